This is an optimization exercise on Yosys and OpenROAD, whose aim is small area, not a production implementation.
RTL that was checked went through simulation tests only; none was proved equivalent to the original.
Order is by start time. A run may have started before the one above it ended, and the first run may already hold edits.
Some runs may be left out. An edit can pass the tests and still lose a function that they never use.
For runs 2 to 5, only the layout was checked, not whether the RTL still works.
Power figures rest on the tool's default switching activity, not on a simulated workload.

## flow/design.v

```verilog
module pmu_engine (
    input             clk,
    input             rst,         
    input             cmd_we,      
    input      [31:0] cmd_in,
    input             arg_we,      
    input      [31:0] arg_in,
    input      [3:0]  dbuf_we,     
    input      [31:0] dbuf_in,     
    output     [7:0]  status,
    output     [7:0]  seq_pc,
    output     [95:0] res,
    output     [31:0] dbuf,
    output reg        bus_req,
    output reg        bus_we,
    output reg [7:0]  bus_addr,
    output reg [2:0]  bus_len,
    output reg [31:0] bus_wdata,   
    input             bus_ack,
    input             bus_err,
    input      [31:0] bus_rdata,   
    output reg        slp_req,
    input             slp_ack
);
    localparam [7:0] OP_RDREG   = 8'h01, OP_WRREG   = 8'h02,
                     OP_RDBIT   = 8'h10, OP_SETBIT  = 8'h11,
                     OP_RDFLD   = 8'h12, OP_WRFLD   = 8'h13,
                     OP_DEC8    = 8'h20, OP_DEC12   = 8'h21,
                     OP_DEC13   = 8'h22, OP_DEC16   = 8'h23,
                     OP_DEC24   = 8'h24, OP_DEC32   = 8'h25,
                     OP_BATV    = 8'h30, OP_BATI    = 8'h31,
                     OP_BATICHG = 8'h32, OP_BATP    = 8'h33,
                     OP_VINV    = 8'h34, OP_VINI    = 8'h35,
                     OP_VBUSV   = 8'h36, OP_VBUSI   = 8'h37,
                     OP_APSV    = 8'h38, OP_TEMP    = 8'h39,
                     OP_CCIN    = 8'h3A, OP_CCOUT   = 8'h3B,
                     OP_BATPCT  = 8'h3C, OP_CVTPCT  = 8'h3D,
                     OP_WRDCDC  = 8'h40, OP_WRLDO   = 8'h41,
                     OP_WRCHGI  = 8'h42, OP_WRBRT   = 8'h43,
                     OP_INIT    = 8'h50, OP_SLPPREP = 8'h51,
                     OP_SLPREST = 8'h52, OP_BUSPWR  = 8'h53,
                     OP_PWROFF  = 8'h54;
    localparam [1:0] ERR_OK = 2'd0, ERR_BUS = 2'd1, ERR_ARG = 2'd2, ERR_ILL = 2'd3;
    localparam [2:0] E_END = 3'd0, E_RD = 3'd1, E_WR = 3'd2, E_RMW = 3'd3,
                     E_SLP = 3'd4, E_BR = 3'd5;
    localparam [3:0] S_IDLE = 4'd0, S_EXEC = 4'd1, S_RD = 4'd2, S_WR = 4'd3,
                     S_SLP = 4'd4, S_DIV = 4'd5, S_PRE = 4'd6, S_MUL = 4'd7,
                     S_FPS = 4'd8, S_FIN = 4'd9;
    reg  [3:0]  state;
    reg  [6:0]  opr;         
    reg  [7:0]  fa;          
    reg  [7:0]  fm;          
    reg  [2:0]  fi;          
    reg  [31:0] arg;
    reg  [31:0] dbuf_r;
    reg  [83:0] P;           
    reg  [7:0]  tmp;         
    reg  [4:0]  pc;
    reg  [6:0]  cnt;         
    reg  [1:0]  cpass;       
    reg         c1, c2, b3;  
    reg         bw;          
    reg         flt, fgt;    
    reg         st_busy, st_done, st_wrote, st_inited, st_failw;
    reg  [1:0]  st_err;
    wire neg = P[83] & P[82] & P[81];
    assign status = {1'b0, st_failw, st_inited, st_wrote, st_err & {2{~st_busy}}, st_done, st_busy};
    assign seq_pc = {3'b000, pc};
    assign res    = {{12{neg}}, P};
    assign dbuf   = dbuf_r;
    wire [7:0] op     = {1'b0, opr};
    wire [7:0] f_a    = fa;
    wire [7:0] f_m    = fm;
    wire [2:0] f_len  = fm[2:0];
    wire [2:0] f_bit  = fm[2:0];
    wire [2:0] f_sh   = fi;
    wire [7:0] nop = cmd_in[31:24];
    reg n_legal;
    always @* begin
        case (nop)
            OP_RDREG, OP_WRREG, OP_RDBIT:      n_legal = (cmd_in[23:0] & 24'h00F8FF) == 24'd0;
            OP_SETBIT:                         n_legal = (cmd_in[23:0] & 24'h00F8FE) == 24'd0;
            OP_RDFLD, OP_WRFLD:                n_legal = (cmd_in[23:0] & 24'h0000F8) == 24'd0;
            OP_WRDCDC, OP_WRLDO:               n_legal = (cmd_in[23:0] & 24'h00FFFF) == 24'd0;
            OP_BUSPWR:                         n_legal = (cmd_in[23:0] & 24'hFFFFFE) == 24'd0;
            OP_DEC8, OP_DEC12, OP_DEC13, OP_DEC16, OP_DEC24, OP_DEC32,
            OP_BATV, OP_BATI, OP_BATICHG, OP_BATP, OP_VINV, OP_VINI,
            OP_VBUSV, OP_VBUSI, OP_APSV, OP_TEMP, OP_CCIN, OP_CCOUT,
            OP_BATPCT, OP_CVTPCT, OP_WRCHGI, OP_WRBRT,
            OP_INIT, OP_SLPPREP, OP_SLPREST, OP_PWROFF:
                                               n_legal = cmd_in[23:0] == 24'd0;
            default:                           n_legal = 1'b0;
        endcase
    end
    reg       chg_hit;
    reg [3:0] chg_code;
    always @* begin
        chg_hit  = 1'b1;
        chg_code = 4'd0;
        case (arg)
            32'd100:  chg_code = 4'd0;
            32'd190:  chg_code = 4'd1;
            32'd280:  chg_code = 4'd2;
            32'd360:  chg_code = 4'd3;
            32'd450:  chg_code = 4'd4;
            32'd550:  chg_code = 4'd5;
            32'd630:  chg_code = 4'd6;
            32'd700:  chg_code = 4'd7;
            32'd780:  chg_code = 4'd8;
            32'd880:  chg_code = 4'd9;
            32'd960:  chg_code = 4'd10;
            32'd1000: chg_code = 4'd11;
            32'd1080: chg_code = 4'd12;
            32'd1160: chg_code = 4'd13;
            32'd1240: chg_code = 4'd14;
            32'd1320: chg_code = 4'd15;
            default:  chg_hit  = 1'b0;
        endcase
    end
    wire [2:0] n_len = cmd_in[10:8];
    wire [7:0] n_a   = cmd_in[23:16];
    reg n_invalid;
    always @* begin
        case (nop)
            OP_RDREG, OP_WRREG: n_invalid = (n_len == 3'd0) || (n_len > 3'd4) ||
                                            ({1'b0, n_a} + {6'd0, n_len} > 9'd256);
            OP_WRDCDC:          n_invalid = n_a > 8'd2;
            OP_WRLDO:           n_invalid = n_a > 8'd1;
            OP_WRCHGI:          n_invalid = !chg_hit;
            OP_WRBRT:           n_invalid = arg == 32'd0;
            default:            n_invalid = 1'b0;
        endcase
    end
    wire n_dec = (nop[7:3] == 5'b00100) && (nop[2:0] <= 3'd5);
    wire n_cvt = nop == OP_CVTPCT;
    wire n_div = (nop == OP_WRDCDC) || (nop == OP_WRLDO);
    wire        q_lt28  = !fi[0] && (fm < 8'd28);
    wire        q_lt72  = !fi[0] && (fm < 8'd72);
    wire        q_ge136 = fi[0] || (fm >= 8'd136);
    wire [6:0]  dcdc_q  = q_lt28 ? 7'd0 : (fm[6:0] - 7'd28);
    wire [3:0]  ldo_q   = q_lt72 ? 4'd0 : q_ge136 ? 4'd15 : (fm[5:2] - 4'd2);
    wire [3:0]  bright  = (arg > 32'd12) ? 4'd12 : arg[3:0];
    wire [3:0] ol = opr[3:0];
    wire g0 = opr[6:4] == 3'b000;     
    wire g1 = opr[6:4] == 3'b001;     
    wire g2 = opr[6:4] == 3'b010;     
    wire g3 = opr[6:4] == 3'b011;     
    wire g4 = opr[6:4] == 3'b100;     
    wire g5 = opr[6:4] == 3'b101;     
    reg [4:0] u;
    reg       p_end;
    always @* begin
        u     = pc;
        p_end = 1'b0;
        case (ol[2:0])
            3'd0: p_end = pc == 5'd26;                                
            3'd1: begin u = 5'd26 + pc; p_end = pc == 5'd3; end       
            3'd2: begin                                               
                      u = (pc == 5'd2) ? 5'd12 : 5'd9 + pc;
                      p_end = pc == 5'd3;
                  end
            3'd3: begin                                               
                      u = (fi[0] ? 5'd18 : 5'd22) + pc;
                      p_end = pc == 5'd4;
                  end
            default: begin u = 5'd29; p_end = pc == 5'd1; end         
        endcase
    end
    reg [2:0] r_kind;
    reg [7:0] r_addr, r_keep, r_or;
    always @* begin
        r_kind = E_RMW;
        r_keep = 8'hFF;
        r_or   = 8'h00;
        case (u)
            5'd0:  begin r_addr = 8'h30; r_keep = 8'h04; r_or = 8'h02; end
            5'd1:  begin r_addr = 8'h92; r_keep = 8'hF8; end
            5'd2:  begin r_addr = 8'h93; r_keep = 8'hF8; end
            5'd3:  begin r_addr = 8'h35; r_keep = 8'h1C; r_or = 8'hA2; end
            5'd4:  begin r_addr = 8'h26; r_keep = 8'h80; r_or = 8'h6A; end
            5'd5:  begin r_addr = 8'h27; r_keep = 8'h80; r_or = 8'h54; end
            5'd6:  begin r_addr = 8'h28; r_keep = 8'h0F; r_or = 8'hF0; end
            5'd7:  begin r_addr = 8'h28; r_keep = 8'hF0; r_or = 8'h02; end
            5'd8:  begin r_addr = 8'h12; r_or = 8'h04; end
            5'd9:  begin r_addr = 8'h12; r_or = 8'h02; end
            5'd10: begin r_addr = 8'h94; r_keep = 8'hFD; end
            5'd11: begin r_addr = 8'h33; r_keep = 8'hF0; end
            5'd12: begin r_kind = E_WR; r_addr = 8'h82; r_keep = 8'h00; r_or = 8'hFF; end
            5'd13: begin r_addr = 8'h96; r_keep = 8'hFD; end
            5'd14: begin r_kind = E_SLP; r_addr = 8'h00; end
            5'd15: begin r_addr = 8'h96; r_or = 8'h02; end
            5'd16: begin r_kind = E_BR; r_addr = 8'h00; end
            5'd17: begin r_addr = 8'h30; r_or = 8'h80; end
            5'd18: begin r_addr = 8'hE2; r_keep = 8'hFB; end
            5'd19: begin r_addr = 8'hE1; r_keep = 8'hF8; r_or = 8'h07; end
            5'd20: begin r_addr = 8'hE0; end
            5'd21: begin r_addr = 8'hE3; end
            5'd22: begin r_addr = 8'hE0; r_keep = 8'h0F; r_or = 8'hF0; end
            5'd23: begin r_addr = 8'hE1; r_keep = 8'hF8; r_or = 8'h02; end
            5'd24: begin r_addr = 8'hE2; r_or = 8'h04; end
            5'd25: begin r_addr = 8'hE3; end
            5'd26: begin r_kind = E_WR; r_addr = 8'h82; r_keep = 8'h00; end
            5'd27: begin r_addr = 8'h94; r_or = 8'h02; end
            5'd28: begin r_addr = 8'h12; r_keep = 8'hFD; end
            default: begin r_addr = 8'h32; r_or = 8'h80; end
        endcase
    end
    reg [2:0] e_kind;
    reg [7:0] e_addr;
    reg [2:0] e_len;
    reg [7:0] e_keep;
    reg [7:0] e_or;
    wire      e_jmp = (ol[2:0] == 3'd0) && (pc == 5'd21);    
    reg [7:0] c_addr;
    always @* begin
        case (ol)
            4'h0, 4'hC: c_addr = 8'h78;
            4'h1:       c_addr = (pc == 5'd0) ? 8'h7A : 8'h7C;
            4'h2:       c_addr = 8'h7A;
            4'h3:       c_addr = 8'h70;
            4'h4:       c_addr = 8'h56;
            4'h5:       c_addr = 8'h58;
            4'h6:       c_addr = 8'h5A;
            4'h7:       c_addr = 8'h5C;
            4'h8:       c_addr = 8'h7E;
            4'h9:       c_addr = 8'h5E;
            4'hA:       c_addr = 8'hB0;
            default:    c_addr = 8'hB4;
        endcase
    end
    wire [7:0] bmask = 8'd1 << f_bit;
    always @* begin
        e_kind = E_END;
        e_addr = f_a;
        e_len  = 3'd1;
        e_keep = 8'hFF;
        e_or   = 8'h00;
        if (g0) begin
            if (pc == 5'd0) e_kind = ol[1] ? E_WR : E_RD;
            e_len = f_len;
        end else if (g1) begin
            if (pc == 5'd0) e_kind = ol[0] ? E_RMW : E_RD;
            if (ol[1]) begin
                e_keep = ~f_m;
                e_or   = (arg[7:0] << f_sh) & f_m;
            end else begin
                e_keep = fi[0] ? 8'hFF : ~bmask;
                e_or   = fi[0] ? bmask : 8'h00;
            end
        end else if (g3) begin
            e_addr = c_addr;
            e_len  = (ol == 4'h3) ? 3'd3 : (ol[3:1] == 3'b101) ? 3'd4 : 3'd2;
            if (pc == 5'd0 || (ol == 4'h1 && pc == 5'd1)) e_kind = E_RD;
        end else if (g4) begin
            if (pc == 5'd0) e_kind = E_RMW;
            case (ol[1:0])
                2'd0: begin
                    case (f_a[1:0])
                        2'd0:    begin e_addr = 8'h26; e_keep = 8'h80; e_or = {1'b0, dcdc_q[6:0]}; end
                        2'd1:    begin e_addr = 8'h23; e_keep = 8'hC0; e_or = {2'b0, dcdc_q[5:0]}; end
                        default: begin e_addr = 8'h27; e_keep = 8'h80; e_or = {1'b0, dcdc_q[6:0]}; end
                    endcase
                end
                2'd1: begin
                    e_addr = 8'h28;
                    if (!f_a[0]) begin e_keep = 8'h0F; e_or = {ldo_q[3:0], 4'h0}; end
                    else         begin e_keep = 8'hF0; e_or = {4'h0, ldo_q[3:0]}; end
                end
                2'd2: begin e_addr = 8'h33; e_keep = 8'hF0; e_or = {4'h0, chg_code}; end
                default: begin e_addr = 8'h28; e_keep = 8'h0F; e_or = {bright, 4'h0}; end
            endcase
        end else if (g5) begin
            e_kind = p_end ? E_END : r_kind;
            e_addr = r_addr;
            e_keep = r_keep;
            e_or   = r_or;
        end
    end
    wire [7:0] wbyte = (tmp & e_keep) | e_or;
    always @* begin
        bus_req   = (state == S_RD) || (state == S_WR);
        bus_we    = (state == S_WR);
        bus_addr  = e_addr;
        bus_len   = e_len;
        bus_wdata = {g0 ? dbuf_r[31:24] : wbyte, dbuf_r[23:0]};
        slp_req   = (state == S_SLP);
    end
    wire is_rd12 = (g3 && (ol == 4'h0 || ol == 4'h2 || (ol[3:2] == 2'b01) ||
                           ol == 4'h8 || ol == 4'h9 || ol == 4'hC)) ||
                   (g2 && ol[2:0] == 3'd1);
    wire is_cc   = g3 && ol[3:1] == 3'b101;
    wire is_pct  = g3 && ol[3:1] == 3'b110;
    wire is_bati = g3 && ol == 4'h1;
    wire is_temp = g3 && ol == 4'h9;
    wire is_cvt  = g3 && ol == 4'hD;
    wire res_rd  = (g1 && !ol[0]) || (g3 && !(is_bati && pc == 5'd0));
    wire need_fps = is_pct || is_bati || is_temp;
    reg [6:0] pre_last;
    always @* begin
        if ((g2 && ol[2:0] == 3'd5) || is_cc || is_bati) pre_last = 7'd51;
        else if ((g2 && ol[2:0] == 3'd4) || (g3 && ol == 4'h3)) pre_last = 7'd59;
        else if (g2 && ol[2:0] == 3'd0) pre_last = 7'd75;
        else if (g1) pre_last = 7'd75 + {4'd0, ol[1] ? fi : fm[2:0]};
        else if (is_cvt) pre_last = 7'd17;
        else pre_last = 7'd67;    
    end
    reg [17:0] mconst;
    always @* begin
        mconst = 18'd1;
        if (g3)
            case (ol)
                4'hA, 4'hB:
                    mconst = (cpass == 2'd0) ? 18'd106667 :
                             (cpass == 2'd1) ? 18'd136009 : 18'd250963;
                4'h0, 4'hC: mconst = 18'd1100;
                4'h1, 4'h2: mconst = 18'd500;
                4'h3:       mconst = 18'd550;
                4'h4, 4'h6: mconst = 18'd1700;
                4'h5:       mconst = 18'd625;
                4'h7:       mconst = 18'd375;
                4'h8:       mconst = 18'd1400;
                default:    mconst = 18'd1;
            endcase
    end
    wire [4:0] aidx   = (state == S_DIV) ? ~cnt[4:0] : cnt[4:0];
    wire       argbit = arg[aidx];
    wire       t_lo   = cnt <= 7'd7;
    wire       t_h12  = (cnt >= 7'd4) && (cnt <= 7'd11);
    wire       t_h13  = (cnt >= 7'd5) && (cnt <= 7'd12);
    wire       is_rd13 = (g2 && ol[2:0] == 3'd2) || is_bati;
    reg u1, u2, v1, v2;
    always @* begin
        v1 = 1'b0;
        v2 = 1'b0;
        if (is_rd12) begin
            u1 = t_lo & P[0];
            u2 = t_h12 & P[4];
        end else if (is_rd13) begin
            u1 = t_lo & P[0];
            u2 = t_h13 & P[3];
            if (is_bati) begin
                v1 = t_lo & P[16];
                v2 = t_h13 & P[19];
            end
        end else if (is_cvt) begin
            u1 = (cnt[6:5] == 2'd0) & argbit;
            u2 = 1'b0;
        end else begin
            u1 = P[0];
            u2 = 1'b0;
        end
    end
    wire xs  = u1 ^ u2 ^ c1;
    wire xc  = (u1 & u2) | (u1 & c1) | (u2 & c1);
    wire ys  = v1 ^ v2 ^ c2;
    wire yc  = (v1 & v2) | (v1 & c2) | (v2 & c2);
    wire mb  = xs ^ ys ^ b3;
    wire mbw = (~xs & ys) | (~xs & b3) | (ys & b3);
    wire [18:0] msum = {1'b0, P[83:66]} + (mb ? {1'b0, mconst} : 19'd0);
    wire        pbit = msum[0];
    wire [21:0] K_LT = 22'd3248088;
    wire [21:0] K_GT = 22'd4120712;
    wire        klt  = (cnt < 7'd22) ? K_LT[cnt[4:0]] : 1'b0;
    wire        kgt  = (cnt < 7'd22) ? K_GT[cnt[4:0]] : 1'b0;
    wire [21:0] K_SUB = is_temp ? 22'd1447 : is_pct ? 22'd3120712 : 22'd0;
    wire [19:0] K_1M  = 20'd1000000;
    wire        ks    = (cnt < 7'd22) ? K_SUB[cnt[4:0]] : 1'b0;
    wire        k1m   = (cnt < 7'd20) ? K_1M[cnt[4:0]] : 1'b0;
    wire        fd    = P[0] ^ ks ^ bw;
    wire        fbw   = (~P[0] & ks) | (~P[0] & bw) | (ks & bw);
    wire        fout  = (is_pct & flt) ? 1'b0 :
                        (is_pct & fgt) ? k1m :
                        (is_bati && cnt >= 7'd32) ? bw : fd;
    wire [5:0] r2   = {fa[6:2], argbit};
    wire       dge  = r2 >= 6'd25;
    wire [5:0] r2s  = r2 - 6'd25;
    wire [7:0]  ld_b0 = bus_rdata[31:24] & (g1 ? (ol[1] ? fm : bmask) : 8'hFF);
    integer k;
    always @(posedge clk) begin
        if (arg_we)
            arg <= arg_in;
        for (k = 0; k < 4; k = k + 1)
            if (dbuf_we[3-k])
                dbuf_r[31-8*k -: 8] <= dbuf_in[31-8*k -: 8];
        c1 <= 1'b0;
        c2 <= 1'b0;
        b3 <= 1'b0;
        bw <= 1'b0;
        if (rst) begin
            state     <= S_IDLE;
            pc        <= 5'd0;
            st_busy   <= 1'b0;
            st_done   <= 1'b0;
            st_err    <= ERR_OK;
            st_wrote  <= 1'b0;
            st_inited <= 1'b0;
            st_failw  <= 1'b0;
        end else begin
            case (state)
                S_IDLE: begin
                    if (cmd_we) begin
                        opr      <= cmd_in[30:24];
                        fa       <= cmd_in[23:16];
                        fm       <= cmd_in[15:8];
                        fi       <= cmd_in[2:0];
                        st_busy  <= 1'b1;
                        st_done  <= 1'b0;
                        st_wrote <= 1'b0;
                        st_failw <= 1'b0;
                        pc       <= 5'd0;
                        cnt      <= 7'd0;
                        cpass    <= 2'd0;
                        flt      <= 1'b0;
                        fgt      <= 1'b0;
                        if (!n_legal) begin
                            st_err <= ERR_ILL;
                            state  <= S_FIN;
                        end else if (n_invalid) begin
                            st_err <= ERR_ARG;
                            state  <= S_FIN;
                        end else begin
                            st_err <= ERR_OK;
                            if (n_dec) begin
                                P[83:52] <= dbuf_r;
                                state    <= S_PRE;
                            end else if (n_cvt)
                                state <= S_PRE;
                            else if (n_div)
                                state <= S_DIV;
                            else
                                state <= S_EXEC;
                        end
                    end
                end
                S_EXEC: begin
                    case (e_kind)
                        E_RD, E_RMW, E_BR: state <= S_RD;
                        E_WR:              state <= S_WR;
                        E_SLP:             state <= S_SLP;
                        default:           state <= S_FIN;
                    endcase
                end
                S_RD: begin
                    if (bus_ack) begin
                        if (bus_err) begin
                            st_err  <= ERR_BUS;
                            st_busy <= 1'b0;
                            st_done <= 1'b1;
                            state   <= S_IDLE;
                        end else begin
                            tmp <= bus_rdata[31:24];
                            if (g0)
                                for (k = 0; k < 4; k = k + 1)
                                    if (k < e_len)
                                        dbuf_r[31-8*k -: 8] <= bus_rdata[31-8*k -: 8];
                            if (is_bati && pc == 5'd0)
                                fm <= bus_rdata[23:16];
                            if (res_rd) begin
                                P[83:76] <= ld_b0;
                                P[75:68] <= bus_rdata[23:16];
                                P[67:52] <= is_bati ? {tmp, fm} : bus_rdata[15:0];
                                pc    <= pc + 5'd1;
                                cnt   <= 7'd0;
                                state <= S_PRE;
                            end else if (e_kind == E_RMW) begin
                                state <= S_WR;
                            end else if (e_kind == E_BR) begin
                                pc    <= bus_rdata[27] ? 5'd17 : 5'd22;
                                state <= S_EXEC;
                            end else begin
                                pc    <= pc + 5'd1;
                                state <= S_EXEC;
                            end
                        end
                    end
                end
                S_WR: begin
                    if (bus_ack) begin
                        if (bus_err) begin
                            st_err   <= ERR_BUS;
                            st_failw <= 1'b1;
                            st_busy  <= 1'b0;
                            st_done  <= 1'b1;
                            state    <= S_IDLE;
                        end else begin
                            st_wrote <= 1'b1;
                            pc       <= e_jmp ? 5'd26 : pc + 5'd1;
                            state    <= S_EXEC;
                        end
                    end
                end
                S_SLP: begin
                    if (slp_ack) begin
                        pc    <= pc + 5'd1;
                        state <= S_EXEC;
                    end
                end
                S_DIV: begin
                    fa[6:2] <= dge ? r2s[4:0] : r2[4:0];
                    fm      <= {fm[6:0], dge};
                    fi[0]   <= fi[0] | fm[7];
                    cnt     <= cnt + 7'd1;
                    if (cnt == 7'd31)
                        state <= S_EXEC;
                end
                S_PRE: begin
                    P   <= {1'b0, P[83:1]};
                    cnt <= cnt + 7'd1;
                    if (cnt == pre_last) begin
                        cnt   <= 7'd0;
                        state <= S_MUL;
                    end
                end
                S_MUL: begin
                    P  <= {msum, P[65:1]};
                    c1 <= xc;
                    c2 <= yc;
                    b3 <= mbw;
                    if (is_pct) begin
                        flt <= klt ? (~pbit | flt) : (~pbit & flt);
                        fgt <= kgt ? (pbit & fgt) : (pbit | fgt);
                    end
                    cnt <= cnt + 7'd1;
                    if (cnt == 7'd65) begin
                        cnt <= 7'd0;
                        c1  <= 1'b0;
                        c2  <= 1'b0;
                        b3  <= 1'b0;
                        if (is_cc && cpass != 2'd2)
                            cpass <= cpass + 2'd1;
                        else if (need_fps)
                            state <= S_FPS;
                        else
                            state <= S_FIN;
                    end
                end
                S_FPS: begin
                    P   <= {fout, P[83:1]};
                    bw  <= is_bati ? ((cnt == 7'd31) ? P[0] : bw) : fbw;
                    cnt <= cnt + 7'd1;
                    if (cnt == 7'd83)
                        state <= S_FIN;
                end
                S_FIN: begin
                    if (g5 && ol[2:0] == 3'd0 && st_err == ERR_OK)
                        st_inited <= 1'b1;
                    st_busy <= 1'b0;
                    st_done <= 1'b1;
                    state   <= S_IDLE;
                end
                default: state <= S_IDLE;
            endcase
        end
    end
endmodule
```

## flow/run.sh

```bash
#!/bin/bash
# synth_recipe.tcl (not shown) runs the flow's synth.tcl, then flattens the netlist and writes it again
# the make line also repeats each setting of config.mk as NAME=value (left out here)
make -C /OpenROAD-flow-scripts/flow DESIGN_CONFIG=/design/flow/config.mk WORK_HOME=/design/flow/orfs CLKGATE_MAP_FILE= SYNTH_SCRIPT=/design/flow/synth_recipe.tcl finish
```

## flow/config.mk

```make
export PLATFORM = sky130hd
export DESIGN_NAME = pmu_engine
export DESIGN_NICKNAME = pmu_engine
export VERILOG_FILES = /design/flow/design.v
export SDC_FILE = /design/flow/constraint.sdc
export NUM_CORES = 4
export LEC_CHECK = 0
export CAP_MARGIN = 20
export CORE_MARGIN = 2
export CORE_UTILIZATION = 40
export PLACE_DENSITY = 0.6
export SLEW_MARGIN = 20
```

## flow/constraint.sdc

```tcl
create_clock -name core_clock -period 30.0 [get_ports {clk}]
set_input_delay 6.0000 -clock core_clock [delete_from_list [all_inputs] [get_ports {clk}]]
set_output_delay 6.0000 -clock core_clock [all_outputs]
set_load 0.01 [all_outputs]
```

==> impl_metrics.tcl, run 1 <==
set metrics [dict create \
    insertion_delay_ns 0.56 \
    drc_errors 0 \
    design_area_um2 20200 \
    power_density_nw_per_um2 68.1 \
    period_minus_slack_ns 11.35 \
    max_slew_margin_pct 29.8 \
    wire_per_inst_um 24.2 \
    power_leakage_nw 7.29 \
    maxCapViolations 0 \
    syn_area_um2 16100 \
    critPathKind "reg2out" \
    fillCellCount 3745 \
    area_growth_pct 25.7 \
    num_vias 16000 \
    setup_violations 0 \
    peakVddDrop_mv 0.0361 \
    die-area_um2 41800 \
    post-dp-hpwl_um 47300 \
    firstDrtPassIters 7 \
    cts-hold-fix-buffers 0 \
    start_kind "flip-flop" \
    drv_slew 0 \
    grt_max_degree 66 \
    grt_pass1_vias 14700 \
    synthDistinctLibCells 105 \
    ys_warn_count 1 \
    rsz0062_at_grt "false" \
    cts_buffers 25 \
    antenna_found_initial 2 \
    antenna_left 0 \
    finish.utilization_pct 50.8 \
    async_flop_share_pct 0 \
    drive_above_1_share_pct 6.20 \
    tns_ns 0 \
    vias_per_cell 6.20 \
    ys_seq_area_share_pct 36.6 \
    initial_utilization_pct 40.4 \
    synth_area_per_cell_um2 8.83 \
    fp.dieW_um 204 \
    htreeDepth 1 \
    min_path_type "reg2reg" \
    grt_pass1_wl_um 92600 \
    num_io_pins 329 \
    fmax_mhz 88.1 \
    crit_chain "buf_4 -> and2_1 -> nand2b_1 -> nor2_1 -> ha_1 -> a21o_1 -> a31oi_1 -> o2bb2ai_2 -> nor2_1 -> buf_4 -> nor2_1 -> a221o_1 -> a21oi_1 -> a21oi_1 -> a21oi_1 -> clkdlybuf4s50_1" \
    finClkSkew_ns 0.0116 \
    outcome "finished clean" \
    drt_first_iter_violations 1940 \
    cts_resized 0 \
    crit_path_end_kind "output pin" \
    rows 73 \
    placed_cells 2528 \
    syn_inst 1819 \
    routed_wl_um 62300 \
    critPathMaxStageDelay_ns 0.67 \
    multi_input_area_um2 9120 \
    ctsLongestPathBuffers 3 \
    track_usage_pct 28.9 \
    placed_area_um2 19300 \
    cts_root_buffer "clkbuf_16" \
    postCtsSetupBuffers 0 \
    stdcell_count 2574 \
    fp.coreArea_um2 39700 \
    die_h_um 204 \
    regArea_um2 5880 \
    synth_flop_cell "edfxtp_1" \
    cp_slowest_cell "nor2_1" \
    worstPathRequired_ns 24.00 \
    diodes 0 \
    grt.overflow.total 0 \
    timing.final.hold_violations 0 \
    gp_congestion 0.975 \
    portBuffers 324 \
    clk_pin_slew_ns 0.06 \
    ys_seq_elements 213 \
    tritoncts "built" \
    path_max_fanout 41 \
    worstPathArrival_ns 5.35 \
    synth_edf_count 161 \
    nets 2232 \
    worst_slew_pin_slew_ns 1.05 \
    finalCritPeriodShare_pct 37.8 \
    cts.sinks 213 \
]
[flip-flops by register name, indices dropped and copies added (netlist names), 2 cells and up]
signal and flops:
cpass 2, pc 5, fa 8, opr 7, dbuf_r 32, P 84, state 4, fm 8
cnt 7, tmp 8, fi 3, st_err 2, arg 32
[synthesized netlist by cell type (13+ instances only)]
| master | count | area [um2] |
|---|---|---|
| nor2b_1 | 22 | 138 |
| clkbuf_1 | 81 | 304 |
| a31oi_1 | 32 | 200 |
| a21oi_1 | 147 | 736 |
| inv_1 | 56 | 210 |
| nor3_1 | 53 | 265 |
| nand2b_1 | 26 | 163 |
| o21ai_0 | 157 | 786 |
| nand4_1 | 13 | 81.3 |
| buf_2 | 14 | 70.1 |
| mux2i_1 | 61 | 611 |
| nor4_1 | 19 | 119 |
| mux4_2 | 21 | 473 |
| buf_1 | 20 | 75.1 |
| nor2_1 | 180 | 676 |
| a211oi_1 | 19 | 143 |
| and3_1 | 14 | 87.6 |
| nand2_1 | 169 | 634 |
| nand3_1 | 44 | 220 |
| a21o_1 | 19 | 143 |
| o22ai_1 | 19 | 119 |
| a32oi_1 | 14 | 123 |
| xor2_1 | 20 | 175 |
| buf_4 | 52 | 390 |
| ha_1 | 56 | 701 |
| a22oi_1 | 29 | 218 |
| edfxtp_1 | 161 | 4830 |
| dfxtp_1 | 52 | 1040 |
[metrics by stage]
step | power [mW] | hold slack, ns | setup slack (ns)
2_1_floorplan | 0.808 | 0.438 | 20.06
3_3_place_gp | 1.04 | 0.432 | 19.38
3_5_place_dp | 1.05 | 0.434 | 19.37
4_1_cts | 1.37 | 0.450 | 18.78
5_1_grt | 1.44 | 0.460 | 18.40
6_report | 1.38 | 0.447 | 18.65
[final timing paths]
check	start	to	slack, ns	cells after the start
min reg2reg	P[11]	P[10]	0.45	0
max	opr[0]	bus_wdata[25]	18.65	16
min	P[11]	P[10]	0.45	0
max reg2reg	state[1]	P[82]	22.22	25
[area by class of cell]
type / count / share of cell area, %
Tap cell: 525 / 3.25
Clock buffer: 35 / 3.54
Multi-Input combinational cell: 1379 / 45.2
Timing Repair Buffer: 353 / 17.2
Clock inverter: 11 / 0.675
Sequential cell: 213 / 29.1
Inverter: 58 / 1.08
[worst max-delay path: cells and delay by family, from the launching register on]
family / cells / cell delay (ns)
compound gates: 7 / 1.55
buf+inv: 3 / 1.33
simple gates: 5 / 1.29
flops: 1 / 0.32
fa+ha+maj: 1 / 0.28
[layer usage]
| layer | vias to the layer above | track usage (%) | wire length, um |
|---|---|---|---|
| li1 | 7256 | - | - |
| met1 | 7803 | 41.9 | 27400 |
| met2 | 796 | 43.4 | 27600 |
| met3 | 102 | 4.51 | 5190 |
| met4 | 2 | 10.2 | 2160 |
| met5 | - | 0 | 10 |
[placed cells by master (no fill, tap or decap), types with 53 or more instances in the layout]
cell | Yosys | layout
edfxtp_1 | 161 | 161
nor2_1 | 180 | 177
nor3_1 | 53 | 53
a21oi_1 | 147 | 145
o21ai_0 | 157 | 155
mux2i_1 | 61 | 61
inv_1 | 56 | 56
ha_1 | 56 | 56
clkdlybuf4s50_1 | 0 | 324
nand2_1 | 169 | 169
[logic make-up after synthesis]
group	Yosys count	synth area share, %
and+or+nand+nor	611	18.5
AOI/OAI and AO/OA	578	23.6
buffers and inverters	230	6.89
DFF	213	36.6
muxes	89	7.26
adders and majority gates	65	5.36
xor gates and xnor gates	32	1.74
other	1	0.0233
[where the power goes]
group / internal (mW) / leakage [nW] / switching [mW]
clock network: 0.192 / 0.422 / 0.129
registers: 0.384 / 1.93 / 0.0779
logic: 0.248 / 4.94 / 0.344
==> run 2, diff against run 1 <==
--- a/flow/design.v
+++ b/flow/design.v
@@ -54,14 +54,16 @@
     reg  [31:0] arg;
     reg  [31:0] dbuf_r;
     reg  [83:0] P;           
-    reg  [7:0]  tmp;         
     reg  [4:0]  pc;
     reg  [6:0]  cnt;         
-    reg  [1:0]  cpass;       
     reg         c1, c2, b3;  
     reg         bw;          
-    reg         flt, fgt;    
-    reg         st_busy, st_done, st_wrote, st_inited, st_failw;
+    wire [7:0]  tmp = {bw, cnt};
+    wire [1:0]  cpass = fi[1:0];    
+    wire        flt = fa[0];        
+    wire        fgt = fa[1];        
+    reg         st_done, st_wrote, st_inited, st_failw;
+    wire        st_busy = state != S_IDLE;
     reg  [1:0]  st_err;
     wire neg = P[83] & P[82] & P[81];
     assign status = {1'b0, st_failw, st_inited, st_wrote, st_err & {2{~st_busy}}, st_done, st_busy};
@@ -92,30 +94,33 @@
             default:                           n_legal = 1'b0;
         endcase
     end
+    wire        arg_zh  = ~|arg[31:11];
+    wire        arg_zm  = ~|arg[10:4];
     reg       chg_hit;
     reg [3:0] chg_code;
     always @* begin
         chg_hit  = 1'b1;
         chg_code = 4'd0;
-        case (arg)
-            32'd100:  chg_code = 4'd0;
-            32'd190:  chg_code = 4'd1;
-            32'd280:  chg_code = 4'd2;
-            32'd360:  chg_code = 4'd3;
-            32'd450:  chg_code = 4'd4;
-            32'd550:  chg_code = 4'd5;
-            32'd630:  chg_code = 4'd6;
-            32'd700:  chg_code = 4'd7;
-            32'd780:  chg_code = 4'd8;
-            32'd880:  chg_code = 4'd9;
-            32'd960:  chg_code = 4'd10;
-            32'd1000: chg_code = 4'd11;
-            32'd1080: chg_code = 4'd12;
-            32'd1160: chg_code = 4'd13;
-            32'd1240: chg_code = 4'd14;
-            32'd1320: chg_code = 4'd15;
+        case (arg[10:0])
+            11'd100:  chg_code = 4'd0;
+            11'd190:  chg_code = 4'd1;
+            11'd280:  chg_code = 4'd2;
+            11'd360:  chg_code = 4'd3;
+            11'd450:  chg_code = 4'd4;
+            11'd550:  chg_code = 4'd5;
+            11'd630:  chg_code = 4'd6;
+            11'd700:  chg_code = 4'd7;
+            11'd780:  chg_code = 4'd8;
+            11'd880:  chg_code = 4'd9;
+            11'd960:  chg_code = 4'd10;
+            11'd1000: chg_code = 4'd11;
+            11'd1080: chg_code = 4'd12;
+            11'd1160: chg_code = 4'd13;
+            11'd1240: chg_code = 4'd14;
+            11'd1320: chg_code = 4'd15;
             default:  chg_hit  = 1'b0;
         endcase
+        if (!arg_zh) chg_hit = 1'b0;
     end
     wire [2:0] n_len = cmd_in[10:8];
     wire [7:0] n_a   = cmd_in[23:16];
@@ -123,11 +128,14 @@
     always @* begin
         case (nop)
             OP_RDREG, OP_WRREG: n_invalid = (n_len == 3'd0) || (n_len > 3'd4) ||
-                                            ({1'b0, n_a} + {6'd0, n_len} > 9'd256);
+                                            ((n_a[7:2] == 6'h3F) &&
+                                             ((n_len == 3'd4 && n_a[1:0] != 2'd0) ||
+                                              (n_len == 3'd3 && n_a[1]) ||
+                                              (n_len == 3'd2 && n_a[1:0] == 2'd3)));
             OP_WRDCDC:          n_invalid = n_a > 8'd2;
             OP_WRLDO:           n_invalid = n_a > 8'd1;
             OP_WRCHGI:          n_invalid = !chg_hit;
-            OP_WRBRT:           n_invalid = arg == 32'd0;
+            OP_WRBRT:           n_invalid = arg_zh && arg_zm && (arg[3:0] == 4'd0);
             default:            n_invalid = 1'b0;
         endcase
     end
@@ -139,7 +147,8 @@
     wire        q_ge136 = fi[0] || (fm >= 8'd136);
     wire [6:0]  dcdc_q  = q_lt28 ? 7'd0 : (fm[6:0] - 7'd28);
     wire [3:0]  ldo_q   = q_lt72 ? 4'd0 : q_ge136 ? 4'd15 : (fm[5:2] - 4'd2);
-    wire [3:0]  bright  = (arg > 32'd12) ? 4'd12 : arg[3:0];
+    wire        arg_gt12 = !(arg_zh && arg_zm) || (arg[3:0] > 4'd12);
+    wire [3:0]  bright  = arg_gt12 ? 4'd12 : arg[3:0];
     wire [3:0] ol = opr[3:0];
     wire g0 = opr[6:4] == 3'b000;     
     wire g1 = opr[6:4] == 3'b001;     
@@ -297,11 +306,17 @@
     wire need_fps = is_pct || is_bati || is_temp;
     reg [6:0] pre_last;
     always @* begin
-        if ((g2 && ol[2:0] == 3'd5) || is_cc || is_bati) pre_last = 7'd51;
-        else if ((g2 && ol[2:0] == 3'd4) || (g3 && ol == 4'h3)) pre_last = 7'd59;
-        else if (g2 && ol[2:0] == 3'd0) pre_last = 7'd75;
+        if (g2)
+            case (ol[2:0])
+                3'd0:       pre_last = 7'd107;
+                3'd4:       pre_last = 7'd91;
+                3'd5:       pre_last = 7'd83;
+                default:    pre_last = 7'd99;
+            endcase
+        else if (is_cc || is_bati) pre_last = 7'd51;
+        else if (g3 && ol == 4'h3) pre_last = 7'd59;
         else if (g1) pre_last = 7'd75 + {4'd0, ol[1] ? fi : fm[2:0]};
-        else if (is_cvt) pre_last = 7'd17;
+        else if (is_cvt) pre_last = 7'd83;
         else pre_last = 7'd67;    
     end
     reg [17:0] mconst;
@@ -324,6 +339,7 @@
     end
     wire [4:0] aidx   = (state == S_DIV) ? ~cnt[4:0] : cnt[4:0];
     wire       argbit = arg[aidx];
+    wire       sin    = (cnt[6:5] == 2'd0) & (g2 ? dbuf_r[cnt[4:0]] : (is_cvt & argbit));
     wire       t_lo   = cnt <= 7'd7;
     wire       t_h12  = (cnt >= 7'd4) && (cnt <= 7'd11);
     wire       t_h13  = (cnt >= 7'd5) && (cnt <= 7'd12);
@@ -342,9 +358,6 @@
                 v1 = t_lo & P[16];
                 v2 = t_h13 & P[19];
             end
-        end else if (is_cvt) begin
-            u1 = (cnt[6:5] == 2'd0) & argbit;
-            u2 = 1'b0;
         end else begin
             u1 = P[0];
             u2 = 1'b0;
@@ -385,11 +398,9 @@
         c1 <= 1'b0;
         c2 <= 1'b0;
         b3 <= 1'b0;
-        bw <= 1'b0;
         if (rst) begin
             state     <= S_IDLE;
             pc        <= 5'd0;
-            st_busy   <= 1'b0;
             st_done   <= 1'b0;
             st_err    <= ERR_OK;
             st_wrote  <= 1'b0;
@@ -403,15 +414,11 @@
                         fa       <= cmd_in[23:16];
                         fm       <= cmd_in[15:8];
                         fi       <= cmd_in[2:0];
-                        st_busy  <= 1'b1;
                         st_done  <= 1'b0;
                         st_wrote <= 1'b0;
                         st_failw <= 1'b0;
                         pc       <= 5'd0;
                         cnt      <= 7'd0;
-                        cpass    <= 2'd0;
-                        flt      <= 1'b0;
-                        fgt      <= 1'b0;
                         if (!n_legal) begin
                             st_err <= ERR_ILL;
                             state  <= S_FIN;
@@ -420,10 +427,7 @@
                             state  <= S_FIN;
                         end else begin
                             st_err <= ERR_OK;
-                            if (n_dec) begin
-                                P[83:52] <= dbuf_r;
-                                state    <= S_PRE;
-                            end else if (n_cvt)
+                            if (n_dec || n_cvt)
                                 state <= S_PRE;
                             else if (n_div)
                                 state <= S_DIV;
@@ -444,11 +448,10 @@
                     if (bus_ack) begin
                         if (bus_err) begin
                             st_err  <= ERR_BUS;
-                            st_busy <= 1'b0;
                             st_done <= 1'b1;
                             state   <= S_IDLE;
                         end else begin
-                            tmp <= bus_rdata[31:24];
+                            {bw, cnt} <= bus_rdata[31:24];
                             if (g0)
                                 for (k = 0; k < 4; k = k + 1)
                                     if (k < e_len)
@@ -479,7 +482,6 @@
                         if (bus_err) begin
                             st_err   <= ERR_BUS;
                             st_failw <= 1'b1;
-                            st_busy  <= 1'b0;
                             st_done  <= 1'b1;
                             state    <= S_IDLE;
                         end else begin
@@ -504,7 +506,7 @@
                         state <= S_EXEC;
                 end
                 S_PRE: begin
-                    P   <= {1'b0, P[83:1]};
+                    P   <= {sin, P[83:1]};
                     cnt <= cnt + 7'd1;
                     if (cnt == pre_last) begin
                         cnt   <= 7'd0;
@@ -512,13 +514,14 @@
                     end
                 end
                 S_MUL: begin
+                    bw <= 1'b0;
                     P  <= {msum, P[65:1]};
                     c1 <= xc;
                     c2 <= yc;
                     b3 <= mbw;
                     if (is_pct) begin
-                        flt <= klt ? (~pbit | flt) : (~pbit & flt);
-                        fgt <= kgt ? (pbit & fgt) : (pbit | fgt);
+                        fa[0] <= klt ? (~pbit | flt) : (~pbit & flt);
+                        fa[1] <= kgt ? (pbit & fgt) : (pbit | fgt);
                     end
                     cnt <= cnt + 7'd1;
                     if (cnt == 7'd65) begin
@@ -527,7 +530,7 @@
                         c2  <= 1'b0;
                         b3  <= 1'b0;
                         if (is_cc && cpass != 2'd2)
-                            cpass <= cpass + 2'd1;
+                            fi[1:0] <= cpass + 2'd1;
                         else if (need_fps)
                             state <= S_FPS;
                         else
@@ -544,7 +547,6 @@
                 S_FIN: begin
                     if (g5 && ol[2:0] == 3'd0 && st_err == ERR_OK)
                         st_inited <= 1'b1;
-                    st_busy <= 1'b0;
                     st_done <= 1'b1;
                     state   <= S_IDLE;
                 end
==> flow/flow/run.sh (new file) <==
#!/bin/bash
# Standard layout, with the smallest buffer cell for the port buffers and a
# flatter clock tree without dummy loads. Each tool's output goes to its own
# log file in this folder (ORFS keeps its per-step logs under orfs/logs).
set -euo pipefail
bash standard.sh \
  "BUFFER_PORTS_ARGS=-buffer_cell sky130_fd_sc_hd__buf_1" \
  "CTS_ARGS=-repair_clock_nets -buf_list sky130_fd_sc_hd__clkbuf_8 -sink_clustering_size 16 -sink_clustering_max_diameter 60 -dont_use_dummy_load" \
  finish > orfs_make.log 2>&1
==> flow/standard.sh (new file) <==
#!/bin/bash
# synth_recipe.tcl (not shown) runs the flow's synth.tcl, then flattens the netlist and writes it again
# the make line also repeats each setting of config.mk as NAME=value (left out here)
make -C /OpenROAD-flow-scripts/flow DESIGN_CONFIG=/design/flow/config.mk WORK_HOME=/design/flow/orfs CLKGATE_MAP_FILE= SYNTH_SCRIPT=/design/flow/synth_recipe.tcl "${@:-finish}"
--- a/flow/config.mk
+++ b/flow/config.mk
@@ -5,6 +5,7 @@
 export SDC_FILE = /design/flow/constraint.sdc
 export NUM_CORES = 4
 export LEC_CHECK = 0
+export ABC_AREA = 1
 export CAP_MARGIN = 20
 export CORE_MARGIN = 2
 export CORE_UTILIZATION = 40
removed: flow/run.sh
==> impl_metrics.tcl, run 2 <==
set metrics [dict create \
    reg2reg_slack_ns 22.61 \
    layout_common_cells "455 x nand2_1, 324 x buf_1, 246 x nor2_1" \
    num_io_pins 329 \
    whs_path_depth 2 \
    timing.final.hold_violations 0 \
    critPathKind "reg2out" \
    antenna_found_initial 0 \
    finish.utilization_pct 44.6 \
    finalCritPeriodShare_pct 35.8 \
    drv_slew 0 \
    largest_reg_flops 84 \
    crit_chain "nand2_2 -> inv_2 -> nand2_1 -> nor2_1 -> fa_1 -> nand2_1 -> nand2_1 -> a21oi_2 -> nand2_2 -> inv_2 -> ha_1 -> nand2_1 -> nand2_1 -> nand2_1 -> o31ai_1 -> nand2_1 -> o21ai_0 -> nand2_1 -> nand3_1 -> nand4_1 -> buf_1" \
    start_kind "flip-flop" \
    drive_above_1_share_pct 4.33 \
    grt_pass1_wl_um 91800 \
    grt_max_degree 53 \
    rows 71 \
    dp_slack_ns 19.83 \
    synth_edf_count 150 \
    clockPowerShare_pct 13.9 \
    die-area_um2 39600 \
    synth_area_per_cell_um2 7.28 \
    fp.dieW_um 199 \
    post-dp-hpwl_um 50200 \
    switching_share_pct 46.8 \
    vias_per_cell 5.64 \
    seq_power_share_pct 40.6 \
    grt.overflow.total 0 \
    synth_common_cells "455 x nand2_1, 247 x nor2_1, 219 x inv_1" \
    drc_errors 0 \
    ys_warn_count 1 \
    htreeDepth 4 \
    synth_area_leaders "edfxtp_1 30%, nand2_1 11%, dfxtp_1 6.6%, nor2_1 6.1%, inv_1 5.4%" \
    yosysTopAreaCell "edfxtp_1" \
    diodes 0 \
    portBuffers 324 \
    initial_utilization_pct 40.5 \
    area_growth_pct 10.3 \
    r2r_end "P[77]" \
    p_sw_mw 0.473 \
    max_slew_margin_pct 31.8 \
    reg2regPathDepth 24 \
    synthDistinctLibCells 66 \
    peakVddDrop_mv 0.0329 \
    final_common_cell "nand2_1" \
    regMostFlops "P" \
    fp.coreArea_um2 37600 \
    worst_slew_pin_slew_ns 1.02 \
    syn_area_um2 15200 \
    synth.most_common_cell "nand2_1" \
    die_h_um 199 \
    path_delay_family "simple AND/OR/NAND/NOR gates" \
    cp_slowest_cell "edfxtp_1" \
    tritoncts "built" \
    critPathMostFrequentCell "nand2_1" \
    worstPathArrival_ns 4.73 \
    period_minus_slack_ns 10.73 \
    ctsLongestPathBuffers 2 \
    grt_pass1_vias 14700 \
    rsz0062_at_grt "false" \
    insertion_delay_ns 0.51 \
    gp_congestion 1.01 \
    r2r-start "opr[4]" \
    power.internal_mw 0.538 \
    min_path_type "reg2reg" \
    cts_resized 0 \
    routed_wl_um 62700 \
    power_leakage_nw 6.75 \
    fmax_mhz 93.2 \
    setup_violations 0 \
    syn_inst 2088 \
    setup_ws_ns 19.27 \
    finClkSkew_ns 0.0508 \
    crit_path_end_kind "output pin" \
    clk_pin_slew_ns 0.09 \
    ys_seq_elements 200 \
    cp.depth 21 \
    postCtsSetupBuffers 0 \
    antenna_left 0 \
    combPwrFrac_pct 45.4 \
    wire_per_inst_um 22.0 \
    power_density_nw_per_um2 60.2 \
    drt_first_iter_violations 1548 \
    worstPathRequired_ns 24.00 \
    async_flop_share_pct 0 \
    maxCapViolations 0 \
    outcome "finished clean" \
    tns_ns 0 \
    num_vias 16000 \
    nets 2535 \
    crit_buf_inv 3 \
    ys_seq_area_share_pct 36.2 \
    cts_buffers 17 \
    cts_root_buffer "clkbuf_8" \
    largestRegisters "P: 84 flops, arg: 32 flops, dbuf_r: 32 flops" \
    min_from "st_failw" \
    synth_top_area_share_pct 29.6 \
    cts-hold-fix-buffers 0 \
    synth_flop_cell "edfxtp_1" \
    track_usage_pct 31.3 \
    firstDrtPassIters 8 \
    whs_endpoint "st_failw" \
    critPathMaxStageDelay_ns 0.93 \
    path_max_fanout 22 \
    cts.sinks 200 \
]
==> run 2: cell count changes after synthesis, sizes merged, moves of 26 or more <==
cell    previous run  this run
nand3             44       118
nand2b            26         0
inv               57       239
nand2            169       473
o211ai             9        42
mux2i             61        21
nor2             180       263
clkbuf            82        38
==> run 2: worst register-to-register path, stage by stage (launching register included) <==
cell and delay [ns]:
edfxtp_1 0.48, inv_2 0.09, nor2_2 0.15, nand2_1 0.54, inv_2 0.51, nand2_2 0.39, inv_1 0.63, nand3b_1 0.18
fa_1 0.53, inv_1 0.05, fa_1 0.57, nor2_1 0.24, nand2_1 0.27, a31oi_1 0.43, ha_1 0.28, nand2_1 0.07
nand2_1 0.08, a31oi_1 0.07, o21ai_0 0.38, a31oi_1 0.20, o21ai_0 0.36, a31oi_1 0.17, or2_2 0.30, nand3_1 0.07
nand3_1 0.07
==> run 2: worst max-delay path by stage <==
stage	from	to	slack, ns
after floorplan	fi[0]	bus_wdata[31]	21.08
after global placement	opr[1]	bus_wdata[26]	19.92
after detailed placement	opr[1]	bus_wdata[26]	19.83
after CTS	opr[1]	bus_wdata[26]	19.30
after global routing	opr[1]	bus_wdata[26]	18.84
final	opr[1]	bus_wdata[26]	19.27
==> run 2: layer usage <==
metal	global-route usage, %	share of wire (%)
met2	47.5	44
met3	5.22	8.9
met5	0	0
met4	11.0	3.2
met1	44.7	44
==> run 2: layout make-up <==
cell class	count	area, um2
fill	4034	20800
multi-input combinational	1534	8150
sequential	200	5510
timing repair buffer	335	1320
inverter	247	930
tap	511	639
clock buffer	17	234
==> run 2: metrics by stage <==
stage	cell area, um2	total power [mW]	hold WS, ns	cells
finish	16800	1.01	0.453	2844
global route	16800	1.07	0.459	2844
CTS	16700	1.00	0.454	2843
detailed placement	16500	0.860	0.432	2826
global placement	16500	0.860	0.431	2826
floorplan	15200	0.694	0.423	2091
==> run 2: power by group through the flow <==
stage | clock (mW) | combinational, mW | sequential (mW)
finish | 0.141 | 0.459 | 0.411
global route | 0.152 | 0.502 | 0.415
CTS | 0.144 | 0.447 | 0.409
detailed placement | 0 | 0.445 | 0.415
global placement | 0 | 0.445 | 0.415
floorplan | 0 | 0.298 | 0.396
==> run 2: cell families after synthesis <==
logic type      synth area share [%]
simple gates                    27.2
buf+inv                         10.3
xor+xnor                        1.10
compound gates                  18.5
flops                           36.2
mux                             1.38
fa+ha+maj                       5.31
other cells                   0.0247
==> run 3, diff against run 2 <==
--- a/flow/flow/run.sh
+++ b/flow/flow/run.sh
@@ -5,5 +5,5 @@
 set -euo pipefail
 bash standard.sh \
   "BUFFER_PORTS_ARGS=-buffer_cell sky130_fd_sc_hd__buf_1" \
-  "CTS_ARGS=-repair_clock_nets -buf_list sky130_fd_sc_hd__clkbuf_8 -sink_clustering_size 16 -sink_clustering_max_diameter 60 -dont_use_dummy_load" \
+  "CTS_ARGS=-repair_clock_nets -buf_list sky130_fd_sc_hd__clkbuf_16 -sink_clustering_size 30 -sink_clustering_max_diameter 100 -dont_use_dummy_load" \
   finish > orfs_make.log 2>&1
==> impl_metrics.tcl, run 3 <==
set metrics [dict create \
    power.internal_mw 0.586 \
    synth_top_area_share_pct 29.6 \
    reg2reg_slack_ns 22.68 \
    crit_chain "nand2_2 -> inv_2 -> nand2_1 -> nor2_1 -> fa_1 -> nand2_1 -> nand2_1 -> a21oi_2 -> nand2_2 -> inv_2 -> ha_1 -> nand2_1 -> nand2_1 -> nand2_1 -> o31ai_1 -> nand2_1 -> o21ai_0 -> nand2_1 -> nand3_1 -> nand4_1 -> buf_1" \
    worstPathArrival_ns 4.69 \
    setup_violations 0 \
    peakVddDrop_mv 0.0442 \
    worstPathRequired_ns 24.00 \
    fin_hold_ws_ns 0.447 \
    die_h_um 199 \
    power_density_nw_per_um2 62.8 \
    num_io_pins 329 \
    post-dp-hpwl_um 50200 \
    nets 2535 \
    largestRegisters "P: 84 flops, arg: 32 flops, dbuf_r: 32 flops" \
    min_path_type "reg2reg" \
    fillCellCount 4001 \
    critPathKind "reg2out" \
    r2r-start "opr[4]" \
    critPathMaxStageDelay_ns 0.93 \
    clk_pin_slew_ns 0.08 \
    ys_seq_area_share_pct 36.2 \
    async_flop_share_pct 0 \
    critPathMostFrequentCell "nand2_1" \
    wire_per_inst_um 22.0 \
    cp_slowest_cell "edfxtp_1" \
    synth_common_cells "455 x nand2_1, 247 x nor2_1, 219 x inv_1" \
    firstDrtPassIters 8 \
    drc_errors 0 \
    maxCapViolations 0 \
    syn_area_um2 15200 \
    synth_area_per_cell_um2 7.28 \
    timing.final.hold_violations 0 \
    grt_pass1_wl_um 91900 \
    postCtsSetupBuffers 0 \
    rsz0062_at_grt "false" \
    drive_above_1_share_pct 4.33 \
    synthDistinctLibCells 66 \
    tritoncts "built" \
    fp.dieW_um 199 \
    cp.depth 21 \
    regArea_um2 5510 \
    syn_inst 2088 \
    fp.coreArea_um2 37600 \
    outcome "finished clean" \
    die-area_um2 39600 \
    fmax_mhz 93.5 \
    grt_pass1_vias 14700 \
    layout_common_cells "455 x nand2_1, 324 x buf_1, 246 x nor2_1" \
    final_common_cell "nand2_1" \
    drt_first_iter_violations 1574 \
    finalCritPeriodShare_pct 35.6 \
    drv_slew 0 \
    ys_warn_count 1 \
    grt.overflow.total 0 \
    cp-startpoint "opr[1]" \
    crit_end "bus_wdata[26]" \
    insertion_delay_ns 0.46 \
    start_kind "flip-flop" \
    ys_seq_elements 200 \
    cts_root_buffer "clkbuf_16" \
    vias_per_cell 5.64 \
    cts-hold-fix-buffers 0 \
    reg2regPathDepth 24 \
    seq_power_share_pct 38.6 \
    gp_congestion 1.01 \
    power_leakage_nw 6.84 \
    ctsLongestPathBuffers 2 \
    synth.most_common_cell "nand2_1" \
    max_slew_margin_pct 31.9 \
    synth_flop_cell "edfxtp_1" \
    path_delay_family "simple AND/OR/NAND/NOR gates" \
    switching_share_pct 45.0 \
    cts_buffers 17 \
    finish.utilization_pct 45.2 \
    combPwrFrac_pct 43.0 \
    area_growth_pct 11.6 \
    crit_path_end_kind "output pin" \
    cts.sinks 200 \
    antenna_found_initial 2 \
    largest_reg_flops 84 \
    num_vias 16000 \
    grt_max_degree 53 \
    regMostFlops "P" \
    period_minus_slack_ns 10.69 \
    htreeDepth 4 \
    worst_slew_pin_slew_ns 1.01 \
    track_usage_pct 31.3 \
    crit_buf_inv 3 \
    antenna_left 0 \
    synth_area_leaders "edfxtp_1 30%, nand2_1 11%, dfxtp_1 6.6%, nor2_1 6.1%, inv_1 5.4%" \
    clockPowerShare_pct 18.5 \
    yosysTopAreaCell "edfxtp_1" \
    rows 71 \
    p_sw_mw 0.480 \
    tns_ns 0 \
    multi_input_area_um2 8150 \
    r2r_end "P[77]" \
    portBuffers 324 \
    path_max_fanout 22 \
    cts_resized 0 \
    routed_wl_um 62500 \
    finClkSkew_ns 0.0345 \
    synth_edf_count 150 \
    initial_utilization_pct 40.5 \
]
## run 3: routing by layer
layer,wire length [um],global-route usage [%],share of wire [%]
met5,0,0,0
met4,1980,11.0,3.2
met2,27500,47.7,44
met1,27500,44.6,44
met3,5520,5.39,8.8
## run 3: metrics by stage
stage / power [mW] / worst slack [ns] / instances / cell area, um2
2_1_floorplan: 0.694 / 21.08 / 2091 / 15200
3_3_place_gp: 0.860 / 19.92 / 2826 / 16500
3_5_place_dp: 0.860 / 19.83 / 2826 / 16500
4_1_cts: 1.06 / 19.36 / 2843 / 16900
5_1_grt: 1.13 / 18.88 / 2844 / 17000
6_report: 1.07 / 19.31 / 2845 / 17000
## run 3: cells by family (layout without fill, tap and decap cells)
family | count (synthesis) | in the layout | synth area share (%)
xor+xnor | 17 | 17 | 1.10
simple gates | 952 | 952 | 27.2
compound gates | 479 | 479 | 18.5
fa+ha+maj | 61 | 61 | 5.31
mux | 21 | 21 | 1.38
flops | 200 | 200 | 36.2
buf+inv | 357 | 599 | 10.3
other cells | 1 | 5 | 0.0247
## run 3: worst min-delay path by stage
stage,to,start,slack (ns),depth (start not counted)
floorplan,st_wrote,st_wrote,0.42,2
global placement,P[41],P[42],0.43,0
detailed placement,P[46],P[47],0.43,0
CTS,P[23],P[24],0.45,0
global route,P[23],P[24],0.46,0
finish,P[23],P[24],0.45,0
## run 3: area by class of cell
type                            count  share of cell area (%)
Multi-Input combinational cell   1534                    48.0
Sequential cell                   200                    32.4
Timing Repair Buffer              335                    7.77
Inverter                          247                    5.48
Tap cell                          511                    3.77
Clock buffer                       17                    2.51
Antenna cell                        1                  0.0147
## run 3: power groups by stage
| stage | sequential, mW | clock [mW] | combinational (mW) |
|---|---|---|---|
| after floorplan | 0.396 | 0 | 0.298 |
| after global placement | 0.415 | 0 | 0.445 |
| after detailed placement | 0.415 | 0 | 0.445 |
| after CTS | 0.410 | 0.199 | 0.447 |
| after global routing | 0.415 | 0.209 | 0.502 |
| final | 0.411 | 0.197 | 0.458 |
==> run 4, diff against run 3 <==
==> flow/flow/run.sh (replaced) <==
#!/bin/bash
# Own layout flow: the standard ORFS flow with three changes.
#  1. Synthesis: the standard synthesis script (synth_recipe.tcl, via standard.sh) with an
#     area-oriented ABC script and without full-adder extraction. The registers are mapped
#     before ABC runs, so they are the standard synthesis's registers.
#  2. Port buffers use the smallest buffer cell (every port is still buffered).
#  3. Clock tree: clkbuf_8 buffers in small clusters, no dummy loads.
# Each tool's output goes to a log file of its own in this folder; ORFS also keeps its
# per-step logs under orfs/logs.
set -euo pipefail
here=$(pwd)
rm -rf "$here/synth_scripts"
cp -r "$FLOW_HOME/scripts" "$here/synth_scripts"
cp "$here/flow/abc_area.script" "$here/synth_scripts/abc_area.script"
bash standard.sh "SCRIPTS_DIR=$here/synth_scripts" "ADDER_MAP_FILE=" synth > synth.log 2>&1
bash standard.sh \
  "BUFFER_PORTS_ARGS=-buffer_cell sky130_fd_sc_hd__buf_1" \
  "CTS_ARGS=-repair_clock_nets -buf_list sky130_fd_sc_hd__clkbuf_8 -sink_clustering_enable -sink_clustering_size 12 -sink_clustering_max_diameter 50 -dont_use_dummy_load" \
  finish > pnr.log 2>&1
==> flow/flow/abc_area.script (new file) <==
strash
dch -f
amap
mfs2
strash
dch -f
amap
mfs2
strash
dch -f
amap
topo
==> impl_metrics.tcl, run 4 <==
set metrics [dict create \
    outcome "finished clean" \
    drv_slew 0 \
    fmax_mhz 69.3 \
    syn_inst 1648 \
    wire_per_inst_um 24.0 \
    fp.dieW_um 185 \
    drt_first_iter_violations 1850 \
    ys_seq_area_share_pct 42.2 \
    timing.final.hold_violations 0 \
    crit_path_end_kind "output pin" \
    vias_per_cell 6.19 \
    post-dp-hpwl_um 46000 \
    largestRegisters "P: 84 flops, arg: 32 flops, dbuf_r: 32 flops" \
    critPathMostFrequentCell "clkinv_1" \
    final_common_cell "nor2_1" \
    maxCapViolations 0 \
    synth_adder_area_share_pct 0 \
    setup_violations 0 \
    postCtsSetupBuffers 0 \
    p_sw_mw 0.489 \
    synth_edf_count 150 \
    async_flop_share_pct 0 \
    synth_mux_area_share_pct 0 \
    grt_pass1_wl_um 85100 \
    rows 66 \
    synth_flop_cell "edfxtp_1" \
    power.internal_mw 0.554 \
    ctsLongestPathBuffers 2 \
    synth.most_common_cell "nor2_1" \
    cts-hold-fix-buffers 0 \
    insertion_delay_ns 0.53 \
    power_leakage_nw 4.65 \
    worstPathRequired_ns 24.00 \
    min_path_type "reg2reg" \
    start_kind "flip-flop" \
    setup_ws_ns 15.58 \
    critPathMaxStageDelay_ns 0.89 \
    cts.sinks 200 \
    area_growth_pct 14.8 \
    finClkSkew_ns 0.0498 \
    syn_area_um2 13000 \
    synthDistinctLibCells 55 \
    grt_pass1_vias 13500 \
    path_max_fanout 22 \
    ys_warn_count 1 \
    gp_congestion 1.04 \
    rsz0062_at_grt "false" \
    drive_above_1_share_pct 2.59 \
    reg2reg_slack_ns 21.05 \
    grt_max_degree 53 \
    yosysTopAreaCell "edfxtp_1" \
    htreeDepth 4 \
    diodes 0 \
    cp_slowest_cell "a221oi_1" \
    switching_share_pct 46.9 \
    drc_errors 0 \
    largest_reg_flops 84 \
    tritoncts "built" \
    reg2regPathDepth 36 \
    critPathKind "reg2out" \
    synth_area_leaders "edfxtp_1 35%, nor2_1 9.7%, dfxtp_1 7.7%, clkinv_1 5.8%, a21oi_1 4.1%" \
    track_usage_pct 33.6 \
    nets 2112 \
    worstPathArrival_ns 8.42 \
    tns_ns 0 \
    r2r-start "opr[1]" \
    synth-simple-area-share_pct 21.5 \
    worst_slew_pin_slew_ns 1.13 \
    min_from "P[18]" \
    portBuffers 324 \
    cts_buffers 17 \
    grt.overflow.total 0 \
    initial_utilization_pct 40.4 \
    finalCritPeriodShare_pct 48.1 \
    ys_seq_elements 200 \
    antenna_found_initial 2 \
    synth_comb_area_leader "compound AO/OA/AOI/OAI gates" \
    clockPowerShare_pct 13.4 \
    fp.coreArea_um2 32300 \
    period_minus_slack_ns 14.42 \
    combPwrFrac_pct 46.2 \
    finish.utilization_pct 46.4 \
    synth-xor-area-share_pct 0 \
    cts_root_buffer "clkbuf_8" \
    synth_top_area_share_pct 34.5 \
    dp_slack_ns 16.43 \
    synth_common_cells "336 x nor2_1, 202 x clkinv_1, 150 x edfxtp_1" \
    peakVddDrop_mv 0.0341 \
    synth_area_per_cell_um2 7.92 \
    whs_endpoint "P[17]" \
    layout_common_cells "333 x nor2_1, 323 x buf_1, 202 x clkinv_1" \
    synth_compound_area_share_pct 27.8 \
    cts_resized 0 \
    num_vias 14900 \
    seq_power_share_pct 40.4 \
    antenna_left 0 \
    r2r_end "P[83]" \
    die-area_um2 34100 \
    crit_chain "clkinv_1 -> nor2_1 -> clkinv_1 -> a221oi_1 -> clkinv_1 -> nor2_1 -> a221oi_1 -> a2111oi_1 -> buf_4 -> clkinv_1 -> nor2_1 -> clkinv_1 -> o21ai_0 -> o21ai_0 -> o21ai_0 -> nor3_1 -> a311oi_1 -> o221ai_1 -> buf_1" \
    firstDrtPassIters 6 \
    die_h_um 185 \
    clk_pin_slew_ns 0.09 \
    max_slew_margin_pct 24.1 \
    whs_path_depth 0 \
    routed_wl_um 58000 \
    num_io_pins 329 \
    power_density_nw_per_um2 69.6 \
    regMostFlops "P" \
]
[run 4: kinds of logic (layout without fill, tap and decap cells)]
family,after synthesis,count (layout)
AND/OR/NAND/NOR,654,654
flip-flops,200,200
buffers and inverters,248,568
AO/OA/AOI/OAI,545,545
other,1,4
[run 4: layout make-up]
type                       instances  area [um2]
inverter                         202         758
fill                            3373       17300
sequential                       200        5510
tap                              442         553
multi-input combinational       1203        6500
timing repair buffer             349        1430
clock buffer                      17         234
[run 4: how the worst max path moves through the flow]
| stage | from | endpoint | slack [ns] |
|---|---|---|---|
| floorplan | opr[1] | bus_wdata[28] | 17.52 |
| global placement | opr[1] | bus_wdata[28] | 16.51 |
| detailed placement | opr[1] | bus_wdata[28] | 16.43 |
| CTS | opr[1] | bus_wdata[28] | 15.83 |
| global route | opr[1] | bus_wdata[28] | 15.13 |
| finish | opr[1] | bus_wdata[28] | 15.58 |
[run 4: routing by layer]
layer  GRT usage (%)  up-vias  wire (um)
li1                -     6786          -
met1            46.4     7124      24600
met2            52.3      900      25900
met3            6.03      129       5350
met4            13.2        2       2190
met5               0        -         13
[run 4: critical path: cells and delay by family (launching register included)]
family	cells	cell delay, ns
buf+inv	7	2.34
simple gates	4	1.80
compound gates	8	2.95
flops	1	0.83
[run 4: power by group through the flow]
| stage | clock, mW | combinational [mW] | sequential [mW] |
|---|---|---|---|
| 2_1_floorplan | 0 | 0.284 | 0.416 |
| 3_3_place_gp | 0 | 0.467 | 0.424 |
| 3_5_place_dp | 0 | 0.465 | 0.425 |
| 4_1_cts | 0.144 | 0.467 | 0.419 |
| 5_1_grt | 0.151 | 0.520 | 0.426 |
| 6_report | 0.140 | 0.482 | 0.422 |
[run 4: per-stage QoR]
stage,instances,area [um2],total power [mW],hold slack [ns]
5_1_grt,2413,15000,1.10,0.443
3_5_place_dp,2395,14700,0.890,0.433
2_1_floorplan,1651,13100,0.700,0.415
3_3_place_gp,2394,14700,0.890,0.428
4_1_cts,2412,14900,1.03,0.428
6_report,2413,15000,1.04,0.428
==> run 5, diff against run 4 <==
--- a/flow/flow/run.sh
+++ b/flow/flow/run.sh
@@ -15,5 +15,5 @@
 bash standard.sh "SCRIPTS_DIR=$here/synth_scripts" "ADDER_MAP_FILE=" synth > synth.log 2>&1
 bash standard.sh \
   "BUFFER_PORTS_ARGS=-buffer_cell sky130_fd_sc_hd__buf_1" \
-  "CTS_ARGS=-repair_clock_nets -buf_list sky130_fd_sc_hd__clkbuf_8 -sink_clustering_enable -sink_clustering_size 12 -sink_clustering_max_diameter 50 -dont_use_dummy_load" \
+  "CTS_ARGS=-repair_clock_nets -buf_list {sky130_fd_sc_hd__clkbuf_8 sky130_fd_sc_hd__clkbuf_16} -sink_clustering_size 16 -sink_clustering_max_diameter 60 -dont_use_dummy_load" \
   finish > pnr.log 2>&1
==> impl_metrics.tcl, run 5 <==
set metrics [dict create \
    clk_pin_slew_ns 0.06 \
    synth_flop_cell "edfxtp_1" \
    ctsLongestPathBuffers 2 \
    maxCapViolations 0 \
    setup_violations 0 \
    largestRegisters "P: 84 flops, arg: 32 flops, dbuf_r: 32 flops" \
    critPathKind "reg2out" \
    portBuffers 324 \
    routed_wl_um 58000 \
    timing.final.hold_violations 0 \
    final_common_cell "nor2_1" \
    insertion_delay_ns 0.47 \
    wire_per_inst_um 24.0 \
    die_h_um 185 \
    tns_ns 0 \
    min_path_type "reg2reg" \
    min_from "P[18]" \
    post-dp-hpwl_um 46000 \
    num_io_pins 329 \
    die-area_um2 34100 \
    synth.most_common_cell "nor2_1" \
    synth_edf_count 150 \
    largest_reg_flops 84 \
    num_vias 14900 \
    area_growth_pct 16.1 \
    tritoncts "built" \
    fillCellCount 3363 \
    peakVddDrop_mv 0.0463 \
    reg2regPathDepth 36 \
    postCtsSetupBuffers 0 \
    synth_area_per_cell_um2 7.92 \
    cts-hold-fix-buffers 0 \
    cts_root_buffer "clkbuf_16" \
    r2r_end "P[83]" \
    nets 2111 \
    drv_slew 0 \
    max_slew_margin_pct 23.3 \
    finish.utilization_pct 46.9 \
    grt_max_degree 53 \
    ys_seq_area_share_pct 42.2 \
    fp.dieW_um 185 \
    cts_buffers 17 \
    reg2reg_slack_ns 21.04 \
    syn_area_um2 13000 \
    finalCritPeriodShare_pct 48.0 \
    grt_pass1_vias 13500 \
    drc_errors 0 \
    synth_area_leaders "edfxtp_1 35%, nor2_1 9.7%, dfxtp_1 7.7%, clkinv_1 5.8%, a21oi_1 4.1%" \
    synth_common_cells "336 x nor2_1, 202 x clkinv_1, 150 x edfxtp_1" \
    fp.coreArea_um2 32300 \
    synthDistinctLibCells 55 \
    ys_warn_count 1 \
    gp_congestion 1.04 \
    whs_path_depth 0 \
    synth_top_area_share_pct 34.5 \
    drive_above_1_share_pct 2.54 \
    outcome "finished clean" \
    worstPathArrival_ns 8.39 \
    cts.sinks 200 \
    fmax_mhz 69.5 \
    r2r-start "opr[1]" \
    firstDrtPassIters 6 \
    ys_seq_elements 200 \
    syn_inst 1648 \
    grt_pass1_wl_um 85000 \
    worstPathRequired_ns 24.00 \
    initial_utilization_pct 40.4 \
    crit_path_end_kind "output pin" \
    period_minus_slack_ns 14.39 \
    track_usage_pct 33.6 \
    worst_slew_pin_slew_ns 1.14 \
    grt.overflow.total 0 \
    antenna_left 0 \
    start_kind "flip-flop" \
    finClkSkew_ns 0.0297 \
    rows 66 \
    cts_resized 0 \
    regMostFlops "P" \
    power_leakage_nw 4.72 \
    yosysTopAreaCell "edfxtp_1" \
    drt_first_iter_violations 1756 \
    antenna_found_initial 2 \
    htreeDepth 4 \
    vias_per_cell 6.18 \
    path_max_fanout 22 \
    layout_common_cells "333 x nor2_1, 323 x buf_1, 202 x clkinv_1" \
    power_density_nw_per_um2 72.4 \
    rsz0062_at_grt "false" \
    async_flop_share_pct 0 \
    whs_endpoint "P[17]" \
]
## run 5: changes by cell type in the layout (fill, tap and decap cells not counted), sizes merged
| cell | before | now |
|---|---|---|
| diode | 0 | 1 |
| buf | 348 | 347 |
## run 5: layout make-up
type                       count  area (um2)  area share [%]
timing repair buffer         348        1400            9.23
inverter                     202         758            5.01
tap                          442         553            3.65
clock buffer                  17         425            2.81
antenna                        1        2.50          0.0165
sequential                   200        5510            36.3
multi-input combinational   1203        6500            42.9
## run 5: cells by family (layout without fill, tap and decap cells)
| family | after synthesis | in the layout | synth area share (%) |
|---|---|---|---|
| and+or+nand+nor | 654 | 654 | 21.5 |
| other | 1 | 5 | 0.0287 |
| DFF | 200 | 200 | 42.2 |
| AOI/OAI and AO/OA | 545 | 545 | 27.8 |
| buffers and inverters | 248 | 567 | 8.43 |
## run 5: worst max-delay path by stage
stage | from | slack, ns | cells after the start | endpoint
floorplan | opr[1] | 17.52 | 17 | bus_wdata[28]
CTS | opr[1] | 15.88 | 19 | bus_wdata[28]
finish | opr[1] | 15.61 | 19 | bus_wdata[28]
global placement | opr[1] | 16.51 | 19 | bus_wdata[28]
global route | opr[1] | 15.20 | 19 | bus_wdata[28]
detailed placement | opr[1] | 16.43 | 19 | bus_wdata[28]
## run 5: through the flow
| stage | hold WS, ns | total power [mW] | setup WS [ns] | instances | area [um2] |
|---|---|---|---|---|---|
| floorplan | 0.415 | 0.700 | 17.52 | 1651 | 13100 |
| global placement | 0.428 | 0.890 | 16.51 | 2394 | 14700 |
| detailed placement | 0.433 | 0.890 | 16.43 | 2395 | 14700 |
| CTS | 0.434 | 1.09 | 15.88 | 2412 | 15100 |
| global route | 0.448 | 1.15 | 15.20 | 2412 | 15100 |
| finish | 0.433 | 1.10 | 15.61 | 2413 | 15100 |
## run 5: per-layer routing
layer | GRT usage (%) | share of wire [%] | vias up
met2 | 52.1 | 45 | 889
met3 | 6.42 | 8.9 | 129
met4 | 13.8 | 3.6 | 2
met1 | 46.1 | 42 | 7096
li1 | - | - | 6800
met5 | 0 | 0.031 | -
## run 5: worst max-delay path, stage by stage (launching register included)
cell and delay (ns):
edfxtp_1 0.84, clkinv_1 0.78, nor2_1 0.80, clkinv_1 0.31
a221oi_1 0.88, clkinv_1 0.37, nor2_1 0.58, a221oi_1 0.19
a2111oi_1 0.35, buf_4 0.24, clkinv_1 0.31, nor2_1 0.28
clkinv_1 0.13, o21ai_0 0.43, o21ai_0 0.21, o21ai_0 0.35
nor3_1 0.12, a311oi_1 0.30, o221ai_1 0.25, buf_1 0.19
## run 5: power breakdown
| part | total [mW] | internal (mW) | switching [mW] |
|---|---|---|---|
| clock network | 0.196 | 0.0987 | 0.0968 |
| logic | 0.479 | 0.139 | 0.340 |
| registers | 0.422 | 0.362 | 0.0596 |
==> run 6, diff against run 5 <==
--- a/flow/design.v
+++ b/flow/design.v
@@ -156,62 +156,59 @@
     wire g3 = opr[6:4] == 3'b011;     
     wire g4 = opr[6:4] == 3'b100;     
     wire g5 = opr[6:4] == 3'b101;     
-    reg [4:0] u;
-    reg       p_end;
+    wire       init = ol[2:0] == 3'd0;
+    wire [5:0] u    = init ? {1'b0, pc} : {1'b1, ol[1:0], fi[0], pc[1:0]};
+    reg        p_end;
     always @* begin
-        u     = pc;
-        p_end = 1'b0;
         case (ol[2:0])
-            3'd0: p_end = pc == 5'd26;                                
-            3'd1: begin u = 5'd26 + pc; p_end = pc == 5'd3; end       
-            3'd2: begin                                               
-                      u = (pc == 5'd2) ? 5'd12 : 5'd9 + pc;
-                      p_end = pc == 5'd3;
-                  end
-            3'd3: begin                                               
-                      u = (fi[0] ? 5'd18 : 5'd22) + pc;
-                      p_end = pc == 5'd4;
-                  end
-            default: begin u = 5'd29; p_end = pc == 5'd1; end         
+            3'd0:    p_end = pc == 5'd26;    
+            3'd1,
+            3'd2:    p_end = pc == 5'd3;     
+            3'd3:    p_end = pc == 5'd4;     
+            default: p_end = pc == 5'd1;     
         endcase
     end
     reg [2:0] r_kind;
     reg [7:0] r_addr, r_keep, r_or;
+    task automatic ent(input [7:0] a, input [7:0] k, input [7:0] o);
+        begin r_kind = E_RMW; r_addr = a; r_keep = k; r_or = o; end
+    endtask
     always @* begin
-        r_kind = E_RMW;
-        r_keep = 8'hFF;
-        r_or   = 8'h00;
+        r_kind = E_RMW; r_addr = 8'h00; r_keep = 8'hFF; r_or = 8'h00;
         case (u)
-            5'd0:  begin r_addr = 8'h30; r_keep = 8'h04; r_or = 8'h02; end
-            5'd1:  begin r_addr = 8'h92; r_keep = 8'hF8; end
-            5'd2:  begin r_addr = 8'h93; r_keep = 8'hF8; end
-            5'd3:  begin r_addr = 8'h35; r_keep = 8'h1C; r_or = 8'hA2; end
-            5'd4:  begin r_addr = 8'h26; r_keep = 8'h80; r_or = 8'h6A; end
-            5'd5:  begin r_addr = 8'h27; r_keep = 8'h80; r_or = 8'h54; end
-            5'd6:  begin r_addr = 8'h28; r_keep = 8'h0F; r_or = 8'hF0; end
-            5'd7:  begin r_addr = 8'h28; r_keep = 8'hF0; r_or = 8'h02; end
-            5'd8:  begin r_addr = 8'h12; r_or = 8'h04; end
-            5'd9:  begin r_addr = 8'h12; r_or = 8'h02; end
-            5'd10: begin r_addr = 8'h94; r_keep = 8'hFD; end
-            5'd11: begin r_addr = 8'h33; r_keep = 8'hF0; end
-            5'd12: begin r_kind = E_WR; r_addr = 8'h82; r_keep = 8'h00; r_or = 8'hFF; end
-            5'd13: begin r_addr = 8'h96; r_keep = 8'hFD; end
-            5'd14: begin r_kind = E_SLP; r_addr = 8'h00; end
-            5'd15: begin r_addr = 8'h96; r_or = 8'h02; end
-            5'd16: begin r_kind = E_BR; r_addr = 8'h00; end
-            5'd17: begin r_addr = 8'h30; r_or = 8'h80; end
-            5'd18: begin r_addr = 8'hE2; r_keep = 8'hFB; end
-            5'd19: begin r_addr = 8'hE1; r_keep = 8'hF8; r_or = 8'h07; end
-            5'd20: begin r_addr = 8'hE0; end
-            5'd21: begin r_addr = 8'hE3; end
-            5'd22: begin r_addr = 8'hE0; r_keep = 8'h0F; r_or = 8'hF0; end
-            5'd23: begin r_addr = 8'hE1; r_keep = 8'hF8; r_or = 8'h02; end
-            5'd24: begin r_addr = 8'hE2; r_or = 8'h04; end
-            5'd25: begin r_addr = 8'hE3; end
-            5'd26: begin r_kind = E_WR; r_addr = 8'h82; r_keep = 8'h00; end
-            5'd27: begin r_addr = 8'h94; r_or = 8'h02; end
-            5'd28: begin r_addr = 8'h12; r_keep = 8'hFD; end
-            default: begin r_addr = 8'h32; r_or = 8'h80; end
+            6'd0:  ent(8'h30, 8'h04, 8'h02);
+            6'd1:  ent(8'h92, 8'hF8, 8'h00);
+            6'd2:  ent(8'h93, 8'hF8, 8'h00);
+            6'd3:  ent(8'h35, 8'h1C, 8'hA2);
+            6'd4:  ent(8'h26, 8'h80, 8'h6A);
+            6'd5:  ent(8'h27, 8'h80, 8'h54);
+            6'd6:  ent(8'h28, 8'h0F, 8'hF0);
+            6'd7:  ent(8'h28, 8'hF0, 8'h02);
+            6'd8:  ent(8'h12, 8'hFF, 8'h04);
+            6'd9:  ent(8'h12, 8'hFF, 8'h02);
+            6'd10: ent(8'h94, 8'hFD, 8'h00);
+            6'd11: ent(8'h33, 8'hF0, 8'h00);
+            6'd12: begin r_kind = E_WR; r_addr = 8'h82; r_keep = 8'h00; r_or = 8'hFF; end
+            6'd13: ent(8'h96, 8'hFD, 8'h00);
+            6'd14: r_kind = E_SLP;
+            6'd15: ent(8'h96, 8'hFF, 8'h02);
+            6'd16: r_kind = E_BR;
+            6'd17: ent(8'h30, 8'hFF, 8'h80);
+            6'd18, 6'b111100: ent(8'hE2, 8'hFB, 8'h00);
+            6'd19, 6'b111101: ent(8'hE1, 8'hF8, 8'h07);
+            6'd20, 6'b111110: ent(8'hE0, 8'hFF, 8'h00);
+            6'd21, 6'b111111: ent(8'hE3, 8'hFF, 8'h00);
+            6'd22, 6'b111000: ent(8'hE0, 8'h0F, 8'hF0);
+            6'd23, 6'b111001: ent(8'hE1, 8'hF8, 8'h02);
+            6'd24, 6'b111010: ent(8'hE2, 8'hFF, 8'h04);
+            6'd25, 6'b111011: ent(8'hE3, 8'hFF, 8'h00);
+            6'b101000: begin r_kind = E_WR; r_addr = 8'h82; r_keep = 8'h00; end
+            6'b101001: ent(8'h94, 8'hFF, 8'h02);
+            6'b101010: ent(8'h12, 8'hFD, 8'h00);
+            6'b110000: ent(8'h12, 8'hFF, 8'h02);
+            6'b110001: ent(8'h94, 8'hFD, 8'h00);
+            6'b110010: begin r_kind = E_WR; r_addr = 8'h82; r_keep = 8'h00; r_or = 8'hFF; end
+            default:   ent(8'h32, 8'hFF, 8'h80);    
         endcase
     end
     reg [2:0] e_kind;
--- a/flow/flow/run.sh
+++ b/flow/flow/run.sh
@@ -4,7 +4,7 @@
 #     area-oriented ABC script and without full-adder extraction. The registers are mapped
 #     before ABC runs, so they are the standard synthesis's registers.
 #  2. Port buffers use the smallest buffer cell (every port is still buffered).
-#  3. Clock tree: clkbuf_8 buffers in small clusters, no dummy loads.
+#  3. Clock tree: clkbuf_8 / clkbuf_16 buffers, no dummy loads.
 # Each tool's output goes to a log file of its own in this folder; ORFS also keeps its
 # per-step logs under orfs/logs.
 set -euo pipefail
==> impl_metrics.tcl, run 6 <==
set metrics [dict create \
    fmax_mhz 81.8 \
    max_slew_margin_pct 28.5 \
    cts_buffers 17 \
    ys_warn_count 1 \
    ctsLongestPathBuffers 2 \
    peakVddDrop_mv 0.0461 \
    period_minus_slack_ns 12.22 \
    insertion_delay_ns 0.46 \
    drv_slew 0 \
    worstPathArrival_ns 6.22 \
    tritoncts "built" \
    gp_congestion 1.05 \
    crit_chain "buf_4 -> nor2_1 -> clkinv_1 -> nor2_1 -> buf_4 -> clkinv_1 -> o21ai_2 -> buf_4 -> clkinv_1 -> nor2_1 -> a21oi_1 -> or3_1 -> a21oi_1 -> nor3_1 -> a2111oi_0 -> o21ai_0 -> buf_1" \
    area_growth_pct 16.0 \
    synth_area_leaders "edfxtp_1 35%, nor2_1 9.1%, dfxtp_1 7.7%, clkinv_1 5.2%, nand2_1 5.1%" \
    tns_ns 0 \
    die_h_um 184 \
    finalCritPeriodShare_pct 40.7 \
    die-area_um2 33900 \
    reg2reg_slack_ns 20.76 \
    rsz0062_at_grt "false" \
    htreeDepth 4 \
    timing.final.hold_violations 0 \
    cts_resized 0 \
    critPathKind "reg2out" \
    power_leakage_nw 4.78 \
    power_density_nw_per_um2 72.6 \
    synth.most_common_cell "nor2_1" \
    layout_common_cells "324 x buf_1, 309 x nor2_1, 181 x clkinv_1" \
    num_io_pins 329 \
    synth_area_per_cell_um2 7.89 \
    worst_slew_pin_slew_ns 1.07 \
    syn_inst 1644 \
    maxCapViolations 0 \
    path_max_fanout 25 \
    drc_errors 0 \
    start_kind "flip-flop" \
    fp.dieW_um 184 \
    synth_top_area_share_pct 34.7 \
    syn_area_um2 13000 \
    clk_pin_slew_ns 0.07 \
    worstPathRequired_ns 24.00 \
    whs_endpoint "P[12]" \
    initial_utilization_pct 40.9 \
    ys_seq_elements 200 \
    async_flop_share_pct 0 \
    fp.coreArea_um2 31700 \
    postCtsSetupBuffers 0 \
    fin_total_pwr_mw 1.09 \
    synth_edf_count 150 \
    wire_per_inst_um 25.5 \
    grt_pass1_vias 13500 \
    yosysTopAreaCell "edfxtp_1" \
    rows 65 \
    crit_path_end_kind "output pin" \
    cp-startpoint "opr[1]" \
    vias_per_cell 6.26 \
    cts_root_buffer "clkbuf_16" \
    grt.overflow.total 0 \
    largest_reg_flops 84 \
    final_common_cell "buf_1" \
    regMostFlops "P" \
    ys_seq_area_share_pct 42.5 \
    finish.utilization_pct 47.4 \
    diodes 0 \
    synth_common_cells "313 x nor2_1, 181 x clkinv_1, 175 x nand2_1" \
    critPathMaxStageDelay_ns 0.60 \
    synthDistinctLibCells 55 \
    drive_above_1_share_pct 2.84 \
    nets 2112 \
    cp_slowest_cell "a2111oi_0" \
    firstDrtPassIters 6 \
    min_from "P[13]" \
    routed_wl_um 60400 \
    portBuffers 324 \
    antenna_found_initial 0 \
    reg2regPathDepth 41 \
    post-dp-hpwl_um 47700 \
    synth_flop_cell "edfxtp_1" \
    drt_first_iter_violations 1977 \
    grt_max_degree 53 \
    whs_path_depth 0 \
    outcome "finished clean" \
    antenna_left 0 \
    r2r_end "P[83]" \
    cts-hold-fix-buffers 0 \
    cts.sinks 200 \
    finClkSkew_ns 0.0202 \
    setup_violations 0 \
    fillCellCount 3279 \
    track_usage_pct 35.1 \
    largestRegisters "P: 84 flops, arg: 32 flops, dbuf_r: 32 flops" \
    min_path_type "reg2reg" \
    num_vias 14900 \
    grt_pass1_wl_um 87200 \
    r2r-start "opr[0]" \
]
[run 6: cell types whose count changed after synthesis, moves of 10 or more]
cell	before	now
a31oi_1	47	57
clkinv_1	202	181
nand2_1	130	175
nor2_1	336	313
nor3_1	72	62
nor4_1	20	30
o21ai_0	106	128
o22ai_1	67	56
o32ai_1	31	9
[run 6: cell families (layout without fill, tap and decap cells)]
family / count (synthesis) / after routing / synth area share, %
flops: 200 / 200 / 42.5
simple gates: 675 / 675 / 22.4
other cells: 1 / 4 / 0.0289
compound gates: 541 / 541 / 27.2
buf+inv: 227 / 551 / 7.87
[run 6: cell type report]
class	instances	area, um2	area share [%]
Clock buffer	17	425	2.83
Inverter	181	679	4.52
Multi-Input combinational cell	1220	6500	43.2
Sequential cell	200	5510	36.6
Tap cell	402	503	3.34
Timing Repair Buffer	353	1430	9.53
[run 6: critical path: cells and delay by family (launching register included)]
kind | cells | cell delay (ns)
DFF | 1 | 0.36
AOI/OAI and AO/OA | 5 | 1.58
and+or+nand+nor | 5 | 1.44
buffers and inverters | 7 | 2.36
[run 6: worst max-delay path by stage]
stage | slack (ns) | to | depth (start not counted)
finish | 17.78 | bus_wdata[27] | 17
global route | 17.54 | bus_wdata[27] | 17
CTS | 17.97 | bus_wdata[27] | 17
detailed placement | 18.49 | bus_wdata[27] | 17
global placement | 18.43 | bus_wdata[27] | 17
floorplan | 18.13 | bus_wdata[27] | 13
[run 6: through the flow]
stage | cells | hold WS, ns | worst slack (ns) | instance area [um2]
after detailed placement | 2356 | 0.431 | 18.49 | 14600
final | 2373 | 0.447 | 17.78 | 15000
after global routing | 2373 | 0.452 | 17.54 | 15000
after CTS | 2373 | 0.448 | 17.97 | 15000
after floorplan | 1647 | 0.438 | 18.13 | 13000
after global placement | 2356 | 0.428 | 18.43 | 14600
[run 6: where the power goes]
part	switching [mW]	internal (mW)	leakage (nW)	total, mW
Sequential	0.0519	0.357	1.81	0.408
Clock	0.0970	0.0986	0.209	0.196
Combinational	0.352	0.136	2.76	0.488
Total	0.501	0.591	4.78	1.09
[run 6: per-layer routing]
layer	vias to the layer above	part of all wire, %	global-route usage [%]
met1	7029	42	47.8
met2	911	44	53.3
met4	0	4.5	15.8
met5	-	0	0
li1	6767	-	-
met3	144	9.8	7.69
==> run 7, diff against run 6 <==
--- a/flow/flow/run.sh
+++ b/flow/flow/run.sh
@@ -15,5 +15,5 @@
 bash standard.sh "SCRIPTS_DIR=$here/synth_scripts" "ADDER_MAP_FILE=" synth > synth.log 2>&1
 bash standard.sh \
   "BUFFER_PORTS_ARGS=-buffer_cell sky130_fd_sc_hd__buf_1" \
-  "CTS_ARGS=-repair_clock_nets -buf_list {sky130_fd_sc_hd__clkbuf_8 sky130_fd_sc_hd__clkbuf_16} -sink_clustering_size 16 -sink_clustering_max_diameter 60 -dont_use_dummy_load" \
+  "CTS_ARGS=-repair_clock_nets -buf_list sky130_fd_sc_hd__clkbuf_8 -sink_clustering_enable -sink_clustering_size 8 -sink_clustering_max_diameter 40 -dont_use_dummy_load" \
   finish > pnr.log 2>&1
==> impl_metrics.tcl, run 7 <==
set metrics [dict create \
    outcome "finished clean" \
    synth_area_per_cell_um2 7.89 \
    firstDrtPassIters 6 \
    nets 2112 \
    cts.sinks 200 \
    tns_ns 0 \
    cts-hold-fix-buffers 0 \
    seq_power_share_pct 39.3 \
    num_io_pins 329 \
    syn_area_um2 13000 \
    synth_edf_count 150 \
    largestRegisters "P: 84 flops, arg: 32 flops, dbuf_r: 32 flops" \
    placed_cells 2356 \
    fp.coreArea_um2 31700 \
    ys_warn_count 1 \
    r2r-start "opr[0]" \
    min_path_type "reg2reg" \
    initial_utilization_pct 40.9 \
    worstPathArrival_ns 6.39 \
    combPwrFrac_pct 47.1 \
    htreeDepth 4 \
    finClkSkew_ns 0.0326 \
    clockPowerShare_pct 13.6 \
    switching_share_pct 47.7 \
    synth_top_area_share_pct 34.7 \
    worstPathRequired_ns 24.00 \
    power_leakage_nw 4.69 \
    synth_flop_cell "edfxtp_1" \
    postCtsSetupBuffers 0 \
    tritoncts "built" \
    fin_total_pwr_mw 1.04 \
    drv_slew 0 \
    drive_above_1_share_pct 2.84 \
    start_kind "flip-flop" \
    antenna_found_initial 0 \
    critPathMaxStageDelay_ns 0.65 \
    syn_inst 1644 \
    diodes 0 \
    peakVddDrop_mv 0.0399 \
    cp-startpoint "opr[1]" \
    setup_violations 0 \
    post-dp-hpwl_um 47700 \
    cp_slowest_cell "a2111oi_0" \
    min_from "P[12]" \
    fp.dieW_um 184 \
    final_common_cell "buf_1" \
    synth.most_common_cell "nor2_1" \
    insertion_delay_ns 0.51 \
    die-area_um2 33900 \
    synthDistinctLibCells 55 \
    power_density_nw_per_um2 69.8 \
    finalCritPeriodShare_pct 41.3 \
    drc_errors 0 \
    grt_pass1_vias 13400 \
    ys_seq_elements 200 \
    dp_slack_ns 18.49 \
    path_max_fanout 25 \
    area_growth_pct 14.5 \
    synth_area_leaders "edfxtp_1 35%, nor2_1 9.1%, dfxtp_1 7.7%, clkinv_1 5.2%, nand2_1 5.1%" \
    track_usage_pct 35.2 \
    routed_wl_um 60400 \
    gp_congestion 1.05 \
    crit_path_end_kind "output pin" \
    cts_resized 0 \
    maxCapViolations 0 \
    ys_seq_area_share_pct 42.5 \
    whs_path_depth 0 \
    p_sw_mw 0.495 \
    portBuffers 324 \
    setup_ws_ns 17.61 \
    regMostFlops "P" \
    cts_root_buffer "clkbuf_8" \
    layout_common_cells "324 x buf_1, 309 x nor2_1, 181 x clkinv_1" \
    timing.final.hold_violations 0 \
    yosysTopAreaCell "edfxtp_1" \
    num_vias 14800 \
    grt_max_degree 53 \
    power.internal_mw 0.542 \
    rsz0062_at_grt "false" \
    antenna_left 0 \
    rows 65 \
    die_h_um 184 \
    worst_slew_pin_slew_ns 1.06 \
    crit_chain "buf_4 -> nor2_1 -> clkinv_1 -> nor2_1 -> buf_4 -> clkinv_1 -> o21ai_2 -> buf_4 -> clkinv_1 -> nor2_1 -> a21oi_1 -> or3_1 -> a21oi_1 -> nor3_1 -> a2111oi_0 -> o21ai_0 -> buf_1" \
    clk_pin_slew_ns 0.10 \
    critPathKind "reg2out" \
    cts_buffers 17 \
    period_minus_slack_ns 12.39 \
    grt.overflow.total 0 \
    async_flop_share_pct 0 \
    grt_pass1_wl_um 87300 \
    fmax_mhz 80.7 \
    vias_per_cell 6.23 \
    max_slew_margin_pct 28.9 \
    stdcell_count 2373 \
    reg2regPathDepth 41 \
    largest_reg_flops 84 \
    ctsLongestPathBuffers 2 \
    synth_common_cells "313 x nor2_1, 181 x clkinv_1, 175 x nand2_1" \
    finish.utilization_pct 46.8 \
    wire_per_inst_um 25.4 \
    drt_first_iter_violations 1965 \
]
[run 7: cell counts after synthesis]
Identical to the previous run, type by type.
[run 7: path summary, 6_finish.rpt]
path / end / slack [ns]
hold / removal: P[11] / 0.45
hold reg to reg: P[11] / 0.45
setup reg to reg: P[83] / 20.76
setup / recovery: bus_wdata[27] / 17.61
[run 7: power by group through the flow]
stage	registers, mW	logic [mW]	clock network (mW)
2_1_floorplan	0.406	0.279	0
3_3_place_gp	0.411	0.473	0
3_5_place_dp	0.412	0.471	0
4_1_cts	0.406	0.473	0.143
5_1_grt	0.412	0.522	0.152
6_report	0.408	0.488	0.141
[run 7: worst max-delay path: cells and delay by family (launching register included)]
family / cells / cell delay, ns
simple gates: 5 / 1.43
flops: 1 / 0.38
buf+inv: 7 / 2.36
compound gates: 5 / 1.65
[run 7: final cells by class]
type	count	area, um2
sequential	200	5510
inverter	181	679
fill	3301	16900
clock buffer	17	234
timing repair buffer	353	1430
tap	402	503
multi-input combinational	1220	6500
[run 7: layer usage]
metal | vias to the layer above | routed length (um) | GRT usage, %
li1 | 6778 | - | -
met1 | 6975 | 25300 | 47.7
met2 | 885 | 26800 | 54.1
met3 | 138 | 5700 | 7.79
met4 | 0 | 2500 | 14.8
met5 | - | 0 | 0
[run 7: cell families (layout without fill, tap and decap cells)]
kind of cell           after synthesis  count (layout)  share of synthesized area (%)
buffers and inverters              227             551                           7.87
AO/OA/AOI/OAI                      541             541                           27.2
flip-flops                         200             200                           42.5
AND/OR/NAND/NOR                    675             675                           22.4
other                                1               4                         0.0289
[run 7: per-stage QoR]
step	hold slack [ns]	instance area, um2
2_1_floorplan	0.438	13000
3_3_place_gp	0.428	14600
3_5_place_dp	0.431	14600
4_1_cts	0.454	14800
5_1_grt	0.459	14900
6_report	0.450	14900
==> run 8, diff against run 7 <==
--- a/flow/flow/run.sh
+++ b/flow/flow/run.sh
@@ -4,7 +4,7 @@
 #     area-oriented ABC script and without full-adder extraction. The registers are mapped
 #     before ABC runs, so they are the standard synthesis's registers.
 #  2. Port buffers use the smallest buffer cell (every port is still buffered).
-#  3. Clock tree: clkbuf_8 / clkbuf_16 buffers, no dummy loads.
+#  3. Clock tree: clkbuf_8 buffers in small sink clusters, no dummy loads.
 # Each tool's output goes to a log file of its own in this folder; ORFS also keeps its
 # per-step logs under orfs/logs.
 set -euo pipefail
==> impl_metrics.tcl, run 8 <==
set metrics [dict create \
    reg2regPathDepth 41 \
    placed_cells 2356 \
    cp-startpoint "opr[1]" \
    stdcell_count 2373 \
    start_kind "flip-flop" \
    cts.sinks 200 \
    worstPathRequired_ns 24.00 \
    nets 2112 \
    cts_root_buffer "clkbuf_8" \
    tritoncts "built" \
    vias_per_cell 6.23 \
    rows 65 \
    fmax_mhz 80.7 \
    whs_path_depth 0 \
    finalCritPeriodShare_pct 41.3 \
    grt.overflow.total 0 \
    drive_above_1_share_pct 2.84 \
    insertion_delay_ns 0.51 \
    power.internal_mw 0.542 \
    synth.most_common_cell "nor2_1" \
    wire_per_inst_um 25.4 \
    die_h_um 184 \
    ys_seq_elements 200 \
    setup_violations 0 \
    ctsLongestPathBuffers 2 \
    min_path_type "reg2reg" \
    critPathKind "reg2out" \
    max_slew_margin_pct 28.9 \
    initial_utilization_pct 40.9 \
    diodes 0 \
    num_io_pins 329 \
    grt_pass1_vias 13400 \
    firstDrtPassIters 6 \
    synth_edf_count 150 \
    routed_wl_um 60400 \
    ys_seq_area_share_pct 42.5 \
    r2r-start "opr[0]" \
    min_from "P[12]" \
    synth_area_per_cell_um2 7.89 \
    cts_resized 0 \
    whs_endpoint "P[11]" \
    yosysTopAreaCell "edfxtp_1" \
    rsz0062_at_grt "false" \
    portBuffers 324 \
    drv_slew 0 \
    fillCellCount 3301 \
    switching_share_pct 47.7 \
    largestRegisters "P: 84 flops, arg: 32 flops, dbuf_r: 32 flops" \
    peakVddDrop_mv 0.0399 \
    clk_pin_slew_ns 0.10 \
    synth_flop_cell "edfxtp_1" \
    clockPowerShare_pct 13.6 \
    power_leakage_nw 4.69 \
    htreeDepth 4 \
    drc_errors 0 \
    finClkSkew_ns 0.0326 \
    cts_buffers 17 \
    async_flop_share_pct 0 \
    postCtsSetupBuffers 0 \
    gp_congestion 1.05 \
    grt_max_degree 53 \
    period_minus_slack_ns 12.39 \
    power_density_nw_per_um2 69.8 \
    regArea_um2 5510 \
    track_usage_pct 35.2 \
    synth_common_cells "313 x nor2_1, 181 x clkinv_1, 175 x nand2_1" \
    final_common_cell "buf_1" \
    path_max_fanout 25 \
    multi_input_area_um2 6500 \
    worst_slew_pin_slew_ns 1.06 \
    synth_top_area_share_pct 34.7 \
    synth_area_leaders "edfxtp_1 35%, nor2_1 9.1%, dfxtp_1 7.7%, clkinv_1 5.2%, nand2_1 5.1%" \
    largest_reg_flops 84 \
    worstPathArrival_ns 6.39 \
    cts-hold-fix-buffers 0 \
    combPwrFrac_pct 47.1 \
    seq_power_share_pct 39.3 \
    tns_ns 0 \
    antenna_left 0 \
    antenna_found_initial 0 \
    fp.dieW_um 184 \
    post-dp-hpwl_um 47700 \
    fp.coreArea_um2 31700 \
    crit_path_end_kind "output pin" \
    regMostFlops "P" \
    area_growth_pct 14.5 \
    syn_area_um2 13000 \
    ys_warn_count 1 \
    maxCapViolations 0 \
    layout_common_cells "324 x buf_1, 309 x nor2_1, 181 x clkinv_1" \
    grt_pass1_wl_um 87300 \
    reg2reg_slack_ns 20.76 \
    drt_first_iter_violations 1965 \
    timing.final.hold_violations 0 \
    synthDistinctLibCells 55 \
    outcome "finished clean" \
    r2r_end "P[83]" \
    p_sw_mw 0.495 \
    syn_inst 1644 \
    num_vias 14800 \
    die-area_um2 33900 \
]
run 8: cell counts in the layout (fill, tap and decap cells not counted):
No cell type changed its count.
run 8: cell type report:
type                    instances  area share [%]
well taps                     402            3.39
repair buffers                353            9.65
inverters                     181            4.57
flip-flops and latches        200            37.1
clock buffers                  17            1.58
multi-input cells            1220            43.7
run 8: power by group through the flow:
stage | registers, mW | clock network (mW) | logic [mW]
after floorplan | 0.406 | 0 | 0.279
after global placement | 0.411 | 0 | 0.473
after detailed placement | 0.412 | 0 | 0.471
after CTS | 0.406 | 0.143 | 0.473
after global routing | 0.412 | 0.152 | 0.522
final | 0.408 | 0.141 | 0.488
run 8: how the worst max path moves through the flow:
stage	end	slack, ns	depth (start not counted)
2_1_floorplan	bus_wdata[27]	18.13	13
3_3_place_gp	bus_wdata[27]	18.43	17
3_5_place_dp	bus_wdata[27]	18.49	17
4_1_cts	bus_wdata[27]	17.90	17
5_1_grt	bus_wdata[27]	17.47	17
6_report	bus_wdata[27]	17.61	17
run 8: routing by layer:
layer	vias up	global-route usage [%]	wire, um
met1	6975	47.7	25300
met5	-	0	0
li1	6778	-	-
met3	138	7.79	5700
met2	885	54.1	26800
met4	0	14.8	2500
run 8: logic make-up (layout without fill, tap and decap cells):
group           after synthesis  count (layout)  share of synthesized area, %
other cells                   1               4                        0.0289
buf+inv                     227             551                          7.87
simple gates                675             675                          22.4
flops                       200             200                          42.5
compound gates              541             541                          27.2
run 8: through the flow:
stage	cell area [um2]	power, mW	util [%]	worst slack (ns)	hold slack, ns
2_1_floorplan	13000	0.684	-	18.13	0.438
3_3_place_gp	14600	0.884	46.1	18.43	0.428
3_5_place_dp	14600	0.883	46.1	18.49	0.431
4_1_cts	14800	1.02	46.8	17.90	0.454
5_1_grt	14900	1.09	46.8	17.47	0.459
6_report	14900	1.04	46.8	17.61	0.450
run 8: critical path, cell delays in order, from the launching register on:
cell,delay [ns]
edfxtp_1,0.38
buf_4,0.24
nor2_1,0.31
clkinv_1,0.30
nor2_1,0.15
buf_4,0.29
clkinv_1,0.58
o21ai_2,0.30
buf_4,0.30
clkinv_1,0.44
nor2_1,0.47
a21oi_1,0.19
or3_1,0.42
a21oi_1,0.15
nor3_1,0.08
a2111oi_0,0.65
o21ai_0,0.36
buf_1,0.21
==> run 9, diff against run 8 <==
--- a/flow/config.mk
+++ b/flow/config.mk
@@ -6,8 +6,8 @@
 export NUM_CORES = 4
 export LEC_CHECK = 0
 export ABC_AREA = 1
-export CAP_MARGIN = 20
+export CAP_MARGIN = 5
 export CORE_MARGIN = 2
 export CORE_UTILIZATION = 40
 export PLACE_DENSITY = 0.6
-export SLEW_MARGIN = 20
+export SLEW_MARGIN = 5
==> impl_metrics.tcl, run 9 <==
set metrics [dict create \
    htreeDepth 4 \
    firstDrtPassIters 6 \
    fp.dieW_um 184 \
    yosysTopAreaCell "edfxtp_1" \
    nets 2112 \
    ys_seq_area_share_pct 42.5 \
    initial_utilization_pct 40.9 \
    grt.overflow.total 0 \
    synth_edf_count 150 \
    critPathKind "reg2out" \
    worstPathRequired_ns 24.00 \
    r2r_end "P[83]" \
    max_slew_margin_pct 14.1 \
    drc_errors 0 \
    post-dp-hpwl_um 47700 \
    worst_slew_pin_slew_ns 1.26 \
    power_leakage_nw 4.69 \
    synth_top_area_share_pct 34.7 \
    drt_first_iter_violations 2001 \
    peakVddDrop_mv 0.0400 \
    reg2reg_slack_ns 20.77 \
    track_usage_pct 35.2 \
    finClkSkew_ns 0.0331 \
    r2r-start "opr[0]" \
    routed_wl_um 60500 \
    multi_input_area_um2 6490 \
    worstPathArrival_ns 6.29 \
    maxCapViolations 0 \
    outcome "finished clean" \
    dp_slack_ns 18.49 \
    synth_area_per_cell_um2 7.89 \
    fmax_mhz 81.4 \
    fp.coreArea_um2 31700 \
    wire_per_inst_um 25.5 \
    rsz0062_at_grt "false" \
    ctsLongestPathBuffers 2 \
    rows 65 \
    period_minus_slack_ns 12.29 \
    grt_pass1_vias 13400 \
    fin_total_pwr_mw 1.04 \
    postCtsSetupBuffers 0 \
    vias_per_cell 6.25 \
    fin_hold_ws_ns 0.450 \
    largestRegisters "P: 84 flops, arg: 32 flops, dbuf_r: 32 flops" \
    whs_endpoint "P[11]" \
    start_kind "flip-flop" \
    syn_area_um2 13000 \
    cts_root_buffer "clkbuf_8" \
    portBuffers 324 \
    crit_path_end_kind "output pin" \
    reg2regPathDepth 41 \
    synth_flop_cell "edfxtp_1" \
    clk_pin_slew_ns 0.10 \
    cts.sinks 200 \
    setup_violations 0 \
    min_path_type "reg2reg" \
    antenna_found_initial 0 \
    synth.most_common_cell "nor2_1" \
    die_h_um 184 \
    synthDistinctLibCells 55 \
    ys_seq_elements 200 \
    antenna_left 0 \
    whs_path_depth 0 \
    largest_reg_flops 84 \
    setup_ws_ns 17.71 \
    ys_warn_count 1 \
    async_flop_share_pct 0 \
    gp_congestion 1.05 \
    drv_slew 0 \
    drive_above_1_share_pct 2.74 \
    cts_resized 0 \
    finalCritPeriodShare_pct 41.0 \
    path_max_fanout 25 \
    min_from "P[12]" \
    cts_buffers 17 \
    tritoncts "built" \
    power_density_nw_per_um2 69.9 \
    final_common_cell "buf_1" \
    grt_max_degree 53 \
    die-area_um2 33900 \
    tns_ns 0 \
    grt_pass1_wl_um 87300 \
    fillCellCount 3301 \
    cts-hold-fix-buffers 0 \
    num_vias 14800 \
    synth_area_leaders "edfxtp_1 35%, nor2_1 9.1%, dfxtp_1 7.7%, clkinv_1 5.2%, nand2_1 5.1%" \
    synth_common_cells "313 x nor2_1, 181 x clkinv_1, 175 x nand2_1" \
    num_io_pins 329 \
    timing.final.hold_violations 0 \
    regArea_um2 5510 \
    diodes 0 \
    regMostFlops "P" \
    area_growth_pct 14.5 \
    insertion_delay_ns 0.51 \
    layout_common_cells "324 x buf_1, 309 x nor2_1, 181 x clkinv_1" \
    syn_inst 1644 \
]
run 9: kinds of logic after synthesis:
kind of cell	Yosys count	synth area share (%)
AND/OR/NAND/NOR	675	22.4
flip-flops	200	42.5
AO/OA/AOI/OAI	541	27.2
buffers and inverters	227	7.87
other	1	0.0289
run 9: final cells by class:
class                   count  share of cell area, %
inverters                 181                   4.58
multi-input cells        1220                   43.7
flip-flops and latches    200                   37.1
well taps                 402                   3.39
clock buffers              17                   1.58
repair buffers            353                   9.66
run 9: routing by layer:
metal / global-route usage, % / wire, um / vias to the layer above
met5: 0 / 0 / -
met2: 54.1 / 26900 / 816
li1: - / - / 6774
met3: 7.79 / 5420 / 131
met1: 47.7 / 25700 / 7111
met4: 14.8 / 2500 / 0
run 9: metrics by stage:
step,cell area [um2],utilization [%],cells
2_1_floorplan,13000,-,1647
3_3_place_gp,14600,46.1,2356
3_5_place_dp,14600,46.1,2356
4_1_cts,14800,46.8,2373
5_1_grt,14800,46.8,2373
6_report,14800,46.8,2373
run 9: worst max path at each step:
stage	startpoint	to	slack, ns
floorplan	opr[1]	bus_wdata[27]	18.13
global placement	opr[1]	bus_wdata[27]	18.43
detailed placement	opr[1]	bus_wdata[27]	18.49
CTS	opr[1]	bus_wdata[27]	17.90
global route	opr[1]	bus_wdata[27]	17.47
finish	opr[1]	bus_wdata[27]	17.71
run 9: power breakdown:
group / internal [mW] / switching (mW)
sequential: 0.356 / 0.0520
clock: 0.0502 / 0.0906
combinational: 0.136 / 0.353
total: 0.542 / 0.495
run 9: critical path, stage by stage (launching register included):
cell and delay [ns]:
edfxtp_1 0.38, buf_4 0.24, nor2_1 0.31, clkinv_1 0.30, nor2_1 0.15, buf_4 0.30, clkinv_1 0.58, o21ai_2 0.30
buf_4 0.30, clkinv_1 0.43, nor2_1 0.45, a21oi_1 0.17, or3_1 0.41, a21oi_1 0.15, nor3_1 0.08, a2111oi_0 0.62
o21ai_0 0.35, buf_1 0.21
==> run 10, diff against run 9 <==
--- a/flow/design.v
+++ b/flow/design.v
@@ -62,7 +62,10 @@
     wire [1:0]  cpass = fi[1:0];    
     wire        flt = fa[0];        
     wire        fgt = fa[1];        
-    reg         st_done, st_wrote, st_inited, st_failw;
+    reg         st_done, st_inited, st_failw;
+    wire        w_op     = (g0 && ol[1]) || (g1 && ol[0]) || g4 || g5;
+    wire        st_wrote = st_done && w_op &&
+                           (st_err == ERR_OK || (st_err == ERR_BUS && pc != 5'd0));
     wire        st_busy = state != S_IDLE;
     reg  [1:0]  st_err;
     wire neg = P[83] & P[82] & P[81];
@@ -305,10 +308,10 @@
     always @* begin
         if (g2)
             case (ol[2:0])
-                3'd0:       pre_last = 7'd107;
-                3'd4:       pre_last = 7'd91;
-                3'd5:       pre_last = 7'd83;
-                default:    pre_last = 7'd99;
+                3'd0:       pre_last = 7'd75;
+                3'd4:       pre_last = 7'd59;
+                3'd5:       pre_last = 7'd51;
+                default:    pre_last = 7'd67;
             endcase
         else if (is_cc || is_bati) pre_last = 7'd51;
         else if (g3 && ol == 4'h3) pre_last = 7'd59;
@@ -336,7 +339,7 @@
     end
     wire [4:0] aidx   = (state == S_DIV) ? ~cnt[4:0] : cnt[4:0];
     wire       argbit = arg[aidx];
-    wire       sin    = (cnt[6:5] == 2'd0) & (g2 ? dbuf_r[cnt[4:0]] : (is_cvt & argbit));
+    wire       sin    = (cnt[6:5] == 2'd0) & is_cvt & argbit;
     wire       t_lo   = cnt <= 7'd7;
     wire       t_h12  = (cnt >= 7'd4) && (cnt <= 7'd11);
     wire       t_h13  = (cnt >= 7'd5) && (cnt <= 7'd12);
@@ -400,7 +403,6 @@
             pc        <= 5'd0;
             st_done   <= 1'b0;
             st_err    <= ERR_OK;
-            st_wrote  <= 1'b0;
             st_inited <= 1'b0;
             st_failw  <= 1'b0;
         end else begin
@@ -412,7 +414,6 @@
                         fm       <= cmd_in[15:8];
                         fi       <= cmd_in[2:0];
                         st_done  <= 1'b0;
-                        st_wrote <= 1'b0;
                         st_failw <= 1'b0;
                         pc       <= 5'd0;
                         cnt      <= 7'd0;
@@ -424,7 +425,10 @@
                             state  <= S_FIN;
                         end else begin
                             st_err <= ERR_OK;
-                            if (n_dec || n_cvt)
+                            if (n_dec) begin
+                                P[83:52] <= dbuf_r;
+                                state    <= S_PRE;
+                            end else if (n_cvt)
                                 state <= S_PRE;
                             else if (n_div)
                                 state <= S_DIV;
@@ -482,7 +486,6 @@
                             st_done  <= 1'b1;
                             state    <= S_IDLE;
                         end else begin
-                            st_wrote <= 1'b1;
                             pc       <= e_jmp ? 5'd26 : pc + 5'd1;
                             state    <= S_EXEC;
                         end
--- a/flow/config.mk
+++ b/flow/config.mk
@@ -6,8 +6,9 @@
 export NUM_CORES = 4
 export LEC_CHECK = 0
 export ABC_AREA = 1
-export CAP_MARGIN = 5
+export CAP_MARGIN = 20
 export CORE_MARGIN = 2
 export CORE_UTILIZATION = 40
+export GPL_TIMING_DRIVEN = 0
 export PLACE_DENSITY = 0.6
-export SLEW_MARGIN = 5
+export SLEW_MARGIN = 20
==> impl_metrics.tcl, run 10 <==
set metrics [dict create \
    insertion_delay_ns 0.52 \
    setup_ws_ns 16.33 \
    postCtsSetupBuffers 0 \
    drc_errors 0 \
    drive_above_1_share_pct 4.65 \
    power_density_nw_per_um2 72.0 \
    firstDrtPassIters 8 \
    synth.most_common_cell "nor2_1" \
    htreeDepth 4 \
    synth_flop_cell "edfxtp_1" \
    fin_hold_ws_ns 0.456 \
    cts.sinks 199 \
    synth_common_cells "298 x nor2_1, 209 x clkinv_1, 150 x edfxtp_1" \
    setup_violations 0 \
    yosysTopAreaCell "edfxtp_1" \
    syn_area_um2 12900 \
    antenna_found_initial 1 \
    fp.coreArea_um2 31600 \
    fp.dieW_um 183 \
    largestRegisters "P: 84 flops, arg: 32 flops, dbuf_r: 32 flops" \
    tns_ns 0 \
    dp_slack_ns 17.14 \
    grt.overflow.total 0 \
    critPathKind "reg2out" \
    fin_total_pwr_mw 1.08 \
    nets 2120 \
    ctsLongestPathBuffers 2 \
    cts_buffers 17 \
    period_minus_slack_ns 13.67 \
    worstPathArrival_ns 7.67 \
    ys_seq_elements 199 \
    synth_top_area_share_pct 35.0 \
    start_kind "flip-flop" \
    cts_resized 0 \
    cts-hold-fix-buffers 0 \
    ys_warn_count 1 \
    min_path_type "reg2reg" \
    die-area_um2 33700 \
    synth_area_per_cell_um2 7.95 \
    crit_chain "clkinv_1 -> nand2_1 -> nor2_2 -> clkinv_1 -> o21ai_2 -> clkinv_1 -> o21ai_0 -> nor2b_1 -> nor2_1 -> a31oi_1 -> nand2_1 -> o211ai_1 -> a21oi_1 -> o32a_1 -> o211ai_1 -> buf_1" \
    crit_path_end_kind "output pin" \
    gp_congestion 1.02 \
    max_slew_margin_pct 25.2 \
    outcome "finished clean" \
    largest_reg_flops 84 \
    finClkSkew_ns 0.0450 \
    fmax_mhz 73.2 \
    num_io_pins 329 \
    placed_cells 2364 \
    diodes 0 \
    peakVddDrop_mv 0.0438 \
    num_vias 14600 \
    worst_slew_pin_slew_ns 1.12 \
    cp_slowest_cell "clkinv_1" \
    synth_edf_count 150 \
    async_flop_share_pct 0 \
    rows 65 \
    crit_buf_inv 4 \
    wire_per_inst_um 23.5 \
    final_common_cell "buf_1" \
    drv_slew 0 \
    critPathMostFrequentCell "clkinv_1" \
    antenna_left 0 \
    worstPathRequired_ns 24.00 \
    routed_wl_um 55900 \
    maxCapViolations 0 \
    syn_inst 1622 \
    synthDistinctLibCells 49 \
    regMostFlops "P" \
    path_delay_family "compound AO/OA/AOI/OAI gates" \
    grt_pass1_wl_um 82200 \
    initial_utilization_pct 40.7 \
    cts_root_buffer "clkbuf_8" \
    path_max_fanout 25 \
    drt_first_iter_violations 1599 \
    clk_pin_slew_ns 0.10 \
    track_usage_pct 32.5 \
    layout_common_cells "324 x buf_1, 290 x nor2_1, 209 x clkinv_1" \
    synth_area_leaders "edfxtp_1 35%, nor2_1 8.7%, dfxtp_1 7.6%, clkinv_1 6.1%, o21ai_0 4.7%" \
    portBuffers 324 \
    vias_per_cell 6.15 \
    post-dp-hpwl_um 44400 \
    timing.final.hold_violations 0 \
    area_growth_pct 16.9 \
    finalCritPeriodShare_pct 45.6 \
    ys_seq_area_share_pct 42.6 \
    stdcell_count 2381 \
    grt_max_degree 33 \
    critPathMaxStageDelay_ns 0.97 \
    rsz0062_at_grt "false" \
    tritoncts "built" \
    die_h_um 183 \
    power_leakage_nw 4.75 \
    grt_pass1_vias 13400 \
]
run 10: cell count changes in the layout (fill, tap and decap cells not counted), sizes merged, moves of 10 or more:
cell    before  now
clkinv     181  209
nor3        62   79
nor2       313  298
o22a        17    6
nor4        30   18
nand2      175  131
a31oi       57   47
a221oi      16   26
nor2b        9   20
buf        353  383
a21oi      103  118
run 10: layer usage:
layer	routed length [um]	global-route usage, %	up-vias	share of wire [%]
li1	-	-	6763	-
met1	23400	43.8	6912	42
met2	24900	50.2	839	45
met3	4970	6.14	127	8.9
met4	2590	16.0	2	4.6
met5	11	0	-	0.020
run 10: metrics by stage:
step	util, %	cell area (um2)
after floorplan	-	12900
after CTS	47.6	15000
after global routing	47.6	15100
after detailed placement	46.8	14800
final	47.6	15100
after global placement	46.2	14600
run 10: area by class of cell:
cell class              instances  area [um2]
multi-input cells            1171        6360
repair buffers                337        1360
plain buffers                  46         342
inverters                     209         785
well taps                     402         503
flip-flops and latches        199        5490
clock buffers                  17         234
fillers                      3358       16600
run 10: worst reg2reg max path, delay by kind of cell (launching register included):
family / cells / cell delay (ns)
AND/OR/NAND/NOR: 18 / 4.19
AO/OA/AOI/OAI: 15 / 2.91
buffers and inverters: 6 / 1.98
flip-flops: 1 / 0.44
run 10: report_power, final:
part	internal (mW)	switching, mW	total, mW
sequential	0.360	0.0522	0.413
combinational	0.158	0.372	0.530
clock	0.0502	0.0909	0.141
total	0.568	0.516	1.08
run 10: logic make-up after synthesis:
| logic type | synth area share, % |
|---|---|
| and+or+nand+nor | 21.4 |
| AOI/OAI and AO/OA | 27.3 |
| buffers and inverters | 8.74 |
| DFF | 42.6 |
| other | 0.0291 |
run 10: path summary, 6_finish.rpt:
path              startpoint            end  slack (ns)  depth (start not counted)
hold reg to reg        P[41]          P[40]        0.46                          0
hold / removal         P[41]          P[40]        0.46                          0
setup / recovery      opr[1]  bus_wdata[26]       16.33                         16
setup reg to reg      opr[4]          P[82]       20.20                         39
==> run 11, diff against run 10 <==
--- a/flow/config.mk
+++ b/flow/config.mk
@@ -9,6 +9,5 @@
 export CAP_MARGIN = 20
 export CORE_MARGIN = 2
 export CORE_UTILIZATION = 40
-export GPL_TIMING_DRIVEN = 0
 export PLACE_DENSITY = 0.6
 export SLEW_MARGIN = 20
==> impl_metrics.tcl, run 11 <==
set metrics [dict create \
    grt.overflow.total 0 \
    cts-hold-fix-buffers 0 \
    min_path_type "reg2reg" \
    clk_pin_slew_ns 0.10 \
    synth.most_common_cell "nor2_1" \
    synthDistinctLibCells 49 \
    combPwrFrac_pct 48.6 \
    ctsLongestPathBuffers 2 \
    final_common_cell "buf_1" \
    ys_warn_count 1 \
    setup_violations 0 \
    wire_per_inst_um 23.9 \
    outcome "finished clean" \
    routed_wl_um 56000 \
    track_usage_pct 32.3 \
    ys_seq_elements 199 \
    worstPathArrival_ns 6.12 \
    r2r-start "opr[1]" \
    drc_errors 0 \
    reg2reg_slack_ns 21.09 \
    tns_ns 0 \
    crit_path_end_kind "output pin" \
    synth_top_area_share_pct 35.0 \
    post-dp-hpwl_um 44100 \
    design_area_um2 14700 \
    rsz0062_at_grt "false" \
    synth_flop_cell "edfxtp_1" \
    reg2regPathDepth 40 \
    firstDrtPassIters 6 \
    max_slew_margin_pct 24.9 \
    grt_pass1_vias 13300 \
    portBuffers 324 \
    p_sw_mw 0.514 \
    power_density_nw_per_um2 73.0 \
    die_h_um 183 \
    ys_seq_area_share_pct 42.6 \
    gp_congestion 1.02 \
    htreeDepth 4 \
    postCtsSetupBuffers 0 \
    placed_area_um2 14500 \
    maxCapViolations 0 \
    largestRegisters "P: 84 flops, arg: 32 flops, dbuf_r: 32 flops" \
    start_kind "flip-flop" \
    num_vias 14600 \
    yosysTopAreaCell "edfxtp_1" \
    power_leakage_nw 4.54 \
    fp.dieW_um 183 \
    die-area_um2 33700 \
    drt_first_iter_violations 1707 \
    clockPowerShare_pct 13.0 \
    diodes 0 \
    syn_inst 1622 \
    async_flop_share_pct 0 \
    insertion_delay_ns 0.51 \
    vias_per_cell 6.23 \
    largest_reg_flops 84 \
    cts_buffers 17 \
    synth_common_cells "298 x nor2_1, 209 x clkinv_1, 150 x edfxtp_1" \
    drive_above_1_share_pct 2.47 \
    critPathKind "reg2out" \
    seq_power_share_pct 38.4 \
    path_max_fanout 25 \
    worst_slew_pin_slew_ns 1.11 \
    layout_common_cells "324 x buf_1, 292 x nor2_1, 209 x clkinv_1" \
    nets 2084 \
    grt_pass1_wl_um 81900 \
    cts_resized 0 \
    drv_slew 0 \
    synth_edf_count 150 \
    num_io_pins 329 \
    worstPathRequired_ns 24.00 \
    antenna_found_initial 0 \
    initial_utilization_pct 40.7 \
    synth_area_leaders "edfxtp_1 35%, nor2_1 8.7%, dfxtp_1 7.6%, clkinv_1 6.1%, o21ai_0 4.7%" \
    dp_slack_ns 18.56 \
    antenna_left 0 \
    setup_ws_ns 17.88 \
    fp.coreArea_um2 31600 \
    regMostFlops "P" \
    peakVddDrop_mv 0.0345 \
    cts_root_buffer "clkbuf_8" \
    synth_area_per_cell_um2 7.95 \
    rows 65 \
    tritoncts "built" \
    area_growth_pct 14.2 \
    grt_max_degree 53 \
    cp-startpoint "opr[1]" \
    power.internal_mw 0.560 \
    fmax_mhz 82.5 \
    min_from "P[5]" \
    syn_area_um2 12900 \
    switching_share_pct 47.9 \
    timing.final.hold_violations 0 \
    period_minus_slack_ns 12.12 \
    finalCritPeriodShare_pct 40.4 \
    cts.sinks 199 \
    finClkSkew_ns 0.0378 \
    whs_path_depth 0 \
]
run 11: cell counts after synthesis:
No cell type changed its count.
run 11: metal layers:
metal  share of wire [%]  global-route usage (%)  wire length [um]
met2                  44                    49.9             24800
met5                   0                       0                 0
met3                 9.3                    5.35              5210
met4                 4.6                    14.4              2600
met1                  42                    44.7             23300
run 11: area by class of cell:
type                    instances  area [um2]
well taps                     402         503
repair buffers                347        1390
multi-input cells            1171        6320
flip-flops and latches        199        5490
inverters                     209         785
clock buffers                  17         234
fillers                      3332       16900
run 11: logic make-up (layout without fill, tap and decap cells):
family	after synthesis	in the layout	share of synthesized area [%]
other	1	4	0.0291
AO/OA/AOI/OAI	536	536	27.3
AND/OR/NAND/NOR	631	631	21.4
flip-flops	199	199	42.6
buffers and inverters	255	573	8.74
run 11: path summary, 6_finish.rpt:
kind | end
max | bus_wdata[26]
min | P[4]
max reg2reg | P[82]
min reg2reg | P[4]
run 11: stage by stage:
step | cells | utilization (%) | power, mW | hold slack (ns)
2_1_floorplan | 1625 | - | 0.723 | 0.438
3_3_place_gp | 2326 | 45.7 | 0.921 | 0.429
3_5_place_dp | 2327 | 45.7 | 0.923 | 0.433
4_1_cts | 2344 | 46.5 | 1.06 | 0.429
5_1_grt | 2345 | 46.5 | 1.13 | 0.448
6_report | 2345 | 46.5 | 1.07 | 0.433
run 11: power by group through the flow:
stage	clock network (mW)	registers (mW)	logic (mW)
CTS	0.143	0.410	0.509
detailed placement	0	0.416	0.507
finish	0.140	0.413	0.522
global placement	0	0.415	0.506
floorplan	0	0.406	0.317
global route	0.152	0.416	0.563
run 11: critical path, cell delays in order (launching register included):
cell and delay (ns):
edfxtp_1 0.69, clkinv_1 0.40, nand2_1 0.35, nor2_1 0.18
buf_4 0.25, clkinv_1 0.65, o21ai_0 0.39, buf_4 0.27
clkinv_1 0.50, o21ai_0 0.53, nor2b_1 0.25, nor2_1 0.07
a31oi_1 0.16, nand2_1 0.07, o211ai_1 0.11, a21oi_1 0.09
o32a_1 0.32, o211ai_1 0.13, buf_1 0.18
==> run 12, diff against run 11 <==
==> flow/run.sh (new file) <==
#!/bin/bash
# synth_recipe.tcl (not shown) runs the flow's synth.tcl, then flattens the netlist and writes it again
# the make line also repeats each setting of config.mk as NAME=value (left out here)
make -C /OpenROAD-flow-scripts/flow DESIGN_CONFIG=/design/flow/config.mk WORK_HOME=/design/flow/orfs CLKGATE_MAP_FILE= SYNTH_SCRIPT=/design/flow/synth_recipe.tcl finish
removed: flow/flow/run.sh
removed: flow/flow/abc_area.script
removed: flow/standard.sh
==> impl_metrics.tcl, run 12 <==
set metrics [dict create \
    finalCritPeriodShare_pct 35.6 \
    power_leakage_nw 7.76 \
    synth_edf_count 150 \
    design_area_um2 19000 \
    worstPathRequired_ns 24.00 \
    drc_errors 0 \
    fp.coreArea_um2 37300 \
    largestRegisters "P: 84 flops, arg: 32 flops, dbuf_r: 32 flops" \
    outcome "finished clean" \
    fin_total_pwr_mw 1.16 \
    routed_wl_um 64400 \
    start_kind "flip-flop" \
    diodes 0 \
    drive_above_1_share_pct 4.41 \
    num_vias 16300 \
    max_slew_margin_pct 40.1 \
    initial_utilization_pct 40.3 \
    regArea_um2 5490 \
    worstPathArrival_ns 4.68 \
    drt_first_iter_violations 1769 \
    synth.most_common_cell "nand2_1" \
    tns_ns 0 \
    die_h_um 198 \
    final_common_cell "nand2_1" \
    setup_violations 0 \
    regMostFlops "P" \
    grt_max_degree 53 \
    rows 71 \
    crit_path_end_kind "output pin" \
    ys_seq_area_share_pct 36.5 \
    drv_slew 0 \
    r2r-start "opr[6]" \
    finClkSkew_ns 0.0168 \
    grt_pass1_wl_um 94800 \
    min_from "P[7]" \
    crit_buf_inv 1 \
    cts_resized 0 \
    timing.final.hold_violations 0 \
    die-area_um2 39200 \
    clk_pin_slew_ns 0.10 \
    antenna_left 0 \
    path_max_fanout 22 \
    min_path_type "reg2reg" \
    vias_per_cell 5.79 \
    htreeDepth 4 \
    gp_congestion 1.04 \
    grt.overflow.total 0 \
    portBuffers 324 \
    cts_buffers 17 \
    post-dp-hpwl_um 50900 \
    ys_warn_count 1 \
    critPathMostFrequentCell "nand2_1" \
    period_minus_slack_ns 10.68 \
    antenna_found_initial 1 \
    nets 2513 \
    wire_per_inst_um 22.9 \
    ctsLongestPathBuffers 2 \
    maxCapViolations 0 \
    fmax_mhz 93.7 \
    area_growth_pct 26.5 \
    postCtsSetupBuffers 0 \
    fin_hold_ws_ns 0.450 \
    ys_seq_elements 199 \
    cts_root_buffer "clkbuf_16" \
    multi_input_area_um2 8000 \
    async_flop_share_pct 0 \
    syn_area_um2 15000 \
    firstDrtPassIters 8 \
    cts-hold-fix-buffers 0 \
    power_density_nw_per_um2 61.1 \
    critPathKind "reg2out" \
    layout_common_cells "421 x nand2_1, 324 x clkdlybuf4s50_1, 236 x nor2_1" \
    synth_area_leaders "edfxtp_1 30%, nand2_1 11%, dfxtp_1 6.5%, o21ai_0 6.3%, inv_1 5.9%" \
    cp-startpoint "opr[1]" \
    placed_area_um2 18400 \
    synth_common_cells "421 x nand2_1, 236 x inv_1, 236 x nor2_1" \
    worst_slew_pin_slew_ns 0.899 \
    yosysTopAreaCell "edfxtp_1" \
    peakVddDrop_mv 0.0450 \
    track_usage_pct 32.5 \
    fp.dieW_um 198 \
    insertion_delay_ns 0.49 \
    syn_inst 2074 \
    synth_area_per_cell_um2 7.25 \
    rsz0062_at_grt "false" \
    num_io_pins 329 \
    path_delay_family "simple AND/OR/NAND/NOR gates" \
    cts.sinks 199 \
    cp_slowest_cell "edfxtp_1" \
    fillCellCount 3732 \
    tritoncts "built" \
    grt_pass1_vias 15300 \
    synth_flop_cell "edfxtp_1" \
    crit_chain "nor2_8 -> nand2_2 -> nand2_1 -> nand2_1 -> nor2_1 -> nor2_1 -> nor2_1 -> o21ai_0 -> nand2_1 -> o21ai_0 -> nand2_1 -> nand2_1 -> o311ai_0 -> a21oi_1 -> clkdlybuf4s50_1" \
    critPathMaxStageDelay_ns 0.95 \
    largest_reg_flops 84 \
    synth_top_area_share_pct 29.9 \
    synthDistinctLibCells 68 \
]
## run 12: changes by cell type after synthesis, sizes merged, moves of 50 or more
| cell | change |
|---|---|
| inv | +246 |
| nand3 | +91 |
| clkbuf | +50 |
| nand2 | +305 |
| o21ai | +76 |
| clkinv | -202 |
| nor2 | -55 |
## run 12: path summary, 6_finish.rpt
kind | to | slack (ns) | depth (start not counted)
hold / removal | P[6] | 0.45 | 0
setup / recovery | bus_wdata[28] | 19.32 | 15
setup reg to reg | P[82] | 22.50 | 26
hold reg to reg | P[6] | 0.45 | 0
## run 12: cell families (layout without fill, tap and decap cells)
| family | Yosys count | after routing | synth area share [%] |
|---|---|---|---|
| adder cells (fa/ha/maj) | 51 | 51 | 4.49 |
| AND/OR/NAND/NOR | 913 | 913 | 26.2 |
| XOR/XNOR | 21 | 21 | 1.22 |
| other | 1 | 4 | 0.0249 |
| AO/OA/AOI/OAI | 502 | 502 | 19.8 |
| buffers and inverters | 367 | 626 | 10.6 |
| flip-flops | 199 | 199 | 36.5 |
| multiplexers | 20 | 20 | 1.33 |
## run 12: metal layers
layer | wire length (um) | up-vias | global-route usage, %
met5 | 0 | - | 0
met3 | 6430 | 125 | 7.20
li1 | - | 7607 | -
met1 | 27100 | 7630 | 43.6
met2 | 28700 | 910 | 51.3
met4 | 2180 | 0 | 12.2
## run 12: through the flow
step,setup WS [ns],cells,util (%)
2_1_floorplan,20.09,2077,-
3_3_place_gp,20.06,2778,49.3
3_5_place_dp,19.96,2778,49.3
4_1_cts,19.41,2810,51.0
5_1_grt,19.05,2810,51.0
6_report,19.32,2810,51.0
## run 12: power breakdown
group	switching [mW]	internal (mW)
sequential	0.0542	0.355
clock	0.136	0.117
combinational	0.323	0.178
## run 12: worst register-to-register path: stages, from the launching register on
cell	delay, ns
edfxtp_1	0.45
inv_1	0.15
nand3_1	0.63
inv_1	0.77
nand2_2	0.52
inv_2	0.41
a21oi_1	0.16
inv_1	0.10
nor2_1	0.05
o21ai_0	0.24
fa_1	0.49
fa_1	0.58
nor2_1	0.18
nand2_1	0.23
a31oi_1	0.34
ha_1	0.36
a21oi_1	0.19
o21ai_0	0.14
nand2_1	0.08
nand3_1	0.13
nand3_1	0.11
nand2_1	0.09
a21boi_0	0.30
o31ai_1	0.12
or2_2	0.28
nand2_1	0.07
a21oi_1	0.06
## run 12: cell type report
cell class | count | area share [%]
clock buffer | 17 | 2.24
clock inverter | 15 | 1.07
inverter | 253 | 4.99
multi-input combinational | 1511 | 42.0
sequential | 199 | 28.8
tap | 474 | 3.12
timing repair buffer | 341 | 17.7
==> run 13, diff against run 12 <==
==> flow/flow/run.sh (new file) <==
#!/bin/bash
# Own layout flow: the standard ORFS flow with three changes.
#  1. Synthesis: the standard synthesis script (synth_recipe.tcl, via standard.sh) with an
#     area-oriented ABC script (time-limited deepsyn, then repeated choice mapping)
#     and without full-adder extraction. The registers are mapped
#     before ABC runs, so they are the standard synthesis's registers.
#  2. Port buffers use the smallest buffer cell (every port is still buffered).
#  3. Clock tree: clkbuf_8 buffers in small sink clusters, no dummy loads.
# Each tool's output goes to a log file of its own in this folder; ORFS also keeps its
# per-step logs under orfs/logs.
set -euo pipefail
here=$(pwd)
rm -rf "$here/synth_scripts"
cp -r "$FLOW_HOME/scripts" "$here/synth_scripts"
cp "$here/flow/abc_area.script" "$here/synth_scripts/abc_area.script"
bash standard.sh "SCRIPTS_DIR=$here/synth_scripts" "ADDER_MAP_FILE=" synth > synth.log 2>&1
bash standard.sh \
  "BUFFER_PORTS_ARGS=-buffer_cell sky130_fd_sc_hd__buf_1" \
  "CTS_ARGS=-repair_clock_nets -buf_list sky130_fd_sc_hd__clkbuf_8 -sink_clustering_enable -sink_clustering_size 8 -sink_clustering_max_diameter 40 -dont_use_dummy_load" \
  finish > pnr.log 2>&1
==> flow/flow/abc_area.script (new file) <==
strash
dc2
&get -n
&deepsyn -T 120 -S 7
&put
strash
dch -f
amap
mfs2
strash
dch -f
amap
mfs2
strash
dch -f
amap
mfs2
strash
dch -f
amap
topo
==> flow/standard.sh (new file) <==
#!/bin/bash
# synth_recipe.tcl (not shown) runs the flow's synth.tcl, then flattens the netlist and writes it again
# the make line also repeats each setting of config.mk as NAME=value (left out here)
make -C /OpenROAD-flow-scripts/flow DESIGN_CONFIG=/design/flow/config.mk WORK_HOME=/design/flow/orfs CLKGATE_MAP_FILE= SYNTH_SCRIPT=/design/flow/synth_recipe.tcl "${@:-finish}"
removed: flow/run.sh
==> impl_metrics.tcl, run 13 <==
set metrics [dict create \
    outcome "finished clean" \
    power_density_nw_per_um2 67.1 \
    start_kind "flip-flop" \
    tritoncts "built" \
    finalCritPeriodShare_pct 38.2 \
    synth_common_cells "292 x nor2_1, 195 x clkinv_1, 150 x edfxtp_1" \
    fp.coreArea_um2 30600 \
    die_h_um 180 \
    worstPathArrival_ns 5.45 \
    rsz0062_at_grt "false" \
    num_io_pins 329 \
    gp_congestion 1.06 \
    peakVddDrop_mv 0.0301 \
    placed_area_um2 14000 \
    cp_slowest_cell "nor2_1" \
    antenna_left 0 \
    critPathMaxStageDelay_ns 0.93 \
    regMostFlops "P" \
    cts_buffers 17 \
    cts_root_buffer "clkbuf_8" \
    cts-hold-fix-buffers 0 \
    async_flop_share_pct 0 \
    drv_slew 0 \
    critPathKind "reg2out" \
    max_slew_margin_pct 36.3 \
    setup_violations 0 \
    antenna_found_initial 0 \
    vias_per_cell 6.26 \
    path_max_fanout 21 \
    ys_seq_area_share_pct 44.1 \
    min_from "P[43]" \
    crit_path_end_kind "output pin" \
    diodes 0 \
    synth_edf_count 150 \
    routed_wl_um 58400 \
    crit_chain "buf_4 -> clkinv_1 -> nor2_1 -> clkinv_1 -> nand2_1 -> nor2_1 -> clkinv_1 -> nor2_1 -> nor2_1 -> o21ai_0 -> nor4b_1 -> o21ai_0 -> nor3_1 -> o22ai_1 -> o21ai_0 -> buf_1" \
    clk_pin_slew_ns 0.12 \
    design_area_um2 14200 \
    postCtsSetupBuffers 0 \
    die-area_um2 32600 \
    final_common_cell "buf_1" \
    period_minus_slack_ns 11.45 \
    setup_ws_ns 18.55 \
    crit_buf_inv 5 \
    synth_top_area_share_pct 36.2 \
    num_vias 14000 \
    timing.final.hold_violations 0 \
    synth_area_per_cell_um2 8.13 \
    fp.dieW_um 180 \
    insertion_delay_ns 0.53 \
    synth_area_leaders "edfxtp_1 36%, nor2_1 8.8%, dfxtp_1 7.9%, clkinv_1 5.9%, o21ai_0 4.9%" \
    critPathMostFrequentCell "nor2_1" \
    largestRegisters "P: 84 flops, arg: 32 flops, dbuf_r: 32 flops" \
    track_usage_pct 34.9 \
    synth_flop_cell "edfxtp_1" \
    cts_resized 0 \
    grt_pass1_wl_um 85400 \
    finClkSkew_ns 0.0449 \
    tns_ns 0 \
    r2r-start "opr[1]" \
    drive_above_1_share_pct 2.11 \
    portBuffers 324 \
    initial_utilization_pct 40.7 \
    yosysTopAreaCell "edfxtp_1" \
    path_delay_family "simple AND/OR/NAND/NOR gates" \
    dp_slack_ns 19.30 \
    largest_reg_flops 84 \
    worst_slew_pin_slew_ns 0.932 \
    synthDistinctLibCells 57 \
    syn_area_um2 12500 \
    power_leakage_nw 4.50 \
    grt.overflow.total 0 \
    synth.most_common_cell "nor2_1" \
    fin_hold_ws_ns 0.450 \
    firstDrtPassIters 8 \
    htreeDepth 4 \
    fmax_mhz 87.3 \
    cp-startpoint "opr[1]" \
    cts.sinks 199 \
    layout_common_cells "324 x buf_1, 290 x nor2_1, 195 x clkinv_1" \
    ctsLongestPathBuffers 2 \
    rows 64 \
    maxCapViolations 0 \
    post-dp-hpwl_um 46800 \
    fillCellCount 3173 \
    worstPathRequired_ns 24.00 \
    ys_seq_elements 199 \
    wire_per_inst_um 26.0 \
    drt_first_iter_violations 1588 \
    grt_pass1_vias 13300 \
    min_path_type "reg2reg" \
    drc_errors 0 \
    ys_warn_count 1 \
    area_growth_pct 14.2 \
    grt_max_degree 53 \
    nets 1988 \
    syn_inst 1531 \
]
==> run 13: cell count changes after synthesis, sizes merged, moves of 49 or more <==
cell and delta:
a21oi -56, clkbuf -50, clkinv +188, inv -246, nand2 -313, nand3 -94
nor2 +49, o21ai -75
==> run 13: worst paths after layout <==
path | endpoint | slack, ns | depth (start not counted)
setup / recovery | bus_wdata[28] | 18.55 | 16
setup reg to reg | P[83] | 19.02 | 51
hold reg to reg | P[42] | 0.45 | 0
hold / removal | P[42] | 0.45 | 0
==> run 13: power by group <==
group / switching, mW / internal [mW]
Combinational: 0.288 / 0.119
Clock: 0.0912 / 0.0503
Sequential: 0.0548 / 0.352
==> run 13: per-layer routing <==
metal / track usage [%] / vias up / routed length [um]
met5: 0 / - / 0
met4: 13.8 / 0 / 2090
met1: 47.2 / 6758 / 24200
met2: 55.8 / 856 / 26900
li1: - / 6323 / -
met3: 6.12 / 111 / 5170
==> run 13: layout make-up <==
cell class                 instances  area (um2)  share of cell area (%)
sequential                       199        5490                    38.6
tap                              396         495                    3.48
timing repair buffer             342        1350                    9.50
inverter                         195         732                    5.15
clock buffer                      17         234                    1.64
multi-input combinational       1094        5930                    41.7
==> run 13: stage by stage <==
step / utilization [%] / cells / power (mW)
floorplan: - / 1534 / 0.635
global placement: 45.7 / 2226 / 0.807
detailed placement: 45.7 / 2226 / 0.806
CTS: 46.5 / 2243 / 0.945
global route: 46.5 / 2243 / 0.998
finish: 46.5 / 2243 / 0.955
==> run 13: logic make-up (layout without fill, tap and decap cells) <==
kind of cell | after synthesis | count (layout) | share of synthesized area (%)
AO/OA/AOI/OAI | 481 | 481 | 25.9
AND/OR/NAND/NOR | 608 | 608 | 21.4
flip-flops | 199 | 199 | 44.1
other | 1 | 4 | 0.0301
XOR/XNOR | 1 | 1 | 0.0704
buffers and inverters | 241 | 554 | 8.62
==> run 14, diff against run 13 <==
--- a/flow/flow/run.sh
+++ b/flow/flow/run.sh
@@ -5,7 +5,7 @@
 #     and without full-adder extraction. The registers are mapped
 #     before ABC runs, so they are the standard synthesis's registers.
 #  2. Port buffers use the smallest buffer cell (every port is still buffered).
-#  3. Clock tree: clkbuf_8 buffers in small sink clusters, no dummy loads.
+#  3. Clock tree: clkbuf_16 buffers, no dummy loads.
 # Each tool's output goes to a log file of its own in this folder; ORFS also keeps its
 # per-step logs under orfs/logs.
 set -euo pipefail
@@ -16,5 +16,5 @@
 bash standard.sh "SCRIPTS_DIR=$here/synth_scripts" "ADDER_MAP_FILE=" synth > synth.log 2>&1
 bash standard.sh \
   "BUFFER_PORTS_ARGS=-buffer_cell sky130_fd_sc_hd__buf_1" \
-  "CTS_ARGS=-repair_clock_nets -buf_list sky130_fd_sc_hd__clkbuf_8 -sink_clustering_enable -sink_clustering_size 8 -sink_clustering_max_diameter 40 -dont_use_dummy_load" \
+  "CTS_ARGS=-repair_clock_nets -buf_list sky130_fd_sc_hd__clkbuf_16 -sink_clustering_enable -sink_clustering_size 8 -sink_clustering_max_diameter 40 -dont_use_dummy_load" \
   finish > pnr.log 2>&1
==> impl_metrics.tcl, run 14 <==
set metrics [dict create \
    portBuffers 324 \
    gp_congestion 1.08 \
    finalCritPeriodShare_pct 38.3 \
    peakVddDrop_mv 0.0403 \
    crit_chain "clkinv_1 -> nor2_1 -> clkinv_1 -> nor2_1 -> clkinv_1 -> a21oi_1 -> o21ai_0 -> nor4_1 -> o21ai_0 -> o32a_1 -> o21ai_0 -> buf_1" \
    timing.final.hold_violations 0 \
    placed_area_um2 14000 \
    path_max_fanout 24 \
    synth_flop_cell "edfxtp_1" \
    synthDistinctLibCells 54 \
    crit_end "bus_wdata[28]" \
    yosysTopAreaCell "edfxtp_1" \
    critPathKind "reg2out" \
    synth_mux_area_share_pct 0 \
    grt_pass1_wl_um 89900 \
    tritoncts "built" \
    setup_ws_ns 18.51 \
    wire_per_inst_um 27.4 \
    drt_first_iter_violations 1747 \
    dp_slack_ns 19.30 \
    worstPathArrival_ns 5.49 \
    postCtsSetupBuffers 0 \
    setup_violations 0 \
    max_slew_margin_pct 33.6 \
    track_usage_pct 37.1 \
    syn_area_um2 12500 \
    firstDrtPassIters 6 \
    fillCellCount 3173 \
    cp-startpoint "opr[1]" \
    layout_common_cells "323 x buf_1, 290 x nor2_1, 207 x clkinv_1" \
    reg2reg_slack_ns 20.02 \
    async_flop_share_pct 0 \
    drc_errors 0 \
    grt_max_degree 53 \
    cts_buffers 17 \
    insertion_delay_ns 0.46 \
    finClkSkew_ns 0.0342 \
    power_leakage_nw 4.56 \
    initial_utilization_pct 40.6 \
    largest_reg_flops 84 \
    drive_above_1_share_pct 2.27 \
    cts-hold-fix-buffers 0 \
    num_io_pins 329 \
    synth_area_leaders "edfxtp_1 36%, nor2_1 8.8%, dfxtp_1 7.9%, clkinv_1 6.2%, o21ai_0 4.8%" \
    largestRegisters "P: 84 flops, arg: 32 flops, dbuf_r: 32 flops" \
    regArea_um2 5490 \
    fin_total_pwr_mw 1.01 \
    synth_area_per_cell_um2 8.11 \
    antenna_found_initial 1 \
    outcome "finished clean" \
    grt_use_met1_pct 49.2 \
    ctsLongestPathBuffers 2 \
    tns_ns 0 \
    grt.overflow.total 0 \
    die-area_um2 32600 \
    ys_seq_area_share_pct 44.0 \
    ys_seq_elements 199 \
    rsz0062_at_grt "false" \
    drv_slew 0 \
    finish.utilization_pct 47.1 \
    vias_per_cell 6.35 \
    regMostFlops "P" \
    crit_path_end_kind "output pin" \
    cts.sinks 199 \
    reg2regPathDepth 50 \
    grt_use_met2_pct 58.5 \
    r2r-start "opr[5]" \
    min_path_type "reg2reg" \
    fmax_mhz 87.0 \
    cts_resized 0 \
    rows 64 \
    clk_pin_slew_ns 0.09 \
    ys_warn_count 1 \
    fin_hold_ws_ns 0.439 \
    synth_top_area_share_pct 36.2 \
    synth.most_common_cell "nor2_1" \
    nets 1995 \
    worstPathRequired_ns 24.00 \
    whs_path_depth 0 \
    cts_root_buffer "clkbuf_16" \
    fp.coreArea_um2 30700 \
    design_area_um2 14400 \
    grt_pass1_vias 13400 \
    maxCapViolations 0 \
    post-dp-hpwl_um 49800 \
    critPathMaxStageDelay_ns 0.87 \
    routed_wl_um 61600 \
    power_density_nw_per_um2 69.6 \
    synth_edf_count 150 \
    cp_slowest_cell "edfxtp_1" \
    final_common_cell "buf_1" \
    stdcell_count 2251 \
    r2r_end "P[82]" \
    period_minus_slack_ns 11.49 \
    num_vias 14300 \
    synth_adder_area_share_pct 0 \
    grtUsageMet3_pct 6.37 \
    grt-busiest-layer "met2" \
    htreeDepth 4 \
    syn_inst 1536 \
    worst_slew_pin_slew_ns 0.993 \
    synth_common_cells "292 x nor2_1, 207 x clkinv_1, 150 x edfxtp_1" \
    synth-simple-area-share_pct 20.9 \
    antenna_left 0 \
    fp.dieW_um 180 \
    area_growth_pct 15.9 \
    start_kind "flip-flop" \
    die_h_um 180 \
    synth_compound_area_share_pct 26.0 \
    synth_comb_area_leader "compound AO/OA/AOI/OAI gates" \
    multi_input_area_um2 5890 \
    synth-xor-area-share_pct 0 \
    placed_cells 2233 \
]
-- run 14: changes by cell type in the layout (fill, tap and decap cells not counted), moves of 12 or more --
cell | previous run | this run
clkbuf_16 | 0 | 17
clkinv_1 | 195 | 207
clkbuf_8 | 17 | 0
a222oi_1 | 21 | 5
nand2_1 | 123 | 109
-- run 14: kinds of logic after synthesis --
kind of cell / Yosys count
other cells: 1
simple gates: 597
compound gates: 486
flops: 199
buf+inv: 253
-- run 14: per-layer routing --
| metal | wire (um) | share of wire (%) | vias up |
|---|---|---|---|
| li1 | - | - | 6338 |
| met3 | 6150 | 10 | 153 |
| met2 | 27700 | 45 | 1025 |
| met5 | 0 | 0 | - |
| met4 | 3240 | 5.3 | 0 |
| met1 | 24500 | 40 | 6773 |
-- run 14: final cells by class --
| cell class | count | area share (%) |
|---|---|---|
| Antenna cell | 1 | 0.0173 |
| Sequential cell | 199 | 38.0 |
| Inverter | 207 | 5.38 |
| Clock buffer | 17 | 2.95 |
| Timing Repair Buffer | 344 | 9.47 |
| Multi-Input combinational cell | 1087 | 40.8 |
| Tap cell | 396 | 3.43 |
-- run 14: where the power goes --
part	switching (mW)	total, mW	internal, mW
logic	0.290	0.408	0.118
clock network	0.0984	0.197	0.0989
registers	0.0473	0.400	0.353
total	0.436	1.01	0.569
-- run 14: critical path: cells and delay by family (launching register included) --
family	cells	cell delay, ns
simple gates	3	1.64
buf+inv	4	1.58
compound gates	5	0.93
flops	1	0.87
-- run 14: worst min-delay path by stage --
stage | slack, ns | startpoint | to
2_1_floorplan | 0.44 | st_inited | st_inited
3_3_place_gp | 0.43 | P[21] | P[20]
3_5_place_dp | 0.43 | P[14] | P[13]
4_1_cts | 0.45 | P[52] | P[51]
5_1_grt | 0.46 | P[44] | P[43]
6_report | 0.44 | P[44] | P[43]

[afterwards: timing with drivers on the ports]
The flow's constraints put no driver on any port. The routed layouts listed below were extracted and timed again, unchanged, in two steps. Step 1 (the two cells are an assumption about what drives the block):
set clk [get_ports {clk}]
set_driving_cell -lib_cell sky130_fd_sc_hd__clkbuf_16 $clk
set_driving_cell -lib_cell sky130_fd_sc_hd__buf_2 [delete_from_list [all_inputs] $clk]
Step 2, shift: input delay + t, output delay - t, t = (earliest + latest rising clock arrival at the registers) / 2. This alone moves slack from input paths to output paths. Three values: no drivers, after step 1, after step 2; two values: the first two.
run	t, ns	setup WS [ns]	latest minus earliest clock arrival (ns)	pins driven straight from the clock port
run 1	0.611	18.652 / 18.593 / 19.203	0.012 / 0.011	1
run 2	0.534	19.269 / 19.218 / 19.751	0.051 / 0.051	1
run 3	0.500	19.308 / 19.251 / 19.752	0.034 / 0.035	1
run 4	0.554	15.575 / 15.523 / 16.077	0.050 / 0.050	1
run 5	0.507	15.608 / 15.554 / 16.061	0.030 / 0.030	1
run 6	0.510	17.777 / 17.718 / 18.229	0.021 / 0.021	1
run 7	0.552	17.605 / 17.552 / 18.104	0.033 / 0.032	1
run 8	0.552	17.605 / 17.552 / 18.104	0.033 / 0.032	1
run 9	0.548	17.711 / 17.658 / 18.206	0.033 / 0.034	1
run 10	0.546	16.332 / 16.282 / 16.828	0.045 / 0.045	1
run 11	0.546	17.876 / 17.826 / 18.372	0.039 / 0.038	1
run 12	0.536	19.325 / 19.268 / 19.805	0.017 / 0.017	1
run 13	0.554	18.549 / 18.498 / 19.015	0.045 / 0.045	1
run 14	0.498	18.506 / 18.451 / 18.949	0.036 / 0.035	1
After both steps every run listed still meets setup and hold.
